Source: an optimization exercise on an open RTL-to-GDS flow (aim: small area, a short achievable clock period and few clock cycles). Production flows keep margins and buffers that such runs may drop.
At most, simulation tests tie the RTL to the original design; equivalence was not proved.
The runs stand in the order in which they began. Some may have run side by side, so a run need not build on the results above it, and the first need not be the original design.
The series may have gaps, and a smaller design here may also do less where the tests do not look.
For runs 5, 6 and 12, only the layout was checked, not whether the RTL still works.
Power is estimated from default activity; no workload was simulated.

==> design.v <==
module scc_lnkdec (
    input  wire        clk,
    input  wire        rst,
    input  wire        start,
    input  wire        use_crc,
    input  wire [31:0] rxlen,
    input  wire [31:0] explen,
    output wire        ready,
    output wire        done,
    output wire [31:0] nvalid,
    output wire [31:0] ninvalid,
    output wire [31:0] reclen,
    input  wire        in_valid,
    output wire        in_ready,
    input  wire [31:0] in_data,
    output wire        out_valid,
    input  wire        out_ready,
    output wire [31:0] out_data,
    output wire        vm_valid,
    input  wire        vm_ready,
    output wire [31:0] vm_data
);
    localparam [3:0] S_IDLE = 4'd0,
                     S_RUN  = 4'd1,
                     S_FET  = 4'd2,
                     S_DEC  = 4'd3,
                     S_CHK  = 4'd4,
                     S_VM   = 4'd5,
                     S_EMIT = 4'd6,
                     S_OUT  = 4'd7,
                     S_END  = 4'd8,
                     S_DONE = 4'd9;
    reg  [3:0]  state;
    reg         mode_crc;
    reg  [31:0] rx_left;      
    reg  [27:0] win_left;     
    reg  [31:0] ibuf;         
    reg  [5:0]  ibits;        
    reg  [6:0]  cw;           
    reg  [2:0]  cwn;          
    reg  [15:0] blk;          
    reg  [1:0]  nibn;         
    reg  [31:0] kpos;         
    reg  [12:0] ebuf;         
    reg  [3:0]  ecnt;         
    reg  [31:0] obuf;         
    reg  [5:0]  obits;        
    reg  [31:0] orem;         
    reg         ret_end;      
    reg  [31:0] nvalid_r;
    reg  [31:0] ninvalid_r;
    reg  [31:0] reclen_r;
    reg  [31:0] vm_r;
    function [3:0] ham_dec(input [6:0] c);
        reg [2:0] s;
        reg [6:0] f;
        begin
            s[2] = c[6] ^ c[5] ^ c[3] ^ c[2];    
            s[1] = c[6] ^ c[4] ^ c[3] ^ c[1];    
            s[0] = c[5] ^ c[4] ^ c[3] ^ c[0];    
            case (s)
                3'd6:    f = 7'b1000000;         
                3'd5:    f = 7'b0100000;         
                3'd3:    f = 7'b0010000;         
                3'd7:    f = 7'b0001000;         
                3'd4:    f = 7'b0000100;         
                3'd2:    f = 7'b0000010;         
                3'd1:    f = 7'b0000001;         
                default: f = 7'b0000000;
            endcase
            ham_dec = (c ^ f) >> 3;
        end
    endfunction
    function [2:0] crc_rem(input [15:0] v);
        integer i;
        reg [15:0] w;
        begin
            w = v;
            for (i = 15; i >= 3; i = i - 1)
                if (w[i])
                    w[i -: 4] = w[i -: 4] ^ 4'b1011;
            crc_rem = w[2:0];
        end
    endfunction
    wire [3:0]  nib      = ham_dec(cw);
    wire [32:0] rxwords  = ({1'b0, rxlen} + 33'd31) >> 5;
    wire        ebit_keep = mode_crc || (orem != 32'd0);
    assign ready    = (state == S_IDLE) || (state == S_DONE);
    assign done     = (state == S_DONE);
    assign nvalid   = nvalid_r;
    assign ninvalid = ninvalid_r;
    assign reclen   = reclen_r;
    assign in_ready = (state == S_FET);
    assign out_valid = (state == S_OUT);
    assign out_data = obuf;
    assign vm_valid = (state == S_VM);
    assign vm_data  = vm_r;
    always @(posedge clk) begin
        if (rst) begin
            state      <= S_IDLE;
            mode_crc   <= 1'b0;
            rx_left    <= 32'd0;
            win_left   <= 28'd0;
            ibuf       <= 32'd0;
            ibits      <= 6'd0;
            cw         <= 7'd0;
            cwn        <= 3'd0;
            blk        <= 16'd0;
            nibn       <= 2'd0;
            kpos       <= 32'd0;
            ebuf       <= 13'd0;
            ecnt       <= 4'd0;
            obuf       <= 32'd0;
            obits      <= 6'd0;
            orem       <= 32'd0;
            ret_end    <= 1'b0;
            nvalid_r   <= 32'd0;
            ninvalid_r <= 32'd0;
            reclen_r   <= 32'd0;
            vm_r       <= 32'd0;
        end else begin
            case (state)
                S_IDLE, S_DONE: begin
                    if (start) begin
                        mode_crc   <= use_crc;
                        rx_left    <= rxlen;
                        win_left   <= rxwords[27:0];
                        ibits      <= 6'd0;
                        cwn        <= 3'd0;
                        nibn       <= 2'd0;
                        kpos       <= 32'd0;
                        obits      <= 6'd0;
                        orem       <= explen;
                        nvalid_r   <= 32'd0;
                        ninvalid_r <= 32'd0;
                        reclen_r   <= use_crc ? 32'd0 : explen;
                        state      <= S_RUN;
                    end else begin
                        state      <= S_IDLE;
                    end
                end
                S_RUN: begin
                    if (ibits == 6'd0) begin
                        state <= (win_left != 28'd0) ? S_FET : S_END;
                    end else begin
                        ibuf  <= {ibuf[30:0], 1'b0};
                        ibits <= ibits - 6'd1;
                        if (rx_left != 32'd0) begin
                            rx_left <= rx_left - 32'd1;
                            cw      <= {cw[5:0], ibuf[31]};
                            if (cwn == 3'd6) begin
                                cwn   <= 3'd0;
                                state <= S_DEC;
                            end else begin
                                cwn   <= cwn + 3'd1;
                            end
                        end
                    end
                end
                S_FET: begin
                    if (in_valid) begin
                        ibuf     <= in_data;
                        ibits    <= 6'd32;
                        win_left <= win_left - 28'd1;
                        state    <= S_RUN;
                    end
                end
                S_DEC: begin
                    if (mode_crc) begin
                        blk  <= {blk[11:0], nib};
                        nibn <= nibn + 2'd1;
                        state <= (nibn == 2'd3) ? S_CHK : S_RUN;
                    end else begin
                        ebuf  <= {nib, 9'd0};
                        ecnt  <= 4'd4;
                        state <= S_EMIT;
                    end
                end
                S_CHK: begin
                    kpos <= kpos + 32'd13;
                    if (crc_rem(blk) == 3'd0) begin
                        nvalid_r <= nvalid_r + 32'd1;
                        reclen_r <= reclen_r + 32'd13;
                        ebuf     <= blk[15:3];
                        ecnt     <= 4'd13;
                        vm_r     <= kpos;
                        state    <= S_VM;
                    end else begin
                        ninvalid_r <= ninvalid_r + 32'd1;
                        state      <= S_RUN;
                    end
                end
                S_VM: begin
                    if (vm_ready)
                        state <= S_EMIT;
                end
                S_EMIT: begin
                    if (ecnt == 4'd0) begin
                        state <= S_RUN;
                    end else if (obits == 6'd32) begin
                        ret_end <= 1'b0;
                        state   <= S_OUT;
                    end else begin
                        if (ebit_keep) begin
                            obuf  <= {obuf[30:0], ebuf[12]};
                            obits <= obits + 6'd1;
                            if (!mode_crc)
                                orem <= orem - 32'd1;
                        end
                        ebuf <= {ebuf[11:0], 1'b0};
                        ecnt <= ecnt - 4'd1;
                    end
                end
                S_OUT: begin
                    if (out_ready) begin
                        obits <= 6'd0;
                        state <= ret_end ? S_END : S_EMIT;
                    end
                end
                S_END: begin
                    if (obits == 6'd32) begin
                        ret_end <= 1'b1;
                        state   <= S_OUT;
                    end else if (!mode_crc && orem != 32'd0) begin
                        obuf  <= {obuf[30:0], 1'b0};
                        obits <= obits + 6'd1;
                        orem  <= orem - 32'd1;
                    end else if (obits != 6'd0) begin
                        obuf  <= {obuf[30:0], 1'b0};
                        obits <= obits + 6'd1;
                    end else begin
                        state <= S_DONE;
                    end
                end
                default: state <= S_IDLE;
            endcase
        end
    end
endmodule
==> run.sh <==
#!/bin/bash
# synth_recipe.tcl (not shown) runs the flow's synth.tcl, then flattens the netlist and writes it again
# the make line also repeats each setting of config.mk as NAME=value (left out here)
make -C /OpenROAD-flow-scripts/flow DESIGN_CONFIG=/design/flow/config.mk WORK_HOME=/design/flow/orfs CLKGATE_MAP_FILE= SYNTH_SCRIPT=/design/flow/synth_recipe.tcl finish
==> config.mk <==
export PLATFORM = sky130hd
export DESIGN_NAME = scc_lnkdec
export DESIGN_NICKNAME = scc_lnkdec
export VERILOG_FILES = /design/flow/design.v
export SDC_FILE = /design/flow/constraint.sdc
export NUM_CORES = 4
export LEC_CHECK = 0
export CAP_MARGIN = 20
export CORE_MARGIN = 2
export CORE_UTILIZATION = 40
export PLACE_DENSITY = 0.6
export SLEW_MARGIN = 20
==> constraint.sdc <==
create_clock -name core_clock -period 10.0 [get_ports {clk}]
set_input_delay 2.0000 -clock core_clock [delete_from_list [all_inputs] [get_ports {clk}]]
set_output_delay 2.0000 -clock core_clock [all_outputs]
set_load 0.01 [all_outputs]
==> impl_results.rst, run 1 <==
.. list-table::
   :header-rows: 1

   * - Metric
     - Value
   * - Top Ports
     - 268
   * - Max Root-Sink Buffers
     - 3
   * - Largest fanout of any net on the critical path
     - 62
   * - Actual slew at the worst max-slew pin
     - 1160 ps
   * - Final Hold Fails
     - 0
   * - Outcome
     - timing/DRC/antenna clean
   * - Starting density of the core
     - 0.406
   * - Routed via count divided by cell count
     - 5.76
   * - Main flop type after synthesis
     - sky130_fd_sc_hd__dfxtp_1
   * - Post-detailed-route wirelength per cell
     - 17.7 um
   * - Initial antenna violation count
     - 1
   * - Total count of max-transition violations in the final report
     - 0
   * - Post-layout instance area
     - 25000 um^2
   * - Post-route DRC
     - 0
   * - Number of vias after detailed routing
     - 20600
   * - Largest area contributor in the synthesized netlist
     - sky130_fd_sc_hd__dfxtp_1
   * - Count of input and output buffers
     - 267
   * - Number of nets with antenna violations after detailed routing
     - 0
   * - Number of maximum-capacitance violations
     - 0
   * - Crit path kind
     - flip-flop to primary output
   * - Cell Pwr Density
     - 232 nW/um^2
   * - Buffers inserted by post-CTS timing repair
     - 0
   * - CORE AREA
     - 50300 um^2
   * - H-tree depth
     - 2
   * - Peak supply drop
     - 129 uV
   * - Relative slew slack
     - 0.227
   * - Fill cells
     - 4899
   * - Quantity of hold-fixing buffers added after cts
     - 0
   * - Gate count after technology mapping
     - 2707
   * - Origin of the critical flop-to-flop path
     - state[3]
   * - Total gr overflow
     - 0
   * - Summed negative setup slack over all endpoints
     - 0 ps
   * - Overall Global Routing Usage
     - 0.232
   * - Type of destination of the critical path
     - primary output
   * - Sequential share of the synthesized area
     - 0.372
   * - Detailed-placement wirelength estimate
     - 42900 um
   * - Worst r2r path cells
     - 8
   * - Pre-CTS WS
     - 4810 ps
   * - Cell total after placement
     - 3492
   * - Layout Skew
     - 11.2 ps
   * - Number of gates resized after CTS
     - 0
   * - Register clock-pin slew on the reported worst setup and hold paths
     - 60 ps
   * - Number of nets in the final layout
     - 2984
   * - Root Buffer
     - sky130_fd_sc_hd__clkbuf_16
   * - Proportion of synthesized flip-flops having asynchronous set or reset
     - 0
   * - Final setup violation count
     - 0
   * - Layout-stage area growth over the synthesis result
     - 22.4%
   * - Fraction of layout instances using a drive strength above 1
     - 0.0600
   * - Die Y-Extent
     - 230 um
   * - Leakage
     - 8.15 nW
   * - Worst r2r dst
     - nvalid_r[31]
   * - Clock network latency to the later pin of the worst-skew pair
     - 570 ps
   * - Number of synthesized flops with an enable pin
     - 0
   * - Final wirelength
     - 63300 um
   * - Mean instance size in the synthesized netlist
     - 7.54 um^2
   * - Final worst-path cycle share
     - 0.491
   * - Startpoint type of the worst setup path
     - flip-flop
   * - Standard-cell rows
     - 82
   * - Final estimated routing congestion in global placement
     - 0.843
   * - Tightest Hold Check Type
     - flip-flop to flip-flop
   * - Final setup slack of the worst path
     - 5090 ps
   * - First-pass iteration count of the detailed router
     - 6
   * - List of most frequent post-synthesis cells
     - sky130_fd_sc_hd__nand2_1, sky130_fd_sc_hd__dfxtp_1, sky130_fd_sc_hd__a21oi_1, sky130_fd_sc_hd__nor2_1, sky130_fd_sc_hd__o21ai_0
   * - Hold Path Origin
     - vm_r[18]
   * - Required time at the endpoint of the critical path
     - 8000 ps
   * - First-pass GRT wire length
     - 102000 um
   * - Leading cell types by total area after synthesis
     - sky130_fd_sc_hd__dfxtp_1, sky130_fd_sc_hd__nand2_1, sky130_fd_sc_hd__a21oi_1
   * - Area of the mapped netlist
     - 20400 um^2
   * - CTS buffer count
     - 44
   * - Time the final worst path needs with I/O delays and setup
     - 4910 ps
   * - Number of clock sinks
     - 379
   * - Reg2Reg Setup Slack
     - 6030 ps
   * - Number of DRC violations after detailed-routing iteration 0
     - 1777
   * - Data arrival, critical path
     - 2910 ps
   * - Placed Area
     - 23500 um^2
   * - Setup repair after global routing missed its margin
     - no
   * - Area share of the leading cell type in the synthesized netlist
     - 0.372
   * - Final design utilization
     - 0.497
   * - Synthesis-stage register bit count
     - 379
   * - Max Clk Rate
     - 0.204 GHz
   * - Vias in the first global route
     - 19100
   * - Yosys synthesis warning count
     - 1
   * - CTS tree
     - done
   * - Synth cell types
     - 91
   * - Number of standard cells in the final layout excluding fillers
     - 3570
   * - Worst Hold Path Cells
     - 2
   * - Width of the chip
     - 230 um
   * - Maximum number of pins on one net before global-route repair
     - 196
   * - Die area
     - 52800 um^2
   * - Final antenna diode count
     - 0
   * - Dominant cell by count in the synthesized netlist
     - sky130_fd_sc_hd__nand2_1
   * - Worst hold endpoint
     - vm_r[18]
-- how the worst max path moves through the flow --
stage | from | endpoint | slack, ps
after CTS | state[3] | in_ready | 5070
after floorplan | rxlen[3] | win_left[17] | 5940
final | state[3] | in_ready | 5090
after global routing | state[3] | in_ready | 4970
after detailed placement | start | nvalid_r[31] | 4810
after global placement | start | nvalid_r[31] | 4830
-- metrics by stage --
step	hold WS, ps	total power [mW]
6_report	452	5.80
3_3_place_gp	444	4.08
4_1_cts	455	5.83
5_1_grt	472	6.17
2_1_floorplan	432	3.49
3_5_place_dp	446	4.13
-- report_power, final --
| part | total, mW | switching, mW | internal (mW) |
|---|---|---|---|
| combinational | 2.10 | 1.35 | 0.745 |
| clock | 1.67 | 0.666 | 1.00 |
| sequential | 2.03 | 0.263 | 1.77 |
-- placed cells by master (no fill, tap or decap), drive strengths merged, types with 53 or more instances in the layout --
cell | netlist | final
a21oi | 292 | 292
clkbuf | 140 | 67
clkdlybuf4s50 | 0 | 266
dfxtp | 379 | 379
inv | 56 | 57
nand2 | 470 | 470
nand3 | 111 | 111
nor2 | 237 | 237
nor3 | 89 | 89
o21ai | 166 | 166
or3 | 53 | 53
-- cell type report --
class | instances | area [um^2] | area share
Multi-Input combinational cell | 2086 | 11900 | 0.477
Sequential cell | 379 | 7590 | 0.304
Timing Repair Buffer | 297 | 2920 | 0.117
Clock buffer | 67 | 1350 | 0.0540
Tap cell | 672 | 841 | 0.0337
Inverter | 58 | 218 | 0.00872
Clock inverter | 11 | 143 | 0.00571
-- cell families after synthesis --
logic type,after synthesis,share of synthesized area
muxes,48,0.0242
buffers and inverters,242,0.0480
adders and majority gates,16,0.00969
AOI/OAI and AO/OA,773,0.243
xor gates and xnor gates,74,0.0332
and+or+nand+nor,1175,0.270
DFF,379,0.372
-- critical path, stage by stage, from the launching register on --
cell and delay [ps]:
sky130_fd_sc_hd__dfxtp_1 530, sky130_fd_sc_hd__or4b_2 760, sky130_fd_sc_hd__buf_4 320, sky130_fd_sc_hd__clkinv_1 130, sky130_fd_sc_hd__clkdlybuf4s50_1 550
-- metal layers --
metal,track usage,wire (um)
met5,0,12
met1,0.309,28500
met4,0.0760,1730
met2,0.384,29600
met3,0.0371,3470
Testbench counts, summed over its fixed seeds: cycles 283,198.
==> run 2: changes to the inputs <==
==> design.v (replaced) <==
module scc_lnkdec (
    input  wire        clk,
    input  wire        rst,
    input  wire        start,
    input  wire        use_crc,
    input  wire [31:0] rxlen,
    input  wire [31:0] explen,
    output wire        ready,
    output wire        done,
    output wire [31:0] nvalid,
    output wire [31:0] ninvalid,
    output wire [31:0] reclen,
    input  wire        in_valid,
    output wire        in_ready,
    input  wire [31:0] in_data,
    output wire        out_valid,
    input  wire        out_ready,
    output wire [31:0] out_data,
    output wire        vm_valid,
    input  wire        vm_ready,
    output wire [31:0] vm_data
);
    function [3:0] ham_dec(input [6:0] c);
        reg [2:0] s;
        reg [6:0] f;
        begin
            s[2] = c[6] ^ c[5] ^ c[3] ^ c[2];    
            s[1] = c[6] ^ c[4] ^ c[3] ^ c[1];    
            s[0] = c[5] ^ c[4] ^ c[3] ^ c[0];    
            case (s)
                3'd6:    f = 7'b1000000;
                3'd5:    f = 7'b0100000;
                3'd3:    f = 7'b0010000;
                3'd7:    f = 7'b0001000;
                default: f = 7'b0000000;
            endcase
            ham_dec = c[6:3] ^ f[6:3];
        end
    endfunction
    function [2:0] crc_rem(input [15:0] v);
        integer i;
        reg [15:0] w;
        begin
            w = v;
            for (i = 15; i >= 3; i = i - 1)
                if (w[i])
                    w[i -: 4] = w[i -: 4] ^ 4'b1011;
            crc_rem = w[2:0];
        end
    endfunction
    reg         busy;
    reg         ready_r;
    reg         done_r;
    reg         mode_crc;
    reg  [26:0] whi;          
    reg  [4:0]  wtl;          
    reg         wtl_p;        
    reg         more;         
    reg         lastw;        
    reg         in_rdy;
    reg  [5:0]  lft;          
    reg  [2:0]  ph;           
    reg  [34:0] aln;          
    reg  [2:0]  anc;          
    reg         av;
    reg  [11:0] pnd;          
    reg  [1:0]  pn;
    reg  [13:0] qd [0:3];     
    reg  [1:0]  qh;
    reg  [2:0]  qn;
    reg  [31:0] acc;          
    reg  [4:0]  ao;           
    reg  [31:0] ow;
    reg         ov;
    reg  [31:0] vm_r;
    reg         vv;
    reg  [31:0] kk;           
    reg         kz;           
    reg  [31:0] nvalid_r;
    reg  [31:0] ninvalid_r;
    reg  [31:0] reclen_r;
    assign ready    = ready_r;
    assign done     = done_r;
    assign nvalid   = nvalid_r;
    assign ninvalid = ninvalid_r;
    assign reclen   = reclen_r;
    assign in_ready = in_rdy;
    assign out_valid = ov;
    assign out_data = ow;
    assign vm_valid = vv;
    assign vm_data  = vm_r;
    wire accept = start && ready_r;
    wire fire   = in_valid && in_rdy;
    wire [40:0] s0x  = {lft, in_data, 3'b000};
    wire [40:0] s0sh = s0x >> ph;
    wire [5:0]  s0v  = (lastw && wtl_p) ? {1'b0, wtl} : 6'd32;
    wire [5:0]  s0t  = {3'b000, ph} + s0v;
    wire [2:0]  s0nc = (s0t >= 6'd35) ? 3'd5 : (s0t >= 6'd28) ? 3'd4 :
                       (s0t >= 6'd21) ? 3'd3 : (s0t >= 6'd14) ? 3'd2 :
                       (s0t >= 6'd7)  ? 3'd1 : 3'd0;
    wire [2:0]  ph_n = (ph >= 3'd3) ? ph - 3'd3 : ph + 3'd4;
    wire [3:0] n0 = ham_dec(aln[34:28]);
    wire [3:0] n1 = ham_dec(aln[27:21]);
    wire [3:0] n2 = ham_dec(aln[20:14]);
    wire [3:0] n3 = ham_dec(aln[13:7]);
    wire [3:0] n4 = ham_dec(aln[6:0]);
    wire [19:0] nw = {n0, n1, n2, n3, n4};
    reg  [31:0] seq;
    always @* begin
        case (pn)
            2'd0: seq = {nw, 12'd0};
            2'd1: seq = {pnd[11:8], nw, 8'd0};
            2'd2: seq = {pnd[11:4], nw, 4'd0};
            default: seq = {pnd, nw};
        endcase
    end
    wire [3:0]  s1t  = {2'b00, pn} + {1'b0, anc};
    wire [1:0]  s1m  = mode_crc ? ((s1t >= 4'd8) ? 2'd2 : (s1t >= 4'd4) ? 2'd1 : 2'd0) : 2'd2;
    wire        s1go = av && ({1'b0, qn} + {2'b00, s1m} <= 4'd4);
    wire        pass0 = (crc_rem(seq[31:16]) == 3'd0);
    wire        pass1 = (crc_rem(seq[15:0]) == 3'd0);
    wire [13:0] slot0 = mode_crc ? {pass0, seq[31:19]} : {1'b0, nw[19:7]};
    wire [13:0] slot1 = mode_crc ? {pass1, seq[15:3]}  : {1'b0, nw[6:0], anc, 3'b000};
    wire [13:0] e0 = qd[qh];
    wire [13:0] e1 = qd[qh + 2'd1];
    wire        q1 = (qn != 3'd0);
    wire        q2 = (qn >= 3'd2);
    wire        vm_ok = !vv || vm_ready;
    wire        ow_ok = !ov || out_ready;
    wire        in_end = !more && !av;        
    reg  [19:0] cd;           
    reg  [4:0]  cl;           
    reg         emit_vm;      
    reg         sel1;         
    reg  [1:0]  pop;
    reg  [1:0]  nfail;
    reg         fin;          
    reg         s2go;
    reg  [31:0] k_add;
    reg  [5:0]  tot;
    reg         need_ow;
    reg  [51:0] f;
    wire [4:0]  hl = {e1[5:3], 2'b00};    
    wire        ksmall = (kk[31:5] == 27'd0);
    always @* begin
        cd = 20'd0; cl = 5'd0; emit_vm = 1'b0; sel1 = 1'b0; pop = 2'd0; nfail = 2'd0;
        k_add = 32'd0;
        if (mode_crc) begin
            if (q1 && e0[13]) begin
                emit_vm = 1'b1; pop = 2'd1;
                cd = {e0[12:0], 7'd0}; cl = 5'd13;
                k_add = 32'd13;
            end else if (q2 && e1[13]) begin
                emit_vm = 1'b1; sel1 = 1'b1; pop = 2'd2; nfail = 2'd1;
                cd = {e1[12:0], 7'd0}; cl = 5'd13;
                k_add = 32'd26;
            end else if (q2) begin
                pop = 2'd2; nfail = 2'd2; k_add = 32'd26;
            end else if (q1) begin
                pop = 2'd1; nfail = 2'd1; k_add = 32'd13;
            end
            fin = in_end && (qn == {1'b0, pop});
        end else begin
            if (q2) begin
                pop = 2'd2;
                cd = {e0[12:0], e1[12:6]};
                cl = hl;
            end else if (in_end) begin
                cl = 5'd20;                   
            end
            if (ksmall && kk[4:0] < cl) begin
                cl = kk[4:0];
            end
            cd = cd & ~(20'hfffff >> cl);
            k_add = -{27'd0, cl};
            fin = ksmall && (kk[4:0] == cl);
        end
        tot = {1'b0, ao} + {1'b0, cl};
        need_ow = tot[5] || (fin && tot != 6'd0);
        s2go = (!emit_vm || vm_ok) && (!need_ow || ow_ok);
        f = {acc, 20'd0} | ({cd, 32'd0} >> ao);
    end
    wire        av_n   = fire || (av && !s1go);
    wire [2:0]  qn_n   = qn + ((s1go) ? {1'b0, s1m} : 3'd0) - ((s2go) ? {1'b0, pop} : 3'd0);
    wire        more_n = fire ? !lastw : more;
    wire        ov_n   = (busy && s2go && need_ow) || (ov && !out_ready);
    wire        vv_n   = (busy && s2go && emit_vm) || (vv && !vm_ready);
    wire [4:0]  ao_n   = (busy && s2go) ? ((!tot[5] && fin) ? 5'd0 : tot[4:0]) : ao;
    wire        kz_n   = mode_crc || kz || (s2go && fin);
    always @(posedge clk) begin
        if (rst) begin
            busy       <= 1'b0;
            ready_r    <= 1'b1;
            done_r     <= 1'b0;
            more       <= 1'b0;
            lastw      <= 1'b0;
            in_rdy     <= 1'b0;
            av         <= 1'b0;
            qn         <= 3'd0;
            ao         <= 5'd0;
            ov         <= 1'b0;
            vv         <= 1'b0;
            kz         <= 1'b1;
            nvalid_r   <= 32'd0;
            ninvalid_r <= 32'd0;
            reclen_r   <= 32'd0;
        end else begin
            done_r <= 1'b0;
            if (accept) begin
                busy       <= 1'b1;
                ready_r    <= 1'b0;
                mode_crc   <= use_crc;
                whi        <= rxlen[31:5];
                wtl        <= rxlen[4:0];
                wtl_p      <= (rxlen[4:0] != 5'd0);
                more       <= (rxlen != 32'd0);
                lastw      <= (rxlen[31:5] == 27'd0) ||
                              (rxlen[31:5] == 27'd1 && rxlen[4:0] == 5'd0);
                in_rdy     <= (rxlen != 32'd0);
                ph         <= 3'd0;
                pn         <= 2'd0;
                qh         <= 2'd0;
                acc        <= 32'd0;
                kk         <= use_crc ? 32'd0 : explen;
                kz         <= use_crc || (explen == 32'd0);
                nvalid_r   <= 32'd0;
                ninvalid_r <= 32'd0;
                reclen_r   <= use_crc ? 32'd0 : explen;
            end
            if (fire) begin
                aln  <= s0sh[34:0];
                anc  <= s0nc;
                lft  <= in_data[5:0];
                ph   <= ph_n;
                if (whi != 27'd0) begin
                    whi <= whi - 27'd1;
                end else begin
                    wtl_p <= 1'b0;
                end
                more  <= !lastw;
                lastw <= (whi == 27'd2 && !wtl_p) || (whi == 27'd1 && wtl_p);
            end
            av <= av_n;
            if (busy)
                in_rdy <= (fire ? !lastw : more) &&
                          (!av_n || ({1'b0, qn_n} + 4'd2 <= 4'd4));
            if (s1go) begin
                if (mode_crc) begin
                    if (s1t >= 4'd8) begin
                        pn <= s1t[1:0];
                    end else if (s1t >= 4'd4) begin
                        pnd <= seq[15:4];
                        pn  <= s1t[1:0];
                    end else begin
                        pnd <= seq[31:20];
                        pn  <= s1t[1:0];
                    end
                end
                if (s1m != 2'd0)
                    qd[qh + qn[1:0]] <= slot0;
                if (s1m == 2'd2)
                    qd[qh + qn[1:0] + 2'd1] <= slot1;
            end
            qn <= qn_n;
            if (ov && out_ready) ov <= 1'b0;
            if (vv && vm_ready)  vv <= 1'b0;
            if (busy && s2go) begin
                qh <= qh + pop;
                if (emit_vm) begin
                    vm_r     <= sel1 ? kk + 32'd13 : kk;
                    vv       <= 1'b1;
                    nvalid_r <= nvalid_r + 32'd1;
                    reclen_r <= reclen_r + 32'd13;
                end
                ninvalid_r <= ninvalid_r + {30'd0, nfail};
                kk <= kk + k_add;
                if (!mode_crc) kz <= fin || kz;
                if (tot[5]) begin
                    ow  <= f[51:20];
                    ov  <= 1'b1;
                    acc <= {f[19:0], 12'd0};
                    ao  <= tot[4:0];
                end else if (fin && tot != 6'd0) begin
                    ow  <= f[51:20];
                    ov  <= 1'b1;
                    acc <= 32'd0;
                    ao  <= 5'd0;
                end else begin
                    acc <= f[51:20];
                    ao  <= tot[4:0];
                end
            end
            if (busy && !more_n && !av_n && qn_n == 3'd0 && kz_n && ao_n == 5'd0 &&
                !ov_n && !vv_n) begin
                busy    <= 1'b0;
                ready_r <= 1'b1;
                done_r  <= 1'b1;
            end
        end
    end
endmodule
==> impl_results.rst, run 2 <==
.. list-table::
   :header-rows: 1

   * - Metric
     - Value
   * - Sequential share of the synthesized area
     - 0.380
   * - Tightest Hold Check Type
     - flip-flop to flip-flop
   * - Standard-cell rows
     - 97
   * - Fill cells
     - 6677
   * - Data arrival, critical path
     - 8030 ps
   * - Quantity of hold-fixing buffers added after cts
     - 0
   * - Buffers inserted by post-CTS timing repair
     - 0
   * - Origin of the critical flop-to-flop path
     - qh[0]
   * - Post-synthesis share of cell area spent on and, or, nand and nor gates
     - 0.206
   * - Clock network latency to the later pin of the worst-skew pair
     - 600 ps
   * - Peak supply drop
     - 114 uV
   * - Number of nets with antenna violations after detailed routing
     - 0
   * - Number of gates resized after CTS
     - 0
   * - Worst hold endpoint
     - nvalid_r[31]
   * - Gate count after technology mapping
     - 3162
   * - Worst r2r dst
     - busy
   * - Fraction of the mapped netlist area in compound gates
     - 0.201
   * - Top routing layer in use
     - met5
   * - Maximum number of pins on one net before global-route repair
     - 69
   * - CTS buffer count
     - 47
   * - Total gr overflow
     - 0
   * - Multi-input combinational cell area
     - 16500 um^2
   * - Die area
     - 72900 um^2
   * - Time the final worst path needs with I/O delays and setup
     - 7540 ps
   * - Flip-flop and latch area
     - 10800 um^2
   * - Final setup violation count
     - 0
   * - Leading cell types by total area after synthesis
     - sky130_fd_sc_hd__edfxtp_1, sky130_fd_sc_hd__dfxtp_1, sky130_fd_sc_hd__nor2_1
   * - Outcome
     - timing/DRC/antenna clean
   * - Most common library cell in the layout ignoring fill and taps
     - sky130_fd_sc_hd__nor2_1
   * - Actual slew at the worst max-slew pin
     - 1040 ps
   * - First-pass GRT wire length
     - 138000 um
   * - Top Ports
     - 268
   * - Synthesized-area fraction occupied by adder cells
     - 0.0348
   * - Leakage
     - 12.1 nW
   * - Detailed-placement wirelength estimate
     - 64900 um
   * - Final wirelength
     - 88200 um
   * - Worst Hold Path Cells
     - 2
   * - Yosys synthesis warning count
     - 1
   * - Setup repair after global routing missed its margin
     - no
   * - Overall Global Routing Usage
     - 0.232
   * - Number of standard cells in the final layout excluding fillers
     - 4306
   * - Main flop type after synthesis
     - sky130_fd_sc_hd__edfxtp_1
   * - Type of destination of the critical path
     - flip-flop
   * - Starting density of the core
     - 0.404
   * - Mean instance size in the synthesized netlist
     - 8.96 um^2
   * - Summed negative setup slack over all endpoints
     - 0 ps
   * - Top library cells by usage in the layout, fill and taps aside
     - sky130_fd_sc_hd__nor2_1, sky130_fd_sc_hd__nand2_1, sky130_fd_sc_hd__edfxtp_1
   * - Cell total after placement
     - 4222
   * - Startpoint type of the worst setup path
     - flip-flop
   * - List of most frequent post-synthesis cells
     - sky130_fd_sc_hd__nor2_1, sky130_fd_sc_hd__nand2_1, sky130_fd_sc_hd__edfxtp_1, sky130_fd_sc_hd__a21oi_1, sky130_fd_sc_hd__o21ai_0
   * - Proportion of synthesized flip-flops having asynchronous set or reset
     - 0
   * - CTS tree
     - done
   * - Hold Path Origin
     - nvalid_r[31]
   * - Layout-stage area growth over the synthesis result
     - 17.4%
   * - Number of clock sinks
     - 397
   * - Initial antenna violation count
     - 2
   * - Detailed route wirelength on metal2
     - 41700 um
   * - Required time at the endpoint of the critical path
     - 10490 ps
   * - Total power after layout
     - 5.89 mW
   * - Number of nets in the final layout
     - 3508
   * - Largest fanout of any net on the critical path
     - 17
   * - Synth cell types
     - 107
   * - Max reg flops
     - 56
   * - Number of synthesized flops with an enable pin
     - 281
   * - Final worst-path cycle share
     - 0.754
   * - Count of input and output buffers
     - 267
   * - Main combinational cell family by area after synthesis
     - simple AND/OR/NAND/NOR gates
   * - Final hold slack
     - 494 ps
   * - Total count of max-transition violations in the final report
     - 0
   * - Origin of the worst setup path
     - qh[0]
   * - Final estimated routing congestion in global placement
     - 0.945
   * - Dominant cell by count in the synthesized netlist
     - sky130_fd_sc_hd__nor2_1
   * - Width of the chip
     - 270 um
   * - Portion of netlist area occupied by mux cells
     - 0.0865
   * - Cell Pwr Density
     - 177 nW/um^2
   * - Number of DRC violations after detailed-routing iteration 0
     - 2438
   * - Wire length the detailed router placed on met1
     - 38900 um
   * - First-pass iteration count of the detailed router
     - 7
   * - Relative slew slack
     - 0.304
   * - Area share of the leading cell type in the synthesized netlist
     - 0.298
   * - Worst r2r path cells
     - 26
   * - Area of the mapped netlist
     - 28300 um^2
   * - Die Y-Extent
     - 270 um
   * - Max Root-Sink Buffers
     - 3
   * - Detailed route wirelength on metal3
     - 4930 um
   * - Xor/xnor share of the synthesized area
     - 0.0533
   * - Post-route DRC
     - 0
   * - Register clock-pin slew on the reported worst setup and hold paths
     - 70 ps
   * - Reg2Reg Setup Slack
     - 2460 ps
   * - Root Buffer
     - sky130_fd_sc_hd__clkbuf_16
   * - Largest area contributor in the synthesized netlist
     - sky130_fd_sc_hd__edfxtp_1
   * - Layout Skew
     - 17.6 ps
   * - Final Hold Fails
     - 0
   * - Post-detailed-route wirelength per cell
     - 20.5 um
   * - Number of maximum-capacitance violations
     - 0
   * - Number of vias after detailed routing
     - 25600
   * - Routed via count divided by cell count
     - 5.95
   * - Vias in the first global route
     - 24400
   * - Fraction of layout instances using a drive strength above 1
     - 0.0859
   * - H-tree depth
     - 2
   * - CORE AREA
     - 70000 um^2
   * - Max Clk Rate
     - 0.133 GHz
   * - Crit path kind
     - flip-flop to flip-flop
   * - Synthesis-stage register bit count
     - 397
run 2: changes by cell type after synthesis, moves of 49 or more:
| cell | previous run | this run |
|---|---|---|
| sky130_fd_sc_hd__dfxtp_1 | 379 | 116 |
| sky130_fd_sc_hd__edfxtp_1 | 0 | 281 |
| sky130_fd_sc_hd__a21oi_1 | 292 | 243 |
| sky130_fd_sc_hd__o21ai_0 | 164 | 221 |
| sky130_fd_sc_hd__ha_1 | 15 | 66 |
| sky130_fd_sc_hd__nor2_1 | 237 | 361 |
| sky130_fd_sc_hd__mux4_2 | 0 | 53 |
| sky130_fd_sc_hd__nand2_1 | 470 | 301 |
run 2: cell type report:
| type | count | area share |
|---|---|---|
| tap | 940 | 0.0354 |
| clock buffer | 60 | 0.0368 |
| inverter | 83 | 0.00937 |
| multi-input combinational | 2495 | 0.497 |
| clock inverter | 23 | 0.00779 |
| antenna | 1 | 0.0000753 |
| timing repair buffer | 307 | 0.0894 |
| sequential | 397 | 0.324 |
run 2: per-stage QoR:
step	setup slack (ps)	util	instance area [um^2]
after floorplan	2520	-	28300
after global placement	2580	0.453	31800
after detailed placement	2440	0.453	31800
after CTS	2410	0.475	33200
after global routing	1770	0.475	33200
final	2460	0.475	33200
run 2: worst max-delay path by stage:
stage,endpoint,slack (ps)
2_1_floorplan,acc[0],2520
3_3_place_gp,busy,2580
3_5_place_dp,busy,2440
4_1_cts,busy,2410
5_1_grt,busy,1770
6_report,busy,2460
run 2: where the power goes:
group / switching, mW / internal (mW) / leakage [nW]
combinational: 1.28 / 0.856 / 7.79
clock: 0.719 / 0.974 / 0.719
sequential: 0.138 / 1.93 / 3.55
total: 2.13 / 3.76 / 12.1
run 2: logic make-up after synthesis:
group,Yosys count
multiplexers,170
adder cells (fa/ha/maj),74
buffers and inverters,270
XOR/XNOR,159
AND/OR/NAND/NOR,1216
AO/OA/AOI/OAI,876
flip-flops,397
run 2: critical path, cell delays in order (launching register included):
cell and delay [ps]:
sky130_fd_sc_hd__edfxtp_1 980, sky130_fd_sc_hd__mux4_2 690, sky130_fd_sc_hd__nand2_1 200, sky130_fd_sc_hd__ha_1 280
sky130_fd_sc_hd__o21a_4 130, sky130_fd_sc_hd__o21ai_2 270, sky130_fd_sc_hd__nand2_1 180, sky130_fd_sc_hd__o21ai_0 370
sky130_fd_sc_hd__o21ai_0 190, sky130_fd_sc_hd__ha_1 350, sky130_fd_sc_hd__a21oi_1 220, sky130_fd_sc_hd__xnor2_1 130
sky130_fd_sc_hd__nor4_1 330, sky130_fd_sc_hd__nand2b_1 120, sky130_fd_sc_hd__a31o_2 270, sky130_fd_sc_hd__nand2_1 60
sky130_fd_sc_hd__o21ai_0 100, sky130_fd_sc_hd__a211oi_1 370, sky130_fd_sc_hd__fa_1 500, sky130_fd_sc_hd__fa_1 630
sky130_fd_sc_hd__nand3_1 80, sky130_fd_sc_hd__or3_1 300, sky130_fd_sc_hd__nor4_1 200, sky130_fd_sc_hd__nand4_1 160
sky130_fd_sc_hd__nor2_1 130, sky130_fd_sc_hd__nor2_1 60, sky130_fd_sc_hd__o21a_1 130
run 2: per-layer routing:
metal / vias to the layer above / GRT usage
met5: - / 0
met4: 2 / 0.0737
met3: 151 / 0.0293
met2: 853 / 0.385
met1: 12400 / 0.315
li1: 12200 / -
Testbench counts for the RTL of run 2, summed over its fixed seeds: cycles 6,020.
==> run 3: changes to the inputs <==
--- a/config.mk
+++ b/config.mk
@@ -5,6 +5,7 @@
 export SDC_FILE = /design/flow/constraint.sdc
 export NUM_CORES = 4
 export LEC_CHECK = 0
+export ABC_CLOCK_PERIOD_IN_PS = 3000
 export CAP_MARGIN = 20
 export CORE_MARGIN = 2
 export CORE_UTILIZATION = 40
==> impl_results.rst, run 3 <==
.. list-table::
   :header-rows: 1

   * - Metric
     - Value
   * - Synthesis-stage register bit count
     - 397
   * - Mean instance size in the synthesized netlist
     - 8.96 um^2
   * - Register clock-pin slew on the reported worst setup and hold paths
     - 70 ps
   * - Vias in the first global route
     - 24400
   * - Final design utilization
     - 0.475
   * - Final estimated routing congestion in global placement
     - 0.945
   * - Final setup slack of the worst path
     - 2460 ps
   * - Required time at the endpoint of the critical path
     - 10490 ps
   * - Pre-CTS WS
     - 2440 ps
   * - Proportion of synthesized flip-flops having asynchronous set or reset
     - 0
   * - Final setup violation count
     - 0
   * - Area of the mapped netlist
     - 28300 um^2
   * - Leading cell types by total area after synthesis
     - sky130_fd_sc_hd__edfxtp_1, sky130_fd_sc_hd__dfxtp_1, sky130_fd_sc_hd__nor2_1
   * - First-pass iteration count of the detailed router
     - 7
   * - Startpoint type of the worst setup path
     - flip-flop
   * - Detailed-placement wirelength estimate
     - 64900 um
   * - Fraction of layout instances using a drive strength above 1
     - 0.0859
   * - Total gr overflow
     - 0
   * - Number of DRC violations after detailed-routing iteration 0
     - 2438
   * - CTS tree
     - done
   * - Number of nets in the final layout
     - 3508
   * - Clock network latency to the later pin of the worst-skew pair
     - 600 ps
   * - CTS buffer count
     - 47
   * - Tightest Hold Check Type
     - flip-flop to flip-flop
   * - Sequential share of the synthesized area
     - 0.380
   * - First-pass GRT wire length
     - 138000 um
   * - Root Buffer
     - sky130_fd_sc_hd__clkbuf_16
   * - Yosys synthesis warning count
     - 1
   * - Max Clk Rate
     - 0.133 GHz
   * - CORE AREA
     - 70000 um^2
   * - Final worst-path cycle share
     - 0.754
   * - Number of vias after detailed routing
     - 25600
   * - Number of clock sinks
     - 397
   * - Time the final worst path needs with I/O delays and setup
     - 7540 ps
   * - Initial antenna violation count
     - 2
   * - Quantity of hold-fixing buffers added after cts
     - 0
   * - Main flop type after synthesis
     - sky130_fd_sc_hd__edfxtp_1
   * - Crit path kind
     - flip-flop to flip-flop
   * - Setup repair after global routing missed its margin
     - no
   * - Worst r2r path cells
     - 26
   * - Number of maximum-capacitance violations
     - 0
   * - Fill cells
     - 6677
   * - Number of synthesized flops with an enable pin
     - 281
   * - Area share of the leading cell type in the synthesized netlist
     - 0.298
   * - Overall Global Routing Usage
     - 0.232
   * - Width of the chip
     - 270 um
   * - Relative slew slack
     - 0.304
   * - Post-route DRC
     - 0
   * - Leakage
     - 12.1 nW
   * - Largest area contributor in the synthesized netlist
     - sky130_fd_sc_hd__edfxtp_1
   * - Max reg flops
     - 56
   * - Count of input and output buffers
     - 267
   * - Number of nets with antenna violations after detailed routing
     - 0
   * - Gate count after technology mapping
     - 3162
   * - Post-layout instance area
     - 33200 um^2
   * - H-tree depth
     - 2
   * - Routed via count divided by cell count
     - 5.95
   * - Die area
     - 72900 um^2
   * - Post-detailed-route wirelength per cell
     - 20.5 um
   * - Standard-cell rows
     - 97
   * - Most common library cell in the layout ignoring fill and taps
     - sky130_fd_sc_hd__nor2_1
   * - Worst Hold Path Cells
     - 2
   * - Top library cells by usage in the layout, fill and taps aside
     - sky130_fd_sc_hd__nor2_1, sky130_fd_sc_hd__nand2_1, sky130_fd_sc_hd__edfxtp_1
   * - Cell Pwr Density
     - 177 nW/um^2
   * - Outcome
     - timing/DRC/antenna clean
   * - Die Y-Extent
     - 270 um
   * - Data arrival, critical path
     - 8030 ps
   * - Summed negative setup slack over all endpoints
     - 0 ps
   * - Final wirelength
     - 88200 um
   * - Starting density of the core
     - 0.404
   * - Total power after layout
     - 5.89 mW
   * - Peak supply drop
     - 114 uV
   * - Synth cell types
     - 107
   * - Dominant cell by count in the synthesized netlist
     - sky130_fd_sc_hd__nor2_1
   * - Layout Skew
     - 17.6 ps
   * - List of most frequent post-synthesis cells
     - sky130_fd_sc_hd__nor2_1, sky130_fd_sc_hd__nand2_1, sky130_fd_sc_hd__edfxtp_1, sky130_fd_sc_hd__a21oi_1, sky130_fd_sc_hd__o21ai_0
   * - Max Root-Sink Buffers
     - 3
   * - Final Hold Fails
     - 0
   * - Maximum number of pins on one net before global-route repair
     - 69
   * - Largest fanout of any net on the critical path
     - 17
   * - Buffers inserted by post-CTS timing repair
     - 0
   * - Placed Area
     - 31800 um^2
   * - Total count of max-transition violations in the final report
     - 0
   * - Number of gates resized after CTS
     - 0
   * - Top Ports
     - 268
   * - Layout-stage area growth over the synthesis result
     - 17.4%
   * - Type of destination of the critical path
     - flip-flop
   * - Actual slew at the worst max-slew pin
     - 1040 ps
run 3: cell counts in the layout (fill, tap and decap cells not counted):
No cell type changed its count.
run 3: kinds of logic after synthesis:
| group | Yosys count | share of synthesized area |
|---|---|---|
| AND/OR/NAND/NOR | 1216 | 0.206 |
| AO/OA/AOI/OAI | 876 | 0.201 |
| flip-flops | 397 | 0.380 |
| buffers and inverters | 270 | 0.0380 |
| multiplexers | 170 | 0.0865 |
| XOR/XNOR | 159 | 0.0533 |
| adder cells (fa/ha/maj) | 74 | 0.0348 |
run 3: power breakdown:
| part | internal (mW) | switching, mW | leakage [nW] |
|---|---|---|---|
| sequential | 1.93 | 0.138 | 3.55 |
| clock | 0.974 | 0.719 | 0.719 |
| combinational | 0.856 | 1.28 | 7.79 |
| total | 3.76 | 2.13 | 12.1 |
run 3: final timing paths:
kind           startpoint      endpoint  slack (ps)
min reg2reg  nvalid_r[31]  nvalid_r[31]         490
max                 qh[0]          busy        2460
max reg2reg         qh[0]          busy        2460
min          nvalid_r[31]  nvalid_r[31]         490
run 3: final cells by class:
cell class                      count  area (um^2)  area share
Inverter                           83          312     0.00937
Antenna cell                        1         2.50   0.0000753
Tap cell                          940         1180      0.0354
Clock inverter                     23          259     0.00779
Sequential cell                   397        10800       0.324
Multi-Input combinational cell   2495        16500       0.497
Timing Repair Buffer              307         2970      0.0894
Clock buffer                       60         1220      0.0368
run 3: metal layers:
| layer | vias to the layer above | share of wire | GRT usage |
|---|---|---|---|
| met5 | - | 0.00014 | 0 |
| li1 | 12200 | - | - |
| met1 | 12400 | 0.44 | 0.315 |
| met4 | 2 | 0.030 | 0.0737 |
| met2 | 853 | 0.47 | 0.385 |
| met3 | 151 | 0.056 | 0.0293 |
run 3: metrics by stage:
step | hold WS [ps] | cells
2_1_floorplan | 477 | 3162
3_3_place_gp | 463 | 4222
3_5_place_dp | 485 | 4222
4_1_cts | 496 | 4305
5_1_grt | 505 | 4306
6_report | 494 | 4306
run 3: critical path, cell delays in order (launching register included):
cell,delay (ps)
sky130_fd_sc_hd__edfxtp_1,980
sky130_fd_sc_hd__mux4_2,690
sky130_fd_sc_hd__nand2_1,200
sky130_fd_sc_hd__ha_1,280
sky130_fd_sc_hd__o21a_4,130
sky130_fd_sc_hd__o21ai_2,270
sky130_fd_sc_hd__nand2_1,180
sky130_fd_sc_hd__o21ai_0,370
sky130_fd_sc_hd__o21ai_0,190
sky130_fd_sc_hd__ha_1,350
sky130_fd_sc_hd__a21oi_1,220
sky130_fd_sc_hd__xnor2_1,130
sky130_fd_sc_hd__nor4_1,330
sky130_fd_sc_hd__nand2b_1,120
sky130_fd_sc_hd__a31o_2,270
sky130_fd_sc_hd__nand2_1,60
sky130_fd_sc_hd__o21ai_0,100
sky130_fd_sc_hd__a211oi_1,370
sky130_fd_sc_hd__fa_1,500
sky130_fd_sc_hd__fa_1,630
sky130_fd_sc_hd__nand3_1,80
sky130_fd_sc_hd__or3_1,300
sky130_fd_sc_hd__nor4_1,200
sky130_fd_sc_hd__nand4_1,160
sky130_fd_sc_hd__nor2_1,130
sky130_fd_sc_hd__nor2_1,60
sky130_fd_sc_hd__o21a_1,130
==> run 4: changes to the inputs <==
--- a/config.mk
+++ b/config.mk
@@ -10,4 +10,5 @@
 export CORE_MARGIN = 2
 export CORE_UTILIZATION = 40
 export PLACE_DENSITY = 0.6
+export SETUP_SLACK_MARGIN = 5
 export SLEW_MARGIN = 20
==> impl_results.rst, run 4 <==
.. list-table::
   :header-rows: 1

   * - Metric
     - Value
   * - Outcome
     - timing/DRC/antenna clean
   * - Actual slew at the worst max-slew pin
     - 1050 ps
   * - Starting density of the core
     - 0.404
   * - Most common library cell in the layout ignoring fill and taps
     - sky130_fd_sc_hd__nor2_1
   * - Final antenna diode count
     - 0
   * - Standard-cell rows
     - 97
   * - CTS tree
     - done
   * - Final wirelength
     - 94800 um
   * - Leading cell types by total area after synthesis
     - sky130_fd_sc_hd__edfxtp_1, sky130_fd_sc_hd__dfxtp_1, sky130_fd_sc_hd__nor2_1
   * - Count of input and output buffers
     - 267
   * - Initial antenna violation count
     - 3
   * - Proportion of synthesized flip-flops having asynchronous set or reset
     - 0
   * - Mean instance size in the synthesized netlist
     - 8.96 um^2
   * - Relative slew slack
     - 0.300
   * - Number of nets in the final layout
     - 3628
   * - Gate count after technology mapping
     - 3162
   * - Number of DRC violations after detailed-routing iteration 0
     - 2729
   * - Layout-stage area growth over the synthesis result
     - 26.0%
   * - Number of clock sinks
     - 397
   * - CTS buffer count
     - 47
   * - Multi-input combinational cell area
     - 17500 um^2
   * - Flip-flop and latch area
     - 10800 um^2
   * - Top Ports
     - 268
   * - H-tree depth
     - 2
   * - Pre-CTS WS
     - 2810 ps
   * - Post-route DRC
     - 0
   * - Total gr overflow
     - 0
   * - Peak supply drop
     - 127 uV
   * - Fill cells
     - 6407
   * - Vias in the first global route
     - 25200
   * - Fraction of power consumed by combinational cells
     - 0.407
   * - Final worst-path cycle share
     - 0.607
   * - Yosys synthesis warning count
     - 1
   * - Number of synthesized flops with an enable pin
     - 281
   * - Placed Area
     - 31800 um^2
   * - Synth cell types
     - 107
   * - Die Y-Extent
     - 270 um
   * - Routed via count divided by cell count
     - 6.02
   * - Number of vias after detailed routing
     - 26700
   * - Net switching share of the total power
     - 0.365
   * - Max Root-Sink Buffers
     - 3
   * - Time the final worst path needs with I/O delays and setup
     - 6070 ps
   * - Area of the mapped netlist
     - 28300 um^2
   * - Number of nets with antenna violations after detailed routing
     - 0
   * - First-pass iteration count of the detailed router
     - 6
   * - Detailed-placement wirelength estimate
     - 65400 um
   * - Largest area contributor in the synthesized netlist
     - sky130_fd_sc_hd__edfxtp_1
   * - Tightest Hold Check Type
     - flip-flop to flip-flop
   * - Post-detailed-route wirelength per cell
     - 21.4 um
   * - Net switching power
     - 2.36 mW
   * - Width of the chip
     - 270 um
   * - Clock network latency to the later pin of the worst-skew pair
     - 600 ps
   * - Clock share of power
     - 0.274
   * - Post-layout instance area
     - 35700 um^2
   * - Overall Global Routing Usage
     - 0.239
   * - Sequential share of the synthesized area
     - 0.380
   * - Die area
     - 72900 um^2
   * - Number of maximum-capacitance violations
     - 0
   * - Max reg flops
     - 56
   * - Leakage
     - 13.1 nW
   * - Root Buffer
     - sky130_fd_sc_hd__clkbuf_16
   * - CORE AREA
     - 70000 um^2
   * - Area share of the leading cell type in the synthesized netlist
     - 0.298
   * - Final Hold Fails
     - 0
   * - Dominant cell by count in the synthesized netlist
     - sky130_fd_sc_hd__nor2_1
   * - Final estimated routing congestion in global placement
     - 0.936
   * - Design internal power
     - 4.11 mW
   * - Crit path kind
     - flip-flop to flip-flop
   * - Data arrival, critical path
     - 6560 ps
   * - Final setup violation count
     - 0
   * - Summed negative setup slack over all endpoints
     - 0 ps
   * - Synthesis-stage register bit count
     - 397
   * - Setup repair after global routing missed its margin
     - yes
   * - Type of destination of the critical path
     - flip-flop
   * - Register clock-pin slew on the reported worst setup and hold paths
     - 60 ps
   * - Main flop type after synthesis
     - sky130_fd_sc_hd__edfxtp_1
   * - First-pass GRT wire length
     - 142000 um
   * - Power share of the sequential group
     - 0.319
   * - Cell Pwr Density
     - 181 nW/um^2
   * - Top library cells by usage in the layout, fill and taps aside
     - sky130_fd_sc_hd__nor2_1, sky130_fd_sc_hd__nand2_1, sky130_fd_sc_hd__edfxtp_1
   * - Total count of max-transition violations in the final report
     - 0
   * - Fraction of layout instances using a drive strength above 1
     - 0.160
   * - Largest fanout of any net on the critical path
     - 11
   * - Final design utilization
     - 0.509
   * - List of most frequent post-synthesis cells
     - sky130_fd_sc_hd__nor2_1, sky130_fd_sc_hd__nand2_1, sky130_fd_sc_hd__edfxtp_1, sky130_fd_sc_hd__a21oi_1, sky130_fd_sc_hd__o21ai_0
   * - Final setup slack of the worst path
     - 3930 ps
   * - Required time at the endpoint of the critical path
     - 10490 ps
   * - Layout Skew
     - 23.7 ps
   * - Maximum number of pins on one net before global-route repair
     - 69
   * - Max Clk Rate
     - 0.165 GHz
   * - Startpoint type of the worst setup path
     - flip-flop
-- run 4: metrics by stage --
stage / power, mW / hold slack [ps] / std cells
finish: 6.47 / 498 / 4427
global route: 6.78 / 536 / 4427
CTS: 6.18 / 494 / 4348
detailed placement: 4.23 / 480 / 4219
global placement: 4.19 / 464 / 4219
floorplan: 3.62 / 477 / 3162
-- run 4: routing by layer --
layer | vias up | GRT usage | wire length (um)
li1 | 12400 | - | -
met1 | 13000 | 0.320 | 41000
met2 | 1065 | 0.400 | 45000
met3 | 172 | 0.0273 | 5760
met4 | 4 | 0.0795 | 3040
met5 | - | 0 | 27
-- run 4: kinds of logic after synthesis --
family,synth area share
muxes,0.0865
and+or+nand+nor,0.206
AOI/OAI and AO/OA,0.201
DFF,0.380
xor gates and xnor gates,0.0533
adders and majority gates,0.0348
buffers and inverters,0.0380
-- run 4: path summary, 6_finish.rpt --
| path | startpoint | to | slack [ps] | cells after the start |
|---|---|---|---|---|
| hold / removal | ready_r | ready_r | 500 | 2 |
| setup reg to reg | kk[18] | busy | 3930 | 26 |
| hold reg to reg | ready_r | ready_r | 500 | 2 |
| setup / recovery | kk[18] | busy | 3930 | 26 |
-- run 4: area by class of cell --
class | instances | area share
inverters | 83 | 0.00891
clock inverters | 28 | 0.00800
flip-flops and latches | 397 | 0.302
repair buffers | 422 | 0.120
multi-input cells | 2500 | 0.492
clock buffers | 57 | 0.0363
well taps | 940 | 0.0330
-- run 4: what timing repair did --
action / CTS / global route
setup endpoints to repair: 358 / 318
hold buffers: 0 / 0
gates cloned: 0 / 21
pin swaps: 40 / 71
gates resized for setup: 82 / 188
setup buffers: 44 / 58
-- run 4: critical path, stage by stage (launching register included) --
cell	delay [ps]
sky130_fd_sc_hd__edfxtp_1	490
sky130_fd_sc_hd__nor4_2	400
sky130_fd_sc_hd__nand4_1	120
sky130_fd_sc_hd__buf_4	190
sky130_fd_sc_hd__or3_4	470
sky130_fd_sc_hd__nor2_4	180
sky130_fd_sc_hd__nand2_2	100
sky130_fd_sc_hd__nor2_4	160
sky130_fd_sc_hd__ha_1	240
sky130_fd_sc_hd__a21o_1	170
sky130_fd_sc_hd__a21oi_2	210
sky130_fd_sc_hd__xnor2_2	100
sky130_fd_sc_hd__nor4_2	350
sky130_fd_sc_hd__nand2b_1	150
sky130_fd_sc_hd__a31o_4	270
sky130_fd_sc_hd__nand2_2	50
sky130_fd_sc_hd__o21ai_2	70
sky130_fd_sc_hd__a211oi_2	180
sky130_fd_sc_hd__fa_1	470
sky130_fd_sc_hd__fa_1	520
sky130_fd_sc_hd__nand3_1	70
sky130_fd_sc_hd__or3_1	320
sky130_fd_sc_hd__nor4_2	150
sky130_fd_sc_hd__nand4_1	170
sky130_fd_sc_hd__nor2_2	160
sky130_fd_sc_hd__nor2_2	50
sky130_fd_sc_hd__o21a_1	130
-- run 4: power groups by stage --
stage / clock, mW / combinational, mW / sequential [mW]
after detailed placement: 0 / 2.13 / 2.10
after floorplan: 0 / 1.58 / 2.04
after global routing: 1.86 / 2.83 / 2.09
after CTS: 1.81 / 2.31 / 2.06
final: 1.77 / 2.63 / 2.07
after global placement: 0 / 2.09 / 2.10
==> run 5: changes to the inputs <==
==> design.v (replaced) <==
module scc_lnkdec (
    input  wire        clk,
    input  wire        rst,
    input  wire        start,
    input  wire        use_crc,
    input  wire [31:0] rxlen,
    input  wire [31:0] explen,
    output wire        ready,
    output wire        done,
    output wire [31:0] nvalid,
    output wire [31:0] ninvalid,
    output wire [31:0] reclen,
    input  wire        in_valid,
    output wire        in_ready,
    input  wire [31:0] in_data,
    output wire        out_valid,
    input  wire        out_ready,
    output wire [31:0] out_data,
    output wire        vm_valid,
    input  wire        vm_ready,
    output wire [31:0] vm_data
);
    function [3:0] ham_dec(input [6:0] c);
        reg [2:0] s;
        reg [3:0] f;
        begin
            s[2] = c[6] ^ c[5] ^ c[3] ^ c[2];    
            s[1] = c[6] ^ c[4] ^ c[3] ^ c[1];    
            s[0] = c[5] ^ c[4] ^ c[3] ^ c[0];    
            case (s)
                3'd6:    f = 4'b1000;            
                3'd5:    f = 4'b0100;            
                3'd3:    f = 4'b0010;            
                3'd7:    f = 4'b0001;            
                default: f = 4'b0000;            
            endcase
            ham_dec = c[6:3] ^ f;
        end
    endfunction
    function [2:0] crc_rem(input [15:0] v);
        integer i;
        reg [15:0] w;
        begin
            w = v;
            for (i = 15; i >= 3; i = i - 1)
                if (w[i])
                    w[i -: 4] = w[i -: 4] ^ 4'b1011;
            crc_rem = w[2:0];
        end
    endfunction
    reg         busy;
    reg         ready_r;
    reg         done_r;
    reg         mode_crc;
    reg  [26:0] whi;          
    reg  [4:0]  wtl;          
    reg         wtl_p;        
    reg         more;         
    reg         lastw;        
    reg         in_rdy;
    reg  [5:0]  lft;          
    reg  [2:0]  ph;           
    reg  [34:0] aln;          
    reg  [2:0]  anc;          
    reg         av;
    reg  [11:0] pnd;          
    reg  [1:0]  pn;
    reg  [13:0] qd [0:3];     
    reg  [2:0]  qn;
    reg  [31:0] kk;           
    reg         kbig;         
    reg         hz;           
    reg  [31:0] acc;          
    reg  [4:0]  ao;           
    reg  [31:0] ow;
    reg         ov;
    reg  [31:0] vm_r;
    reg         vv;
    reg         fdone;        
    reg  [27:0] nvalid_r;     
    reg  [27:0] ninvalid_r;
    reg  [31:0] reclen_r;
    assign ready    = ready_r;
    assign done     = done_r;
    assign nvalid   = {4'd0, nvalid_r};
    assign ninvalid = {4'd0, ninvalid_r};
    assign reclen   = reclen_r;
    assign in_ready = in_rdy;
    assign out_valid = ov;
    assign out_data = ow;
    assign vm_valid = vv;
    assign vm_data  = vm_r;
    wire accept = start && ready_r;
    wire fire   = in_valid && in_rdy;
    wire in_end = !more && !av;               
    wire [40:0] s0x  = {lft, in_data, 3'b000};
    wire [40:0] s0sh = s0x >> ph;
    wire [5:0]  s0v  = (lastw && wtl_p) ? {1'b0, wtl} : 6'd32;
    wire [5:0]  s0t  = {3'b000, ph} + s0v;
    wire [2:0]  s0nc = (s0t >= 6'd35) ? 3'd5 : (s0t >= 6'd28) ? 3'd4 :
                       (s0t >= 6'd21) ? 3'd3 : (s0t >= 6'd14) ? 3'd2 :
                       (s0t >= 6'd7)  ? 3'd1 : 3'd0;
    wire [2:0]  ph_n = (ph >= 3'd3) ? ph - 3'd3 : ph + 3'd4;
    wire [3:0] n0 = ham_dec(aln[34:28]);
    wire [3:0] n1 = ham_dec(aln[27:21]);
    wire [3:0] n2 = ham_dec(aln[20:14]);
    wire [3:0] n3 = ham_dec(aln[13:7]);
    wire [3:0] n4 = ham_dec(aln[6:0]);
    wire [19:0] nw = {n0, n1, n2, n3, n4};
    reg  [31:0] seq;
    always @* begin
        case (pn)
            2'd0: seq = {nw, 12'd0};
            2'd1: seq = {pnd[11:8], nw, 8'd0};
            2'd2: seq = {pnd[11:4], nw, 4'd0};
            default: seq = {pnd, nw};
        endcase
    end
    wire [3:0]  s1t   = {2'b00, pn} + {1'b0, anc};
    wire        pass0 = (crc_rem(seq[31:16]) == 3'd0);
    wire        pass1 = (crc_rem(seq[15:0]) == 3'd0);
    wire        h_pad = in_end && !hz;
    wire [4:0]  h_raw = av ? {anc, 2'b00} : 5'd20;
    wire        h_cut = !kbig && (kk[4:0] < h_raw);
    wire [4:0]  h_len = h_cut ? kk[4:0] : h_raw;
    wire        h_fin = !kbig && (kk[4:0] <= h_raw);
    wire [19:0] h_dat = av ? (nw & ~(20'hfffff >> h_len)) : 20'd0;
    reg  [1:0]  s1m;          
    always @* begin
        if (mode_crc)
            s1m = (s1t >= 4'd8) ? 2'd2 : (s1t >= 4'd4) ? 2'd1 : 2'd0;
        else
            s1m = hz ? 2'd0 : 2'd2;
    end
    wire        s1room = (s1m == 2'd2) ? !qn[2] && !(qn[1] && qn[0]) :
                         (s1m == 2'd1) ? !qn[2] : 1'b1;
    wire        s1go  = av && s1room;
    wire        s1pad = busy && !mode_crc && h_pad && !qn[2] && !(qn[1] && qn[0]);
    wire        s1push = s1go || s1pad;
    wire [13:0] slot0 = mode_crc ? {pass0, seq[31:19]} : {1'b0, h_dat[19:7]};
    wire [13:0] slot1 = mode_crc ? {pass1, seq[15:3]}  : {1'b0, h_dat[6:0], h_len, h_fin};
    wire [1:0]  s1n   = mode_crc ? (s1go ? s1m : 2'd0) : (s1push && !hz ? 2'd2 : 2'd0);
    wire [13:0] e0 = qd[0];
    wire [13:0] e1 = qd[1];
    wire        q1 = (qn != 3'd0);
    wire        q2 = qn[2] | qn[1];
    wire        vm_ok = !vv || vm_ready;
    wire        ow_ok = !ov || out_ready;
    wire        a19 = (ao >= 5'd19);
    reg  [19:0] cd;           
    reg  [4:0]  cl;           
    reg         emit_vm;      
    reg         sel1;         
    reg  [1:0]  pop;
    reg  [1:0]  nfail;
    reg         fin;          
    reg         need_ow;
    always @* begin
        emit_vm = 1'b0; sel1 = 1'b0; pop = 2'd0; nfail = 2'd0;
        cd = 20'd0; cl = 5'd0; fin = 1'b0; need_ow = 1'b0;
        if (mode_crc) begin
            emit_vm = q1 && (e0[13] || (q2 && e1[13]));
            sel1    = !e0[13];
            pop     = !q1 ? 2'd0 : e0[13] ? 2'd1 : q2 ? 2'd2 : 2'd1;
            nfail   = !q1 ? 2'd0 : e0[13] ? 2'd0 : (q2 && !e1[13]) ? 2'd2 : 2'd1;
            cd      = emit_vm ? {sel1 ? e1[12:0] : e0[12:0], 7'd0} : 20'd0;
            cl      = emit_vm ? 5'd13 : 5'd0;
            fin     = in_end && (pop == 2'd0 ? !q1 : pop == 2'd1 ? !q2 :
                                 !qn[2] && !(qn[1] && qn[0]));
            need_ow = (emit_vm && a19) || (fin && (emit_vm || ao != 5'd0));
        end else begin
            pop     = q2 ? 2'd2 : 2'd0;
            cd      = q2 ? {e0[12:0], e1[12:6]} : 20'd0;
            cl      = q2 ? e1[5:1] : 5'd0;
            fin     = q2 ? e1[0] : (hz && !q1);
            need_ow = ({1'b0, ao} + {1'b0, cl} >= 6'd32) || (fin && (ao != 5'd0 || cl != 5'd0));
        end
    end
    wire        s2go = busy && (!emit_vm || vm_ok) && (!need_ow || ow_ok);
    wire [5:0]  tot  = {1'b0, ao} + {1'b0, cl};
    wire [51:0] f    = {acc, 20'd0} | ({cd, 32'd0} >> ao);
    wire        h_borrow = (kk[4:0] < h_len);
    wire        kbig_n   = kbig && (!h_borrow || (kk[31:6] != 26'd0));
    wire        av_n   = fire || (av && !s1go);
    wire [1:0]  qp     = s2go ? pop : 2'd0;
    wire [2:0]  qr     = qn - {1'b0, qp};           
    wire [2:0]  qn_n   = qr + {1'b0, s1n};
    wire [31:0] k13    = kk + 32'd13;
    wire [31:0] k26    = kk + 32'd26;
    wire [27:0] ni1    = ninvalid_r + 28'd1;
    wire [27:0] ni2    = ninvalid_r + 28'd2;
    integer i;
    wire        more_n = fire ? !lastw : more;
    wire        ov_n   = (s2go && need_ow) || (ov && !out_ready);
    wire        vv_n   = (s2go && emit_vm) || (vv && !vm_ready);
    wire        fd_n   = fdone || (s2go && fin && !(tot[5] && tot[4:0] != 5'd0));
    always @(posedge clk) begin
        if (rst) begin
            busy       <= 1'b0;
            ready_r    <= 1'b1;
            done_r     <= 1'b0;
            more       <= 1'b0;
            lastw      <= 1'b0;
            in_rdy     <= 1'b0;
            av         <= 1'b0;
            qn         <= 3'd0;
            ao         <= 5'd0;
            ov         <= 1'b0;
            vv         <= 1'b0;
            fdone      <= 1'b1;
            nvalid_r   <= 28'd0;
            ninvalid_r <= 28'd0;
            reclen_r   <= 32'd0;
        end else begin
            done_r <= 1'b0;
            if (accept) begin
                busy       <= 1'b1;
                ready_r    <= 1'b0;
                mode_crc   <= use_crc;
                whi        <= rxlen[31:5];
                wtl        <= rxlen[4:0];
                wtl_p      <= (rxlen[4:0] != 5'd0);
                more       <= (rxlen != 32'd0);
                lastw      <= (rxlen[31:5] == 27'd0) ||
                              (rxlen[31:5] == 27'd1 && rxlen[4:0] == 5'd0);
                in_rdy     <= (rxlen != 32'd0);
                ph         <= 3'd0;
                pn         <= 2'd0;
                acc        <= 32'd0;
                kk         <= use_crc ? 32'd0 : explen;
                kbig       <= (explen[31:5] != 27'd0);
                hz         <= (explen == 32'd0);
                fdone      <= !use_crc && (explen == 32'd0);
                nvalid_r   <= 28'd0;
                ninvalid_r <= 28'd0;
                reclen_r   <= use_crc ? 32'd0 : explen;
            end
            if (fire) begin
                aln  <= s0sh[34:0];
                anc  <= s0nc;
                lft  <= in_data[5:0];
                ph   <= ph_n;
                if (whi != 27'd0) begin
                    whi <= whi - 27'd1;
                end else begin
                    wtl_p <= 1'b0;
                end
                more  <= !lastw;
                lastw <= (whi == 27'd2 && !wtl_p) || (whi == 27'd1 && wtl_p);
            end
            av <= av_n;
            if (busy)
                in_rdy <= more_n && (!av_n || !qn_n[2] && !(qn_n[1] && qn_n[0]));
            if (s1go && mode_crc) begin
                if (s1t >= 4'd8) begin
                    pn <= s1t[1:0];
                end else if (s1t >= 4'd4) begin
                    pnd <= seq[15:4];
                    pn  <= s1t[1:0];
                end else begin
                    pnd <= seq[31:20];
                    pn  <= s1t[1:0];
                end
            end
            for (i = 0; i < 4; i = i + 1) begin
                if (i < qr)
                    qd[i] <= (qp == 2'd2) ? qd[(i + 2) % 4] : (qp == 2'd1) ? qd[(i + 1) % 4] : qd[i];
                else if (i == qr && s1n != 2'd0)
                    qd[i] <= slot0;
                else if (i == qr + 1 && s1n == 2'd2)
                    qd[i] <= slot1;
            end
            if (!mode_crc && s1push && !hz) begin
                kk   <= kk - {27'd0, h_len};
                kbig <= kbig_n;
                hz   <= h_fin;
            end
            qn <= qn_n;
            if (ov && out_ready) ov <= 1'b0;
            if (vv && vm_ready)  vv <= 1'b0;
            if (s2go) begin
                if (emit_vm) begin
                    vm_r     <= sel1 ? k13 : kk;
                    vv       <= 1'b1;
                    nvalid_r <= nvalid_r + 28'd1;
                    reclen_r <= reclen_r + 32'd13;
                end
                if (nfail == 2'd2)
                    ninvalid_r <= ni2;
                else if (nfail == 2'd1)
                    ninvalid_r <= ni1;
                if (mode_crc && pop == 2'd2)
                    kk <= k26;
                else if (mode_crc && pop == 2'd1)
                    kk <= k13;
                fdone <= fd_n;
                if (tot[5]) begin
                    ow  <= f[51:20];
                    ov  <= 1'b1;
                    acc <= {f[19:0], 12'd0};
                    ao  <= tot[4:0];
                end else if (fin && tot != 6'd0) begin
                    ow  <= f[51:20];
                    ov  <= 1'b1;
                    acc <= 32'd0;
                    ao  <= 5'd0;
                end else begin
                    acc <= f[51:20];
                    ao  <= tot[4:0];
                end
            end
            if (busy && fd_n && !more_n && !av_n && !ov_n && !vv_n) begin
                busy    <= 1'b0;
                ready_r <= 1'b1;
                done_r  <= 1'b1;
            end
        end
    end
endmodule
==> flow/run.sh (new file) <==
#!/bin/bash
# Standard layout, with timing repair aimed at a larger setup margin.
bash standard.sh SETUP_SLACK_MARGIN=6 finish > standard.log 2>&1
==> standard.sh (new file) <==
#!/bin/bash
# synth_recipe.tcl (not shown) runs the flow's synth.tcl, then flattens the netlist and writes it again
# the make line also repeats each setting of config.mk as NAME=value (left out here)
make -C /OpenROAD-flow-scripts/flow DESIGN_CONFIG=/design/flow/config.mk WORK_HOME=/design/flow/orfs CLKGATE_MAP_FILE= SYNTH_SCRIPT=/design/flow/synth_recipe.tcl "${@:-finish}"
--- a/config.mk
+++ b/config.mk
@@ -5,7 +5,6 @@
 export SDC_FILE = /design/flow/constraint.sdc
 export NUM_CORES = 4
 export LEC_CHECK = 0
-export ABC_CLOCK_PERIOD_IN_PS = 3000
 export CAP_MARGIN = 20
 export CORE_MARGIN = 2
 export CORE_UTILIZATION = 40
removed: run.sh
==> impl_results.rst, run 5 <==
.. list-table::
   :header-rows: 1

   * - Metric
     - Value
   * - Outcome
     - timing/DRC/antenna clean
   * - Number of nets with antenna violations after detailed routing
     - 0
   * - Time the final worst path needs with I/O delays and setup
     - 4620 ps
   * - List of most frequent post-synthesis cells
     - sky130_fd_sc_hd__nand2_1, sky130_fd_sc_hd__nor2_1, sky130_fd_sc_hd__edfxtp_1, sky130_fd_sc_hd__a21oi_1, sky130_fd_sc_hd__o21ai_0
   * - CTS buffer count
     - 47
   * - Number of synthesized flops with an enable pin
     - 281
   * - Worst r2r path cells
     - 22
   * - Number of nets in the final layout
     - 3619
   * - Actual slew at the worst max-slew pin
     - 1160 ps
   * - Standard-cell rows
     - 96
   * - Wire length the detailed router placed on met1
     - 43000 um
   * - Count of input and output buffers
     - 259
   * - Final worst-path cycle share
     - 0.462
   * - Largest area contributor in the synthesized netlist
     - sky130_fd_sc_hd__edfxtp_1
   * - Area of the mapped netlist
     - 27800 um^2
   * - Summed negative setup slack over all endpoints
     - 0 ps
   * - Initial antenna violation count
     - 3
   * - Max reg flops
     - 56
   * - Synthesis-stage register bit count
     - 387
   * - Final estimated routing congestion in global placement
     - 0.938
   * - Destination of the critical timing path
     - qd[0][3]
   * - Total gr overflow
     - 0
   * - Detailed-placement wirelength estimate
     - 71000 um
   * - Number of vias after detailed routing
     - 27500
   * - Final Hold Fails
     - 0
   * - Die Y-Extent
     - 267 um
   * - Origin of the worst setup path
     - qn[2]
   * - Proportion of synthesized flip-flops having asynchronous set or reset
     - 0
   * - Type of destination of the critical path
     - flip-flop
   * - Crit path kind
     - flip-flop to flip-flop
   * - First-pass GRT wire length
     - 154000 um
   * - Post-layout instance area
     - 35000 um^2
   * - Post-detailed-route wirelength per cell
     - 22.7 um
   * - Main flop type after synthesis
     - sky130_fd_sc_hd__edfxtp_1
   * - Final wirelength
     - 101000 um
   * - Gate count after technology mapping
     - 3234
   * - Most common library cell in the layout ignoring fill and taps
     - sky130_fd_sc_hd__nor2_1
   * - Peak supply drop
     - 117 uV
   * - Data arrival, critical path
     - 4940 ps
   * - Number of maximum-capacitance violations
     - 0
   * - Number of clock sinks
     - 387
   * - Sequential share of the synthesized area
     - 0.380
   * - Detailed route wirelength on metal2
     - 47400 um
   * - Relative slew slack
     - 0.224
   * - Number of DRC violations after detailed-routing iteration 0
     - 2761
   * - Reg2Reg Setup Slack
     - 5380 ps
   * - Die area
     - 71500 um^2
   * - Top routing layer in use
     - met5
   * - Routed via count divided by cell count
     - 6.17
   * - Vias in the first global route
     - 26000
   * - Required time at the endpoint of the critical path
     - 10320 ps
   * - Worst r2r dst
     - qd[0][3]
   * - Setup repair after global routing missed its margin
     - yes
   * - Detailed route wirelength on metal3
     - 7110 um
   * - Area share of the leading cell type in the synthesized netlist
     - 0.304
   * - Final setup violation count
     - 0
   * - Origin of the critical flop-to-flop path
     - qn[2]
   * - Clock network latency to the later pin of the worst-skew pair
     - 610 ps
   * - CORE AREA
     - 68700 um^2
   * - Max Clk Rate
     - 0.217 GHz
   * - Placed Area
     - 31200 um^2
   * - Quantity of hold-fixing buffers added after cts
     - 0
   * - Top library cells by usage in the layout, fill and taps aside
     - sky130_fd_sc_hd__nor2_1, sky130_fd_sc_hd__nand2_1, sky130_fd_sc_hd__edfxtp_1
   * - Cell Pwr Density
     - 159 nW/um^2
   * - Max Root-Sink Buffers
     - 3
   * - CTS tree
     - done
   * - Total count of max-transition violations in the final report
     - 0
   * - Startpoint type of the worst setup path
     - flip-flop
   * - Layout-stage area growth over the synthesis result
     - 26.0%
   * - Post-route DRC
     - 0
   * - Layout Skew
     - 23.9 ps
   * - Register clock-pin slew on the reported worst setup and hold paths
     - 70 ps
   * - Root Buffer
     - sky130_fd_sc_hd__clkbuf_16
   * - Total power after layout
     - 5.56 mW
   * - Synth cell types
     - 95
   * - Dominant cell by count in the synthesized netlist
     - sky130_fd_sc_hd__nand2_1
   * - Leakage
     - 12.1 nW
   * - First-pass iteration count of the detailed router
     - 6
   * - Leading cell types by total area after synthesis
     - sky130_fd_sc_hd__edfxtp_1, sky130_fd_sc_hd__dfxtp_1, sky130_fd_sc_hd__nand2_1
   * - Maximum number of pins on one net before global-route repair
     - 64
   * - Fraction of layout instances using a drive strength above 1
     - 0.154
   * - Tightest Hold Check Type
     - flip-flop to flip-flop
   * - Starting density of the core
     - 0.404
   * - Overall Global Routing Usage
     - 0.272
   * - H-tree depth
     - 2
   * - Top Ports
     - 268
   * - Width of the chip
     - 267 um
   * - Largest fanout of any net on the critical path
     - 7
   * - Mean instance size in the synthesized netlist
     - 8.59 um^2
   * - Yosys synthesis warning count
     - 2
-- run 5: changes by cell type after synthesis, sizes merged, moves of 21 or more --
cell and change:
or3 +21, o211ai +27, a21oi +26, o221ai +22, ha -30, clkbuf +45, mux2i +64, nand2 +60
mux4 -34
-- run 5: report_power, final --
part	total (mW)	internal (mW)	switching (mW)
combinational	1.71	0.723	0.982
clock	1.80	1.04	0.752
sequential	2.06	1.90	0.160
-- run 5: per-layer routing --
metal / up-vias / global-route usage
met3: 216 / 0.0334
met4: 2 / 0.0957
li1: 12600 / -
met1: 13400 / 0.375
met5: - / 0
met2: 1237 / 0.441
-- run 5: layout make-up --
cell class | instances | area, um^2
inverter | 68 | 278
fill | 6430 | 33700
clock inverter | 28 | 283
timing repair inverter | 1 | 5.00
clock buffer | 60 | 1320
multi-input combinational | 2566 | 17200
timing repair buffer | 404 | 4120
antenna | 2 | 5.00
tap | 931 | 1160
sequential | 387 | 10600
-- run 5: cells by family (layout without fill, tap and decap cells) --
logic type,after synthesis,in the layout,synth area share
and+or+nand+nor,1220,1228,0.203
AOI/OAI and AO/OA,942,942,0.219
DFF,387,387,0.380
buffers and inverters,296,561,0.0425
muxes,204,204,0.0848
xor gates and xnor gates,140,140,0.0502
adders and majority gates,43,43,0.0205
other,2,11,0.000270
-- run 5: worst min-delay path by stage --
stage / startpoint / end / slack [ps] / cells after the start
final: nvalid_r[27] / nvalid_r[27] / 490 / 2
after floorplan: acc[19] / ow[19] / 480 / 2
after global routing: ninvalid_r[27] / ninvalid_r[27] / 540 / 2
after CTS: nvalid_r[27] / nvalid_r[27] / 490 / 2
after global placement: nvalid_r[27] / nvalid_r[27] / 480 / 2
after detailed placement: nvalid_r[27] / nvalid_r[27] / 480 / 2
-- run 5: through the flow --
stage	hold slack [ps]	util	setup slack, ps	std cells
2_1_floorplan	480	-	5040	3241
3_3_place_gp	479	0.454	3160	4247
3_5_place_dp	483	0.454	3030	4247
4_1_cts	491	0.499	5490	4419
5_1_grt	541	0.509	5270	4447
6_report	487	0.509	5380	4447
-- run 5: what timing repair did --
action / CTS / global route
setup buffers: 70 / 24
gates cloned: 14 / 2
pin swaps: 41 / 20
gates resized for setup: 183 / 116
endpoints found under the setup margin: 384 / 294
-- run 5: critical path, cell delays in order, from the launching register on --
cell and delay, ps:
sky130_fd_sc_hd__dfxtp_4 350, sky130_fd_sc_hd__or2_4 260, sky130_fd_sc_hd__and2_4 170, sky130_fd_sc_hd__ha_4 150
sky130_fd_sc_hd__maj3_2 290, sky130_fd_sc_hd__maj3_2 340, sky130_fd_sc_hd__a21oi_2 180, sky130_fd_sc_hd__nor4b_2 70
sky130_fd_sc_hd__nor4_2 290, sky130_fd_sc_hd__a21oi_2 100, sky130_fd_sc_hd__a21oi_4 300, sky130_fd_sc_hd__nand2_8 100
sky130_fd_sc_hd__inv_12 60, sky130_fd_sc_hd__ha_4 110, sky130_fd_sc_hd__inv_2 30, sky130_fd_sc_hd__fa_2 430
sky130_fd_sc_hd__xnor2_4 190, sky130_fd_sc_hd__nor2_4 170, sky130_fd_sc_hd__buf_12 120, sky130_fd_sc_hd__nand2_8 70
sky130_fd_sc_hd__a211oi_4 280, sky130_fd_sc_hd__buf_4 160, sky130_fd_sc_hd__buf_12 110
==> run 6: changes to the inputs <==
==> flow/run.sh (replaced) <==
#!/bin/bash
# Standard layout, with timing repair aimed at a larger setup margin.
bash standard.sh SETUP_SLACK_MARGIN=8 finish > standard.log 2>&1
==> impl_results.rst, run 6 <==
.. list-table::
   :header-rows: 1

   * - Metric
     - Value
   * - Outcome
     - timing/DRC/antenna clean
   * - Number of nets in the final layout
     - 4258
   * - Number of nets with antenna violations after detailed routing
     - 0
   * - Top library cells by usage in the layout, fill and taps aside
     - sky130_fd_sc_hd__buf_4, sky130_fd_sc_hd__buf_6, sky130_fd_sc_hd__edfxtp_1
   * - Detailed-placement wirelength estimate
     - 72700 um
   * - Final Hold Fails
     - 0
   * - Final setup violation count
     - 0
   * - Max reg flops
     - 56
   * - Gate count after technology mapping
     - 3234
   * - CTS buffer count
     - 47
   * - List of most frequent post-synthesis cells
     - sky130_fd_sc_hd__nand2_1, sky130_fd_sc_hd__nor2_1, sky130_fd_sc_hd__edfxtp_1, sky130_fd_sc_hd__a21oi_1, sky130_fd_sc_hd__o21ai_0
   * - Root Buffer
     - sky130_fd_sc_hd__clkbuf_16
   * - Yosys synthesis warning count
     - 2
   * - Clock share of power
     - 0.286
   * - Standard-cell rows
     - 96
   * - Vias in the first global route
     - 31000
   * - Routed via count divided by cell count
     - 6.49
   * - Top Ports
     - 268
   * - Worst r2r dst
     - nvalid_r[4]
   * - Fraction of power consumed by combinational cells
     - 0.401
   * - Layout-stage area growth over the synthesis result
     - 68.7%
   * - First-pass iteration count of the detailed router
     - 7
   * - Fill cells
     - 4843
   * - Worst-path cell with the longest stage delay
     - sky130_fd_sc_hd__a21oi_2
   * - Count of input and output buffers
     - 259
   * - Worst r2r path cells
     - 28
   * - Total power after layout
     - 6.52 mW
   * - Die Y-Extent
     - 267 um
   * - Layout Skew
     - 51.0 ps
   * - Power share of the sequential group
     - 0.312
   * - Starting density of the core
     - 0.404
   * - Overall Global Routing Usage
     - 0.342
   * - Area of the mapped netlist
     - 27800 um^2
   * - Flip-flop and latch area
     - 10900 um^2
   * - Main flop type after synthesis
     - sky130_fd_sc_hd__edfxtp_1
   * - Setup repair after global routing missed its margin
     - yes
   * - Post-layout instance area
     - 46800 um^2
   * - Max Clk Rate
     - 0.208 GHz
   * - Cell Pwr Density
     - 139 nW/um^2
   * - Leakage
     - 17.5 nW
   * - Startpoint type of the worst setup path
     - flip-flop
   * - Post-detailed-route wirelength per cell
     - 26.9 um
   * - Multi-input combinational cell area
     - 21900 um^2
   * - Sequential share of the synthesized area
     - 0.380
   * - Maximum number of pins on one net before global-route repair
     - 47
   * - Area share of the leading cell type in the synthesized netlist
     - 0.304
   * - Die area
     - 71500 um^2
   * - CORE AREA
     - 68700 um^2
   * - Number of clock sinks
     - 387
   * - Type of destination of the critical path
     - flip-flop
   * - Initial antenna violation count
     - 4
   * - Final wirelength
     - 137000 um
   * - Clock network latency to the later pin of the worst-skew pair
     - 630 ps
   * - Time the final worst path needs with I/O delays and setup
     - 4800 ps
   * - Register clock-pin slew on the reported worst setup and hold paths
     - 70 ps
   * - Fraction of layout instances using a drive strength above 1
     - 0.501
   * - Relative slew slack
     - 0.221
   * - Hold Path Origin
     - nvalid_r[18]
   * - Max Root-Sink Buffers
     - 3
   * - Number of DRC violations after detailed-routing iteration 0
     - 4219
   * - Reg2Reg Setup Slack
     - 5200 ps
   * - Most used cell, CP
     - sky130_fd_sc_hd__buf_6
   * - Number of standard cells in the final layout excluding fillers
     - 5085
   * - CTS tree
     - done
   * - Mean instance size in the synthesized netlist
     - 8.59 um^2
   * - Actual slew at the worst max-slew pin
     - 1170 ps
   * - Number of synthesized flops with an enable pin
     - 281
   * - Most common library cell in the layout ignoring fill and taps
     - sky130_fd_sc_hd__buf_4
   * - Worst hold endpoint
     - nvalid_r[18]
   * - Width of the chip
     - 267 um
   * - Number of vias after detailed routing
     - 33000
   * - Summed negative setup slack over all endpoints
     - 0 ps
   * - Worst Hold Path Cells
     - 1
   * - Total gr overflow
     - 0
   * - Largest fanout of any net on the critical path
     - 7
   * - Peak supply drop
     - 125 uV
   * - Data arrival, critical path
     - 5250 ps
   * - Post-route DRC
     - 0
   * - Dominant cell by count in the synthesized netlist
     - sky130_fd_sc_hd__nand2_1
   * - Number of maximum-capacitance violations
     - 0
   * - Synth cell types
     - 95
   * - Design internal power
     - 4.16 mW
   * - Total count of max-transition violations in the final report
     - 0
   * - Leading cell types by total area after synthesis
     - sky130_fd_sc_hd__edfxtp_1, sky130_fd_sc_hd__dfxtp_1, sky130_fd_sc_hd__nand2_1
   * - First-pass GRT wire length
     - 189000 um
   * - Final worst-path cycle share
     - 0.480
   * - Net switching share of the total power
     - 0.362
   * - Largest area contributor in the synthesized netlist
     - sky130_fd_sc_hd__edfxtp_1
   * - Required time at the endpoint of the critical path
     - 10450 ps
   * - Tightest Hold Check Type
     - flip-flop to flip-flop
   * - Cell total after placement
     - 4236
   * - Placed Area
     - 32400 um^2
   * - Proportion of synthesized flip-flops having asynchronous set or reset
     - 0
   * - Crit path kind
     - flip-flop to flip-flop
   * - Origin of the critical flop-to-flop path
     - qn[2]
   * - Delay of the slowest cell on the worst path
     - 490 ps
   * - H-tree depth
     - 2
   * - Final estimated routing congestion in global placement
     - 0.944
   * - Synthesis-stage register bit count
     - 387
   * - Net switching power
     - 2.36 mW
==> run 6: critical path: cells and delay by family (launching register included) <==
kind,cells,cell delay [ps]
DFF,1,340
AOI/OAI and AO/OA,5,1060
adders and majority gates,3,820
buffers and inverters,14,1500
and+or+nand+nor,6,930
==> run 6: worst max-delay path by stage <==
stage               startpoint          end  slack, ps  cells past startpoint
finish                   qn[2]  nvalid_r[4]       5200                     28
global route             qn[2]  nvalid_r[4]       5110                     28
CTS                      qn[2]     qd[1][7]       5570                     21
detailed placement    vm_ready    qd[0][11]       2980                     13
global placement      vm_ready    qd[0][11]       3090                     13
floorplan                qn[2]     qd[0][0]       5100                     22
==> run 6: cell families after synthesis <==
| logic type | synth area share |
|---|---|
| AO/OA/AOI/OAI | 0.219 |
| multiplexers | 0.0848 |
| buffers and inverters | 0.0425 |
| flip-flops | 0.380 |
| AND/OR/NAND/NOR | 0.203 |
| other | 0.000270 |
| adder cells (fa/ha/maj) | 0.0205 |
| XOR/XNOR | 0.0502 |
==> run 6: final cells by class <==
class                           instances  share of cell area
Timing Repair Buffer                 1021               0.233
Clock inverter                         31             0.00785
Timing Repair inverter                  2            0.000267
Antenna cell                            1           0.0000534
Clock buffer                           57              0.0268
Tap cell                              931              0.0249
Sequential cell                       387               0.232
Inverter                               68             0.00660
Multi-Input combinational cell       2587               0.468
==> run 6: layer usage <==
layer / vias up / GRT usage / part of all wire
met1: 15900 / 0.433 / 0.36
met2: 2327 / 0.537 / 0.44
met5: - / 0 / 0.0010
met3: 756 / 0.0988 / 0.12
met4: 10 / 0.164 / 0.069
li1: 14000 / - / -
==> run 6: per-stage QoR <==
stage / utilization / hold WS, ps / setup slack [ps]
6_report: 0.682 / 491 / 5200
5_1_grt: 0.682 / 507 / 5110
4_1_cts: 0.622 / 489 / 5570
3_5_place_dp: 0.472 / 458 / 2980
3_3_place_gp: 0.472 / 454 / 3090
2_1_floorplan: - / 456 / 5100
==> run 6: power by group through the flow <==
stage / sequential (mW) / clock, mW / combinational [mW]
floorplan: 1.99 / 0 / 1.08
global placement: 2.10 / 0 / 1.33
detailed placement: 2.10 / 0 / 1.36
CTS: 2.02 / 1.86 / 2.06
global route: 2.04 / 1.93 / 2.73
finish: 2.04 / 1.87 / 2.62
==> run 6: timing repair <==
item | 4_1_cts | 5_1_grt
pin swaps | 273 | 264
gates resized for setup | 1876 | 597
setup endpoints to repair | 819 | 806
setup buffers | 499 | 179
hold buffers | 0 | 0
gates cloned | 67 | 14
==> run 7: changes to the inputs <==
--- a/design.v
+++ b/design.v
@@ -66,7 +66,7 @@
     reg  [11:0] pnd;          
     reg  [1:0]  pn;
     reg  [13:0] qd [0:3];     
-    reg  [2:0]  qn;
+    reg  [3:0]  qv;           
     reg  [31:0] kk;           
     reg         kbig;         
     reg         hz;           
@@ -132,18 +132,17 @@
         else
             s1m = hz ? 2'd0 : 2'd2;
     end
-    wire        s1room = (s1m == 2'd2) ? !qn[2] && !(qn[1] && qn[0]) :
-                         (s1m == 2'd1) ? !qn[2] : 1'b1;
+    wire        s1room = (s1m == 2'd2) ? !qv[2] : (s1m == 2'd1) ? !qv[3] : 1'b1;
     wire        s1go  = av && s1room;
-    wire        s1pad = busy && !mode_crc && h_pad && !qn[2] && !(qn[1] && qn[0]);
+    wire        s1pad = busy && !mode_crc && h_pad && !qv[2];
     wire        s1push = s1go || s1pad;
     wire [13:0] slot0 = mode_crc ? {pass0, seq[31:19]} : {1'b0, h_dat[19:7]};
     wire [13:0] slot1 = mode_crc ? {pass1, seq[15:3]}  : {1'b0, h_dat[6:0], h_len, h_fin};
     wire [1:0]  s1n   = mode_crc ? (s1go ? s1m : 2'd0) : (s1push && !hz ? 2'd2 : 2'd0);
     wire [13:0] e0 = qd[0];
     wire [13:0] e1 = qd[1];
-    wire        q1 = (qn != 3'd0);
-    wire        q2 = qn[2] | qn[1];
+    wire        q1 = qv[0];
+    wire        q2 = qv[1];
     wire        vm_ok = !vv || vm_ready;
     wire        ow_ok = !ov || out_ready;
     wire        a19 = (ao >= 5'd19);
@@ -165,8 +164,7 @@
             nfail   = !q1 ? 2'd0 : e0[13] ? 2'd0 : (q2 && !e1[13]) ? 2'd2 : 2'd1;
             cd      = emit_vm ? {sel1 ? e1[12:0] : e0[12:0], 7'd0} : 20'd0;
             cl      = emit_vm ? 5'd13 : 5'd0;
-            fin     = in_end && (pop == 2'd0 ? !q1 : pop == 2'd1 ? !q2 :
-                                 !qn[2] && !(qn[1] && qn[0]));
+            fin     = in_end && (pop == 2'd0 ? !qv[0] : pop == 2'd1 ? !qv[1] : !qv[2]);
             need_ow = (emit_vm && a19) || (fin && (emit_vm || ao != 5'd0));
         end else begin
             pop     = q2 ? 2'd2 : 2'd0;
@@ -183,12 +181,18 @@
     wire        kbig_n   = kbig && (!h_borrow || (kk[31:6] != 26'd0));
     wire        av_n   = fire || (av && !s1go);
     wire [1:0]  qp     = s2go ? pop : 2'd0;
-    wire [2:0]  qr     = qn - {1'b0, qp};           
-    wire [2:0]  qn_n   = qr + {1'b0, s1n};
+    wire [3:0]  qa     = (qp == 2'd2) ? {2'b00, qv[3:2]} :
+                         (qp == 2'd1) ? {1'b0, qv[3:1]} : qv;    
+    wire [3:0]  qw0    = ~qa & {qa[2:0], 1'b1};                  
+    wire [3:0]  qw1    = {qw0[2:0], 1'b0};                       
+    wire [3:0]  qv_n   = qa | ((s1n != 2'd0) ? qw0 : 4'd0) | ((s1n == 2'd2) ? qw1 : 4'd0);
     wire [31:0] k13    = kk + 32'd13;
     wire [31:0] k26    = kk + 32'd26;
     wire [27:0] ni1    = ninvalid_r + 28'd1;
     wire [27:0] ni2    = ninvalid_r + 28'd2;
+    wire [1:0]  pn_n   = (s1go && mode_crc) ? s1t[1:0] : pn;
+    wire [3:0]  t_n    = fire ? {2'b00, pn_n} + {1'b0, s0nc} : s1t;
+    wire [1:0]  m_n    = !mode_crc ? 2'd2 : (t_n >= 4'd8) ? 2'd2 : (t_n >= 4'd4) ? 2'd1 : 2'd0;
     integer i;
     wire        more_n = fire ? !lastw : more;
     wire        ov_n   = (s2go && need_ow) || (ov && !out_ready);
@@ -203,7 +207,7 @@
             lastw      <= 1'b0;
             in_rdy     <= 1'b0;
             av         <= 1'b0;
-            qn         <= 3'd0;
+            qv         <= 4'd0;
             ao         <= 5'd0;
             ov         <= 1'b0;
             vv         <= 1'b0;
@@ -250,7 +254,7 @@
             end
             av <= av_n;
             if (busy)
-                in_rdy <= more_n && (!av_n || !qn_n[2] && !(qn_n[1] && qn_n[0]));
+                in_rdy <= more_n && (!av_n || ((m_n == 2'd2) ? !qv_n[2] : (m_n == 2'd1) ? !qv_n[3] : 1'b1));
             if (s1go && mode_crc) begin
                 if (s1t >= 4'd8) begin
                     pn <= s1t[1:0];
@@ -263,11 +267,11 @@
                 end
             end
             for (i = 0; i < 4; i = i + 1) begin
-                if (i < qr)
+                if (qa[i])
                     qd[i] <= (qp == 2'd2) ? qd[(i + 2) % 4] : (qp == 2'd1) ? qd[(i + 1) % 4] : qd[i];
-                else if (i == qr && s1n != 2'd0)
+                else if (qw0[i] && s1n != 2'd0)
                     qd[i] <= slot0;
-                else if (i == qr + 1 && s1n == 2'd2)
+                else if (qw1[i] && s1n == 2'd2)
                     qd[i] <= slot1;
             end
             if (!mode_crc && s1push && !hz) begin
@@ -275,7 +279,7 @@
                 kbig <= kbig_n;
                 hz   <= h_fin;
             end
-            qn <= qn_n;
+            qv <= qv_n;
             if (ov && out_ready) ov <= 1'b0;
             if (vv && vm_ready)  vv <= 1'b0;
             if (s2go) begin
==> flow/run.sh (replaced) <==
#!/bin/bash
# Standard layout, with timing repair aimed at a larger setup margin.
bash standard.sh SETUP_SLACK_MARGIN=6.5 finish > standard.log 2>&1
==> impl_results.rst, run 7 <==
.. list-table::
   :header-rows: 1

   * - Metric
     - Value
   * - Leading cell types by total area after synthesis
     - sky130_fd_sc_hd__edfxtp_1, sky130_fd_sc_hd__dfxtp_1, sky130_fd_sc_hd__nor2_1
   * - Relative slew slack
     - 0.214
   * - Data arrival, critical path
     - 4380 ps
   * - Starting density of the core
     - 0.404
   * - Most common library cell in the layout ignoring fill and taps
     - sky130_fd_sc_hd__nor2_1
   * - Number of synthesized flops with an enable pin
     - 281
   * - Final setup violation count
     - 0
   * - Net switching power
     - 1.68 mW
   * - Total gr overflow
     - 0
   * - Largest area contributor in the synthesized netlist
     - sky130_fd_sc_hd__edfxtp_1
   * - Top library cells by usage in the layout, fill and taps aside
     - sky130_fd_sc_hd__nor2_1, sky130_fd_sc_hd__nand2_1, sky130_fd_sc_hd__edfxtp_1
   * - Number of DRC violations after detailed-routing iteration 0
     - 3453
   * - Fraction of layout instances using a drive strength above 1
     - 0.284
   * - Tightest Hold Check Type
     - flip-flop to flip-flop
   * - Crit path kind
     - flip-flop to flip-flop
   * - Number of nets in the final layout
     - 3826
   * - Number of maximum-capacitance violations
     - 0
   * - Overall Global Routing Usage
     - 0.280
   * - Initial antenna violation count
     - 7
   * - Vias in the first global route
     - 26000
   * - Clock network latency to the later pin of the worst-skew pair
     - 620 ps
   * - Maximum number of pins on one net before global-route repair
     - 82
   * - Max Root-Sink Buffers
     - 3
   * - Die area
     - 69900 um^2
   * - CTS buffer count
     - 47
   * - Actual slew at the worst max-slew pin
     - 1170 ps
   * - Root Buffer
     - sky130_fd_sc_hd__clkbuf_16
   * - Delay of the slowest cell on the worst path
     - 530 ps
   * - Area share of the leading cell type in the synthesized netlist
     - 0.311
   * - Type of destination of the critical path
     - flip-flop
   * - H-tree depth
     - 2
   * - Max Clk Rate
     - 0.248 GHz
   * - Layout Skew
     - 36.4 ps
   * - Area of the mapped netlist
     - 27100 um^2
   * - Fill cells
     - 5716
   * - Final estimated routing congestion in global placement
     - 0.922
   * - Final worst-path cycle share
     - 0.403
   * - Register clock-pin slew on the reported worst setup and hold paths
     - 60 ps
   * - Final design utilization
     - 0.578
   * - Mean instance size in the synthesized netlist
     - 8.61 um^2
   * - Final wirelength
     - 107000 um
   * - List of most frequent post-synthesis cells
     - sky130_fd_sc_hd__nor2_1, sky130_fd_sc_hd__nand2_1, sky130_fd_sc_hd__edfxtp_1, sky130_fd_sc_hd__a21oi_1, sky130_fd_sc_hd__o21ai_0
   * - Number of clock sinks
     - 388
   * - Setup repair after global routing missed its margin
     - yes
   * - Outcome
     - timing/DRC/antenna clean
   * - Design internal power
     - 3.51 mW
   * - Synth cell types
     - 95
   * - Worst-path cell with the longest stage delay
     - sky130_fd_sc_hd__or4_4
   * - Cell Pwr Density
     - 134 nW/um^2
   * - Net switching share of the total power
     - 0.323
   * - Power share of the sequential group
     - 0.378
   * - Clock share of power
     - 0.335
   * - Fraction of power consumed by combinational cells
     - 0.287
   * - First-pass GRT wire length
     - 155000 um
   * - Synthesis-stage register bit count
     - 388
   * - Proportion of synthesized flip-flops having asynchronous set or reset
     - 0
   * - Width of the chip
     - 264 um
   * - Final Hold Fails
     - 0
   * - Yosys synthesis warning count
     - 2
   * - First-pass iteration count of the detailed router
     - 6
   * - Top Ports
     - 268
   * - Post-detailed-route wirelength per cell
     - 23.2 um
   * - Main flop type after synthesis
     - sky130_fd_sc_hd__edfxtp_1
   * - Die Y-Extent
     - 264 um
   * - Crit path max-delay family
     - compound AO/OA/AOI/OAI gates
   * - CTS tree
     - done
   * - Count of buffering cells on the critical path with inverters included
     - 1
   * - Standard-cell rows
     - 95
   * - Number of vias after detailed routing
     - 28400
   * - Peak supply drop
     - 114 uV
   * - Layout-stage area growth over the synthesis result
     - 43.1%
   * - Startpoint type of the worst setup path
     - flip-flop
   * - Leakage
     - 14.6 nW
   * - Largest fanout of any net on the critical path
     - 4
   * - Time the final worst path needs with I/O delays and setup
     - 4030 ps
   * - Critical path cell sequence
     - xor2_4 -> xor2_2 -> or4_4 -> o221a_1 -> a222oi_1 -> a21bo_2 -> buf_6 -> a32o_2 -> a211oi_2 -> xor2_1 -> mux2_4 -> a31oi_4 -> o31ai_2
   * - CORE AREA
     - 67200 um^2
   * - Summed negative setup slack over all endpoints
     - 0 ps
   * - Dominant cell by count in the synthesized netlist
     - sky130_fd_sc_hd__nor2_1
   * - Number of nets with antenna violations after detailed routing
     - 0
   * - Total count of max-transition violations in the final report
     - 0
   * - Sequential share of the synthesized area
     - 0.390
   * - Routed via count divided by cell count
     - 6.17
   * - Quantity of hold-fixing buffers added after cts
     - 0
   * - Count of input and output buffers
     - 259
   * - Detailed-placement wirelength estimate
     - 69000 um
   * - Gate count after technology mapping
     - 3150
   * - Required time at the endpoint of the critical path
     - 10350 ps
   * - Max reg flops
     - 56
   * - Post-route DRC
     - 0
==> run 7: changes by cell type after synthesis, sizes merged, moves of 14 or more <==
cell / before / now
xor2: 61 / 76
o221ai: 30 / 16
o211ai: 52 / 37
o22ai: 38 / 18
and2: 19 / 37
mux2i: 129 / 78
a21oi: 272 / 250
a22o: 9 / 28
clkbuf: 182 / 161
nand3: 132 / 115
==> run 7: what timing repair did <==
| item | 4_1_cts | 5_1_grt |
|---|---|---|
| gates resized for setup | 478 | 476 |
| pin swaps | 77 | 195 |
| gates cloned | 20 | 20 |
| setup buffers | 205 | 146 |
| setup endpoints to repair | 628 | 379 |
==> run 7: power by group through the flow <==
| stage | combinational (mW) | sequential [mW] | clock, mW |
|---|---|---|---|
| after floorplan | 0.757 | 1.92 | 0 |
| after global placement | 0.992 | 1.99 | 0 |
| after detailed placement | 1.01 | 1.99 | 0 |
| after CTS | 1.25 | 1.95 | 1.76 |
| after global routing | 1.58 | 1.97 | 1.81 |
| final | 1.49 | 1.96 | 1.74 |
==> run 7: per-stage QoR <==
step           power (mW)  setup slack, ps  std cells  hold slack, ps  instance area [um^2]
6_report             5.19             5970       4602             500                 38800
5_1_grt              5.36             5860       4599             504                 38800
4_1_cts              4.95             6160       4429             492                 35400
3_5_place_dp         3.01             4020       4117             493                 30600
3_3_place_gp         2.98             4180       4116             476                 30600
2_1_floorplan        2.68             5820       3157             490                 27700
==> run 7: metal layers <==
metal  vias up  wire, um  track usage
li1      12900         -            -
met1     13700     43300        0.379
met5         -        16            0
met4         2      4450        0.101
met2      1523     50000        0.455
met3       310      9040       0.0425
==> run 7: layout make-up <==
class / instances / area [um^2] / area share
antenna: 7 / 17.5 / 0.000451
clock buffer: 67 / 1310 / 0.0338
clock inverter: 20 / 223 / 0.00574
inverter: 66 / 270 / 0.00697
multi-input combinational: 2518 / 18700 / 0.481
sequential: 388 / 10700 / 0.275
tap: 873 / 1090 / 0.0282
timing repair buffer: 662 / 6550 / 0.169
timing repair inverter: 1 / 5.00 / 0.000129
==> run 7: logic make-up after synthesis <==
family                   after synthesis  share of synthesized area
AO/OA/AOI/OAI                        911                      0.217
flip-flops                           388                      0.390
other                                  2                   0.000277
XOR/XNOR                             158                     0.0546
multiplexers                         150                     0.0680
buffers and inverters                270                     0.0396
AND/OR/NAND/NOR                     1232                      0.212
adder cells (fa/ha/maj)               39                     0.0188
==> run 7: path summary, 6_finish.rpt <==
| check | startpoint | to | slack (ps) | cells after the start |
|---|---|---|---|---|
| worst min register to register | ninvalid_r[18] | ninvalid_r[18] | 500 | 1 |
| worst max register to register | aln[27] | qd[1][13] | 5970 | 13 |
| worst max-delay path | aln[27] | qd[1][13] | 5970 | 13 |
| worst min-delay path | ninvalid_r[18] | ninvalid_r[18] | 500 | 1 |
Testbench counts for the RTL of run 7, summed over its fixed seeds: cycles 5,984.
==> run 8: changes to the inputs <==
==> run.sh (new file) <==
#!/bin/bash
# synth_recipe.tcl (not shown) runs the flow's synth.tcl, then flattens the netlist and writes it again
# the make line also repeats each setting of config.mk as NAME=value (left out here)
make -C /OpenROAD-flow-scripts/flow DESIGN_CONFIG=/design/flow/config.mk WORK_HOME=/design/flow/orfs CLKGATE_MAP_FILE= SYNTH_SCRIPT=/design/flow/synth_recipe.tcl finish
removed: flow/run.sh
removed: standard.sh
==> impl_results.rst, run 8 <==
.. list-table::
   :header-rows: 1

   * - Metric
     - Value
   * - Worst-path cell with the longest stage delay
     - sky130_fd_sc_hd__clkdlybuf4s50_1
   * - Number of maximum-capacitance violations
     - 0
   * - Initial antenna violation count
     - 5
   * - Die Y-Extent
     - 264 um
   * - Origin of the critical flop-to-flop path
     - mode_crc
   * - Synthesis-stage register bit count
     - 388
   * - Final worst-path cycle share
     - 0.493
   * - Max Root-Sink Buffers
     - 3
   * - Actual slew at the worst max-slew pin
     - 1060 ps
   * - Summed negative setup slack over all endpoints
     - 0 ps
   * - Yosys synthesis warning count
     - 2
   * - Relative slew slack
     - 0.291
   * - Total count of max-transition violations in the final report
     - 0
   * - Crit path kind
     - input pin to flip-flop
   * - Post-route DRC
     - 0
   * - Top Ports
     - 268
   * - Overall Global Routing Usage
     - 0.254
   * - Worst Hold Path Cells
     - 2
   * - Total gr overflow
     - 0
   * - Area of the mapped netlist
     - 27100 um^2
   * - Maximum number of pins on one net before global-route repair
     - 67
   * - Met1 track demand over resource
     - 0.357
   * - Dominant cell by count in the synthesized netlist
     - sky130_fd_sc_hd__nor2_1
   * - Post-detailed-route wirelength per cell
     - 21.8 um
   * - Detailed-placement wirelength estimate
     - 68300 um
   * - Number of nets with antenna violations after detailed routing
     - 0
   * - Leading cell types by total area after synthesis
     - sky130_fd_sc_hd__edfxtp_1, sky130_fd_sc_hd__dfxtp_1, sky130_fd_sc_hd__nor2_1
   * - Cell Pwr Density
     - 149 nW/um^2
   * - Reg2Reg Setup Slack
     - 5320 ps
   * - Origin of the worst setup path
     - vm_ready
   * - Register clock-pin slew on the reported worst setup and hold paths
     - 60 ps
   * - Final wirelength
     - 92300 um
   * - Delay of the slowest cell on the worst path
     - 540 ps
   * - Worst r2r path cells
     - 13
   * - Number of nets in the final layout
     - 3456
   * - Cell total after placement
     - 4125
   * - Leakage
     - 11.2 nW
   * - Standard-cell rows
     - 95
   * - Final Hold Fails
     - 0
   * - Root Buffer
     - sky130_fd_sc_hd__clkbuf_16
   * - Top library cells by usage in the layout, fill and taps aside
     - sky130_fd_sc_hd__nor2_1, sky130_fd_sc_hd__nand2_1, sky130_fd_sc_hd__edfxtp_1
   * - Worst r2r dst
     - qd[3][7]
   * - Width of the chip
     - 264 um
   * - Count of buffering cells on the critical path with inverters included
     - 2
   * - Peak supply drop
     - 114 uV
   * - Number of vias after detailed routing
     - 25700
   * - First-pass iteration count of the detailed router
     - 7
   * - Main flop type after synthesis
     - sky130_fd_sc_hd__edfxtp_1
   * - Area share of the leading cell type in the synthesized netlist
     - 0.311
   * - Layout Skew
     - 23.4 ps
   * - First-pass GRT wire length
     - 142000 um
   * - Count of input and output buffers
     - 259
   * - CTS tree
     - done
   * - Mean instance size in the synthesized netlist
     - 8.61 um^2
   * - Tightest Hold Check Type
     - flip-flop to flip-flop
   * - Largest fanout of any net on the critical path
     - 37
   * - Final estimated routing congestion in global placement
     - 0.956
   * - Most common library cell in the layout ignoring fill and taps
     - sky130_fd_sc_hd__nor2_1
   * - Clock network latency to the later pin of the worst-skew pair
     - 590 ps
   * - Setup repair after global routing missed its margin
     - no
   * - Number of DRC violations after detailed-routing iteration 0
     - 2483
   * - Vias in the first global route
     - 24200
   * - Outcome
     - timing/DRC/antenna clean
   * - List of most frequent post-synthesis cells
     - sky130_fd_sc_hd__nor2_1, sky130_fd_sc_hd__nand2_1, sky130_fd_sc_hd__edfxtp_1, sky130_fd_sc_hd__a21oi_1, sky130_fd_sc_hd__o21ai_0
   * - CORE AREA
     - 67200 um^2
   * - Critical path cell sequence
     - clkdlybuf4s50_1 -> nand2b_1 -> o21ai_0 -> a31oi_4 -> buf_12 -> nand2_8 -> nor2_4 -> mux2_1 -> o21ai_4 -> nand3_1 -> a21oi_2 -> and2_4
   * - CTS buffer count
     - 47
   * - Count of cell instances traversed by the critical path
     - 12
   * - Max Clk Rate
     - 0.203 GHz
   * - Met3 GRT Util
     - 0.0371
   * - Routed via count divided by cell count
     - 6.07
   * - Largest area contributor in the synthesized netlist
     - sky130_fd_sc_hd__edfxtp_1
   * - Synth cell types
     - 95
   * - Crit path max-delay family
     - simple AND/OR/NAND/NOR gates
   * - Die area
     - 69900 um^2
   * - Gate count after technology mapping
     - 3150
   * - Startpoint type of the worst setup path
     - input pin
   * - Data arrival, critical path
     - 5210 ps
   * - Number of synthesized flops with an enable pin
     - 281
   * - Destination of the critical timing path
     - qd[2][0]
   * - Number of clock sinks
     - 388
   * - Type of destination of the critical path
     - flip-flop
   * - Final setup violation count
     - 0
   * - Required time at the endpoint of the critical path
     - 10280 ps
   * - Sequential share of the synthesized area
     - 0.390
   * - Max reg flops
     - 56
   * - Layout-stage area growth over the synthesis result
     - 19.1%
   * - Met2 Resource Use GR
     - 0.402
   * - Most heavily used metal layer in global routing
     - met2
   * - Number of standard cells in the final layout excluding fillers
     - 4227
   * - Fraction of layout instances using a drive strength above 1
     - 0.0812
   * - H-tree depth
     - 2
   * - Proportion of synthesized flip-flops having asynchronous set or reset
     - 0
   * - Final design utilization
     - 0.481
   * - Starting density of the core
     - 0.404
   * - Time the final worst path needs with I/O delays and setup
     - 4930 ps
==> run 8: cell types whose count changed in the layout (fill, tap and decap cells not counted), moves of 51 or more <==
| cell | delta |
|---|---|
| sky130_fd_sc_hd__dlygate4sd2_1 | -132 |
| sky130_fd_sc_hd__buf_6 | -89 |
| sky130_fd_sc_hd__a21oi_1 | +51 |
| sky130_fd_sc_hd__buf_4 | -211 |
| sky130_fd_sc_hd__o21ai_0 | +90 |
| sky130_fd_sc_hd__clkdlybuf4s50_1 | +140 |
| sky130_fd_sc_hd__o21ai_1 | -62 |
==> run 8: metal layers <==
layer,part of all wire,routed length [um],vias to the layer above
met2,0.46,42200,1081
met4,0.027,2450,4
li1,-,-,12100
met3,0.073,6700,151
met5,0.00034,31,-
met1,0.44,40900,12300
==> run 8: final cells by class <==
cell class,instances,area (um^2)
sequential,388,10600
multi-input combinational,2501,15700
fill,6243,34900
antenna,3,7.51
timing repair buffer,310,3040
inverter,66,259
clock inverter,30,353
tap,873,1090
clock buffer,56,1250
==> run 8: kinds of logic (layout without fill, tap and decap cells) <==
| group | count (synthesis) | count (layout) | synth area share |
|---|---|---|---|
| AND/OR/NAND/NOR | 1232 | 1233 | 0.212 |
| multiplexers | 150 | 150 | 0.0680 |
| flip-flops | 388 | 388 | 0.390 |
| other | 2 | 12 | 0.000277 |
| buffers and inverters | 270 | 462 | 0.0396 |
| AO/OA/AOI/OAI | 911 | 912 | 0.217 |
| adder cells (fa/ha/maj) | 39 | 39 | 0.0188 |
| XOR/XNOR | 158 | 158 | 0.0546 |
==> run 8: report_power, final <==
| part | internal [mW] | leakage [nW] | switching [mW] | total, mW |
|---|---|---|---|---|
| sequential | 1.84 | 3.49 | 0.116 | 1.96 |
| clock | 1.10 | 0.784 | 0.708 | 1.81 |
| combinational | 0.416 | 6.96 | 0.628 | 1.04 |
==> run 8: tightest hold or removal path, stage by stage (launching register included) <==
cell and delay [ps]:
sky130_fd_sc_hd__dfxtp_1 330, sky130_fd_sc_hd__nand2b_1 70, sky130_fd_sc_hd__a21oi_1 50
==> run 8: repair_timing <==
action | 4_1_cts | 5_1_grt
setup buffers | 4 | 6
hold buffers | 0 | 0
gates resized for setup | 23 | 24
setup endpoints to repair | 118 | 115
pin swaps | 4 | 0
endpoints found under the hold margin | 0 | 0
gates cloned | 1 | 2
==> run 8: metrics by stage <==
step	hold slack, ps	setup WS (ps)	total power [mW]	cell area [um^2]
after floorplan	490	5090	2.65	27200
after global placement	478	2990	2.96	30300
after detailed placement	486	2880	2.99	30400
after CTS	498	4820	4.81	32100
after global routing	528	4990	5.00	32300
final	498	5070	4.81	32300
==> run 8: how the worst min path moves through the flow <==
stage                        start        endpoint
finish              ninvalid_r[27]  ninvalid_r[27]
floorplan                   acc[5]           ow[5]
global placement    ninvalid_r[27]  ninvalid_r[27]
CTS                 ninvalid_r[27]  ninvalid_r[27]
detailed placement  ninvalid_r[27]  ninvalid_r[27]
global route          nvalid_r[27]    nvalid_r[27]
==> run 9: changes to the inputs <==
==> flow/run.sh (new file) <==
#!/bin/bash
# Standard layout, with timing repair aimed at a larger setup margin.
bash standard.sh SETUP_SLACK_MARGIN=6 finish > standard.log 2>&1
==> standard.sh (new file) <==
#!/bin/bash
# synth_recipe.tcl (not shown) runs the flow's synth.tcl, then flattens the netlist and writes it again
# the make line also repeats each setting of config.mk as NAME=value (left out here)
make -C /OpenROAD-flow-scripts/flow DESIGN_CONFIG=/design/flow/config.mk WORK_HOME=/design/flow/orfs CLKGATE_MAP_FILE= SYNTH_SCRIPT=/design/flow/synth_recipe.tcl "${@:-finish}"
removed: run.sh
==> impl_results.rst, run 9 <==
.. list-table::
   :header-rows: 1

   * - Metric
     - Value
   * - Pre-CTS WS
     - 3590 ps
   * - Cell Pwr Density
     - 145 nW/um^2
   * - Gate count after technology mapping
     - 3150
   * - Count of input and output buffers
     - 259
   * - Detailed-placement wirelength estimate
     - 71500 um
   * - Required time at the endpoint of the critical path
     - 10310 ps
   * - Final hold slack
     - 504 ps
   * - List of most frequent post-synthesis cells
     - sky130_fd_sc_hd__nor2_1, sky130_fd_sc_hd__nand2_1, sky130_fd_sc_hd__edfxtp_1, sky130_fd_sc_hd__a21oi_1, sky130_fd_sc_hd__o21ai_0
   * - Final design utilization
     - 0.515
   * - Dominant cell by count in the synthesized netlist
     - sky130_fd_sc_hd__nor2_1
   * - Time the final worst path needs with I/O delays and setup
     - 4000 ps
   * - Routed via count divided by cell count
     - 6.15
   * - Layout-stage area growth over the synthesis result
     - 27.7%
   * - Worst r2r path cells
     - 19
   * - Main flop type after synthesis
     - sky130_fd_sc_hd__edfxtp_1
   * - Sequential share of the synthesized area
     - 0.390
   * - Synthesis-stage register bit count
     - 388
   * - Fill cells
     - 6123
   * - Power share of the sequential group
     - 0.391
   * - Width of the chip
     - 264 um
   * - Starting density of the core
     - 0.404
   * - Overall Global Routing Usage
     - 0.277
   * - First-pass iteration count of the detailed router
     - 6
   * - Crit path kind
     - flip-flop to flip-flop
   * - Cell total after placement
     - 4127
   * - Final worst-path cycle share
     - 0.400
   * - Top Ports
     - 268
   * - Total count of max-transition violations in the final report
     - 0
   * - Largest fanout of any net on the critical path
     - 7
   * - Layout Skew
     - 31.6 ps
   * - Standard-cell rows
     - 95
   * - Setup repair after global routing missed its margin
     - yes
   * - Data arrival, critical path
     - 4310 ps
   * - Final wirelength
     - 101000 um
   * - Clock share of power
     - 0.364
   * - Summed negative setup slack over all endpoints
     - 0 ps
   * - Proportion of synthesized flip-flops having asynchronous set or reset
     - 0
   * - Die area
     - 69900 um^2
   * - Vias in the first global route
     - 25400
   * - Leading cell types by total area after synthesis
     - sky130_fd_sc_hd__edfxtp_1, sky130_fd_sc_hd__dfxtp_1, sky130_fd_sc_hd__nor2_1
   * - Register clock-pin slew on the reported worst setup and hold paths
     - 60 ps
   * - Leakage
     - 12.3 nW
   * - CORE AREA
     - 67200 um^2
   * - Area share of the leading cell type in the synthesized netlist
     - 0.311
   * - Design internal power
     - 3.44 mW
   * - Fraction of layout instances using a drive strength above 1
     - 0.151
   * - Fraction of power consumed by combinational cells
     - 0.245
   * - Number of maximum-capacitance violations
     - 0
   * - Number of standard cells in the final layout excluding fillers
     - 4347
   * - Largest area contributor in the synthesized netlist
     - sky130_fd_sc_hd__edfxtp_1
   * - Number of vias after detailed routing
     - 26700
   * - Net switching share of the total power
     - 0.314
   * - Final setup violation count
     - 0
   * - Initial antenna violation count
     - 6
   * - Worst Hold Path Cells
     - 2
   * - Peak supply drop
     - 134 uV
   * - Most common library cell in the layout ignoring fill and taps
     - sky130_fd_sc_hd__nor2_1
   * - Max Clk Rate
     - 0.250 GHz
   * - Number of DRC violations after detailed-routing iteration 0
     - 2827
   * - Type of destination of the critical path
     - flip-flop
   * - Area of the mapped netlist
     - 27100 um^2
   * - Max reg flops
     - 56
   * - Post-route DRC
     - 0
   * - Relative slew slack
     - 0.285
   * - Top library cells by usage in the layout, fill and taps aside
     - sky130_fd_sc_hd__nor2_1, sky130_fd_sc_hd__nand2_1, sky130_fd_sc_hd__edfxtp_1
   * - Tightest Hold Check Type
     - flip-flop to flip-flop
   * - Maximum number of pins on one net before global-route repair
     - 67
   * - Number of nets in the final layout
     - 3578
   * - H-tree depth
     - 2
   * - Total gr overflow
     - 0
   * - Yosys synthesis warning count
     - 2
   * - Die Y-Extent
     - 264 um
   * - Clock network latency to the later pin of the worst-skew pair
     - 620 ps
   * - Number of synthesized flops with an enable pin
     - 281
   * - Root Buffer
     - sky130_fd_sc_hd__clkbuf_16
   * - Final estimated routing congestion in global placement
     - 0.943
   * - Post-detailed-route wirelength per cell
     - 23.3 um
   * - Startpoint type of the worst setup path
     - flip-flop
   * - First-pass GRT wire length
     - 153000 um
   * - Number of nets with antenna violations after detailed routing
     - 0
   * - Outcome
     - timing/DRC/antenna clean
   * - CTS buffer count
     - 48
   * - CTS tree
     - done
   * - Mean instance size in the synthesized netlist
     - 8.61 um^2
   * - Actual slew at the worst max-slew pin
     - 1070 ps
   * - Final Hold Fails
     - 0
   * - Max Root-Sink Buffers
     - 3
   * - Net switching power
     - 1.57 mW
   * - Synth cell types
     - 95
   * - Number of clock sinks
     - 388
   * - Final setup slack of the worst path
     - 6000 ps
==> run 9: area by class of cell <==
class	count	area, um^2	share of cell area
clock inverters	25	327	0.00943
well taps	873	1090	0.0316
inverters	66	264	0.00763
diodes	2	5.00	0.000145
flip-flops and latches	388	10600	0.306
clock buffers	61	1270	0.0367
repair buffers	426	4190	0.121
multi-input cells	2506	16900	0.488
==> run 9: final timing paths <==
check / startpoint / endpoint / slack (ps)
max: qd[1][2] / qd[3][2] / 6000
min: nvalid_r[27] / nvalid_r[27] / 500
max reg2reg: qd[1][2] / qd[3][2] / 6000
min reg2reg: nvalid_r[27] / nvalid_r[27] / 500
==> run 9: cells by family (layout without fill, tap and decap cells) <==
group,Yosys count,after routing,synth area share
AOI/OAI and AO/OA,911,912,0.217
adders and majority gates,39,39,0.0188
DFF,388,388,0.390
buffers and inverters,270,578,0.0396
xor gates and xnor gates,158,158,0.0546
muxes,150,150,0.0680
other,2,11,0.000277
and+or+nand+nor,1232,1238,0.212
==> run 9: worst max-delay path, cell delays in order (launching register included) <==
cell,delay (ps)
sky130_fd_sc_hd__edfxtp_1,470
sky130_fd_sc_hd__and2_4,190
sky130_fd_sc_hd__ha_4,230
sky130_fd_sc_hd__a21o_1,160
sky130_fd_sc_hd__a21o_1,150
sky130_fd_sc_hd__a21o_1,150
sky130_fd_sc_hd__a2111o_1,500
sky130_fd_sc_hd__a31oi_4,280
sky130_fd_sc_hd__buf_12,160
sky130_fd_sc_hd__nand2_8,50
sky130_fd_sc_hd__nor2_4,150
sky130_fd_sc_hd__buf_6,130
sky130_fd_sc_hd__buf_6,90
sky130_fd_sc_hd__a21boi_4,70
sky130_fd_sc_hd__or2_4,280
sky130_fd_sc_hd__nand2b_4,90
sky130_fd_sc_hd__a31oi_4,50
sky130_fd_sc_hd__nor3_4,220
sky130_fd_sc_hd__buf_6,140
sky130_fd_sc_hd__buf_16,110
==> run 9: repair_timing <==
action | CTS | global route
setup buffers | 60 | 62
pin swaps | 26 | 43
gates cloned | 10 | 0
resized for setup | 133 | 129
endpoints found under the setup margin | 339 | 288
hold buffers | 0 | 0
==> run 9: power by group through the flow <==
stage	registers [mW]	clock network [mW]	logic (mW)
finish	1.96	1.82	1.23
global route	1.97	1.91	1.32
CTS	1.96	1.85	1.11
detailed placement	1.99	0	1.02
global placement	1.99	0	0.997
floorplan	1.92	0	0.737
==> run 9: through the flow <==
stage | instance area [um^2] | power, mW
floorplan | 27300 | 2.66
global placement | 30400 | 2.98
detailed placement | 30500 | 3.01
CTS | 33400 | 4.91
global route | 34600 | 5.20
finish | 34600 | 5.01
==> run 9: metal layers <==
metal,GRT usage,up-vias,part of all wire
li1,-,12300,-
met1,0.375,12900,0.42
met2,0.446,1243,0.46
met3,0.0512,217,0.082
met4,0.0963,8,0.036
met5,0,-,0.00054
==> run 10: changes to the inputs <==
--- a/design.v
+++ b/design.v
@@ -60,7 +60,7 @@
     reg         in_rdy;
     reg  [5:0]  lft;          
     reg  [2:0]  ph;           
-    reg  [34:0] aln;          
+    reg  [19:0] nw;           
     reg  [2:0]  anc;          
     reg         av;
     reg  [11:0] pnd;          
@@ -101,12 +101,8 @@
                        (s0t >= 6'd21) ? 3'd3 : (s0t >= 6'd14) ? 3'd2 :
                        (s0t >= 6'd7)  ? 3'd1 : 3'd0;
     wire [2:0]  ph_n = (ph >= 3'd3) ? ph - 3'd3 : ph + 3'd4;
-    wire [3:0] n0 = ham_dec(aln[34:28]);
-    wire [3:0] n1 = ham_dec(aln[27:21]);
-    wire [3:0] n2 = ham_dec(aln[20:14]);
-    wire [3:0] n3 = ham_dec(aln[13:7]);
-    wire [3:0] n4 = ham_dec(aln[6:0]);
-    wire [19:0] nw = {n0, n1, n2, n3, n4};
+    wire [19:0] s0nw = {ham_dec(s0sh[34:28]), ham_dec(s0sh[27:21]), ham_dec(s0sh[20:14]),
+                        ham_dec(s0sh[13:7]), ham_dec(s0sh[6:0])};
     reg  [31:0] seq;
     always @* begin
         case (pn)
@@ -177,8 +173,8 @@
     wire        s2go = busy && (!emit_vm || vm_ok) && (!need_ow || ow_ok);
     wire [5:0]  tot  = {1'b0, ao} + {1'b0, cl};
     wire [51:0] f    = {acc, 20'd0} | ({cd, 32'd0} >> ao);
-    wire        h_borrow = (kk[4:0] < h_len);
-    wire        kbig_n   = kbig && (!h_borrow || (kk[31:6] != 26'd0));
+    wire [31:0] h_sub    = kk - {27'd0, h_raw};
+    wire        kbig_n   = kbig && ((kk[4:0] >= h_raw) || (kk[31:6] != 26'd0));
     wire        av_n   = fire || (av && !s1go);
     wire [1:0]  qp     = s2go ? pop : 2'd0;
     wire [3:0]  qa     = (qp == 2'd2) ? {2'b00, qv[3:2]} :
@@ -240,7 +236,7 @@
                 reclen_r   <= use_crc ? 32'd0 : explen;
             end
             if (fire) begin
-                aln  <= s0sh[34:0];
+                nw   <= s0nw;
                 anc  <= s0nc;
                 lft  <= in_data[5:0];
                 ph   <= ph_n;
@@ -275,7 +271,7 @@
                     qd[i] <= slot1;
             end
             if (!mode_crc && s1push && !hz) begin
-                kk   <= kk - {27'd0, h_len};
+                kk   <= h_sub;
                 kbig <= kbig_n;
                 hz   <= h_fin;
             end
==> impl_results.rst, run 10 <==
.. list-table::
   :header-rows: 1

   * - Metric
     - Value
   * - Worst Hold Path Cells
     - 1
   * - Leading cell types by total area after synthesis
     - sky130_fd_sc_hd__edfxtp_1, sky130_fd_sc_hd__dfxtp_1, sky130_fd_sc_hd__mux2i_1
   * - Fraction of layout instances using a drive strength above 1
     - 0.111
   * - Initial antenna violation count
     - 7
   * - Power share of the sequential group
     - 0.412
   * - Starting density of the core
     - 0.406
   * - First-pass GRT wire length
     - 144000 um
   * - Synth cell types
     - 99
   * - Vias in the first global route
     - 23800
   * - Yosys synthesis warning count
     - 2
   * - Leakage
     - 11.2 nW
   * - List of most frequent post-synthesis cells
     - sky130_fd_sc_hd__nand2_1, sky130_fd_sc_hd__edfxtp_1, sky130_fd_sc_hd__nor2_1, sky130_fd_sc_hd__o21ai_0, sky130_fd_sc_hd__a21oi_1
   * - Die Y-Extent
     - 263 um
   * - Final estimated routing congestion in global placement
     - 0.967
   * - Routed via count divided by cell count
     - 6.28
   * - Standard-cell rows
     - 94
   * - Most common library cell in the layout ignoring fill and taps
     - sky130_fd_sc_hd__nand2_1
   * - Final Hold Fails
     - 0
   * - Portion of netlist area occupied by mux cells
     - 0.108
   * - Max Root-Sink Buffers
     - 3
   * - Post-detailed-route wirelength per cell
     - 23.4 um
   * - CTS buffer count
     - 45
   * - Maximum number of pins on one net before global-route repair
     - 70
   * - Main flop type after synthesis
     - sky130_fd_sc_hd__edfxtp_1
   * - Area share of the leading cell type in the synthesized netlist
     - 0.298
   * - Clock network latency to the later pin of the worst-skew pair
     - 610 ps
   * - Number of synthesized flops with an enable pin
     - 266
   * - First-pass iteration count of the detailed router
     - 6
   * - Count of input and output buffers
     - 259
   * - Layout Skew
     - 36.9 ps
   * - Quantity of hold-fixing buffers added after cts
     - 0
   * - Post-synthesis share of cell area spent on and, or, nand and nor gates
     - 0.191
   * - Proportion of synthesized flip-flops having asynchronous set or reset
     - 0
   * - Time the final worst path needs with I/O delays and setup
     - 3960 ps
   * - Final hold slack
     - 484 ps
   * - Setup repair after global routing missed its margin
     - yes
   * - Fraction of power consumed by combinational cells
     - 0.202
   * - Area of the mapped netlist
     - 26800 um^2
   * - Worst r2r path cells
     - 9
   * - Layout-stage area growth over the synthesis result
     - 20.7%
   * - Top Ports
     - 268
   * - Clock share of power
     - 0.386
   * - Tightest Hold Check Type
     - flip-flop to flip-flop
   * - Final setup violation count
     - 0
   * - Number of nets with antenna violations after detailed routing
     - 0
   * - Main combinational cell family by area after synthesis
     - compound AO/OA/AOI/OAI gates
   * - Number of nets in the final layout
     - 3260
   * - Width of the chip
     - 263 um
   * - Xor/xnor share of the synthesized area
     - 0.0537
   * - CTS tree
     - done
   * - Post-route DRC
     - 0
   * - Mean instance size in the synthesized netlist
     - 9.09 um^2
   * - Net switching power
     - 1.36 mW
   * - Relative slew slack
     - 0.217
   * - Type of destination of the critical path
     - flip-flop
   * - Startpoint type of the worst setup path
     - input pin
   * - Peak supply drop
     - 94.1 uV
   * - H-tree depth
     - 2
   * - Total count of max-transition violations in the final report
     - 0
   * - CORE AREA
     - 66000 um^2
   * - Max Clk Rate
     - 0.253 GHz
   * - Crit path kind
     - input pin to flip-flop
   * - Number of DRC violations after detailed-routing iteration 0
     - 2801
   * - Fraction of the mapped netlist area in compound gates
     - 0.208
   * - Number of clock sinks
     - 373
   * - Total gr overflow
     - 0
   * - Register clock-pin slew on the reported worst setup and hold paths
     - 60 ps
   * - Gate count after technology mapping
     - 2945
   * - Overall Global Routing Usage
     - 0.261
   * - Largest fanout of any net on the critical path
     - 13
   * - Required time at the endpoint of the critical path
     - 10440 ps
   * - Synthesized-area fraction occupied by adder cells
     - 0.0179
   * - Root Buffer
     - sky130_fd_sc_hd__clkbuf_16
   * - Number of maximum-capacitance violations
     - 0
   * - Number of vias after detailed routing
     - 25300
   * - Top library cells by usage in the layout, fill and taps aside
     - sky130_fd_sc_hd__nand2_1, sky130_fd_sc_hd__edfxtp_1, sky130_fd_sc_hd__clkdlybuf4s50_1
   * - Actual slew at the worst max-slew pin
     - 1170 ps
   * - Final wirelength
     - 94300 um
   * - Sequential share of the synthesized area
     - 0.378
   * - Largest area contributor in the synthesized netlist
     - sky130_fd_sc_hd__edfxtp_1
   * - Final worst-path cycle share
     - 0.396
   * - Die area
     - 69000 um^2
   * - Synthesis-stage register bit count
     - 373
   * - Detailed-placement wirelength estimate
     - 68000 um
   * - Outcome
     - timing/DRC/antenna clean
   * - Design internal power
     - 3.17 mW
   * - Max reg flops
     - 56
   * - Cell Pwr Density
     - 140 nW/um^2
   * - Net switching share of the total power
     - 0.300
   * - Dominant cell by count in the synthesized netlist
     - sky130_fd_sc_hd__nand2_1
   * - Summed negative setup slack over all endpoints
     - 0 ps
   * - Data arrival, critical path
     - 4390 ps
-- run 10: cell types whose count changed after synthesis, moves of 22 or more --
cell | previous run | this run
sky130_fd_sc_hd__a21oi_1 | 250 | 173
sky130_fd_sc_hd__nor2_1 | 362 | 261
sky130_fd_sc_hd__o21ai_0 | 222 | 178
sky130_fd_sc_hd__nor3_1 | 102 | 80
sky130_fd_sc_hd__a211oi_1 | 30 | 53
sky130_fd_sc_hd__mux2i_1 | 78 | 117
sky130_fd_sc_hd__mux4_2 | 22 | 44
sky130_fd_sc_hd__nand2_1 | 349 | 299
-- run 10: power by group through the flow --
stage          combinational [mW]  clock (mW)  sequential (mW)
2_1_floorplan               0.638           0             1.83
3_5_place_dp                0.871           0             1.89
6_report                    0.915        1.75             1.87
4_1_cts                     0.885        1.77             1.86
3_3_place_gp                0.849           0             1.89
5_1_grt                     0.993        1.82             1.88
-- run 10: critical path, stage by stage --
cell and delay (ps):
sky130_fd_sc_hd__clkdlybuf4s50_1 450, sky130_fd_sc_hd__nand2b_4 180, sky130_fd_sc_hd__o21ai_1 80, sky130_fd_sc_hd__buf_4 230
sky130_fd_sc_hd__o31ai_2 410, sky130_fd_sc_hd__o32ai_4 250, sky130_fd_sc_hd__buf_4 200, sky130_fd_sc_hd__a211oi_1 330
sky130_fd_sc_hd__a41oi_1 170, sky130_fd_sc_hd__o31ai_1 100
-- run 10: through the flow --
| step | utilization | worst slack [ps] | power, mW | cell area [um^2] | std cells |
|---|---|---|---|---|---|
| 5_1_grt | 0.490 | 5960 | 4.69 | 32300 | 4026 |
| 3_5_place_dp | 0.455 | 4170 | 2.76 | 30100 | 3911 |
| 3_3_place_gp | 0.455 | 4260 | 2.74 | 30000 | 3911 |
| 2_1_floorplan | - | 5680 | 2.47 | 26900 | 2952 |
| 4_1_cts | 0.484 | 5970 | 4.52 | 31900 | 4003 |
| 6_report | 0.490 | 6040 | 4.53 | 32300 | 4026 |
-- run 10: layer usage --
layer  vias to the layer above  global-route usage  share of wire
met5                         -                   0              0
met1                     12200               0.361           0.43
met4                         0              0.0918          0.034
met3                       216              0.0437          0.085
met2                      1231               0.413           0.45
li1                      11600                   -              -
-- run 10: final cells by class --
type | instances | area [um^2]
repair buffers | 328 | 3220
clock inverters | 20 | 235
well taps | 864 | 1080
multi-input cells | 2305 | 16100
flip-flops and latches | 373 | 10100
fillers | 6088 | 33700
diodes | 5 | 12.5
inverters | 68 | 260
clock buffers | 63 | 1320
-- run 10: timing repair --
action / 4_1_cts / 5_1_grt
gates resized for setup: 47 / 46
pin swaps: 6 / 6
cloned: 1 / 2
setup endpoints to repair: 337 / 248
setup buffers: 8 / 15
-- run 10: logic make-up after synthesis --
group                    after synthesis
buffers and inverters                277
AND/OR/NAND/NOR                     1060
other                                  1
adder cells (fa/ha/maj)               36
multiplexers                         224
AO/OA/AOI/OAI                        821
XOR/XNOR                             153
flip-flops                           373
-- run 10: path summary, 6_finish.rpt --
path / start / end / slack (ps)
max reg2reg: ao[3] / qd[0][10] / 6090
max: vm_ready / qd[2][13] / 6040
min reg2reg: ninvalid_r[27] / ninvalid_r[27] / 480
min: ninvalid_r[27] / ninvalid_r[27] / 480
Testbench counts for the RTL of run 10, summed over its fixed seeds: cycles 5,984.
==> run 11: changes to the inputs <==
==> flow/run.sh (replaced) <==
#!/bin/bash
# Standard layout, with timing repair aimed at a larger setup margin.
bash standard.sh SETUP_SLACK_MARGIN=6.5 finish > standard.log 2>&1
--- a/config.mk
+++ b/config.mk
@@ -7,7 +7,7 @@
 export LEC_CHECK = 0
 export CAP_MARGIN = 20
 export CORE_MARGIN = 2
-export CORE_UTILIZATION = 40
-export PLACE_DENSITY = 0.6
+export CORE_UTILIZATION = 60
+export PLACE_DENSITY = 0.75
 export SETUP_SLACK_MARGIN = 5
 export SLEW_MARGIN = 20
==> impl_results.rst, run 11 <==
.. list-table::
   :header-rows: 1

   * - Metric
     - Value
   * - Max Clk Rate
     - 0.272 GHz
   * - Number of vias after detailed routing
     - 27800
   * - Mean instance size in the synthesized netlist
     - 9.09 um^2
   * - Peak supply drop
     - 107 uV
   * - Count of buffering cells on the critical path with inverters included
     - 4
   * - Delay of the slowest cell on the worst path
     - 500 ps
   * - Required time at the endpoint of the critical path
     - 10300 ps
   * - Starting density of the core
     - 0.607
   * - First-pass GRT wire length
     - 145000 um
   * - Startpoint type of the worst setup path
     - flip-flop
   * - CORE AREA
     - 44100 um^2
   * - Area share of the leading cell type in the synthesized netlist
     - 0.298
   * - Max Root-Sink Buffers
     - 3
   * - Post-layout instance area
     - 34200 um^2
   * - Crit path kind
     - flip-flop to flip-flop
   * - Number of clock sinks
     - 373
   * - Synthesized-area fraction occupied by adder cells
     - 0.0179
   * - Portion of netlist area occupied by mux cells
     - 0.108
   * - Largest area contributor in the synthesized netlist
     - sky130_fd_sc_hd__edfxtp_1
   * - Routed via count divided by cell count
     - 7.15
   * - CTS buffer count
     - 42
   * - Quantity of hold-fixing buffers added after cts
     - 0
   * - Area of the mapped netlist
     - 26800 um^2
   * - Cell Pwr Density
     - 133 nW/um^2
   * - Final estimated routing congestion in global placement
     - 0.953
   * - Yosys synthesis warning count
     - 2
   * - Die Y-Extent
     - 215 um
   * - Leading cell types by total area after synthesis
     - sky130_fd_sc_hd__edfxtp_1, sky130_fd_sc_hd__dfxtp_1, sky130_fd_sc_hd__mux2i_1
   * - Critical path cell sequence
     - and2_4 -> ha_4 -> a211o_1 -> a31oi_4 -> nor2_2 -> o31a_4 -> buf_4 -> o32a_2 -> buf_6 -> nor3_4 -> a21oi_2 -> nor3_4 -> buf_6 -> buf_16
   * - Final wirelength
     - 98900 um
   * - Number of DRC violations after detailed-routing iteration 0
     - 4176
   * - Post-synthesis share of cell area spent on and, or, nand and nor gates
     - 0.191
   * - Register clock-pin slew on the reported worst setup and hold paths
     - 60 ps
   * - Total gr overflow
     - 0
   * - Width of the chip
     - 215 um
   * - Final worst-path cycle share
     - 0.367
   * - Xor/xnor share of the synthesized area
     - 0.0537
   * - Post-route DRC
     - 0
   * - Top library cells by usage in the layout, fill and taps aside
     - sky130_fd_sc_hd__nand2_1, sky130_fd_sc_hd__edfxtp_1, sky130_fd_sc_hd__nor2_1
   * - Outcome
     - timing/DRC/antenna clean
   * - Proportion of synthesized flip-flops having asynchronous set or reset
     - 0
   * - Placed Area
     - 30000 um^2
   * - Setup repair after global routing missed its margin
     - yes
   * - Dominant cell by count in the synthesized netlist
     - sky130_fd_sc_hd__nand2_1
   * - Vias in the first global route
     - 25900
   * - Fraction of layout instances using a drive strength above 1
     - 0.208
   * - Root Buffer
     - sky130_fd_sc_hd__clkbuf_16
   * - Main combinational cell family by area after synthesis
     - compound AO/OA/AOI/OAI gates
   * - Main flop type after synthesis
     - sky130_fd_sc_hd__edfxtp_1
   * - Standard-cell rows
     - 77
   * - Fraction of the mapped netlist area in compound gates
     - 0.208
   * - Tightest Hold Check Type
     - flip-flop to flip-flop
   * - Maximum number of pins on one net before global-route repair
     - 68
   * - Sequential share of the synthesized area
     - 0.378
   * - Summed negative setup slack over all endpoints
     - 0 ps
   * - Number of nets with antenna violations after detailed routing
     - 0
   * - Number of synthesized flops with an enable pin
     - 266
   * - CTS tree
     - done
   * - Gate count after technology mapping
     - 2945
   * - Overall Global Routing Usage
     - 0.393
   * - Initial antenna violation count
     - 6
   * - Count of input and output buffers
     - 259
   * - Number of maximum-capacitance violations
     - 0
   * - List of most frequent post-synthesis cells
     - sky130_fd_sc_hd__nand2_1, sky130_fd_sc_hd__edfxtp_1, sky130_fd_sc_hd__nor2_1, sky130_fd_sc_hd__o21ai_0, sky130_fd_sc_hd__a21oi_1
   * - Number of standard cells in the final layout excluding fillers
     - 3884
   * - Synthesis-stage register bit count
     - 373
   * - Largest fanout of any net on the critical path
     - 7
   * - Total count of max-transition violations in the final report
     - 0
   * - Clock network latency to the later pin of the worst-skew pair
     - 590 ps
   * - Top Ports
     - 268
   * - Relative slew slack
     - 0.119
   * - Detailed-placement wirelength estimate
     - 61700 um
   * - Actual slew at the worst max-slew pin
     - 1320 ps
   * - Most common library cell in the layout ignoring fill and taps
     - sky130_fd_sc_hd__nand2_1
   * - Worst-path cell with the longest stage delay
     - sky130_fd_sc_hd__edfxtp_1
   * - Data arrival, critical path
     - 3980 ps
   * - Crit path max-delay family
     - compound AO/OA/AOI/OAI gates
   * - Time the final worst path needs with I/O delays and setup
     - 3670 ps
   * - Cell total after placement
     - 3625
   * - H-tree depth
     - 2
   * - First-pass iteration count of the detailed router
     - 9
   * - Final setup violation count
     - 0
   * - Die area
     - 46300 um^2
   * - Final Hold Fails
     - 0
   * - Layout-stage area growth over the synthesis result
     - 27.6%
   * - Leakage
     - 12.8 nW
   * - Synth cell types
     - 99
   * - Max reg flops
     - 56
   * - Type of destination of the critical path
     - flip-flop
   * - Post-detailed-route wirelength per cell
     - 25.5 um
   * - Number of nets in the final layout
     - 3398
   * - Layout Skew
     - 19.3 ps
[run 11: cell counts after synthesis]
Identical to the previous run, type by type.
[run 11: layout make-up]
cell class / instances / area, um^2
Inverter: 68 / 297
Timing Repair Buffer: 461 / 4360
Timing Repair inverter: 2 / 12.5
Fill cell: 2951 / 9960
Clock inverter: 19 / 173
Clock buffer: 55 / 1130
Tap cell: 592 / 741
Antenna cell: 3 / 7.51
Multi-Input combinational cell: 2311 / 17200
Sequential cell: 373 / 10200
[run 11: cell families after synthesis]
logic type,after synthesis
buffers and inverters,277
adder cells (fa/ha/maj),36
multiplexers,224
AND/OR/NAND/NOR,1060
AO/OA/AOI/OAI,821
flip-flops,373
other,1
XOR/XNOR,153
[run 11: final timing paths]
check                    to            from  slack, ps  depth (start not counted)
max                qd[3][0]        qd[1][4]       6330                         14
min          ninvalid_r[27]  ninvalid_r[27]        490                          1
max reg2reg        qd[3][0]        qd[1][4]       6330                         14
min reg2reg  ninvalid_r[27]  ninvalid_r[27]        490                          1
[run 11: power breakdown]
group          total (mW)  leakage, nW  switching [mW]  internal (mW)
sequential           1.86         3.38          0.0982           1.76
combinational        1.16         8.77           0.665          0.500
clock                1.54        0.631           0.663          0.872
total                4.56         12.8            1.43           3.13
[run 11: stage by stage]
step / util / hold WS (ps) / setup WS [ps] / power, mW
floorplan: - / 483 / 5940 / 2.52
global placement: 0.680 / 468 / 4520 / 2.75
detailed placement: 0.680 / 488 / 4240 / 2.79
CTS: 0.752 / 489 / 6460 / 4.40
global route: 0.774 / 514 / 6280 / 4.68
finish: 0.774 / 495 / 6330 / 4.56
[run 11: routing by layer]
metal / share of wire / wire, um / GRT usage
met1: 0.36 / 35200 / 0.510
met2: 0.45 / 44300 / 0.616
met3: 0.13 / 13200 / 0.0974
met4: 0.061 / 6030 / 0.191
met5: 0.00037 / 37 / 0
[run 11: worst reg2reg max path: cells and delay by family, from the launching register on]
family                   cells  cell delay (ps)
AO/OA/AOI/OAI                5             1390
flip-flops                   1              500
buffers and inverters        4              580
adder cells (fa/ha/maj)      1              230
AND/OR/NAND/NOR              4              700
[run 11: repair_timing]
| item | CTS | global route |
|---|---|---|
| resized for setup | 359 | 170 |
| pin swaps | 52 | 57 |
| setup buffers | 97 | 63 |
| cloned | 16 | 6 |
| setup endpoints to repair | 548 | 320 |
==> run 12: changes to the inputs <==
--- a/design.v
+++ b/design.v
@@ -68,13 +68,13 @@
     reg  [13:0] qd [0:3];     
     reg  [3:0]  qv;           
     reg  [31:0] kk;           
+    reg         kj;
     reg         kbig;         
     reg         hz;           
     reg  [31:0] acc;          
     reg  [4:0]  ao;           
     reg  [31:0] ow;
     reg         ov;
-    reg  [31:0] vm_r;
     reg         vv;
     reg         fdone;        
     reg  [27:0] nvalid_r;     
@@ -89,7 +89,7 @@
     assign out_valid = ov;
     assign out_data = ow;
     assign vm_valid = vv;
-    assign vm_data  = vm_r;
+    assign vm_data  = kk;
     wire accept = start && ready_r;
     wire fire   = in_valid && in_rdy;
     wire in_end = !more && !av;               
@@ -156,8 +156,8 @@
         if (mode_crc) begin
             emit_vm = q1 && (e0[13] || (q2 && e1[13]));
             sel1    = !e0[13];
-            pop     = !q1 ? 2'd0 : e0[13] ? 2'd1 : q2 ? 2'd2 : 2'd1;
-            nfail   = !q1 ? 2'd0 : e0[13] ? 2'd0 : (q2 && !e1[13]) ? 2'd2 : 2'd1;
+            pop     = !q1 ? 2'd0 : e0[13] ? 2'd1 : (q2 && (e1[13] || !kj)) ? 2'd2 : 2'd1;
+            nfail   = !q1 ? 2'd0 : e0[13] ? 2'd0 : (q2 && !e1[13] && !kj) ? 2'd2 : 2'd1;
             cd      = emit_vm ? {sel1 ? e1[12:0] : e0[12:0], 7'd0} : 20'd0;
             cl      = emit_vm ? 5'd13 : 5'd0;
             fin     = in_end && (pop == 2'd0 ? !qv[0] : pop == 2'd1 ? !qv[1] : !qv[2]);
@@ -170,7 +170,7 @@
             need_ow = ({1'b0, ao} + {1'b0, cl} >= 6'd32) || (fin && (ao != 5'd0 || cl != 5'd0));
         end
     end
-    wire        s2go = busy && (!emit_vm || vm_ok) && (!need_ow || ow_ok);
+    wire        s2go = busy && vm_ok && ow_ok;
     wire [5:0]  tot  = {1'b0, ao} + {1'b0, cl};
     wire [51:0] f    = {acc, 20'd0} | ({cd, 32'd0} >> ao);
     wire [31:0] h_sub    = kk - {27'd0, h_raw};
@@ -184,6 +184,7 @@
     wire [3:0]  qv_n   = qa | ((s1n != 2'd0) ? qw0 : 4'd0) | ((s1n == 2'd2) ? qw1 : 4'd0);
     wire [31:0] k13    = kk + 32'd13;
     wire [31:0] k26    = kk + 32'd26;
+    wire [1:0]  kd     = {1'b0, kj} + (emit_vm ? {1'b0, sel1} : pop);
     wire [27:0] ni1    = ninvalid_r + 28'd1;
     wire [27:0] ni2    = ninvalid_r + 28'd2;
     wire [1:0]  pn_n   = (s1go && mode_crc) ? s1t[1:0] : pn;
@@ -227,7 +228,8 @@
                 ph         <= 3'd0;
                 pn         <= 2'd0;
                 acc        <= 32'd0;
-                kk         <= use_crc ? 32'd0 : explen;
+                kk         <= use_crc ? 32'hfffffff3 : explen;    
+                kj         <= 1'b1;
                 kbig       <= (explen[31:5] != 27'd0);
                 hz         <= (explen == 32'd0);
                 fdone      <= !use_crc && (explen == 32'd0);
@@ -280,7 +282,6 @@
             if (vv && vm_ready)  vv <= 1'b0;
             if (s2go) begin
                 if (emit_vm) begin
-                    vm_r     <= sel1 ? k13 : kk;
                     vv       <= 1'b1;
                     nvalid_r <= nvalid_r + 28'd1;
                     reclen_r <= reclen_r + 32'd13;
@@ -289,10 +290,10 @@
                     ninvalid_r <= ni2;
                 else if (nfail == 2'd1)
                     ninvalid_r <= ni1;
-                if (mode_crc && pop == 2'd2)
-                    kk <= k26;
-                else if (mode_crc && pop == 2'd1)
-                    kk <= k13;
+                if (mode_crc) begin
+                    kk <= (kd == 2'd2) ? k26 : (kd == 2'd1) ? k13 : kk;
+                    kj <= emit_vm;
+                end
                 fdone <= fd_n;
                 if (tot[5]) begin
                     ow  <= f[51:20];
==> impl_results.rst, run 12 <==
.. list-table::
   :header-rows: 1

   * - Metric
     - Value
   * - Dominant cell by count in the synthesized netlist
     - sky130_fd_sc_hd__nand2_1
   * - Met1 track demand over resource
     - 0.515
   * - Routed via count divided by cell count
     - 7.09
   * - Fraction of layout instances using a drive strength above 1
     - 0.235
   * - Tightest Hold Check Type
     - flip-flop to flip-flop
   * - Max reg flops
     - 56
   * - Count of input and output buffers
     - 259
   * - Gate count after technology mapping
     - 2741
   * - First-pass iteration count of the detailed router
     - 9
   * - Main flop type after synthesis
     - sky130_fd_sc_hd__edfxtp_1
   * - Worst r2r path cells
     - 16
   * - Layout-stage area growth over the synthesis result
     - 33.6%
   * - Synthesis-stage register bit count
     - 342
   * - Die area
     - 41800 um^2
   * - Number of nets with antenna violations after detailed routing
     - 0
   * - Leakage
     - 12.2 nW
   * - Startpoint type of the worst setup path
     - input pin
   * - Final Hold Fails
     - 0
   * - Worst-path cell with the longest stage delay
     - sky130_fd_sc_hd__or3_4
   * - Number of nets in the final layout
     - 3256
   * - Total count of max-transition violations in the final report
     - 0
   * - CTS tree
     - done
   * - Summed negative setup slack over all endpoints
     - 0 ps
   * - Total gr overflow
     - 0
   * - Critical path cell sequence
     - buf_6 -> nand2b_4 -> buf_6 -> nand4_1 -> buf_12 -> nor2_4 -> buf_4 -> a22o_4 -> or3_4 -> nor2_1 -> a21oi_4 -> o21ai_0
   * - Number of standard cells in the final layout excluding fillers
     - 3674
   * - Max Clk Rate
     - 0.261 GHz
   * - Largest fanout of any net on the critical path
     - 10
   * - Number of synthesized flops with an enable pin
     - 235
   * - CTS buffer count
     - 41
   * - Fraction of the mapped netlist area in compound gates
     - 0.221
   * - Fill cells
     - 2391
   * - Most common library cell in the layout ignoring fill and taps
     - sky130_fd_sc_hd__nand2_1
   * - Yosys synthesis warning count
     - 2
   * - Most used cell, CP
     - sky130_fd_sc_hd__buf_6
   * - Data arrival, critical path
     - 4210 ps
   * - Met2 Resource Use GR
     - 0.658
   * - Top library cells by usage in the layout, fill and taps aside
     - sky130_fd_sc_hd__nand2_1, sky130_fd_sc_hd__edfxtp_1, sky130_fd_sc_hd__nor2_1
   * - Outcome
     - timing/DRC/antenna clean
   * - H-tree depth
     - 2
   * - Peak supply drop
     - 104 uV
   * - Actual slew at the worst max-slew pin
     - 1200 ps
   * - Clock network latency to the later pin of the worst-skew pair
     - 590 ps
   * - Die Y-Extent
     - 205 um
   * - Crit path kind
     - input pin to flip-flop
   * - First-pass GRT wire length
     - 135000 um
   * - Number of clock sinks
     - 342
   * - Synthesized-area fraction occupied by adder cells
     - 0.0210
   * - Post-detailed-route wirelength per cell
     - 25.5 um
   * - Cell Pwr Density
     - 141 nW/um^2
   * - Portion of netlist area occupied by mux cells
     - 0.0867
   * - Setup repair after global routing missed its margin
     - yes
   * - Final wirelength
     - 93900 um
   * - List of most frequent post-synthesis cells
     - sky130_fd_sc_hd__nand2_1, sky130_fd_sc_hd__nor2_1, sky130_fd_sc_hd__edfxtp_1, sky130_fd_sc_hd__o21ai_0, sky130_fd_sc_hd__a21oi_1
   * - Area share of the leading cell type in the synthesized netlist
     - 0.293
   * - Required time at the endpoint of the critical path
     - 10390 ps
   * - Overall Global Routing Usage
     - 0.409
   * - Type of destination of the critical path
     - flip-flop
   * - Leading cell types by total area after synthesis
     - sky130_fd_sc_hd__edfxtp_1, sky130_fd_sc_hd__dfxtp_1, sky130_fd_sc_hd__o21ai_0
   * - Maximum number of pins on one net before global-route repair
     - 57
   * - Met3 GRT Util
     - 0.0892
   * - Post-synthesis share of cell area spent on and, or, nand and nor gates
     - 0.197
   * - Time the final worst path needs with I/O delays and setup
     - 3830 ps
   * - Top Ports
     - 268
   * - Number of vias after detailed routing
     - 26000
   * - Worst Hold Path Cells
     - 1
   * - CORE AREA
     - 39700 um^2
   * - Most heavily used metal layer in global routing
     - met2
   * - Final setup violation count
     - 0
   * - Main combinational cell family by area after synthesis
     - compound AO/OA/AOI/OAI gates
   * - Proportion of synthesized flip-flops having asynchronous set or reset
     - 0
   * - Synth cell types
     - 95
   * - Root Buffer
     - sky130_fd_sc_hd__clkbuf_16
   * - Starting density of the core
     - 0.607
   * - Mean instance size in the synthesized netlist
     - 8.80 um^2
   * - Post-layout instance area
     - 32200 um^2
   * - Cell total after placement
     - 3385
   * - Final worst-path cycle share
     - 0.383
   * - Final estimated routing congestion in global placement
     - 0.961
   * - Post-route DRC
     - 0
   * - Vias in the first global route
     - 24200
   * - Width of the chip
     - 205 um
   * - Register clock-pin slew on the reported worst setup and hold paths
     - 60 ps
   * - Number of DRC violations after detailed-routing iteration 0
     - 4081
   * - Initial antenna violation count
     - 2
   * - Largest area contributor in the synthesized netlist
     - sky130_fd_sc_hd__edfxtp_1
   * - Standard-cell rows
     - 73
   * - Delay of the slowest cell on the worst path
     - 450 ps
   * - Number of maximum-capacitance violations
     - 0
   * - Sequential share of the synthesized area
     - 0.381
   * - Placed Area
     - 27300 um^2
   * - Detailed-placement wirelength estimate
     - 56300 um
   * - Xor/xnor share of the synthesized area
     - 0.0531
   * - Layout Skew
     - 17.6 ps
   * - Max Root-Sink Buffers
     - 3
   * - Area of the mapped netlist
     - 24100 um^2
   * - Relative slew slack
     - 0.200
[run 12: changes by cell type after synthesis, sizes merged, moves of 14 or more]
cell / previous run / this run
mux2: 62 / 42
mux2i: 117 / 98
a21oi: 173 / 198
nor2: 261 / 247
nand4: 44 / 27
edfxtp: 266 / 235
a31oi: 35 / 21
o21ai: 188 / 234
nand3: 108 / 81
buf: 69 / 39
o221ai: 30 / 14
mux4: 45 / 28
[run 12: layout make-up]
| cell class | instances | area (um^2) | area share |
|---|---|---|---|
| inverter | 59 | 235 | 0.00730 |
| sequential | 342 | 9260 | 0.287 |
| multi-input combinational | 2179 | 15900 | 0.494 |
| timing repair buffer | 491 | 4790 | 0.149 |
| antenna | 2 | 5.00 | 0.000155 |
| clock inverter | 23 | 283 | 0.00877 |
| clock buffer | 52 | 1080 | 0.0334 |
| tap | 525 | 657 | 0.0204 |
| timing repair inverter | 1 | 7.51 | 0.000233 |
[run 12: repair_timing]
action	in CTS	in global routing
endpoints found under the setup margin	577	305
pin swaps	64	76
resized for setup	410	264
hold buffers	0	0
setup buffers	127	60
cloned	20	3
[run 12: power breakdown]
group / switching [mW] / internal, mW
Combinational: 0.723 / 0.558
Sequential: 0.0807 / 1.62
Clock: 0.662 / 0.900
Total: 1.46 / 3.08
[run 12: through the flow]
stage / power (mW) / hold slack, ps / util / setup slack (ps)
global placement: 2.62 / 479 / 0.688 / 4460
global route: 4.65 / 534 / 0.811 / 6130
CTS: 4.31 / 501 / 0.773 / 6330
floorplan: 2.36 / 493 / - / 6000
detailed placement: 2.66 / 494 / 0.688 / 4430
finish: 4.55 / 505 / 0.811 / 6170
[run 12: worst paths after layout]
check / from / end / slack (ps)
min reg2reg: ninvalid_r[25] / ninvalid_r[25] / 510
max: out_ready / qd[2][1] / 6170
min: ninvalid_r[25] / ninvalid_r[25] / 510
max reg2reg: qd[0][13] / kk[26] / 6330
[run 12: cell families (layout without fill, tap and decap cells)]
logic type | count (synthesis) | in the layout
other cells | 1 | 10
fa+ha+maj | 38 | 38
simple gates | 988 | 993
flops | 342 | 342
buf+inv | 237 | 626
mux | 168 | 168
xor+xnor | 143 | 143
compound gates | 824 | 829
[run 12: layer usage]
metal / up-vias / wire, um
met1: 12300 / 32800
met5: - / 0
li1: 11100 / -
met3: 492 / 11400
met4: 0 / 6160
met2: 2219 / 43400
[run 12: critical path, delay by kind of cell]
kind	cells	cell delay (ps)
AO/OA/AOI/OAI	3	650
buffers and inverters	4	530
AND/OR/NAND/NOR	5	1030
==> run 13: changes to the inputs <==
--- a/design.v
+++ b/design.v
@@ -115,6 +115,8 @@
     wire [3:0]  s1t   = {2'b00, pn} + {1'b0, anc};
     wire        pass0 = (crc_rem(seq[31:16]) == 3'd0);
     wire        pass1 = (crc_rem(seq[15:0]) == 3'd0);
+    wire [26:0] kk_inc = kk[31:5] + 27'd1;
+    wire [26:0] kk_dec = kk[31:5] - 27'd1;
     wire        h_pad = in_end && !hz;
     wire [4:0]  h_raw = av ? {anc, 2'b00} : 5'd20;
     wire        h_cut = !kbig && (kk[4:0] < h_raw);
@@ -156,8 +158,8 @@
         if (mode_crc) begin
             emit_vm = q1 && (e0[13] || (q2 && e1[13]));
             sel1    = !e0[13];
-            pop     = !q1 ? 2'd0 : e0[13] ? 2'd1 : (q2 && (e1[13] || !kj)) ? 2'd2 : 2'd1;
-            nfail   = !q1 ? 2'd0 : e0[13] ? 2'd0 : (q2 && !e1[13] && !kj) ? 2'd2 : 2'd1;
+            pop     = !q1 ? 2'd0 : e0[13] ? 2'd1 : (q2 && e1[13]) ? 2'd2 : 2'd1;
+            nfail   = !q1 ? 2'd0 : e0[13] ? 2'd0 : 2'd1;
             cd      = emit_vm ? {sel1 ? e1[12:0] : e0[12:0], 7'd0} : 20'd0;
             cl      = emit_vm ? 5'd13 : 5'd0;
             fin     = in_end && (pop == 2'd0 ? !qv[0] : pop == 2'd1 ? !qv[1] : !qv[2]);
@@ -173,7 +175,8 @@
     wire        s2go = busy && vm_ok && ow_ok;
     wire [5:0]  tot  = {1'b0, ao} + {1'b0, cl};
     wire [51:0] f    = {acc, 20'd0} | ({cd, 32'd0} >> ao);
-    wire [31:0] h_sub    = kk - {27'd0, h_raw};
+    wire [5:0]  h_lo     = {1'b0, kk[4:0]} - {1'b0, h_raw};
+    wire [31:0] h_sub    = {h_lo[5] ? kk_dec : kk[31:5], h_lo[4:0]};
     wire        kbig_n   = kbig && ((kk[4:0] >= h_raw) || (kk[31:6] != 26'd0));
     wire        av_n   = fire || (av && !s1go);
     wire [1:0]  qp     = s2go ? pop : 2'd0;
@@ -182,11 +185,9 @@
     wire [3:0]  qw0    = ~qa & {qa[2:0], 1'b1};                  
     wire [3:0]  qw1    = {qw0[2:0], 1'b0};                       
     wire [3:0]  qv_n   = qa | ((s1n != 2'd0) ? qw0 : 4'd0) | ((s1n == 2'd2) ? qw1 : 4'd0);
-    wire [31:0] k13    = kk + 32'd13;
-    wire [31:0] k26    = kk + 32'd26;
     wire [1:0]  kd     = {1'b0, kj} + (emit_vm ? {1'b0, sel1} : pop);
-    wire [27:0] ni1    = ninvalid_r + 28'd1;
-    wire [27:0] ni2    = ninvalid_r + 28'd2;
+    wire [5:0]  k_lo   = {1'b0, kk[4:0]} + ((kd == 2'd2) ? 6'd26 : (kd == 2'd1) ? 6'd13 : 6'd0);
+    wire [31:0] k_add  = {k_lo[5] ? kk_inc : kk[31:5], k_lo[4:0]};
     wire [1:0]  pn_n   = (s1go && mode_crc) ? s1t[1:0] : pn;
     wire [3:0]  t_n    = fire ? {2'b00, pn_n} + {1'b0, s0nc} : s1t;
     wire [1:0]  m_n    = !mode_crc ? 2'd2 : (t_n >= 4'd8) ? 2'd2 : (t_n >= 4'd4) ? 2'd1 : 2'd0;
@@ -286,12 +287,10 @@
                     nvalid_r <= nvalid_r + 28'd1;
                     reclen_r <= reclen_r + 32'd13;
                 end
-                if (nfail == 2'd2)
-                    ninvalid_r <= ni2;
-                else if (nfail == 2'd1)
-                    ninvalid_r <= ni1;
+                if (nfail[0])
+                    ninvalid_r <= ninvalid_r + 28'd1;
                 if (mode_crc) begin
-                    kk <= (kd == 2'd2) ? k26 : (kd == 2'd1) ? k13 : kk;
+                    kk <= k_add;
                     kj <= emit_vm;
                 end
                 fdone <= fd_n;
==> impl_results.rst, run 13 <==
.. list-table::
   :header-rows: 1

   * - Metric
     - Value
   * - Outcome
     - timing/DRC/antenna clean
   * - Fraction of layout instances using a drive strength above 1
     - 0.202
   * - Yosys synthesis warning count
     - 2
   * - Number of maximum-capacitance violations
     - 0
   * - Pre-CTS WS
     - 3570 ps
   * - Required time at the endpoint of the critical path
     - 10330 ps
   * - Number of standard cells in the final layout excluding fillers
     - 3475
   * - Peak supply drop
     - 196 uV
   * - Cell total after placement
     - 3228
   * - CORE AREA
     - 38500 um^2
   * - Largest fanout of any net on the critical path
     - 2
   * - Synth cell types
     - 84
   * - Largest area contributor in the synthesized netlist
     - sky130_fd_sc_hd__edfxtp_1
   * - Count of input and output buffers
     - 259
   * - Multi-input combinational cell area
     - 14700 um^2
   * - Total power after layout
     - 4.56 mW
   * - Actual slew at the worst max-slew pin
     - 1140 ps
   * - Post-detailed-route wirelength per cell
     - 24.6 um
   * - Flip-flop and latch area
     - 9230 um^2
   * - Tightest Hold Check Type
     - flip-flop to flip-flop
   * - Top Ports
     - 268
   * - Max reg flops
     - 56
   * - Final estimated routing congestion in global placement
     - 0.956
   * - Number of nets with antenna violations after detailed routing
     - 0
   * - Most common library cell in the layout ignoring fill and taps
     - sky130_fd_sc_hd__nor2_1
   * - Die Y-Extent
     - 201 um
   * - Layout-stage area growth over the synthesis result
     - 31.7%
   * - Post-route DRC
     - 0
   * - Standard-cell rows
     - 72
   * - Width of the chip
     - 201 um
   * - Final design utilization
     - 0.796
   * - Final setup slack of the worst path
     - 6340 ps
   * - Routed via count divided by cell count
     - 6.87
   * - CTS buffer count
     - 40
   * - Maximum number of pins on one net before global-route repair
     - 53
   * - Die area
     - 40300 um^2
   * - Layout Skew
     - 24.9 ps
   * - Sequential share of the synthesized area
     - 0.396
   * - Number of clock sinks
     - 342
   * - Crit path kind
     - input pin to flip-flop
   * - Vias in the first global route
     - 22500
   * - Number of nets in the final layout
     - 3067
   * - Setup repair after global routing missed its margin
     - yes
   * - Leading cell types by total area after synthesis
     - sky130_fd_sc_hd__edfxtp_1, sky130_fd_sc_hd__dfxtp_1, sky130_fd_sc_hd__mux2i_1
   * - Top library cells by usage in the layout, fill and taps aside
     - sky130_fd_sc_hd__nor2_1, sky130_fd_sc_hd__edfxtp_1, sky130_fd_sc_hd__nand2_1
   * - Data arrival, critical path
     - 3990 ps
   * - Proportion of synthesized flip-flops having asynchronous set or reset
     - 0
   * - Final setup violation count
     - 0
   * - Synthesis-stage register bit count
     - 342
   * - Relative slew slack
     - 0.238
   * - List of most frequent post-synthesis cells
     - sky130_fd_sc_hd__nor2_1, sky130_fd_sc_hd__nand2_1, sky130_fd_sc_hd__edfxtp_1, sky130_fd_sc_hd__a21oi_1, sky130_fd_sc_hd__o21ai_0
   * - CTS tree
     - done
   * - Number of synthesized flops with an enable pin
     - 235
   * - Final wirelength
     - 85500 um
   * - Area share of the leading cell type in the synthesized netlist
     - 0.304
   * - Total gr overflow
     - 0
   * - Dominant cell by count in the synthesized netlist
     - sky130_fd_sc_hd__nor2_1
   * - Starting density of the core
     - 0.604
   * - Initial antenna violation count
     - 4
   * - Max Clk Rate
     - 0.273 GHz
   * - Root Buffer
     - sky130_fd_sc_hd__clkbuf_16
   * - First-pass GRT wire length
     - 126000 um
   * - Final Hold Fails
     - 0
   * - Main flop type after synthesis
     - sky130_fd_sc_hd__edfxtp_1
   * - Time the final worst path needs with I/O delays and setup
     - 3660 ps
   * - Startpoint type of the worst setup path
     - input pin
   * - Area of the mapped netlist
     - 23200 um^2
   * - Overall Global Routing Usage
     - 0.394
   * - Total count of max-transition violations in the final report
     - 0
   * - Type of destination of the critical path
     - flip-flop
   * - Detailed-placement wirelength estimate
     - 53000 um
   * - Number of DRC violations after detailed-routing iteration 0
     - 3245
   * - Leakage
     - 12.0 nW
   * - Max Root-Sink Buffers
     - 3
   * - First-pass iteration count of the detailed router
     - 8
   * - Summed negative setup slack over all endpoints
     - 0 ps
   * - H-tree depth
     - 2
   * - Gate count after technology mapping
     - 2584
   * - Mean instance size in the synthesized netlist
     - 8.99 um^2
   * - Fill cells
     - 2503
   * - Cell Pwr Density
     - 149 nW/um^2
   * - Number of vias after detailed routing
     - 23900
   * - Final worst-path cycle share
     - 0.366
   * - Clock network latency to the later pin of the worst-skew pair
     - 600 ps
   * - Register clock-pin slew on the reported worst setup and hold paths
     - 60 ps
-- run 13: cell types whose count changed after synthesis, moves of 16 or more --
| cell | delta |
|---|---|
| sky130_fd_sc_hd__xor2_1 | +16 |
| sky130_fd_sc_hd__a211oi_1 | -29 |
| sky130_fd_sc_hd__mux2i_1 | +18 |
| sky130_fd_sc_hd__a21oi_1 | -27 |
| sky130_fd_sc_hd__o21ai_0 | -58 |
| sky130_fd_sc_hd__and2_1 | -17 |
| sky130_fd_sc_hd__nor2_1 | +51 |
| sky130_fd_sc_hd__nand2_1 | -32 |
-- run 13: layout make-up --
cell class / instances / area share
flip-flops and latches: 342 / 0.302
clock buffers: 43 / 0.0331
multi-input cells: 2024 / 0.480
clock inverters: 31 / 0.0139
inverters: 67 / 0.00879
repair inverters: 1 / 0.000163
well taps: 518 / 0.0212
diodes: 4 / 0.000327
repair buffers: 445 / 0.141
-- run 13: repair_timing --
action,CTS,global route
gates cloned,12,4
resized for setup,357,166
hold buffers,0,0
setup endpoints to repair,554,349
setup buffers,102,50
pin swaps,45,51
-- run 13: cell families (layout without fill, tap and decap cells) --
| group | count (synthesis) | in the layout | share of synthesized area |
|---|---|---|---|
| compound gates | 655 | 656 | 0.182 |
| xor+xnor | 155 | 155 | 0.0617 |
| fa+ha+maj | 43 | 43 | 0.0251 |
| buf+inv | 231 | 587 | 0.0401 |
| flops | 342 | 342 | 0.396 |
| mux | 188 | 188 | 0.0997 |
| other cells | 1 | 12 | 0.000161 |
| simple gates | 969 | 974 | 0.195 |
-- run 13: worst paths after layout --
path,startpoint,slack (ps),cells past startpoint,endpoint
setup / recovery,in_data[28],6340,9,nw[19]
hold / removal,nvalid_r[20],500,1,nvalid_r[20]
setup reg to reg,mode_crc,6360,17,busy
hold reg to reg,nvalid_r[20],500,1,nvalid_r[20]
-- run 13: through the flow --
stage / cell area, um^2 / hold slack (ps)
after global placement: 26500 / 479
after global routing: 30600 / 524
after detailed placement: 26500 / 484
after CTS: 29500 / 494
final: 30600 / 497
after floorplan: 23800 / 493
-- run 13: worst max-delay path: stages --
cell                            delay (ps)
sky130_fd_sc_hd__dlygate4sd2_1         250
sky130_fd_sc_hd__mux2_2                290
sky130_fd_sc_hd__o21ai_1               270
sky130_fd_sc_hd__o21ai_0               230
sky130_fd_sc_hd__xnor2_2               240
sky130_fd_sc_hd__buf_4                 180
sky130_fd_sc_hd__xnor2_4               200
sky130_fd_sc_hd__nand3_2               150
sky130_fd_sc_hd__xor2_2                180
-- run 13: layer usage --
| layer | track usage | routed length (um) | up-vias |
|---|---|---|---|
| li1 | - | - | 10300 |
| met1 | 0.497 | 30700 | 11400 |
| met2 | 0.641 | 39700 | 1778 |
| met3 | 0.0705 | 9140 | 457 |
| met4 | 0.226 | 5880 | 0 |
| met5 | 0 | 0 | - |
-- run 13: power by group --
group / internal (mW) / total (mW) / switching, mW
clock: 0.956 / 1.62 / 0.666
sequential: 1.62 / 1.70 / 0.0740
combinational: 0.540 / 1.24 / 0.699
Testbench counts for the RTL of run 13, summed over its fixed seeds: cycles 5,988.
==> run 14: changes to the inputs <==
==> flow/run.sh (replaced) <==
#!/bin/bash
# Standard layout, with timing repair aimed at a larger setup margin.
bash standard.sh SETUP_SLACK_MARGIN=6 finish > standard.log 2>&1
==> impl_results.rst, run 14 <==
.. list-table::
   :header-rows: 1

   * - Metric
     - Value
   * - Outcome
     - timing/DRC/antenna clean
   * - Width of the chip
     - 201 um
   * - Met2 Resource Use GR
     - 0.590
   * - First-pass GRT wire length
     - 118000 um
   * - CORE AREA
     - 38500 um^2
   * - H-tree depth
     - 2
   * - Number of vias after detailed routing
     - 22500
   * - Worst r2r dst
     - qd[3][12]
   * - Die Y-Extent
     - 201 um
   * - Dominant cell by count in the synthesized netlist
     - sky130_fd_sc_hd__nor2_1
   * - Met1 track demand over resource
     - 0.491
   * - Max reg flops
     - 56
   * - Setup repair after global routing missed its margin
     - yes
   * - Final Hold Fails
     - 0
   * - Register clock-pin slew on the reported worst setup and hold paths
     - 60 ps
   * - Number of synthesized flops with an enable pin
     - 235
   * - Required time at the endpoint of the critical path
     - 10320 ps
   * - Relative slew slack
     - 0.260
   * - Final hold slack
     - 502 ps
   * - Fraction of the mapped netlist area in compound gates
     - 0.182
   * - Peak supply drop
     - 122 uV
   * - Total power after layout
     - 4.20 mW
   * - Actual slew at the worst max-slew pin
     - 1110 ps
   * - Fill cells
     - 2812
   * - First-pass iteration count of the detailed router
     - 9
   * - Max Root-Sink Buffers
     - 3
   * - Proportion of synthesized flip-flops having asynchronous set or reset
     - 0
   * - Final wirelength
     - 76700 um
   * - Number of maximum-capacitance violations
     - 0
   * - Origin of the worst setup path
     - in_data[4]
   * - Synth cell types
     - 84
   * - Synthesized-area fraction occupied by adder cells
     - 0.0251
   * - CTS tree
     - done
   * - Yosys synthesis warning count
     - 2
   * - Clock network latency to the later pin of the worst-skew pair
     - 590 ps
   * - Final estimated routing congestion in global placement
     - 0.956
   * - Main combinational cell family by area after synthesis
     - simple AND/OR/NAND/NOR gates
   * - Layout-stage area growth over the synthesis result
     - 22.7%
   * - Final setup violation count
     - 0
   * - Most common library cell in the layout ignoring fill and taps
     - sky130_fd_sc_hd__nor2_1
   * - Leading cell types by total area after synthesis
     - sky130_fd_sc_hd__edfxtp_1, sky130_fd_sc_hd__dfxtp_1, sky130_fd_sc_hd__mux2i_1
   * - List of most frequent post-synthesis cells
     - sky130_fd_sc_hd__nor2_1, sky130_fd_sc_hd__nand2_1, sky130_fd_sc_hd__edfxtp_1, sky130_fd_sc_hd__a21oi_1, sky130_fd_sc_hd__o21ai_0
   * - Mean instance size in the synthesized netlist
     - 8.99 um^2
   * - Met3 GRT Util
     - 0.0578
   * - Count of input and output buffers
     - 259
   * - Maximum number of pins on one net before global-route repair
     - 52
   * - Final worst-path cycle share
     - 0.392
   * - Time the final worst path needs with I/O delays and setup
     - 3920 ps
   * - Type of destination of the critical path
     - flip-flop
   * - Destination of the critical timing path
     - nw[2]
   * - Sequential share of the synthesized area
     - 0.396
   * - Worst-path cell with the longest stage delay
     - sky130_fd_sc_hd__mux4_2
   * - Post-route DRC
     - 0
   * - Area share of the leading cell type in the synthesized netlist
     - 0.304
   * - Number of clock sinks
     - 342
   * - Post-synthesis share of cell area spent on and, or, nand and nor gates
     - 0.195
   * - Initial antenna violation count
     - 1
   * - Synthesis-stage register bit count
     - 342
   * - Detailed-placement wirelength estimate
     - 53200 um
   * - Tightest Hold Check Type
     - flip-flop to flip-flop
   * - Area of the mapped netlist
     - 23200 um^2
   * - Origin of the critical flop-to-flop path
     - av
   * - Root Buffer
     - sky130_fd_sc_hd__clkbuf_16
   * - Cell Pwr Density
     - 147 nW/um^2
   * - Summed negative setup slack over all endpoints
     - 0 ps
   * - Most heavily used metal layer in global routing
     - met2
   * - Layout Skew
     - 27.9 ps
   * - Startpoint type of the worst setup path
     - input pin
   * - Top Ports
     - 268
   * - Number of DRC violations after detailed-routing iteration 0
     - 2593
   * - Leakage
     - 10.3 nW
   * - Overall Global Routing Usage
     - 0.368
   * - Fraction of layout instances using a drive strength above 1
     - 0.112
   * - Standard-cell rows
     - 72
   * - CTS buffer count
     - 40
   * - Largest fanout of any net on the critical path
     - 4
   * - Reg2Reg Setup Slack
     - 6120 ps
   * - Post-detailed-route wirelength per cell
     - 22.8 um
   * - Number of nets with antenna violations after detailed routing
     - 0
   * - Total count of max-transition violations in the final report
     - 0
   * - Critical path cell sequence
     - clkdlybuf4s50_1 -> mux4_2 -> nand2_1 -> o31a_1 -> xnor2_1 -> xnor2_1 -> nor2b_1 -> nand2_1 -> xor2_1
   * - Worst r2r path cells
     - 12
   * - Largest area contributor in the synthesized netlist
     - sky130_fd_sc_hd__edfxtp_1
   * - Total gr overflow
     - 0
   * - Flip-flop and latch area
     - 9200 um^2
   * - Data arrival, critical path
     - 4240 ps
   * - Main flop type after synthesis
     - sky130_fd_sc_hd__edfxtp_1
   * - Xor/xnor share of the synthesized area
     - 0.0617
   * - Starting density of the core
     - 0.604
   * - Portion of netlist area occupied by mux cells
     - 0.0997
   * - Crit path kind
     - input pin to flip-flop
   * - Gate count after technology mapping
     - 2584
   * - Final design utilization
     - 0.741
   * - Vias in the first global route
     - 21000
   * - Die area
     - 40300 um^2
   * - Multi-input combinational cell area
     - 13700 um^2
   * - Max Clk Rate
     - 0.255 GHz
   * - Routed via count divided by cell count
     - 6.70
   * - Number of nets in the final layout
     - 2961
   * - Delay of the slowest cell on the worst path
     - 540 ps
   * - Top library cells by usage in the layout, fill and taps aside
     - sky130_fd_sc_hd__nor2_1, sky130_fd_sc_hd__clkdlybuf4s50_1, sky130_fd_sc_hd__nand2_1
## run 14: metrics by stage
stage	std cells	area, um^2	setup WS, ps
floorplan	2591	23300	5720
global placement	3234	26100	3980
detailed placement	3234	26200	3850
CTS	3336	28100	5900
global route	3364	28500	5970
finish	3364	28500	6080
## run 14: cells by family (layout without fill, tap and decap cells)
kind of cell / count (synthesis) / count (layout)
adder cells (fa/ha/maj): 43 / 43
AND/OR/NAND/NOR: 969 / 972
multiplexers: 188 / 188
flip-flops: 342 / 342
XOR/XNOR: 155 / 155
buffers and inverters: 231 / 481
other: 1 / 9
AO/OA/AOI/OAI: 655 / 656
## run 14: worst min path at each step
stage	cells past startpoint	slack [ps]	to	from
2_1_floorplan	1	490	ow[5]	acc[5]
3_3_place_gp	2	480	ninvalid_r[23]	ninvalid_r[23]
3_5_place_dp	2	490	ready_r	ready_r
4_1_cts	2	500	ready_r	ready_r
5_1_grt	2	530	ninvalid_r[23]	ninvalid_r[23]
6_report	2	500	ninvalid_r[23]	ninvalid_r[23]
## run 14: final cells by class
type                       count  share of cell area
antenna                        1           0.0000878
clock buffer                  48              0.0380
clock inverter                24             0.00869
inverter                      67             0.00909
multi-input combinational   2022               0.479
sequential                   342               0.323
tap                          518              0.0227
timing repair buffer         341               0.119
timing repair inverter         1            0.000176
## run 14: report_power, final
group          internal (mW)  switching, mW  total [mW]  leakage, nW
Clock                  0.862          0.648        1.51        0.641
Sequential              1.63          0.100        1.73         3.06
Combinational          0.416          0.550       0.965         6.60
## run 14: timing repair
| item | in CTS | in global routing |
|---|---|---|
| setup endpoints to repair | 322 | 257 |
| setup buffers | 24 | 24 |
| gates cloned | 6 | 3 |
| hold buffers | 0 | 0 |
| resized for setup | 63 | 59 |
| pin swaps | 11 | 12 |
## run 14: worst max-delay path, delay by kind of cell
family          cells  cell delay, ps
xor+xnor            3             580
mux                 1             540
buf+inv             1             510
simple gates        3             370
compound gates      1             240
## run 14: per-layer routing
layer / wire length [um] / vias up
met4: 4180 / 0
met5: 0 / -
met1: 29400 / 10800
li1: - / 10100
met3: 7750 / 268
met2: 35400 / 1421
==> run 15: changes to the inputs <==
==> flow/run.sh (replaced) <==
#!/bin/bash
# Standard layout with two changes: the port buffers are buf_2 cells, and
# timing repair aims at a larger setup margin.
bash standard.sh SETUP_SLACK_MARGIN=6 "BUFFER_PORTS_ARGS=-buffer_cell sky130_fd_sc_hd__buf_2" finish > standard.log 2>&1
==> impl_results.rst, run 15 <==
.. list-table::
   :header-rows: 1

   * - Metric
     - Value
   * - Mean instance size in the synthesized netlist
     - 8.99 um^2
   * - CTS tree
     - done
   * - Post-detailed-route wirelength per cell
     - 22.1 um
   * - Synthesis-stage register bit count
     - 342
   * - Main flop type after synthesis
     - sky130_fd_sc_hd__edfxtp_1
   * - Proportion of synthesized flip-flops having asynchronous set or reset
     - 0
   * - Top Ports
     - 268
   * - Area of the mapped netlist
     - 23200 um^2
   * - Summed negative setup slack over all endpoints
     - 0 ps
   * - Area share of the leading cell type in the synthesized netlist
     - 0.304
   * - Fraction of layout instances using a drive strength above 1
     - 0.185
   * - Number of maximum-capacitance violations
     - 0
   * - Data arrival, critical path
     - 4290 ps
   * - Net switching share of the total power
     - 0.302
   * - Standard-cell rows
     - 72
   * - Clock share of power
     - 0.373
   * - CTS buffer count
     - 40
   * - Setup repair after global routing missed its margin
     - yes
   * - Maximum number of pins on one net before global-route repair
     - 66
   * - Cell Pwr Density
     - 156 nW/um^2
   * - Time the final worst path needs with I/O delays and setup
     - 3900 ps
   * - Final wirelength
     - 73800 um
   * - Yosys synthesis warning count
     - 2
   * - Count of input and output buffers
     - 259
   * - Number of nets in the final layout
     - 2932
   * - Number of clock sinks
     - 342
   * - Fraction of power consumed by combinational cells
     - 0.213
   * - Final worst-path cycle share
     - 0.390
   * - Number of vias after detailed routing
     - 22100
   * - Worst r2r dst
     - qd[1][11]
   * - First-pass iteration count of the detailed router
     - 7
   * - Layout-stage area growth over the synthesis result
     - 15.1%
   * - Crit path kind
     - input pin to flip-flop
   * - Startpoint type of the worst setup path
     - input pin
   * - Synth cell types
     - 84
   * - Leakage
     - 10.3 nW
   * - Worst r2r path cells
     - 12
   * - Post-route DRC
     - 0
   * - Most common library cell in the layout ignoring fill and taps
     - sky130_fd_sc_hd__nor2_1
   * - Number of nets with antenna violations after detailed routing
     - 0
   * - Origin of the critical flop-to-flop path
     - av
   * - Register clock-pin slew on the reported worst setup and hold paths
     - 60 ps
   * - Sequential share of the synthesized area
     - 0.396
   * - Max Clk Rate
     - 0.257 GHz
   * - Vias in the first global route
     - 20900
   * - Layout Skew
     - 14.2 ps
   * - Final setup violation count
     - 0
   * - Power share of the sequential group
     - 0.414
   * - Largest area contributor in the synthesized netlist
     - sky130_fd_sc_hd__edfxtp_1
   * - Fill cells
     - 3040
   * - Design internal power
     - 2.90 mW
   * - Number of DRC violations after detailed-routing iteration 0
     - 2252
   * - Total gr overflow
     - 0
   * - Type of destination of the critical path
     - flip-flop
   * - Die area
     - 40300 um^2
   * - Net switching power
     - 1.26 mW
   * - Relative slew slack
     - 0.302
   * - Number of synthesized flops with an enable pin
     - 235
   * - Origin of the worst setup path
     - vm_ready
   * - Total count of max-transition violations in the final report
     - 0
   * - Overall Global Routing Usage
     - 0.353
   * - First-pass GRT wire length
     - 114000 um
   * - Tightest Hold Check Type
     - flip-flop to flip-flop
   * - Root Buffer
     - sky130_fd_sc_hd__clkbuf_16
   * - Largest fanout of any net on the critical path
     - 31
   * - Final estimated routing congestion in global placement
     - 0.978
   * - Peak supply drop
     - 124 uV
   * - Clock network latency to the later pin of the worst-skew pair
     - 570 ps
   * - List of most frequent post-synthesis cells
     - sky130_fd_sc_hd__nor2_1, sky130_fd_sc_hd__nand2_1, sky130_fd_sc_hd__edfxtp_1, sky130_fd_sc_hd__a21oi_1, sky130_fd_sc_hd__o21ai_0
   * - Final Hold Fails
     - 0
   * - Detailed-placement wirelength estimate
     - 51900 um
   * - Initial antenna violation count
     - 6
   * - Outcome
     - timing/DRC/antenna clean
   * - Final hold slack
     - 489 ps
   * - Destination of the critical timing path
     - qd[2][13]
   * - Starting density of the core
     - 0.604
   * - CORE AREA
     - 38500 um^2
   * - Top library cells by usage in the layout, fill and taps aside
     - sky130_fd_sc_hd__nor2_1, sky130_fd_sc_hd__buf_2, sky130_fd_sc_hd__nand2_1
   * - Leading cell types by total area after synthesis
     - sky130_fd_sc_hd__edfxtp_1, sky130_fd_sc_hd__dfxtp_1, sky130_fd_sc_hd__mux2i_1
   * - H-tree depth
     - 2
   * - Max Root-Sink Buffers
     - 3
   * - Reg2Reg Setup Slack
     - 6120 ps
   * - Width of the chip
     - 201 um
   * - Dominant cell by count in the synthesized netlist
     - sky130_fd_sc_hd__nor2_1
   * - Routed via count divided by cell count
     - 6.63
   * - Actual slew at the worst max-slew pin
     - 1040 ps
   * - Gate count after technology mapping
     - 2584
   * - Quantity of hold-fixing buffers added after cts
     - 0
   * - Max reg flops
     - 56
   * - Required time at the endpoint of the critical path
     - 10390 ps
   * - Die Y-Extent
     - 201 um
==> run 15: cell counts after synthesis <==
Identical to the previous run, type by type.
==> run 15: worst max-delay path, cell delays in order <==
cell                       delay [ps]
sky130_fd_sc_hd__buf_2            110
sky130_fd_sc_hd__nand2b_1         220
sky130_fd_sc_hd__and3_4           290
sky130_fd_sc_hd__nand2_1          110
sky130_fd_sc_hd__buf_12           200
sky130_fd_sc_hd__o22ai_1          200
sky130_fd_sc_hd__buf_6            240
sky130_fd_sc_hd__nor3_2            70
sky130_fd_sc_hd__buf_4            220
sky130_fd_sc_hd__or4_1            510
sky130_fd_sc_hd__o211ai_1         110
==> run 15: metal layers <==
layer,global-route usage,part of all wire,vias to the layer above
li1,-,-,10000
met1,0.467,0.39,10600
met2,0.568,0.47,1270
met3,0.0722,0.11,217
met4,0.146,0.039,6
met5,0,0.00056,-
==> run 15: kinds of logic after synthesis <==
family	synth area share
simple gates	0.195
compound gates	0.182
flops	0.396
buf+inv	0.0401
mux	0.0997
xor+xnor	0.0617
fa+ha+maj	0.0251
other cells	0.000161
==> run 15: power groups by stage <==
| stage | Sequential [mW] | Clock, mW | Combinational (mW) |
|---|---|---|---|
| 3_3_place_gp | 1.75 | 0 | 0.798 |
| 2_1_floorplan | 1.72 | 0 | 0.612 |
| 6_report | 1.72 | 1.55 | 0.888 |
| 3_5_place_dp | 1.75 | 0 | 0.826 |
| 5_1_grt | 1.73 | 1.62 | 0.963 |
| 4_1_cts | 1.72 | 1.56 | 0.849 |
==> run 15: what timing repair did <==
item | in CTS | in global routing
resized for setup | 35 | 22
gates cloned | 4 | 0
pin swaps | 6 | 6
setup endpoints to repair | 198 | 192
setup buffers | 11 | 16
==> run 15: worst min path at each step <==
| stage | startpoint | to | slack, ps | cells past startpoint |
|---|---|---|---|---|
| 3_5_place_dp | ninvalid_r[23] | ninvalid_r[23] | 480 | 2 |
| 5_1_grt | nvalid_r[1] | nvalid_r[1] | 530 | 2 |
| 6_report | ninvalid_r[23] | ninvalid_r[23] | 490 | 2 |
| 2_1_floorplan | acc[5] | ow[5] | 490 | 1 |
| 3_3_place_gp | ninvalid_r[23] | ninvalid_r[23] | 470 | 2 |
| 4_1_cts | ninvalid_r[23] | ninvalid_r[23] | 490 | 2 |
==> run 15: layout make-up <==
type / count / area, um^2 / share of cell area
Clock buffer: 53 / 1150 / 0.0432
Clock inverter: 21 / 228 / 0.00851
Antenna cell: 2 / 5.00 / 0.000187
Timing Repair inverter: 1 / 5.00 / 0.000187
Inverter: 67 / 263 / 0.00982
Multi-Input combinational cell: 2021 / 13400 / 0.502
Timing Repair Buffer: 313 / 1810 / 0.0677
Sequential cell: 342 / 9200 / 0.344
Tap cell: 518 / 648 / 0.0242
==> run 15: stage by stage <==
| stage | utilization | instances | power, mW | worst slack [ps] | area (um^2) |
|---|---|---|---|---|---|
| 6_report | 0.695 | 3338 | 4.16 | 6100 | 26700 |
| 5_1_grt | 0.695 | 3337 | 4.31 | 5960 | 26700 |
| 4_1_cts | 0.689 | 3319 | 4.13 | 6000 | 26500 |
| 3_5_place_dp | 0.645 | 3230 | 2.58 | 3830 | 24800 |
| 3_3_place_gp | 0.645 | 3230 | 2.55 | 4040 | 24800 |
| 2_1_floorplan | - | 2591 | 2.33 | 5720 | 23300 |
==> run 16: changes to the inputs <==
==> flow/run.sh (replaced) <==
#!/bin/bash
# Standard layout with two changes: the port buffers are buf_2 cells, and
# timing repair aims at a larger setup margin.
bash standard.sh SETUP_SLACK_MARGIN=6.5 "BUFFER_PORTS_ARGS=-buffer_cell sky130_fd_sc_hd__buf_2" finish > standard.log 2>&1
==> impl_results.rst, run 16 <==
.. list-table::
   :header-rows: 1

   * - Metric
     - Value
   * - Mean instance size in the synthesized netlist
     - 8.99 um^2
   * - Width of the chip
     - 201 um
   * - Max Root-Sink Buffers
     - 3
   * - Largest area contributor in the synthesized netlist
     - sky130_fd_sc_hd__edfxtp_1
   * - Top library cells by usage in the layout, fill and taps aside
     - sky130_fd_sc_hd__nor2_1, sky130_fd_sc_hd__buf_2, sky130_fd_sc_hd__nand2_1
   * - First-pass iteration count of the detailed router
     - 6
   * - Post-detailed-route wirelength per cell
     - 23.0 um
   * - Required time at the endpoint of the critical path
     - 10350 ps
   * - Max Clk Rate
     - 0.277 GHz
   * - Routed via count divided by cell count
     - 6.66
   * - Main flop type after synthesis
     - sky130_fd_sc_hd__edfxtp_1
   * - Max reg flops
     - 56
   * - Register clock-pin slew on the reported worst setup and hold paths
     - 60 ps
   * - Fraction of power consumed by combinational cells
     - 0.236
   * - Final hold slack
     - 484 ps
   * - List of most frequent post-synthesis cells
     - sky130_fd_sc_hd__nor2_1, sky130_fd_sc_hd__nand2_1, sky130_fd_sc_hd__edfxtp_1, sky130_fd_sc_hd__a21oi_1, sky130_fd_sc_hd__o21ai_0
   * - Time the final worst path needs with I/O delays and setup
     - 3620 ps
   * - Initial antenna violation count
     - 6
   * - Final wirelength
     - 78400 um
   * - Largest fanout of any net on the critical path
     - 14
   * - Number of clock sinks
     - 342
   * - Area of the mapped netlist
     - 23200 um^2
   * - Layout-stage area growth over the synthesis result
     - 22.1%
   * - First-pass GRT wire length
     - 117000 um
   * - Dominant cell by count in the synthesized netlist
     - sky130_fd_sc_hd__nor2_1
   * - Relative slew slack
     - 0.310
   * - Setup repair after global routing missed its margin
     - yes
   * - Clock network latency to the later pin of the worst-skew pair
     - 600 ps
   * - Post-route DRC
     - 0
   * - Die Y-Extent
     - 201 um
   * - Leading cell types by total area after synthesis
     - sky130_fd_sc_hd__edfxtp_1, sky130_fd_sc_hd__dfxtp_1, sky130_fd_sc_hd__mux2i_1
   * - Leakage
     - 10.9 nW
   * - Number of maximum-capacitance violations
     - 0
   * - Type of destination of the critical path
     - flip-flop
   * - Proportion of synthesized flip-flops having asynchronous set or reset
     - 0
   * - Detailed route wirelength on metal2
     - 36000 um
   * - Top routing layer in use
     - met5
   * - Startpoint type of the worst setup path
     - input pin
   * - CTS buffer count
     - 40
   * - Overall Global Routing Usage
     - 0.363
   * - Cell Pwr Density
     - 152 nW/um^2
   * - Detailed route wirelength on metal3
     - 7770 um
   * - Number of nets with antenna violations after detailed routing
     - 0
   * - Summed negative setup slack over all endpoints
     - 0 ps
   * - Final worst-path cycle share
     - 0.362
   * - Post-layout instance area
     - 28400 um^2
   * - Detailed-placement wirelength estimate
     - 52200 um
   * - Layout Skew
     - 26.8 ps
   * - H-tree depth
     - 2
   * - Top Ports
     - 268
   * - Die area
     - 40300 um^2
   * - Outcome
     - timing/DRC/antenna clean
   * - Root Buffer
     - sky130_fd_sc_hd__clkbuf_16
   * - Number of vias after detailed routing
     - 22700
   * - Area share of the leading cell type in the synthesized netlist
     - 0.304
   * - Net switching power
     - 1.33 mW
   * - Standard-cell rows
     - 72
   * - Total gr overflow
     - 0
   * - Gate count after technology mapping
     - 2584
   * - Final estimated routing congestion in global placement
     - 0.969
   * - Count of input and output buffers
     - 259
   * - Yosys synthesis warning count
     - 2
   * - Tightest Hold Check Type
     - flip-flop to flip-flop
   * - Quantity of hold-fixing buffers added after cts
     - 0
   * - Number of DRC violations after detailed-routing iteration 0
     - 2274
   * - Wire length the detailed router placed on met1
     - 30000 um
   * - Power share of the sequential group
     - 0.399
   * - Maximum number of pins on one net before global-route repair
     - 50
   * - Number of nets in the final layout
     - 2998
   * - Net switching share of the total power
     - 0.309
   * - Clock share of power
     - 0.366
   * - Number of synthesized flops with an enable pin
     - 235
   * - Data arrival, critical path
     - 3960 ps
   * - Crit path kind
     - input pin to flip-flop
   * - Synthesis-stage register bit count
     - 342
   * - CORE AREA
     - 38500 um^2
   * - Starting density of the core
     - 0.604
   * - Sequential share of the synthesized area
     - 0.396
   * - Fraction of layout instances using a drive strength above 1
     - 0.242
   * - Actual slew at the worst max-slew pin
     - 1040 ps
   * - Design internal power
     - 2.98 mW
   * - Final setup violation count
     - 0
   * - Final Hold Fails
     - 0
   * - Placed Area
     - 25200 um^2
   * - CTS tree
     - done
   * - Vias in the first global route
     - 20900
   * - Synth cell types
     - 84
   * - Peak supply drop
     - 126 uV
   * - Total count of max-transition violations in the final report
     - 0
   * - Fill cells
     - 2891
   * - Most common library cell in the layout ignoring fill and taps
     - sky130_fd_sc_hd__nor2_1
==> run 16: cell types whose count changed in the layout (fill, tap and decap cells not counted), moves of 7 or more <==
cell / previous run / this run
sky130_fd_sc_hd__o21ai_0: 164 / 156
sky130_fd_sc_hd__nor2_4: 1 / 11
sky130_fd_sc_hd__nand2_2: 3 / 10
sky130_fd_sc_hd__buf_6: 3 / 11
sky130_fd_sc_hd__xnor2_1: 77 / 62
sky130_fd_sc_hd__nand2_1: 253 / 243
sky130_fd_sc_hd__buf_4: 45 / 81
sky130_fd_sc_hd__xnor2_2: 1 / 15
sky130_fd_sc_hd__mux2i_1: 115 / 105
sky130_fd_sc_hd__nor2_1: 289 / 275
==> run 16: logic make-up after synthesis <==
logic type	Yosys count	synth area share
and+or+nand+nor	969	0.195
AOI/OAI and AO/OA	655	0.182
DFF	342	0.396
buffers and inverters	231	0.0401
muxes	188	0.0997
xor gates and xnor gates	155	0.0617
adders and majority gates	43	0.0251
other	1	0.000161
==> run 16: path summary, 6_finish.rpt <==
path | endpoint | from | slack (ps) | cells past startpoint
min | ninvalid_r[6] | ninvalid_r[6] | 480 | 1
min reg2reg | ninvalid_r[6] | ninvalid_r[6] | 480 | 1
max | qd[2][2] | out_ready | 6380 | 11
max reg2reg | whi[23] | whi[2] | 6560 | 8
==> run 16: worst max-delay path: stages <==
cell and delay (ps):
sky130_fd_sc_hd__buf_6 60, sky130_fd_sc_hd__nand2b_4 150, sky130_fd_sc_hd__and3_4 280, sky130_fd_sc_hd__buf_12 130
sky130_fd_sc_hd__nand2_8 50, sky130_fd_sc_hd__o22ai_4 300, sky130_fd_sc_hd__buf_6 180, sky130_fd_sc_hd__nor2_4 40
sky130_fd_sc_hd__a311oi_4 410, sky130_fd_sc_hd__a211oi_4 120, sky130_fd_sc_hd__buf_12 210
==> run 16: layer usage <==
metal	GRT usage	up-vias
li1	-	10200
met1	0.476	10700
met2	0.583	1422
met3	0.0612	322
met4	0.187	6
met5	0	-
==> run 16: power by group through the flow <==
stage,clock (mW),combinational (mW),sequential [mW]
after floorplan,0,0.661,1.72
after global placement,0,0.850,1.74
after detailed placement,0,0.876,1.75
after CTS,1.59,0.939,1.72
after global routing,1.64,1.09,1.73
final,1.58,1.02,1.72
==> run 16: timing repair <==
item / 4_1_cts / 5_1_grt
cloned: 10 / 9
setup buffers: 34 / 46
endpoints found under the setup margin: 294 / 274
pin swaps: 15 / 34
resized for setup: 94 / 93
==> run 16: per-stage QoR <==
step / cells / worst slack [ps] / total power, mW / utilization
after floorplan: 2591 / 6120 / 2.38 / -
after global placement: 3228 / 4090 / 2.59 / 0.655
after detailed placement: 3228 / 3990 / 2.62 / 0.655
after CTS: 3345 / 6390 / 4.24 / 0.712
after global routing: 3403 / 6380 / 4.46 / 0.738
final: 3403 / 6380 / 4.32 / 0.738
==> run 16: area by class of cell <==
class	instances	area (um^2)	share of cell area
Tap cell	518	648	0.0228
Sequential cell	342	9210	0.325
Antenna cell	2	5.00	0.000176
Clock inverter	24	340	0.0120
Timing Repair Buffer	373	2550	0.0899
Timing Repair inverter	1	5.00	0.000176
Multi-Input combinational cell	2027	14300	0.503
Clock buffer	49	1070	0.0378
Inverter	67	264	0.00931
==> run 17: changes to the inputs <==
--- a/config.mk
+++ b/config.mk
@@ -7,7 +7,7 @@
 export LEC_CHECK = 0
 export CAP_MARGIN = 20
 export CORE_MARGIN = 2
-export CORE_UTILIZATION = 60
-export PLACE_DENSITY = 0.75
+export CORE_UTILIZATION = 70
+export PLACE_DENSITY = 0.85
 export SETUP_SLACK_MARGIN = 5
 export SLEW_MARGIN = 20
==> impl_results.rst, run 17 <==
.. list-table::
   :header-rows: 1

   * - Metric
     - Value
   * - Post-route DRC
     - 0
   * - Maximum number of pins on one net before global-route repair
     - 50
   * - Top Ports
     - 268
   * - Most heavily used metal layer in global routing
     - met2
   * - Outcome
     - timing/DRC/antenna clean
   * - Die Y-Extent
     - 186 um
   * - Final wirelength
     - 86600 um
   * - Total gr overflow
     - 0
   * - Met3 GRT Util
     - 0.0937
   * - Layout-stage area growth over the synthesis result
     - 22.2%
   * - Die area
     - 34700 um^2
   * - Final estimated routing congestion in global placement
     - 1.01
   * - Synthesis-stage register bit count
     - 342
   * - Width of the chip
     - 186 um
   * - Max reg flops
     - 56
   * - Number of synthesized flops with an enable pin
     - 235
   * - Setup repair after global routing missed its margin
     - yes
   * - Required time at the endpoint of the critical path
     - 10270 ps
   * - Most common library cell in the layout ignoring fill and taps
     - sky130_fd_sc_hd__nor2_1
   * - Clock network latency to the later pin of the worst-skew pair
     - 590 ps
   * - Largest fanout of any net on the critical path
     - 8
   * - Cell Pwr Density
     - 151 nW/um^2
   * - Yosys synthesis warning count
     - 2
   * - Routed via count divided by cell count
     - 7.33
   * - Crit path kind
     - flip-flop to flip-flop
   * - Number of clock sinks
     - 342
   * - List of most frequent post-synthesis cells
     - sky130_fd_sc_hd__nor2_1, sky130_fd_sc_hd__nand2_1, sky130_fd_sc_hd__edfxtp_1, sky130_fd_sc_hd__a21oi_1, sky130_fd_sc_hd__o21ai_0
   * - Sequential share of the synthesized area
     - 0.396
   * - Root Buffer
     - sky130_fd_sc_hd__clkbuf_16
   * - Mean instance size in the synthesized netlist
     - 8.99 um^2
   * - Count of input and output buffers
     - 259
   * - Actual slew at the worst max-slew pin
     - 1460 ps
   * - Vias in the first global route
     - 21400
   * - Area share of the leading cell type in the synthesized netlist
     - 0.304
   * - Delay of the slowest cell on the worst path
     - 640 ps
   * - Number of DRC violations after detailed-routing iteration 0
     - 4560
   * - Crit path max-delay family
     - simple AND/OR/NAND/NOR gates
   * - Relative slew slack
     - 0.0275
   * - Fraction of layout instances using a drive strength above 1
     - 0.254
   * - Total count of max-transition violations in the final report
     - 0
   * - Largest area contributor in the synthesized netlist
     - sky130_fd_sc_hd__edfxtp_1
   * - Number of nets with antenna violations after detailed routing
     - 0
   * - Area of the mapped netlist
     - 23200 um^2
   * - Tightest Hold Check Type
     - flip-flop to flip-flop
   * - Met1 track demand over resource
     - 0.559
   * - Worst-path cell with the longest stage delay
     - sky130_fd_sc_hd__a21oi_1
   * - Type of destination of the critical path
     - flip-flop
   * - Layout Skew
     - 34.8 ps
   * - Time the final worst path needs with I/O delays and setup
     - 4180 ps
   * - Dominant cell by count in the synthesized netlist
     - sky130_fd_sc_hd__nor2_1
   * - CTS tree
     - done
   * - Proportion of synthesized flip-flops having asynchronous set or reset
     - 0
   * - CTS buffer count
     - 38
   * - CORE AREA
     - 32600 um^2
   * - Main flop type after synthesis
     - sky130_fd_sc_hd__edfxtp_1
   * - Max Clk Rate
     - 0.239 GHz
   * - Top library cells by usage in the layout, fill and taps aside
     - sky130_fd_sc_hd__nor2_1, sky130_fd_sc_hd__buf_2, sky130_fd_sc_hd__nand2_1
   * - Data arrival, critical path
     - 4450 ps
   * - Overall Global Routing Usage
     - 0.433
   * - Gate count after technology mapping
     - 2584
   * - Initial antenna violation count
     - 8
   * - Synth cell types
     - 84
   * - Leading cell types by total area after synthesis
     - sky130_fd_sc_hd__edfxtp_1, sky130_fd_sc_hd__dfxtp_1, sky130_fd_sc_hd__mux2i_1
   * - Final setup violation count
     - 0
   * - Met2 Resource Use GR
     - 0.686
   * - Register clock-pin slew on the reported worst setup and hold paths
     - 60 ps
   * - H-tree depth
     - 2
   * - Number of maximum-capacitance violations
     - 0
   * - Final Hold Fails
     - 0
   * - Detailed-placement wirelength estimate
     - 50900 um
   * - Total power after layout
     - 4.29 mW
   * - Critical path cell sequence
     - nand2b_1 -> ha_1 -> fa_1 -> fa_2 -> nor2b_2 -> nor2_2 -> a21oi_4 -> and2_4 -> nor2_4 -> a32o_1 -> nor2_1 -> a21oi_1
   * - Starting density of the core
     - 0.712
   * - Standard-cell rows
     - 66
   * - Count of buffering cells on the critical path with inverters included
     - 0
   * - Number of nets in the final layout
     - 3013
   * - Peak supply drop
     - 133 uV
   * - Number of vias after detailed routing
     - 24500
   * - First-pass GRT wire length
     - 118000 um
   * - First-pass iteration count of the detailed router
     - 9
   * - Summed negative setup slack over all endpoints
     - 0 ps
   * - Max Root-Sink Buffers
     - 3
   * - Post-detailed-route wirelength per cell
     - 25.9 um
   * - Leakage
     - 11.0 nW
   * - Final worst-path cycle share
     - 0.418
   * - Startpoint type of the worst setup path
     - flip-flop
run 17: stage by stage:
| step | area [um^2] | instances | hold WS (ps) | utilization | setup slack [ps] |
|---|---|---|---|---|---|
| floorplan | 23800 | 2591 | 493 | - | 6120 |
| global placement | 25100 | 3149 | 473 | 0.768 | 4150 |
| detailed placement | 25100 | 3149 | 487 | 0.768 | 3970 |
| CTS | 27200 | 3268 | 495 | 0.833 | 6350 |
| global route | 28400 | 3343 | 510 | 0.870 | 5900 |
| finish | 28400 | 3344 | 496 | 0.870 | 5820 |
run 17: kinds of logic (layout without fill, tap and decap cells):
logic type | count (synthesis) | count (layout) | share of synthesized area
AO/OA/AOI/OAI | 655 | 657 | 0.182
XOR/XNOR | 155 | 155 | 0.0617
adder cells (fa/ha/maj) | 43 | 43 | 0.0251
buffers and inverters | 231 | 531 | 0.0401
flip-flops | 342 | 342 | 0.396
multiplexers | 188 | 188 | 0.0997
other | 1 | 13 | 0.000161
AND/OR/NAND/NOR | 969 | 973 | 0.195
run 17: power by group:
part | switching [mW] | internal (mW)
Combinational | 0.640 | 0.434
Clock | 0.646 | 0.846
Sequential | 0.103 | 1.63
run 17: metal layers:
metal / vias up / part of all wire / wire length (um)
met5: - / 0.00037 / 32
met4: 4 / 0.087 / 7530
met3: 716 / 0.15 / 12900
met2: 2434 / 0.44 / 38200
met1: 11200 / 0.32 / 28000
li1: 10200 / - / -
run 17: worst min-delay path: stages (launching register included):
cell,delay [ps]
sky130_fd_sc_hd__dfxtp_1,320
sky130_fd_sc_hd__o21ai_0,70
sky130_fd_sc_hd__a21oi_1,60
run 17: final timing paths:
path / slack, ps / endpoint / depth (start not counted) / start
worst min register to register: 500 / ninvalid_r[11] / 2 / ninvalid_r[11]
worst max register to register: 5820 / qd[0][3] / 12 / anc[0]
worst min-delay path: 500 / ninvalid_r[11] / 2 / ninvalid_r[11]
worst max-delay path: 5820 / qd[0][3] / 12 / anc[0]
run 17: final cells by class:
| cell class | count | area [um^2] |
|---|---|---|
| clock buffers | 45 | 987 |
| well taps | 442 | 553 |
| multi-input cells | 2024 | 14400 |
| diodes | 5 | 12.5 |
| repair inverters | 2 | 10.0 |
| flip-flops and latches | 342 | 9210 |
| inverters | 67 | 265 |
| clock inverters | 25 | 302 |
| fillers | 1682 | 4230 |
| repair buffers | 392 | 2680 |
run 17: what timing repair did:
action                     in CTS  in global routing
gates cloned                   10                  4
hold buffers                    0                  0
gates resized for setup        95                149
pin swaps                      19                 31
hold endpoints to repair        0                  0
setup endpoints to repair     334                292
setup buffers                  39                 67
==> run 18: changes to the inputs <==
==> flow/run.sh (replaced) <==
#!/bin/bash
# Standard layout with two changes: the port buffers are buf_1 cells, and
# timing repair aims at a larger setup margin.
bash standard.sh SETUP_SLACK_MARGIN=6.5 "BUFFER_PORTS_ARGS=-buffer_cell sky130_fd_sc_hd__buf_1" finish > standard.log 2>&1
--- a/config.mk
+++ b/config.mk
@@ -7,7 +7,7 @@
 export LEC_CHECK = 0
 export CAP_MARGIN = 20
 export CORE_MARGIN = 2
-export CORE_UTILIZATION = 70
-export PLACE_DENSITY = 0.85
+export CORE_UTILIZATION = 60
+export PLACE_DENSITY = 0.75
 export SETUP_SLACK_MARGIN = 5
 export SLEW_MARGIN = 20
==> impl_results.rst, run 18 <==
.. list-table::
   :header-rows: 1

   * - Metric
     - Value
   * - Layout-stage area growth over the synthesis result
     - 21.8%
   * - Net switching power
     - 1.33 mW
   * - Top Ports
     - 268
   * - Leakage
     - 10.2 nW
   * - Actual slew at the worst max-slew pin
     - 1100 ps
   * - Width of the chip
     - 201 um
   * - Area share of the leading cell type in the synthesized netlist
     - 0.304
   * - Placed Area
     - 24900 um^2
   * - Crit path max-delay family
     - buffers and inverters
   * - Number of DRC violations after detailed-routing iteration 0
     - 3003
   * - Reg2Reg Setup Slack
     - 6450 ps
   * - Register clock-pin slew on the reported worst setup and hold paths
     - 60 ps
   * - Starting density of the core
     - 0.604
   * - Sequential share of the synthesized area
     - 0.396
   * - Count of buffering cells on the critical path with inverters included
     - 6
   * - Wire length the detailed router placed on met1
     - 30100 um
   * - Type of destination of the critical path
     - flip-flop
   * - Max Root-Sink Buffers
     - 3
   * - Top routing layer in use
     - met5
   * - Peak supply drop
     - 129 uV
   * - Die area
     - 40300 um^2
   * - First-pass iteration count of the detailed router
     - 7
   * - Post-layout instance area
     - 28300 um^2
   * - Synthesis-stage register bit count
     - 342
   * - Die Y-Extent
     - 201 um
   * - Root Buffer
     - sky130_fd_sc_hd__clkbuf_16
   * - Post-detailed-route wirelength per cell
     - 23.2 um
   * - Synth cell types
     - 84
   * - Dominant cell by count in the synthesized netlist
     - sky130_fd_sc_hd__nor2_1
   * - First-pass GRT wire length
     - 117000 um
   * - Data arrival, critical path
     - 4100 ps
   * - Initial antenna violation count
     - 4
   * - Final worst-path cycle share
     - 0.376
   * - Main flop type after synthesis
     - sky130_fd_sc_hd__edfxtp_1
   * - Largest area contributor in the synthesized netlist
     - sky130_fd_sc_hd__edfxtp_1
   * - Design internal power
     - 2.93 mW
   * - Worst-path cell with the longest stage delay
     - sky130_fd_sc_hd__and3_4
   * - H-tree depth
     - 2
   * - Standard-cell rows
     - 72
   * - Largest fanout of any net on the critical path
     - 7
   * - Final wirelength
     - 79600 um
   * - Power share of the sequential group
     - 0.404
   * - Total count of max-transition violations in the final report
     - 0
   * - Max reg flops
     - 56
   * - Top library cells by usage in the layout, fill and taps aside
     - sky130_fd_sc_hd__nor2_1, sky130_fd_sc_hd__buf_1, sky130_fd_sc_hd__nand2_1
   * - Routed via count divided by cell count
     - 6.73
   * - Number of nets with antenna violations after detailed routing
     - 0
   * - Number of nets in the final layout
     - 3021
   * - CTS buffer count
     - 41
   * - Number of maximum-capacitance violations
     - 0
   * - Maximum number of pins on one net before global-route repair
     - 56
   * - Count of input and output buffers
     - 259
   * - Net switching share of the total power
     - 0.313
   * - Total gr overflow
     - 0
   * - Total power after layout
     - 4.27 mW
   * - Max Clk Rate
     - 0.266 GHz
   * - Detailed route wirelength on metal2
     - 36600 um
   * - Number of vias after detailed routing
     - 23100
   * - Crit path kind
     - input pin to flip-flop
   * - Critical path cell sequence
     - buf_1 -> nand2b_4 -> and3_4 -> buf_12 -> nand2_8 -> o211ai_1 -> nand2_4 -> buf_6 -> a311oi_4 -> buf_4 -> a211oi_4 -> buf_6 -> clkbuf_16
   * - Cell Pwr Density
     - 151 nW/um^2
   * - Final setup violation count
     - 0
   * - Tightest Hold Check Type
     - flip-flop to flip-flop
   * - Gate count after technology mapping
     - 2584
   * - Detailed route wirelength on metal3
     - 8110 um
   * - Final design utilization
     - 0.736
   * - Setup repair after global routing missed its margin
     - yes
   * - CTS tree
     - done
   * - Overall Global Routing Usage
     - 0.364
   * - List of most frequent post-synthesis cells
     - sky130_fd_sc_hd__nor2_1, sky130_fd_sc_hd__nand2_1, sky130_fd_sc_hd__edfxtp_1, sky130_fd_sc_hd__a21oi_1, sky130_fd_sc_hd__o21ai_0
   * - Mean instance size in the synthesized netlist
     - 8.99 um^2
   * - Clock network latency to the later pin of the worst-skew pair
     - 590 ps
   * - Final estimated routing congestion in global placement
     - 0.952
   * - Final Hold Fails
     - 0
   * - Area of the mapped netlist
     - 23200 um^2
   * - Relative slew slack
     - 0.270
   * - Layout Skew
     - 27.6 ps
   * - Yosys synthesis warning count
     - 2
   * - Time the final worst path needs with I/O delays and setup
     - 3760 ps
   * - Most common library cell in the layout ignoring fill and taps
     - sky130_fd_sc_hd__nor2_1
   * - Detailed-placement wirelength estimate
     - 51200 um
   * - Quantity of hold-fixing buffers added after cts
     - 0
   * - CORE AREA
     - 38500 um^2
   * - Startpoint type of the worst setup path
     - input pin
   * - Fraction of layout instances using a drive strength above 1
     - 0.166
   * - Number of clock sinks
     - 342
   * - Most used cell, CP
     - sky130_fd_sc_hd__buf_6
   * - Required time at the endpoint of the critical path
     - 10340 ps
   * - Final hold slack
     - 490 ps
   * - Post-route DRC
     - 0
   * - Summed negative setup slack over all endpoints
     - 0 ps
   * - Number of synthesized flops with an enable pin
     - 235
   * - Vias in the first global route
     - 20900
   * - Proportion of synthesized flip-flops having asynchronous set or reset
     - 0
   * - Clock share of power
     - 0.358
   * - Outcome
     - timing/DRC/antenna clean
   * - Delay of the slowest cell on the worst path
     - 300 ps
   * - Fraction of power consumed by combinational cells
     - 0.238
   * - Leading cell types by total area after synthesis
     - sky130_fd_sc_hd__edfxtp_1, sky130_fd_sc_hd__dfxtp_1, sky130_fd_sc_hd__mux2i_1
-- run 18: cell counts after synthesis --
Identical to the previous run, type by type.
-- run 18: final timing paths --
| path | startpoint | depth (start not counted) | endpoint |
|---|---|---|---|
| max | vm_ready | 13 | qd[2][4] |
| min | nvalid_r[1] | 2 | nvalid_r[1] |
| max reg2reg | av | 13 | qd[2][8] |
| min reg2reg | nvalid_r[1] | 2 | nvalid_r[1] |
-- run 18: per-stage QoR --
stage	worst slack, ps	instances
CTS	6450	3355
global placement	4130	3227
detailed placement	4030	3227
floorplan	6120	2591
global route	6260	3428
finish	6240	3428
-- run 18: what timing repair did --
item / 4_1_cts / 5_1_grt
setup buffers: 42 / 64
gates resized for setup: 101 / 136
pin swaps: 23 / 41
cloned: 10 / 6
setup endpoints to repair: 318 / 282
-- run 18: kinds of logic (layout without fill, tap and decap cells) --
group,count (synthesis),after routing,synth area share
simple gates,969,974,0.195
compound gates,655,656,0.182
flops,342,342,0.396
buf+inv,231,542,0.0401
mux,188,188,0.0997
xor+xnor,155,155,0.0617
fa+ha+maj,43,43,0.0251
other cells,1,10,0.000161
-- run 18: layer usage --
| metal | vias to the layer above | GRT usage |
|---|---|---|
| met5 | - | 0 |
| met4 | 4 | 0.186 |
| met3 | 334 | 0.0734 |
| met2 | 1545 | 0.575 |
| met1 | 11000 | 0.478 |
| li1 | 10200 | - |
-- run 18: power groups by stage --
stage	sequential, mW	combinational [mW]	clock (mW)
6_report	1.72	1.02	1.53
5_1_grt	1.73	1.09	1.59
4_1_cts	1.72	0.922	1.53
3_5_place_dp	1.75	0.856	0
3_3_place_gp	1.74	0.828	0
2_1_floorplan	1.72	0.661	0
-- run 18: worst reg2reg max path: cells and delay by family, from the launching register on --
kind                       cells  cell delay [ps]
AOI/OAI and AO/OA              4              880
DFF                            1              470
adders and majority gates      3             1040
and+or+nand+nor                6              990
-- run 18: area by class of cell --
class / instances / area (um^2)
Tap cell: 518 / 648
Sequential cell: 342 / 9210
Clock buffer: 59 / 1190
Clock inverter: 17 / 178
Inverter: 67 / 265
Multi-Input combinational cell: 2024 / 14300
Timing Repair inverter: 1 / 5.00
Timing Repair Buffer: 398 / 2480
Fill cell: 2822 / 10200
Antenna cell: 2 / 5.00
==> run 19: changes to the inputs <==
--- a/config.mk
+++ b/config.mk
@@ -7,7 +7,7 @@
 export LEC_CHECK = 0
 export CAP_MARGIN = 20
 export CORE_MARGIN = 2
-export CORE_UTILIZATION = 60
-export PLACE_DENSITY = 0.75
+export CORE_UTILIZATION = 50
+export PLACE_DENSITY = 0.7
 export SETUP_SLACK_MARGIN = 5
 export SLEW_MARGIN = 20
==> impl_results.rst, run 19 <==
.. list-table::
   :header-rows: 1

   * - Metric
     - Value
   * - Worst r2r dst
     - qd[2][13]
   * - Critical path cell sequence
     - buf_1 -> nand2b_4 -> nand3_4 -> nor2_4 -> a31oi_2 -> o22ai_4 -> buf_12 -> buf_8 -> and3_4 -> nand2b_4 -> buf_6 -> buf_6 -> o221ai_2
   * - Hold Path Origin
     - ninvalid_r[23]
   * - Detailed-placement wirelength estimate
     - 52400 um
   * - Relative slew slack
     - 0.283
   * - Final setup violation count
     - 0
   * - Final Hold Fails
     - 0
   * - Main flop type after synthesis
     - sky130_fd_sc_hd__edfxtp_1
   * - Routed via count divided by cell count
     - 6.43
   * - Number of DRC violations after detailed-routing iteration 0
     - 2803
   * - Type of destination of the critical path
     - flip-flop
   * - Proportion of synthesized flip-flops having asynchronous set or reset
     - 0
   * - Root Buffer
     - sky130_fd_sc_hd__clkbuf_16
   * - Worst-path cell with the longest stage delay
     - sky130_fd_sc_hd__o22ai_4
   * - Outcome
     - timing/DRC/antenna clean
   * - Leading cell types by total area after synthesis
     - sky130_fd_sc_hd__edfxtp_1, sky130_fd_sc_hd__dfxtp_1, sky130_fd_sc_hd__mux2i_1
   * - Standard-cell rows
     - 78
   * - Data arrival, critical path
     - 4010 ps
   * - Crit path kind
     - input pin to flip-flop
   * - Die Y-Extent
     - 220 um
   * - Cell Pwr Density
     - 150 nW/um^2
   * - Area of the mapped netlist
     - 23200 um^2
   * - Reg2Reg Setup Slack
     - 6510 ps
   * - Number of maximum-capacitance violations
     - 0
   * - Final estimated routing congestion in global placement
     - 1.00
   * - Number of synthesized flops with an enable pin
     - 235
   * - Final wirelength
     - 78100 um
   * - Max reg flops
     - 56
   * - Worst r2r path cells
     - 11
   * - Sequential share of the synthesized area
     - 0.396
   * - Vias in the first global route
     - 21100
   * - First-pass GRT wire length
     - 116000 um
   * - Startpoint type of the worst setup path
     - input pin
   * - List of most frequent post-synthesis cells
     - sky130_fd_sc_hd__nor2_1, sky130_fd_sc_hd__nand2_1, sky130_fd_sc_hd__edfxtp_1, sky130_fd_sc_hd__a21oi_1, sky130_fd_sc_hd__o21ai_0
   * - Area share of the leading cell type in the synthesized netlist
     - 0.304
   * - H-tree depth
     - 2
   * - Largest area contributor in the synthesized netlist
     - sky130_fd_sc_hd__edfxtp_1
   * - Summed negative setup slack over all endpoints
     - 0 ps
   * - Initial antenna violation count
     - 3
   * - Design internal power
     - 2.92 mW
   * - Fraction of power consumed by combinational cells
     - 0.236
   * - First-pass iteration count of the detailed router
     - 6
   * - Net switching share of the total power
     - 0.315
   * - Clock network latency to the later pin of the worst-skew pair
     - 590 ps
   * - Die area
     - 48200 um^2
   * - Number of nets in the final layout
     - 3010
   * - CTS buffer count
     - 41
   * - Total count of max-transition violations in the final report
     - 0
   * - Most common library cell in the layout ignoring fill and taps
     - sky130_fd_sc_hd__nor2_1
   * - Largest fanout of any net on the critical path
     - 6
   * - Dominant cell by count in the synthesized netlist
     - sky130_fd_sc_hd__nor2_1
   * - Worst hold endpoint
     - ninvalid_r[23]
   * - Total power after layout
     - 4.26 mW
   * - Synth cell types
     - 84
   * - Gate count after technology mapping
     - 2584
   * - Yosys synthesis warning count
     - 2
   * - Top Ports
     - 268
   * - Mean instance size in the synthesized netlist
     - 8.99 um^2
   * - Worst Hold Path Cells
     - 2
   * - Net switching power
     - 1.34 mW
   * - Power share of the sequential group
     - 0.405
   * - Setup repair after global routing missed its margin
     - yes
   * - Number of nets with antenna violations after detailed routing
     - 0
   * - Overall Global Routing Usage
     - 0.304
   * - Layout-stage area growth over the synthesis result
     - 21.8%
   * - Synthesis-stage register bit count
     - 342
   * - Final worst-path cycle share
     - 0.371
   * - CORE AREA
     - 45700 um^2
   * - Number of vias after detailed routing
     - 22500
   * - Maximum number of pins on one net before global-route repair
     - 50
   * - Number of clock sinks
     - 342
   * - Max Clk Rate
     - 0.270 GHz
   * - Top library cells by usage in the layout, fill and taps aside
     - sky130_fd_sc_hd__nor2_1, sky130_fd_sc_hd__buf_1, sky130_fd_sc_hd__nand2_1
   * - Required time at the endpoint of the critical path
     - 10300 ps
   * - Leakage
     - 10.1 nW
   * - Post-detailed-route wirelength per cell
     - 22.3 um
   * - Quantity of hold-fixing buffers added after cts
     - 0
   * - Fraction of layout instances using a drive strength above 1
     - 0.156
   * - Starting density of the core
     - 0.509
   * - Time the final worst path needs with I/O delays and setup
     - 3710 ps
   * - Layout Skew
     - 16.9 ps
   * - Max Root-Sink Buffers
     - 3
   * - Peak supply drop
     - 124 uV
   * - Actual slew at the worst max-slew pin
     - 1080 ps
   * - Total gr overflow
     - 0
   * - Origin of the critical flop-to-flop path
     - pn[0]
   * - Tightest Hold Check Type
     - flip-flop to flip-flop
   * - Width of the chip
     - 220 um
   * - Delay of the slowest cell on the worst path
     - 240 ps
   * - Count of input and output buffers
     - 259
   * - Clock share of power
     - 0.359
   * - Register clock-pin slew on the reported worst setup and hold paths
     - 60 ps
   * - CTS tree
     - done
   * - Post-route DRC
     - 0
-- run 19: cell count changes in the layout (fill, tap and decap cells not counted), moves of 5 or more --
cell                       delta
sky130_fd_sc_hd__o221ai_1     -7
sky130_fd_sc_hd__o221ai_2     +6
sky130_fd_sc_hd__a21oi_1      +5
sky130_fd_sc_hd__buf_4       -18
sky130_fd_sc_hd__o21ai_1     -11
sky130_fd_sc_hd__nor2_1       +8
sky130_fd_sc_hd__nor2_4       -6
sky130_fd_sc_hd__a21oi_2      -5
sky130_fd_sc_hd__o21ai_0     +12
sky130_fd_sc_hd__clkinv_1     +6
-- run 19: how the worst max path moves through the flow --
stage | cells after the start | slack [ps] | from | endpoint
after global routing | 13 | 6270 | vm_ready | qd[1][3]
after global placement | 10 | 4200 | vm_ready | qd[1][13]
after CTS | 11 | 6360 | vm_ready | qd[2][1]
after floorplan | 9 | 6120 | out_ready | qd[3][0]
final | 13 | 6290 | vm_ready | qd[1][3]
after detailed placement | 10 | 4100 | out_ready | qd[1][13]
-- run 19: layout make-up --
class / instances / area [um^2]
antenna: 2 / 5.00
clock buffer: 48 / 1060
clock inverter: 28 / 298
fill: 3798 / 17400
inverter: 67 / 273
multi-input combinational: 2025 / 14300
sequential: 342 / 9210
tap: 600 / 751
timing repair buffer: 386 / 2420
timing repair inverter: 1 / 5.00
-- run 19: power groups by stage --
stage / clock network, mW / registers (mW) / logic [mW]
2_1_floorplan: 0 / 1.72 / 0.661
3_3_place_gp: 0 / 1.75 / 0.832
3_5_place_dp: 0 / 1.75 / 0.860
4_1_cts: 1.54 / 1.72 / 0.918
5_1_grt: 1.60 / 1.73 / 1.09
6_report: 1.53 / 1.72 / 1.00
-- run 19: cells by family after synthesis --
logic type / share of synthesized area
flops: 0.396
xor+xnor: 0.0617
mux: 0.0997
compound gates: 0.182
other cells: 0.000161
buf+inv: 0.0401
fa+ha+maj: 0.0251
simple gates: 0.195
-- run 19: metrics by stage --
step           setup WS [ps]  hold slack (ps)  std cells  instance area, um^2   util
2_1_floorplan           6120              493       2591                23800      -
3_3_place_gp            4200              475       3311                25000  0.547
3_5_place_dp            4100              485       3311                25000  0.547
4_1_cts                 6360              493       3439                27200  0.595
5_1_grt                 6270              531       3499                28300  0.620
6_report                6290              488       3499                28300  0.620
-- run 19: per-layer routing --
metal,track usage,vias to the layer above,part of all wire
met4,0.152,2,0.054
li1,-,10200,-
met5,0,-,0.00012
met3,0.0531,252,0.085
met1,0.388,10800,0.39
met2,0.497,1244,0.47
-- run 19: critical path, delay by kind of cell --
| family | cells | cell delay [ps] |
|---|---|---|
| AOI/OAI and AO/OA | 3 | 500 |
| buffers and inverters | 5 | 580 |
| and+or+nand+nor | 5 | 910 |
-- run 19: what timing repair did --
| item | CTS | global route |
|---|---|---|
| endpoints found under the setup margin | 304 | 253 |
| pin swaps | 16 | 40 |
| setup buffers | 42 | 47 |
| resized for setup | 81 | 117 |
| gates cloned | 10 | 11 |
==> run 20: changes to the inputs <==
==> flow/run.sh (replaced) <==
#!/bin/bash
# Standard layout with two changes: the port buffers are buf_2 cells, and
# timing repair aims at a larger setup margin.
bash standard.sh SETUP_SLACK_MARGIN=6.5 "BUFFER_PORTS_ARGS=-buffer_cell sky130_fd_sc_hd__buf_2" finish > standard.log 2>&1
--- a/config.mk
+++ b/config.mk
@@ -7,7 +7,7 @@
 export LEC_CHECK = 0
 export CAP_MARGIN = 20
 export CORE_MARGIN = 2
-export CORE_UTILIZATION = 50
-export PLACE_DENSITY = 0.7
+export CORE_UTILIZATION = 60
+export PLACE_DENSITY = 0.65
 export SETUP_SLACK_MARGIN = 5
 export SLEW_MARGIN = 20
==> impl_results.rst, run 20 <==
.. list-table::
   :header-rows: 1

   * - Metric
     - Value
   * - Synthesis-stage register bit count
     - 342
   * - Initial antenna violation count
     - 7
   * - Yosys synthesis warning count
     - 2
   * - Fill cells
     - 2892
   * - Main flop type after synthesis
     - sky130_fd_sc_hd__edfxtp_1
   * - First-pass iteration count of the detailed router
     - 7
   * - First-pass GRT wire length
     - 120000 um
   * - Xor/xnor share of the synthesized area
     - 0.0617
   * - Post-synthesis share of cell area spent on and, or, nand and nor gates
     - 0.195
   * - Synthesized-area fraction occupied by adder cells
     - 0.0251
   * - Top library cells by usage in the layout, fill and taps aside
     - sky130_fd_sc_hd__nor2_1, sky130_fd_sc_hd__buf_2, sky130_fd_sc_hd__nand2_1
   * - Proportion of synthesized flip-flops having asynchronous set or reset
     - 0
   * - Startpoint type of the worst setup path
     - input pin
   * - Count of input and output buffers
     - 259
   * - Count of cell instances traversed by the critical path
     - 11
   * - Origin of the worst setup path
     - out_ready
   * - Crit path max-delay family
     - compound AO/OA/AOI/OAI gates
   * - Number of DRC violations after detailed-routing iteration 0
     - 2549
   * - Most heavily used metal layer in global routing
     - met2
   * - Fraction of layout instances using a drive strength above 1
     - 0.238
   * - Vias in the first global route
     - 21000
   * - Required time at the endpoint of the critical path
     - 10340 ps
   * - Origin of the critical flop-to-flop path
     - pn[0]
   * - Detailed-placement wirelength estimate
     - 52900 um
   * - Layout-stage area growth over the synthesis result
     - 21.9%
   * - Root Buffer
     - sky130_fd_sc_hd__clkbuf_16
   * - Data arrival, critical path
     - 3930 ps
   * - Cell Pwr Density
     - 151 nW/um^2
   * - Starting density of the core
     - 0.604
   * - Post-route DRC
     - 0
   * - Clock network latency to the later pin of the worst-skew pair
     - 580 ps
   * - Sequential share of the synthesized area
     - 0.396
   * - Routed via count divided by cell count
     - 6.63
   * - Met2 Resource Use GR
     - 0.594
   * - Leakage
     - 10.9 nW
   * - Max Clk Rate
     - 0.279 GHz
   * - Area share of the leading cell type in the synthesized netlist
     - 0.304
   * - Met1 track demand over resource
     - 0.503
   * - Gate count after technology mapping
     - 2584
   * - Number of clock sinks
     - 342
   * - Max Root-Sink Buffers
     - 3
   * - Worst-path cell with the longest stage delay
     - sky130_fd_sc_hd__o211ai_1
   * - Destination of the critical timing path
     - qd[2][4]
   * - Total count of max-transition violations in the final report
     - 0
   * - Register clock-pin slew on the reported worst setup and hold paths
     - 60 ps
   * - Width of the chip
     - 201 um
   * - Synth cell types
     - 84
   * - Number of maximum-capacitance violations
     - 0
   * - Outcome
     - timing/DRC/antenna clean
   * - Top Ports
     - 268
   * - Cell total after placement
     - 3225
   * - Count of buffering cells on the critical path with inverters included
     - 4
   * - Final hold slack
     - 494 ps
   * - Crit path kind
     - input pin to flip-flop
   * - Peak supply drop
     - 136 uV
   * - Overall Global Routing Usage
     - 0.374
   * - Most common library cell in the layout ignoring fill and taps
     - sky130_fd_sc_hd__nor2_1
   * - CORE AREA
     - 38500 um^2
   * - Worst r2r dst
     - qd[2][13]
   * - CTS buffer count
     - 40
   * - Fraction of the mapped netlist area in compound gates
     - 0.182
   * - Relative slew slack
     - 0.344
   * - Critical path cell sequence
     - buf_6 -> nand2b_4 -> and3_4 -> buf_12 -> nand2_8 -> o211ai_1 -> nand2_4 -> buf_4 -> a311oi_4 -> a211oi_4 -> buf_12
   * - Area of the mapped netlist
     - 23200 um^2
   * - Met3 GRT Util
     - 0.0607
   * - Final estimated routing congestion in global placement
     - 0.969
   * - Final Hold Fails
     - 0
   * - Die area
     - 40300 um^2
   * - Portion of netlist area occupied by mux cells
     - 0.0997
   * - Standard-cell rows
     - 72
   * - Mean instance size in the synthesized netlist
     - 8.99 um^2
   * - Number of nets with antenna violations after detailed routing
     - 0
   * - Final setup slack of the worst path
     - 6410 ps
   * - Max reg flops
     - 56
   * - Number of standard cells in the final layout excluding fillers
     - 3409
   * - Actual slew at the worst max-slew pin
     - 982 ps
   * - Largest fanout of any net on the critical path
     - 14
   * - List of most frequent post-synthesis cells
     - sky130_fd_sc_hd__nor2_1, sky130_fd_sc_hd__nand2_1, sky130_fd_sc_hd__edfxtp_1, sky130_fd_sc_hd__a21oi_1, sky130_fd_sc_hd__o21ai_0
   * - Summed negative setup slack over all endpoints
     - 0 ps
   * - Leading cell types by total area after synthesis
     - sky130_fd_sc_hd__edfxtp_1, sky130_fd_sc_hd__dfxtp_1, sky130_fd_sc_hd__mux2i_1
   * - Layout Skew
     - 14.9 ps
   * - Dominant cell by count in the synthesized netlist
     - sky130_fd_sc_hd__nor2_1
   * - Worst r2r path cells
     - 10
   * - Die Y-Extent
     - 201 um
   * - Largest area contributor in the synthesized netlist
     - sky130_fd_sc_hd__edfxtp_1
   * - Number of nets in the final layout
     - 3001
   * - Quantity of hold-fixing buffers added after cts
     - 0
   * - Final setup violation count
     - 0
   * - Delay of the slowest cell on the worst path
     - 390 ps
   * - Time the final worst path needs with I/O delays and setup
     - 3590 ps
   * - Number of vias after detailed routing
     - 22600
   * - CTS tree
     - done
   * - Number of synthesized flops with an enable pin
     - 235
   * - H-tree depth
     - 2
   * - Reg2Reg Setup Slack
     - 6440 ps
   * - Total power after layout
     - 4.28 mW
   * - Main combinational cell family by area after synthesis
     - simple AND/OR/NAND/NOR gates
   * - Tightest Hold Check Type
     - flip-flop to flip-flop
   * - Total gr overflow
     - 0
   * - Pre-CTS WS
     - 3960 ps
   * - Post-detailed-route wirelength per cell
     - 23.1 um
   * - Final wirelength
     - 78700 um
   * - Final worst-path cycle share
     - 0.359
   * - Maximum number of pins on one net before global-route repair
     - 51
   * - Most used cell, CP
     - sky130_fd_sc_hd__buf_12
   * - Type of destination of the critical path
     - flip-flop
   * - Setup repair after global routing missed its margin
     - yes
run 20: cell counts after synthesis:
No cell type changed its count.
run 20: worst min-delay path by stage:
stage / from / end / slack [ps] / depth (start not counted)
5_1_grt: ninvalid_r[6] / ninvalid_r[6] / 530 / 1
2_1_floorplan: acc[5] / ow[5] / 490 / 1
4_1_cts: ninvalid_r[6] / ninvalid_r[6] / 490 / 1
3_5_place_dp: ninvalid_r[6] / ninvalid_r[6] / 480 / 1
6_report: ninvalid_r[6] / ninvalid_r[6] / 490 / 1
3_3_place_gp: ninvalid_r[23] / ninvalid_r[23] / 470 / 2
run 20: layout make-up:
cell class                      count  area, um^2  share of cell area
Multi-Input combinational cell   2026       14300               0.504
Tap cell                          518         648              0.0229
Clock buffer                       60        1170              0.0413
Timing Repair inverter              2        10.0            0.000353
Sequential cell                   342        9210               0.325
Timing Repair Buffer              376        2550              0.0899
Inverter                           67         270             0.00954
Clock inverter                     14         185             0.00654
Antenna cell                        4        10.0            0.000353
run 20: cell families after synthesis:
family	after synthesis
xor gates and xnor gates	155
AOI/OAI and AO/OA	655
adders and majority gates	43
buffers and inverters	231
DFF	342
other	1
muxes	188
and+or+nand+nor	969
run 20: timing repair:
item,4_1_cts,5_1_grt
gates resized for setup,93,99
cloned,13,5
setup buffers,32,55
endpoints found under the setup margin,305,271
pin swaps,18,36
run 20: report_power, final:
group	switching [mW]	total, mW	internal [mW]
combinational	0.596	1.03	0.430
sequential	0.0986	1.72	1.63
clock	0.630	1.53	0.898
run 20: layer usage:
layer,vias to the layer above,wire length [um]
met2,1392,36400
met5,-,39
met3,279,7760
met1,10800,30400
met4,6,4140
li1,10200,-
run 20: worst reg2reg max path, cell delays in order (launching register included):
cell                       delay (ps)
sky130_fd_sc_hd__edfxtp_1         410
sky130_fd_sc_hd__buf_6            130
sky130_fd_sc_hd__buf_12           120
sky130_fd_sc_hd__mux4_2           570
sky130_fd_sc_hd__xnor3_1          400
sky130_fd_sc_hd__xnor3_2          450
sky130_fd_sc_hd__or4b_4           550
sky130_fd_sc_hd__a21boi_4         170
sky130_fd_sc_hd__nor3_4            80
sky130_fd_sc_hd__or4_1            410
sky130_fd_sc_hd__o211ai_1         110
run 20: per-stage QoR:
stage | cell area (um^2) | util
after global placement | 25200 | 0.654
after detailed placement | 25200 | 0.654
final | 28300 | 0.737
after global routing | 28300 | 0.736
after floorplan | 23800 | -
after CTS | 27400 | 0.711
==> run 21: changes to the inputs <==
--- a/config.mk
+++ b/config.mk
@@ -7,7 +7,7 @@
 export LEC_CHECK = 0
 export CAP_MARGIN = 20
 export CORE_MARGIN = 2
-export CORE_UTILIZATION = 60
-export PLACE_DENSITY = 0.65
+export CORE_UTILIZATION = 55
+export PLACE_DENSITY = 0.75
 export SETUP_SLACK_MARGIN = 5
 export SLEW_MARGIN = 20
==> impl_results.rst, run 21 <==
.. list-table::
   :header-rows: 1

   * - Metric
     - Value
   * - Outcome
     - timing/DRC/antenna clean
   * - Number of vias after detailed routing
     - 22000
   * - Fill cells
     - 3272
   * - Number of maximum-capacitance violations
     - 0
   * - Detailed route wirelength on metal3
     - 6570 um
   * - Main flop type after synthesis
     - sky130_fd_sc_hd__edfxtp_1
   * - Synth cell types
     - 84
   * - List of most frequent post-synthesis cells
     - sky130_fd_sc_hd__nor2_1, sky130_fd_sc_hd__nand2_1, sky130_fd_sc_hd__edfxtp_1, sky130_fd_sc_hd__a21oi_1, sky130_fd_sc_hd__o21ai_0
   * - Type of destination of the critical path
     - flip-flop
   * - Mean instance size in the synthesized netlist
     - 8.99 um^2
   * - Yosys synthesis warning count
     - 2
   * - Top routing layer in use
     - met5
   * - Maximum number of pins on one net before global-route repair
     - 81
   * - Tightest Hold Check Type
     - flip-flop to flip-flop
   * - Standard-cell rows
     - 75
   * - Starting density of the core
     - 0.555
   * - Post-route DRC
     - 0
   * - CTS buffer count
     - 41
   * - Sequential share of the synthesized area
     - 0.396
   * - Total count of max-transition violations in the final report
     - 0
   * - Most common library cell in the layout ignoring fill and taps
     - sky130_fd_sc_hd__nor2_1
   * - Top library cells by usage in the layout, fill and taps aside
     - sky130_fd_sc_hd__nor2_1, sky130_fd_sc_hd__buf_2, sky130_fd_sc_hd__nand2_1
   * - Multi-input combinational cell area
     - 14100 um^2
   * - Flip-flop and latch area
     - 9210 um^2
   * - Register clock-pin slew on the reported worst setup and hold paths
     - 60 ps
   * - Summed negative setup slack over all endpoints
     - 0 ps
   * - Fraction of layout instances using a drive strength above 1
     - 0.229
   * - Synthesis-stage register bit count
     - 342
   * - Leakage
     - 10.8 nW
   * - Number of nets in the final layout
     - 2976
   * - Wire length the detailed router placed on met1
     - 29500 um
   * - H-tree depth
     - 2
   * - Max Clk Rate
     - 0.276 GHz
   * - Number of synthesized flops with an enable pin
     - 235
   * - Startpoint type of the worst setup path
     - input pin
   * - Vias in the first global route
     - 20300
   * - Die area
     - 43900 um^2
   * - Count of input and output buffers
     - 259
   * - First-pass GRT wire length
     - 113000 um
   * - Area share of the leading cell type in the synthesized netlist
     - 0.304
   * - Crit path kind
     - input pin to flip-flop
   * - Clock network latency to the later pin of the worst-skew pair
     - 600 ps
   * - Width of the chip
     - 210 um
   * - Final worst-path cycle share
     - 0.362
   * - Root Buffer
     - sky130_fd_sc_hd__clkbuf_16
   * - Detailed route wirelength on metal2
     - 35000 um
   * - Final setup violation count
     - 0
   * - Post-detailed-route wirelength per cell
     - 21.9 um
   * - Layout-stage area growth over the synthesis result
     - 20.4%
   * - CTS tree
     - done
   * - Number of nets with antenna violations after detailed routing
     - 0
   * - Number of DRC violations after detailed-routing iteration 0
     - 2043
   * - Actual slew at the worst max-slew pin
     - 1110 ps
   * - Routed via count divided by cell count
     - 6.47
   * - First-pass iteration count of the detailed router
     - 8
   * - Overall Global Routing Usage
     - 0.322
   * - Final Hold Fails
     - 0
   * - Final estimated routing congestion in global placement
     - 1.00
   * - CORE AREA
     - 41900 um^2
   * - Leading cell types by total area after synthesis
     - sky130_fd_sc_hd__edfxtp_1, sky130_fd_sc_hd__dfxtp_1, sky130_fd_sc_hd__mux2i_1
   * - Peak supply drop
     - 137 uV
   * - Final wirelength
     - 74400 um
   * - Total gr overflow
     - 0
   * - Setup repair after global routing missed its margin
     - yes
   * - Max reg flops
     - 56
   * - Area of the mapped netlist
     - 23200 um^2
   * - Data arrival, critical path
     - 3970 ps
   * - Number of clock sinks
     - 342
   * - Cell Pwr Density
     - 152 nW/um^2
   * - Time the final worst path needs with I/O delays and setup
     - 3620 ps
   * - Initial antenna violation count
     - 5
   * - Worst Hold Path Cells
     - 2
   * - Layout Skew
     - 31.6 ps
   * - Total power after layout
     - 4.26 mW
   * - Worst r2r path cells
     - 15
   * - Top Ports
     - 268
   * - Dominant cell by count in the synthesized netlist
     - sky130_fd_sc_hd__nor2_1
   * - Proportion of synthesized flip-flops having asynchronous set or reset
     - 0
   * - Required time at the endpoint of the critical path
     - 10350 ps
   * - Max Root-Sink Buffers
     - 3
   * - Largest fanout of any net on the critical path
     - 14
   * - Largest area contributor in the synthesized netlist
     - sky130_fd_sc_hd__edfxtp_1
   * - Detailed-placement wirelength estimate
     - 50900 um
   * - Relative slew slack
     - 0.259
   * - Die Y-Extent
     - 210 um
   * - Gate count after technology mapping
     - 2584
[run 21: cell counts after synthesis]
No cell type changed its count.
[run 21: metal layers]
| layer | global-route usage | up-vias |
|---|---|---|
| met5 | 0 | - |
| met3 | 0.0560 | 193 |
| met4 | 0.144 | 2 |
| met1 | 0.424 | 10500 |
| met2 | 0.522 | 1204 |
| li1 | - | 10100 |
[run 21: timing repair]
action                                  4_1_cts  5_1_grt
resized for setup                            74       89
pin swaps                                    16       20
hold buffers                                  0        0
cloned                                        7        5
setup buffers                                31       29
endpoints found under the setup margin      291      272
[run 21: final cells by class]
cell class / count / area share
well taps: 539 / 0.0241
clock buffers: 58 / 0.0404
diodes: 4 / 0.000358
repair buffers: 354 / 0.0836
clock inverters: 17 / 0.00840
flip-flops and latches: 342 / 0.329
multi-input cells: 2024 / 0.505
inverters: 67 / 0.00930
[run 21: power by group]
part           total (mW)  switching [mW]  leakage (nW)  internal [mW]
logic               0.989           0.571          7.05          0.418
clock network        1.55           0.644         0.658          0.903
registers            1.72          0.0964          3.06           1.63
total                4.26            1.31          10.8           2.95
[run 21: path summary, 6_finish.rpt]
path | start | endpoint | slack (ps)
max | out_ready | qd[1][9] | 6380
min | ninvalid_r[23] | ninvalid_r[23] | 490
max reg2reg | mode_crc | ow[31] | 6490
min reg2reg | ninvalid_r[23] | ninvalid_r[23] | 490
[run 21: worst max-delay path, stage by stage]
cell                       delay, ps
sky130_fd_sc_hd__buf_6            60
sky130_fd_sc_hd__nand2b_4        150
sky130_fd_sc_hd__and3_4          250
sky130_fd_sc_hd__buf_12          120
sky130_fd_sc_hd__nand2_8          50
sky130_fd_sc_hd__buf_12          140
sky130_fd_sc_hd__o211ai_1        330
sky130_fd_sc_hd__nand2_4         110
sky130_fd_sc_hd__buf_4           150
sky130_fd_sc_hd__a21oi_2         120
sky130_fd_sc_hd__a21oi_2          90
sky130_fd_sc_hd__a21boi_4        210
sky130_fd_sc_hd__buf_12          170
[run 21: kinds of logic after synthesis]
logic type,count (synthesis),synth area share
compound gates,655,0.182
xor+xnor,155,0.0617
fa+ha+maj,43,0.0251
buf+inv,231,0.0401
flops,342,0.396
mux,188,0.0997
other cells,1,0.000161
simple gates,969,0.195
[run 21: through the flow]
step / worst slack (ps) / std cells / util / hold slack (ps) / cell area [um^2]
floorplan: 6120 / 2591 / - / 493 / 23800
global placement: 4270 / 3251 / 0.603 / 474 / 25200
detailed placement: 4110 / 3252 / 0.603 / 482 / 25200
CTS: 6280 / 3365 / 0.651 / 490 / 27300
global route: 6320 / 3405 / 0.669 / 519 / 28000
finish: 6380 / 3405 / 0.669 / 485 / 28000
==> run 22: changes to the inputs <==
==> flow/run.sh (replaced) <==
#!/bin/bash
# Standard layout with two changes: the port buffers are buf_2 cells, and
# timing repair aims at a larger setup margin.
bash standard.sh SETUP_SLACK_MARGIN=6.75 "BUFFER_PORTS_ARGS=-buffer_cell sky130_fd_sc_hd__buf_2" finish > standard.log 2>&1
==> impl_results.rst, run 22 <==
.. list-table::
   :header-rows: 1

   * - Metric
     - Value
   * - Outcome
     - timing/DRC/antenna clean
   * - Register clock-pin slew on the reported worst setup and hold paths
     - 60 ps
   * - Layout-stage area growth over the synthesis result
     - 31.7%
   * - Post-detailed-route wirelength per cell
     - 23.7 um
   * - First-pass GRT wire length
     - 122000 um
   * - Top Ports
     - 268
   * - Mean instance size in the synthesized netlist
     - 8.99 um^2
   * - Met3 GRT Util
     - 0.0557
   * - Peak supply drop
     - 130 uV
   * - Post-layout instance area
     - 30600 um^2
   * - Number of clock sinks
     - 342
   * - Final estimated routing congestion in global placement
     - 0.970
   * - Max reg flops
     - 56
   * - Number of synthesized flops with an enable pin
     - 235
   * - Cell total after placement
     - 3248
   * - Yosys synthesis warning count
     - 2
   * - Overall Global Routing Usage
     - 0.348
   * - Final setup violation count
     - 0
   * - Maximum number of pins on one net before global-route repair
     - 53
   * - Placed Area
     - 25300 um^2
   * - Required time at the endpoint of the critical path
     - 10290 ps
   * - Area share of the leading cell type in the synthesized netlist
     - 0.304
   * - Number of nets in the final layout
     - 3123
   * - Net switching share of the total power
     - 0.321
   * - Quantity of hold-fixing buffers added after cts
     - 0
   * - Die area
     - 43900 um^2
   * - Number of standard cells in the final layout excluding fillers
     - 3552
   * - Number of maximum-capacitance violations
     - 0
   * - Most heavily used metal layer in global routing
     - met2
   * - Summed negative setup slack over all endpoints
     - 0 ps
   * - Tightest Hold Check Type
     - flip-flop to flip-flop
   * - Gate count after technology mapping
     - 2584
   * - Starting density of the core
     - 0.555
   * - List of most frequent post-synthesis cells
     - sky130_fd_sc_hd__nor2_1, sky130_fd_sc_hd__nand2_1, sky130_fd_sc_hd__edfxtp_1, sky130_fd_sc_hd__a21oi_1, sky130_fd_sc_hd__o21ai_0
   * - Die Y-Extent
     - 210 um
   * - Count of input and output buffers
     - 259
   * - Type of destination of the critical path
     - flip-flop
   * - Number of vias after detailed routing
     - 23600
   * - Leakage
     - 11.8 nW
   * - Total gr overflow
     - 0
   * - Clock network latency to the later pin of the worst-skew pair
     - 590 ps
   * - Max Root-Sink Buffers
     - 3
   * - Largest area contributor in the synthesized netlist
     - sky130_fd_sc_hd__edfxtp_1
   * - Initial antenna violation count
     - 5
   * - CTS buffer count
     - 40
   * - Fraction of layout instances using a drive strength above 1
     - 0.321
   * - Met1 track demand over resource
     - 0.442
   * - Setup repair after global routing missed its margin
     - yes
   * - Final wirelength
     - 84100 um
   * - Sequential share of the synthesized area
     - 0.396
   * - Leading cell types by total area after synthesis
     - sky130_fd_sc_hd__edfxtp_1, sky130_fd_sc_hd__dfxtp_1, sky130_fd_sc_hd__mux2i_1
   * - Actual slew at the worst max-slew pin
     - 1150 ps
   * - Met2 Resource Use GR
     - 0.574
   * - Largest fanout of any net on the critical path
     - 7
   * - Design internal power
     - 3.01 mW
   * - H-tree depth
     - 2
   * - Layout Skew
     - 24.4 ps
   * - Startpoint type of the worst setup path
     - input pin
   * - Main flop type after synthesis
     - sky130_fd_sc_hd__edfxtp_1
   * - Width of the chip
     - 210 um
   * - Synth cell types
     - 84
   * - Routed via count divided by cell count
     - 6.65
   * - Number of DRC violations after detailed-routing iteration 0
     - 2337
   * - Most common library cell in the layout ignoring fill and taps
     - sky130_fd_sc_hd__nor2_1
   * - Post-route DRC
     - 0
   * - Power share of the sequential group
     - 0.383
   * - Final Hold Fails
     - 0
   * - Time the final worst path needs with I/O delays and setup
     - 3600 ps
   * - Vias in the first global route
     - 22000
   * - Net switching power
     - 1.43 mW
   * - CTS tree
     - done
   * - Final setup slack of the worst path
     - 6400 ps
   * - Standard-cell rows
     - 75
   * - Top library cells by usage in the layout, fill and taps aside
     - sky130_fd_sc_hd__nor2_1, sky130_fd_sc_hd__buf_2, sky130_fd_sc_hd__edfxtp_1
   * - Data arrival, critical path
     - 3900 ps
   * - Proportion of synthesized flip-flops having asynchronous set or reset
     - 0
   * - Fraction of power consumed by combinational cells
     - 0.286
   * - Max Clk Rate
     - 0.277 GHz
   * - Area of the mapped netlist
     - 23200 um^2
   * - Pre-CTS WS
     - 3970 ps
   * - First-pass iteration count of the detailed router
     - 6
   * - Clock share of power
     - 0.331
   * - Root Buffer
     - sky130_fd_sc_hd__clkbuf_16
   * - Synthesis-stage register bit count
     - 342
   * - Cell Pwr Density
     - 145 nW/um^2
   * - Detailed-placement wirelength estimate
     - 50800 um
   * - Number of nets with antenna violations after detailed routing
     - 0
   * - Total count of max-transition violations in the final report
     - 0
   * - Crit path kind
     - input pin to flip-flop
   * - Relative slew slack
     - 0.235
   * - Final worst-path cycle share
     - 0.360
   * - Dominant cell by count in the synthesized netlist
     - sky130_fd_sc_hd__nor2_1
   * - CORE AREA
     - 41900 um^2
[run 22: cell counts after synthesis]
Identical to the previous run, type by type.
[run 22: path summary, 6_finish.rpt]
kind / cells past startpoint / end / from / slack (ps)
max: 11 / qd[2][0] / out_ready / 6400
max reg2reg: 11 / qd[2][13] / pn[0] / 6550
min reg2reg: 2 / ninvalid_r[23] / ninvalid_r[23] / 500
min: 2 / ninvalid_r[23] / ninvalid_r[23] / 500
[run 22: area by class of cell]
class                           count  area [um^2]
Clock inverter                     18          204
Inverter                           67          273
Clock buffer                       56         1100
Multi-Input combinational cell   2027        15300
Tap cell                          539          674
Fill cell                        2878        11200
Timing Repair inverter              1         5.00
Antenna cell                        4         10.0
Sequential cell                   342         9220
Timing Repair Buffer              498         3870
[run 22: worst max-delay path: stages]
cell and delay [ps]:
sky130_fd_sc_hd__buf_6 70, sky130_fd_sc_hd__nand2b_4 150, sky130_fd_sc_hd__and3_4 260, sky130_fd_sc_hd__buf_4 160, sky130_fd_sc_hd__buf_4 150, sky130_fd_sc_hd__nand3_4 130, sky130_fd_sc_hd__nand2_4 190, sky130_fd_sc_hd__buf_6 120
sky130_fd_sc_hd__a311oi_4 100, sky130_fd_sc_hd__a211oi_4 340, sky130_fd_sc_hd__clkbuf_16 230
[run 22: power by group through the flow]
stage                     sequential [mW]  combinational [mW]  clock (mW)
after floorplan                      1.72               0.670           0
after global placement               1.74               0.839           0
after detailed placement             1.75               0.867           0
after CTS                            1.69                1.07        1.47
after global routing                 1.71                1.35        1.52
final                                1.70                1.27        1.47
[run 22: per-layer routing]
| layer | vias up | share of wire |
|---|---|---|
| met2 | 1594 | 0.47 |
| met3 | 401 | 0.10 |
| li1 | 10400 | - |
| met4 | 2 | 0.067 |
| met5 | - | 0.00013 |
| met1 | 11200 | 0.36 |
[run 22: stage by stage]
stage	power (mW)	hold WS [ps]	util
2_1_floorplan	2.39	493	-
3_3_place_gp	2.58	476	0.604
3_5_place_dp	2.61	482	0.604
4_1_cts	4.24	501	0.690
5_1_grt	4.58	533	0.731
6_report	4.44	501	0.731
[run 22: cell families after synthesis]
logic type / after synthesis / share of synthesized area
AND/OR/NAND/NOR: 969 / 0.195
AO/OA/AOI/OAI: 655 / 0.182
flip-flops: 342 / 0.396
buffers and inverters: 231 / 0.0401
multiplexers: 188 / 0.0997
XOR/XNOR: 155 / 0.0617
adder cells (fa/ha/maj): 43 / 0.0251
other: 1 / 0.000161
[run 22: what timing repair did]
item | in CTS | in global routing
gates resized for setup | 223 | 236
pin swaps | 51 | 85
setup endpoints to repair | 459 | 348
cloned | 19 | 8
setup buffers | 121 | 78

## afterwards: timing with drivers on the ports
How much do the figures lean on ideal ports? The routed layouts below were timed once more, with nothing changed but the port constraints. Step 1 sets driving cells, clkbuf_16 on the clock port and buf_2 on the other inputs (assumed; they add their load-dependent delay and slew). Step 2 adds t to the input delays and takes it off the output delays; t is the mean of the earliest and latest rising clock arrival at the registers after step 1. Input paths then give back, and output paths get back, about the clock's delay inside the block. a / b / c = ideal / step 1 / step 2; a / b = the first two.
| run | t, ns | slack for setup (ns) | latest minus earliest clock arrival (ns) | worst register clock-pin slew, ns | cell pins on the clock port's net |
|---|---|---|---|---|---|
| run 1 | 0.625 | 5.087 / 5.031 / 4.734 | 0.012 / 0.012 | 0.06 / 0.06 | 1 |
| run 2 | 0.658 | 2.458 / 2.458 / 2.458 | 0.022 / 0.022 | 0.07 / 0.07 | 1 |
| run 3 | 0.658 | 2.458 / 2.458 / 2.458 | 0.022 / 0.022 | 0.07 / 0.07 | 1 |
| run 4 | 0.653 | 3.930 / 3.930 / 3.930 | 0.024 / 0.023 | 0.06 / 0.06 | 1 |
| run 5 | 0.665 | 5.382 / 5.382 / 4.834 | 0.026 / 0.025 | 0.07 / 0.07 | 1 |
| run 6 | 0.673 | 5.196 / 5.196 / 4.923 | 0.056 / 0.056 | 0.07 / 0.07 | 1 |
| run 7 | 0.669 | 5.971 / 5.971 / 5.433 | 0.039 / 0.038 | 0.07 / 0.07 | 1 |
| run 8 | 0.640 | 5.072 / 5.106 / 4.466 | 0.023 / 0.024 | 0.06 / 0.06 | 1 |
| run 9 | 0.673 | 6.002 / 6.002 / 5.413 | 0.032 / 0.031 | 0.06 / 0.06 | 1 |
| run 10 | 0.663 | 6.043 / 6.086 / 5.423 | 0.037 / 0.037 | 0.07 / 0.07 | 1 |
| run 11 | 0.641 | 6.325 / 6.325 / 5.753 | 0.019 / 0.019 | 0.07 / 0.07 | 1 |
| run 12 | 0.649 | 6.174 / 6.201 / 5.552 | 0.021 / 0.021 | 0.07 / 0.07 | 1 |
| run 13 | 0.641 | 6.340 / 6.363 / 5.724 | 0.025 / 0.025 | 0.07 / 0.07 | 1 |
| run 14 | 0.637 | 6.075 / 6.060 / 5.479 | 0.028 / 0.028 | 0.07 / 0.07 | 1 |
| run 15 | 0.617 | 6.103 / 6.117 / 5.519 | 0.016 / 0.016 | 0.07 / 0.07 | 1 |
| run 16 | 0.639 | 6.384 / 6.399 / 5.760 | 0.033 / 0.033 | 0.06 / 0.06 | 1 |
| run 17 | 0.623 | 5.818 / 5.818 / 5.421 | 0.035 / 0.035 | 0.07 / 0.07 | 1 |
| run 18 | 0.632 | 6.237 / 6.265 / 5.633 | 0.028 / 0.028 | 0.07 / 0.07 | 1 |
| run 19 | 0.645 | 6.291 / 6.329 / 5.684 | 0.017 / 0.018 | 0.07 / 0.07 | 1 |
| run 20 | 0.633 | 6.411 / 6.429 / 5.796 | 0.016 / 0.016 | 0.06 / 0.06 | 1 |
| run 21 | 0.650 | 6.379 / 6.398 / 5.748 | 0.032 / 0.032 | 0.07 / 0.07 | 1 |
| run 22 | 0.639 | 6.396 / 6.403 / 5.765 | 0.027 / 0.027 | 0.07 / 0.07 | 1 |
After both steps every run listed still meets setup and hold.
